This design comes from an exercise in tuning for small area on the open sky130 flow, not from production work.
Where RTL was checked, it was by simulation tests only, not by an equivalence proof against the original.
Runs are listed by start time; runs that overlapped did not see each other's results, and the first one shown may already differ from the original design.
Some runs may be left out. An edit can pass the tests and still lose a function that they never use.
For runs 4, 9 and 12, only the layout was checked, not whether the RTL still works.

## flow/run.sh

```bash
#!/bin/bash
# synth_recipe.tcl (not shown) runs the flow's synth.tcl, then flattens the netlist and writes it again
# the make line also repeats each setting of config.mk as NAME=value (left out here)
make -C /OpenROAD-flow-scripts/flow DESIGN_CONFIG=/design/flow/config.mk WORK_HOME=/design/flow/orfs CLKGATE_MAP_FILE= SYNTH_SCRIPT=/design/flow/synth_recipe.tcl finish
```

## flow/config.mk

```make
export PLATFORM = sky130hd
export DESIGN_NAME = lc3_core
export DESIGN_NICKNAME = lc3_core
export VERILOG_FILES = /design/flow/design.v
export SDC_FILE = /design/flow/constraint.sdc
export NUM_CORES = 4
export LEC_CHECK = 0
export CAP_MARGIN = 20
export CORE_MARGIN = 2
export CORE_UTILIZATION = 30
export SLEW_MARGIN = 20
```

## flow/constraint.sdc

```tcl
create_clock -name core_clock -period 10.0 [get_ports {clk}]
set_input_delay 2.0000 -clock core_clock [delete_from_list [all_inputs] [get_ports {clk}]]
set_output_delay 2.0000 -clock core_clock [all_outputs]
set_load 0.01 [all_outputs]
```

## flow/design.v

```verilog
module lc3_core (
    input  wire        clk,
    input  wire        reset,         
    output wire        mem_req,
    output wire        mem_we,
    output wire [15:0] mem_addr,
    output wire [15:0] mem_wdata,
    input  wire [15:0] mem_rdata,
    input  wire        mem_ready,
    input  wire        kbd_avail,
    input  wire [7:0]  kbd_char,
    output wire        kbd_take,
    output wire        disp_emit,
    output wire [7:0]  disp_char,
    output wire        halted,
    output wire        double_fault
);
    localparam [15:0] RESET_PC  = 16'h3000;
    localparam [15:0] SSP_INIT  = 16'h3000;
    localparam [15:0] USP_INIT  = 16'h0000;
    localparam [15:0] IO_BASE   = 16'hFE00;
    localparam [15:0] KBSR      = 16'hFE00;
    localparam [15:0] KBDR      = 16'hFE02;
    localparam [15:0] DSR       = 16'hFE04;
    localparam [15:0] DDR       = 16'hFE06;
    localparam [15:0] IVT_BASE  = 16'h0100;
    localparam [7:0]  KBD_VEC   = 8'h80;
    localparam [2:0]  KBD_PRIO  = 3'd4;
    localparam [7:0]  HALT_VEC  = 8'h25;
    localparam [7:0]  EXC_PRIV  = 8'h00;
    localparam [7:0]  EXC_ILL   = 8'h01;
    localparam [4:0] S_FETCH  = 5'd0,
                     S_DECODE = 5'd1,
                     S_LD     = 5'd2,    
                     S_LDI1   = 5'd3,    
                     S_STI1   = 5'd4,    
                     S_ST     = 5'd5,    
                     S_RTI1   = 5'd6,    
                     S_RTI2   = 5'd7,    
                     S_ENTRY  = 5'd8,    
                     S_PUSH1  = 5'd9,    
                     S_PUSH2  = 5'd10,   
                     S_VEC    = 5'd11,   
                     S_INTCHK = 5'd12,   
                     S_STOP   = 5'd13;   
    reg [15:0] regs [0:7];
    reg [15:0] pc;
    reg        priv;          
    reg [2:0]  prio;          
    reg [2:0]  nzp;           
    reg [15:0] saved_ssp;
    reg [15:0] saved_usp;
    reg        halted_r;
    reg        df_r;
    reg        kbsr_ie;
    reg [4:0]  state;
    reg [15:0] ir;
    reg [15:0] mar;           
    reg [15:0] entry_psr;     
    reg [15:0] vec_addr;      
    reg        entry_int;     
    wire [3:0]  opcode = ir[15:12];
    wire [2:0]  f_dr   = ir[11:9];
    wire [2:0]  f_sr1  = ir[8:6];
    wire [2:0]  f_sr2  = ir[2:0];
    wire [15:0] imm5   = {{11{ir[4]}}, ir[4:0]};
    wire [15:0] off6   = {{10{ir[5]}}, ir[5:0]};
    wire [15:0] off9   = {{7{ir[8]}},  ir[8:0]};
    wire [15:0] off11  = {{5{ir[10]}}, ir[10:0]};
    wire [7:0]  trapv  = ir[7:0];
    wire [15:0] sr1_val = regs[f_sr1];
    wire [15:0] sr2_val = regs[f_sr2];
    wire [15:0] dr_val  = regs[f_dr];      
    wire [15:0] r6_val  = regs[6];
    wire [15:0] psr_word = {priv, 4'b0000, prio, 5'b00000, nzp};
    reg illegal;
    always @(*) begin
        case (opcode)
            4'b0001, 4'b0101: illegal = (ir[5] == 1'b0) && (ir[4:3] != 2'b00);
            4'b0100:          illegal = (ir[11] == 1'b0) && ((ir[10:9] != 2'b00) || (ir[5:0] != 6'd0));
            4'b1000:          illegal = (ir[11:0] != 12'd0);
            4'b1001:          illegal = (ir[5:0] != 6'b111111);
            4'b1100:          illegal = (ir[11:9] != 3'd0) || (ir[5:0] != 6'd0);
            4'b1101:          illegal = 1'b1;
            4'b1111:          illegal = (ir[11:8] != 4'd0);
            default:          illegal = 1'b0;
        endcase
    end
    reg [15:0] alu_out;
    always @(*) begin
        case (opcode)
            4'b0001: alu_out = sr1_val + (ir[5] ? imm5 : sr2_val);
            4'b0101: alu_out = sr1_val & (ir[5] ? imm5 : sr2_val);
            default: alu_out = ~sr1_val;
        endcase
    end
    reg [15:0] ea;
    always @(*) begin
        case (opcode)
            4'b0110, 4'b0111: ea = sr1_val + off6;    
            default:          ea = pc + off9;         
        endcase
    end
    function [2:0] cc;
        input [15:0] v;
        begin
            cc = v[15] ? 3'b100 : ((v == 16'd0) ? 3'b010 : 3'b001);
        end
    endfunction
    reg        acc_valid;
    reg        acc_we;
    reg [15:0] acc_addr;
    reg [15:0] acc_wdata;
    always @(*) begin
        acc_valid = 1'b0;
        acc_we    = 1'b0;
        acc_addr  = mar;
        acc_wdata = 16'd0;
        case (state)
            S_FETCH: begin acc_valid = 1'b1; acc_addr = pc; end
            S_LD, S_LDI1, S_STI1: begin acc_valid = 1'b1; acc_addr = mar; end
            S_ST:    begin acc_valid = 1'b1; acc_we = 1'b1; acc_addr = mar; acc_wdata = dr_val; end
            S_RTI1, S_RTI2: begin acc_valid = 1'b1; acc_addr = r6_val; end
            S_PUSH1: begin acc_valid = 1'b1; acc_we = 1'b1; acc_addr = r6_val; acc_wdata = entry_psr; end
            S_PUSH2: begin acc_valid = 1'b1; acc_we = 1'b1; acc_addr = r6_val; acc_wdata = pc; end
            S_VEC:   begin acc_valid = 1'b1; acc_addr = vec_addr; end
            default: ;
        endcase
    end
    wire acc_kbsr = (acc_addr == KBSR);
    wire acc_kbdr = (acc_addr == KBDR);
    wire acc_dsr  = (acc_addr == DSR);
    wire acc_ddr  = (acc_addr == DDR);
    wire acc_dev  = acc_kbsr | acc_kbdr | acc_dsr | acc_ddr;
    reg [15:0] dev_rdata;
    always @(*) begin
        if (acc_kbsr)
            dev_rdata = {kbd_avail, kbsr_ie, 14'd0};
        else if (acc_kbdr)
            dev_rdata = kbd_avail ? {8'd0, kbd_char} : 16'd0;
        else if (acc_dsr)
            dev_rdata = 16'h8000;
        else
            dev_rdata = 16'd0;
    end
    wire        acc_done  = acc_valid & (acc_dev | mem_ready);
    wire [15:0] acc_rdata = acc_dev ? dev_rdata : mem_rdata;
    assign mem_req   = acc_valid & ~acc_dev;
    assign mem_we    = acc_we;
    assign mem_addr  = acc_addr;
    assign mem_wdata = acc_wdata;
    assign kbd_take  = acc_valid & acc_kbdr & ~acc_we & kbd_avail;
    assign disp_emit = acc_valid & acc_ddr & acc_we;
    assign disp_char = acc_wdata[7:0];
    assign halted       = halted_r;
    assign double_fault = df_r;
    wire ea_priv_fault   = priv & (ea >= IO_BASE);
    wire rd_priv_fault   = priv & (acc_rdata >= IO_BASE);
    wire int_req = kbd_avail & kbsr_ie & (KBD_PRIO > prio);
    wire [15:0] entry_sp = priv ? saved_ssp : r6_val;
    integer i;
    always @(posedge clk) begin
        if (reset) begin
            for (i = 0; i < 8; i = i + 1)
                regs[i] <= 16'd0;
            pc        <= RESET_PC;
            priv      <= 1'b1;
            prio      <= 3'd0;
            nzp       <= 3'b010;
            saved_ssp <= SSP_INIT;
            saved_usp <= USP_INIT;
            halted_r  <= 1'b0;
            df_r      <= 1'b0;
            kbsr_ie   <= 1'b0;
            state     <= S_FETCH;
            ir        <= 16'd0;
            mar       <= 16'd0;
            entry_psr <= 16'd0;
            vec_addr  <= 16'd0;
            entry_int <= 1'b0;
        end else begin
            if (acc_done && acc_we && acc_kbsr)
                kbsr_ie <= acc_wdata[14];
            case (state)
                S_FETCH: begin
                    if (acc_done) begin
                        ir    <= acc_rdata;
                        pc    <= pc + 16'd1;
                        state <= S_DECODE;
                    end
                end
                S_DECODE: begin
                    entry_int <= 1'b0;
                    if (illegal) begin
                        vec_addr <= {8'd0, EXC_ILL};
                        state    <= S_ENTRY;
                    end else begin
                        case (opcode)
                            4'b0001, 4'b0101, 4'b1001: begin    
                                regs[f_dr] <= alu_out;
                                nzp        <= cc(alu_out);
                                state      <= S_INTCHK;
                            end
                            4'b1110: begin                      
                                regs[f_dr] <= ea;
                                nzp        <= cc(ea);
                                state      <= S_INTCHK;
                            end
                            4'b0000: begin                      
                                if ((ir[11] & nzp[2]) | (ir[10] & nzp[1]) | (ir[9] & nzp[0]))
                                    pc <= pc + off9;
                                state <= S_INTCHK;
                            end
                            4'b1100: begin                      
                                pc    <= sr1_val;
                                state <= S_INTCHK;
                            end
                            4'b0100: begin                      
                                regs[7] <= pc;
                                pc      <= ir[11] ? (pc + off11) : sr1_val;
                                state   <= S_INTCHK;
                            end
                            4'b0010, 4'b0110, 4'b1010,           
                            4'b0011, 4'b0111, 4'b1011: begin     
                                mar <= ea;
                                if (ea_priv_fault) begin
                                    vec_addr <= {8'd0, EXC_PRIV};
                                    state    <= S_ENTRY;
                                end else begin
                                    case (opcode)
                                        4'b1010: state <= S_LDI1;
                                        4'b1011: state <= S_STI1;
                                        4'b0011, 4'b0111: state <= S_ST;
                                        default: state <= S_LD;
                                    endcase
                                end
                            end
                            4'b1000: begin                      
                                if (priv) begin
                                    vec_addr <= {8'd0, EXC_PRIV};
                                    state    <= S_ENTRY;
                                end else begin
                                    state <= S_RTI1;
                                end
                            end
                            default: begin                      
                                if (trapv == HALT_VEC) begin
                                    halted_r <= 1'b1;
                                    state    <= S_STOP;
                                end else begin
                                    vec_addr <= {8'd0, trapv};
                                    state    <= S_ENTRY;
                                end
                            end
                        endcase
                    end
                end
                S_LD: begin
                    if (acc_done) begin
                        regs[f_dr] <= acc_rdata;
                        nzp        <= cc(acc_rdata);
                        state      <= S_INTCHK;
                    end
                end
                S_LDI1, S_STI1: begin
                    if (acc_done) begin
                        mar <= acc_rdata;
                        if (rd_priv_fault) begin
                            vec_addr <= {8'd0, EXC_PRIV};
                            state    <= S_ENTRY;
                        end else begin
                            state <= (state == S_LDI1) ? S_LD : S_ST;
                        end
                    end
                end
                S_ST: begin
                    if (acc_done)
                        state <= S_INTCHK;
                end
                S_RTI1: begin
                    if (acc_done) begin
                        pc      <= acc_rdata;
                        regs[6] <= r6_val + 16'd1;
                        state   <= S_RTI2;
                    end
                end
                S_RTI2: begin
                    if (acc_done) begin
                        priv <= acc_rdata[15];
                        prio <= acc_rdata[10:8];
                        nzp  <= acc_rdata[2:0];
                        if (acc_rdata[15]) begin
                            saved_ssp <= r6_val + 16'd1;
                            regs[6]   <= saved_usp;
                        end else begin
                            regs[6] <= r6_val + 16'd1;
                        end
                        state <= S_INTCHK;
                    end
                end
                S_ENTRY: begin
                    if (entry_sp < 16'd2) begin
                        df_r  <= 1'b1;
                        state <= S_STOP;
                    end else begin
                        entry_psr <= psr_word;
                        if (priv)
                            saved_usp <= r6_val;
                        regs[6] <= entry_sp - 16'd1;
                        priv    <= 1'b0;
                        state   <= S_PUSH1;
                    end
                end
                S_PUSH1: begin
                    if (acc_done) begin
                        regs[6] <= r6_val - 16'd1;
                        state   <= S_PUSH2;
                    end
                end
                S_PUSH2: begin
                    if (acc_done) begin
                        if (entry_int)
                            prio <= KBD_PRIO;
                        state <= S_VEC;
                    end
                end
                S_VEC: begin
                    if (acc_done) begin
                        pc <= acc_rdata;
                        state <= entry_int ? S_FETCH : S_INTCHK;
                    end
                end
                S_INTCHK: begin
                    if (int_req) begin
                        entry_int <= 1'b1;
                        vec_addr  <= IVT_BASE + {8'd0, KBD_VEC};
                        state     <= S_ENTRY;
                    end else begin
                        state <= S_FETCH;
                    end
                end
                S_STOP: ;
                default: state <= S_FETCH;
            endcase
        end
    end
endmodule
```

==> results.env, run 1 <==
OUTCOME='finished clean'
WORST_EP_ARRIVAL_TIME_NS=6.99
SYNTH_CELL_TYPE_COUNT=105
GRT_PASS1_VIAS=18750
NUMBER_OF_I_O_PINS=74
CLOCKROOTBUFFER='sky130_fd_sc_hd__clkbuf_16'
GRT_MAX_DEGREE=54
DIE_HEIGHT_UM=262.4
TIMING.MAX_SLEW.REL_SLACK_PCT=21.28
CTS_BUFFERS=29
FIN_CRIT_SH_PCT=67.79
SYN2LAYOUT_AREA_GROWTH_PCT=12.85
LAYOUT.CELLS.MOST_COMMON='sky130_fd_sc_hd__nand2_1'
STARTING_DENSITY_PCT=30.35
TOTAL_WIRE_LENGTH_AFTER_DETAILED_ROUTING_MM=86.53
WORST_SKEW_PAIR.LATE_LATENCY_NS=0.60
ROUTEDLENGTHMET1_MM=34.47
MAX_SLEW.WORST_PIN.SLEW_NS=1.168
NUMBER_OF_ENABLE_FLIP_FLOP_CELLS_AFTER_SYNTHESIS=128
SYN_AREA_MM2=0.02003
NUMCLOCKSINKS=248
PROPORTION_OF_LAYOUT_CELLS_WITH_A_DRIVE_SUFFIX_ABOVE_1_PCT=12.00
POSTSYNTHREGISTERBITS=248
SYNTH.LARGEST_AREA_CELL='sky130_fd_sc_hd__edfxtp_1'
TIMING.SETUP.TNS_NS=0
FIRST_PASS_GRT_WIRE_LENGTH_MM=126.8
FLOORPLAN.DIE.WIDTH_UM=262.4
GLOBALPLACE.CONGESTION=1.006
NUMBER_OF_LEVELS_IN_THE_CLOCK_H_TREE=1
CELLS_RESIZED_BY_POST_CTS_REPAIR=0
ROUTE.ANTENNA.REMAINING_NETS=0
TOP_LAYER_USED='met5'
SYNTH-SEQ-AREA-SHARE_PCT=31.19
FINAL_HOLD_VIOL_COUNT=0
CRITPATHKIND='reg2reg'
ROUTED-WL-MET2_MM=38.08
MULTIINPUTGATEAREA_MM2=0.01285
GRT_SETUP_UNREPAIRED='false'
REQUIRED_NS=10.21
POST_DRT_WL_PER_CELL_UM=27.21
DR.PASS1.ITERS=7
CLOCKBUFFERDEPTH=3
CRITPATHLAUNCHTYPE='flip-flop'
SYNTHARSTFLOPSHARE_PCT=0
CAP_VIOL_MAX_COUNT=0
FINALCRITICALPERIOD_NS=6.779
OVERFLOW=0
POSTCTSSETUPBUFFERS=0
HOLDBUFCOUNTCTS=0
ROWS=94
WORSTSETUPENDPOINTTYPE='flip-flop'
RR_WORST_DEPTH=12
DESIGN.FINAL.NETS=2381
N_FILL_CELL=6748
DETAILED_PLACE_HPWL_MM=63.31
SYN-MEAN-INSTANCE-AREA_UM2=8.695
GRT_USAGE_PCT=24.27
WORSTPATHMAXFANOUT=43
DRT_ITER0_DRC=3125
DRC_ERRORS=0
DIE_AREA_MM2=0.06884
ANTENNA_FOUND_INITIAL=2
PORT_BUF_INSERTS=73
SYNTH_TOP_FLOP_CELL='sky130_fd_sc_hd__edfxtp_1'
SYNTHESIS.INSTANCES=2303
CTS_CLK_PIN_SLEW_WORST_PATHS_NS=0.06
HOLD_PATH.CLASS='reg2reg'
SEQCELLAREA_MM2=0.006250
SYNTH_TOP_AREA_SHARE_PCT=19.19
HOLD_DEPTH=2
YOSYS_WARNINGS=1
ROUTED-VIA-COUNT=19850
MOST_FREQUENT_CELLS_IN_THE_LAYOUT='292 x sky130_fd_sc_hd__nand2_1, 279 x sky130_fd_sc_hd__nor2_1, 140 x sky130_fd_sc_hd__a21oi_1, 135 x sky130_fd_sc_hd__o21ai_0, 128 x sky130_fd_sc_hd__edfxtp_1'
N_ANTENNA_CELL=0
FINAL.SETUP_SKEW_NS=0.01573
POST_DRT_VIA_CELL_RATIO=6.241
SLEW_VIOL_FINAL=0
SYNTHESIS.NETS=2390
CTS_TREE='built'
PLACEABLECOREAREA_MM2=0.06598
WL_MET3_MM=9.409
F_MAX_GHz=0.1475
FINAL-SETUP-VIOL-COUNT=0
NETLIST_TOP_CELLS_AREA='sky130_fd_sc_hd__edfxtp_1 19%, sky130_fd_sc_hd__dfxtp_1 12%, sky130_fd_sc_hd__mux4_2 11%'
==> synthesized netlist by cell type (8+ instances only) <==
library cell / n
sky130_fd_sc_hd__and2_1: 14
sky130_fd_sc_hd__o22ai_1: 31
sky130_fd_sc_hd__or2_2: 8
sky130_fd_sc_hd__buf_4: 12
sky130_fd_sc_hd__xor2_1: 35
sky130_fd_sc_hd__mux2i_1: 74
sky130_fd_sc_hd__inv_1: 44
sky130_fd_sc_hd__o21ai_0: 136
sky130_fd_sc_hd__nand3_1: 58
sky130_fd_sc_hd__nand2b_1: 16
sky130_fd_sc_hd__nand4_1: 20
sky130_fd_sc_hd__o31ai_1: 12
sky130_fd_sc_hd__o221ai_1: 8
sky130_fd_sc_hd__edfxtp_1: 128
sky130_fd_sc_hd__nand3b_1: 8
sky130_fd_sc_hd__xnor2_1: 50
sky130_fd_sc_hd__a22o_1: 15
sky130_fd_sc_hd__buf_2: 26
sky130_fd_sc_hd__a21o_1: 11
sky130_fd_sc_hd__nor3_1: 54
sky130_fd_sc_hd__dfxtp_1: 120
sky130_fd_sc_hd__or3_1: 12
sky130_fd_sc_hd__mux4_2: 96
sky130_fd_sc_hd__buf_1: 20
sky130_fd_sc_hd__nand2_1: 292
sky130_fd_sc_hd__clkbuf_1: 118
sky130_fd_sc_hd__nor2_1: 280
sky130_fd_sc_hd__a22oi_1: 23
sky130_fd_sc_hd__nor2b_1: 30
sky130_fd_sc_hd__o211ai_1: 26
sky130_fd_sc_hd__mux2_2: 13
sky130_fd_sc_hd__nor4_1: 13
sky130_fd_sc_hd__a211oi_1: 41
sky130_fd_sc_hd__a221oi_1: 12
sky130_fd_sc_hd__and3_1: 25
sky130_fd_sc_hd__a21oi_1: 141
sky130_fd_sc_hd__o21a_1: 10
sky130_fd_sc_hd__o21ai_1: 25
sky130_fd_sc_hd__a32oi_1: 12
sky130_fd_sc_hd__and4_1: 9
sky130_fd_sc_hd__a31oi_1: 12
sky130_fd_sc_hd__nor3b_1: 12
sky130_fd_sc_hd__ha_1: 56
==> metrics by stage <==
stage	area [µm²]	utilization, %	setup WS, ns	hold slack, ns	std cells
floorplan	20030	-	5.135	0.4196	2303
global placement	21590	32.72	3.501	0.4388	3127
detailed placement	21590	32.72	3.356	0.4437	3127
CTS	22590	34.24	3.340	0.4546	3180
global route	22600	34.25	2.823	0.4672	3180
finish	22600	34.25	3.221	0.4567	3180
==> logic make-up after synthesis <==
logic type	Yosys count	synth area share, %
AND/OR/NAND/NOR	895	21.14
AO/OA/AOI/OAI	603	19.81
flip-flops	248	31.19
buffers and inverters	227	4.830
multiplexers	185	15.37
XOR/XNOR	86	3.855
adder cells (fa/ha/maj)	59	3.799
==> critical path, cell delays in order (launching register included) <==
cell                       delay, ns
sky130_fd_sc_hd__dfxtp_1        0.30
sky130_fd_sc_hd__buf_4          0.39
sky130_fd_sc_hd__nor2b_1        0.89
sky130_fd_sc_hd__a211oi_2       0.43
sky130_fd_sc_hd__a221oi_4       0.43
sky130_fd_sc_hd__nand2_1        0.14
sky130_fd_sc_hd__nor4b_4        0.70
sky130_fd_sc_hd__a21oi_2        0.39
sky130_fd_sc_hd__nor3_4         0.24
sky130_fd_sc_hd__buf_4          0.36
sky130_fd_sc_hd__or2_1          0.37
sky130_fd_sc_hd__nand2_1        0.65
sky130_fd_sc_hd__nand2_1        1.05
==> final cells by class <==
type                    instances  share of cell area (%)
flip-flops and latches        248                   27.66
inverters                      46                  0.7641
repair buffers                141                   5.481
well taps                     864                   4.784
clock buffers                  36                   3.328
multi-input cells            1828                   56.87
clock inverters                17                   1.118
==> registers in the layout, indices dropped and copies added (netlist names), 4 cells and up, named ones only <==
signal and cells:
entry_psr 7, ir 16, mar 16, pc 16
regs 128, saved_ssp 16, saved_usp 16, state 4
vec_addr 9
==> routing by layer <==
layer  vias up  track usage [%]
met3       234            4.273
li1       8590                -
met1      9697            32.72
met2      1322            37.68
met5         -                0
met4         4            11.63
==> path summary, 6_finish.rpt <==
check | start | endpoint | slack (ns)
min | saved_usp[6] | saved_usp[6] | 0.46
min reg2reg | saved_usp[6] | saved_usp[6] | 0.46
max reg2reg | state[3] | regs[0][9] | 3.22
max | state[3] | regs[0][9] | 3.22
Power of run 1 is not shown: the default activity estimate is doubtful for this run.
==> run 2: changes to the inputs <==
==> flow/design.v (replaced) <==
module lc3_core (
    input  wire        clk,
    input  wire        reset,         
    output wire        mem_req,
    output wire        mem_we,
    output wire [15:0] mem_addr,
    output wire [15:0] mem_wdata,
    input  wire [15:0] mem_rdata,
    input  wire        mem_ready,
    input  wire        kbd_avail,
    input  wire [7:0]  kbd_char,
    output wire        kbd_take,
    output wire        disp_emit,
    output wire [7:0]  disp_char,
    output wire        halted,
    output wire        double_fault
);
    localparam [4:0] P_INIT  = 5'd0,    
                     P_FETCH = 5'd1,    
                     A_FRD   = 5'd2,    
                     D_DEC   = 5'd3,    
                     P_STD   = 5'd4,    
                     P_ALU   = 5'd5,    
                     P_JMP   = 5'd6,    
                     P_EA    = 5'd7,    
                     A_RDLD  = 5'd8,    
                     A_RDPT  = 5'd9,    
                     P_PTR   = 5'd10,   
                     A_WRST  = 5'd11,   
                     P_POP1  = 5'd12,   
                     A_RDPC  = 5'd13,   
                     P_RPC   = 5'd14,   
                     P_POP2  = 5'd15,   
                     A_RDPS  = 5'd16,   
                     P_SWAP  = 5'd17,   
                     P_ENT1  = 5'd18,   
                     A_WRP1  = 5'd19,   
                     P_ENT2  = 5'd20,   
                     A_WRP2  = 5'd21,   
                     P_VEC   = 5'd22,   
                     A_RDV   = 5'd23,   
                     P_PCT   = 5'd24,   
                     D_INT   = 5'd25,   
                     S_STOP  = 5'd26;
    localparam [1:0] VK_TRAP = 2'd0, VK_PRIV = 2'd1, VK_ILL = 2'd2, VK_INT = 2'd3;
    reg [127:0] gpr;         
    reg [15:0]  pc;          
    reg [15:0]  spo;         
    reg [15:0]  ir;
    reg [15:0]  mar;
    reg [15:0]  t;
    reg [3:0]   bc;
    reg [4:0]   state;
    reg         act;         
    reg         cy;          
    reg         acc;         
    reg [1:0]   vk;
    reg         priv;
    reg [2:0]   prio;
    reg [2:0]   nzp;
    reg         halted_r;
    reg         df_r;
    reg         ie;
    wire first = (bc == 4'd0);
    wire last  = (bc == 4'd15);
    wire [3:0] op = ir[15:12];
    wire op_add = (op == 4'b0001);
    wire op_and = (op == 4'b0101);
    wire op_not = (op == 4'b1001);
    wire op_br  = (op == 4'b0000);
    wire op_jsr = (op == 4'b0100);
    wire op_lea = (op == 4'b1110);
    wire op_ldr_str = (op[3:1] == 3'b011);
    wire op_load  = (op == 4'b0010) | (op == 4'b0110) | (op == 4'b1010);
    wire op_store = (op == 4'b0011) | (op == 4'b0111) | (op == 4'b1011);
    wire op_ind   = (op == 4'b1010) | (op == 4'b1011);
    reg illegal;
    always @(*) begin
        case (op)
            4'b0001, 4'b0101: illegal = (ir[5] == 1'b0) && (ir[4:3] != 2'b00);
            4'b0100:          illegal = (ir[11] == 1'b0) && ((ir[10:9] != 2'b00) || (ir[5:0] != 6'd0));
            4'b1000:          illegal = (ir[11:0] != 12'd0);
            4'b1001:          illegal = (ir[5:0] != 6'b111111);
            4'b1100:          illegal = (ir[11:9] != 3'd0) || (ir[5:0] != 6'd0);
            4'b1101:          illegal = 1'b1;
            4'b1111:          illegal = (ir[11:8] != 4'd0);
            default:          illegal = 1'b0;
        endcase
    end
    wire pass_st = (state == P_INIT) | (state == P_FETCH) | (state == P_STD) |
                   (state == P_ALU) | (state == P_JMP) | (state == P_EA) |
                   (state == P_PTR) | (state == P_POP1) | (state == P_RPC) |
                   (state == P_POP2) | (state == P_SWAP) | (state == P_ENT1) |
                   (state == P_ENT2) | (state == P_VEC) | (state == P_PCT);
    wire acc_st  = (state == A_FRD) | (state == A_RDLD) | (state == A_RDPT) |
                   (state == A_WRST) | (state == A_RDPC) | (state == A_RDPS) |
                   (state == A_WRP1) | (state == A_WRP2) | (state == A_RDV);
    wire wr_st   = (state == A_WRST) | (state == A_WRP1) | (state == A_WRP2);
    wire run     = act & pass_st;
    reg [2:0] ri;
    always @(*) begin
        case (state)
            P_STD:   ri = op_store ? ir[11:9] : ir[2:0];
            P_ALU, P_JMP, P_EA: ri = ir[8:6];
            default: ri = 3'd6;
        endcase
    end
    wire g0 = gpr[{ri, 4'd0}];
    wire pc0  = pc[0];
    wire spo0 = spo[0];
    wire t0   = t[0];
    wire imm5  = ir[(bc > 4'd4)  ? 4'd4  : bc];
    wire off6  = ir[(bc > 4'd5)  ? 4'd5  : bc];
    wire off9  = ir[(bc > 4'd8)  ? 4'd8  : bc];
    wire off11 = ir[(bc > 4'd10) ? 4'd10 : bc];
    reg vbit;
    always @(*) begin
        case (vk)
            VK_TRAP: vbit = ~bc[3] & ir[bc[2:0]];
            VK_PRIV: vbit = 1'b0;
            VK_ILL:  vbit = first;
            default: vbit = (bc == 4'd7) | (bc == 4'd8);
        endcase
    end
    reg psrbit;
    always @(*) begin
        case (bc)
            4'd0:  psrbit = nzp[0];
            4'd1:  psrbit = nzp[1];
            4'd2:  psrbit = nzp[2];
            4'd8:  psrbit = prio[0];
            4'd9:  psrbit = prio[1];
            4'd10: psrbit = prio[2];
            4'd15: psrbit = priv;
            default: psrbit = 1'b0;
        endcase
    end
    reg a, b, cin0;
    always @(*) begin
        a = 1'b0; b = 1'b0; cin0 = 1'b0;
        case (state)
            P_FETCH: begin a = pc0; cin0 = 1'b1; end
            P_STD:   a = g0;
            P_ALU: begin
                if (op_lea)       begin a = pc0; b = off9; end
                else if (op_load) a = t0;
                else begin a = g0; b = ir[5] ? imm5 : t0; end
            end
            P_JMP: begin
                if (op_br)                begin a = pc0; b = off9; end
                else if (op_jsr & ir[11]) begin a = pc0; b = off11; end
                else                      a = g0;
            end
            P_EA: begin
                if (op_ldr_str) begin a = g0; b = off6; end
                else            begin a = pc0; b = off9; end
            end
            P_PTR, P_RPC, P_PCT: a = t0;
            P_POP1, P_POP2: begin a = g0; cin0 = 1'b1; end
            P_SWAP: a = spo0;
            P_ENT1: begin a = priv ? spo0 : g0; b = 1'b1; end
            P_ENT2: begin a = g0; b = 1'b1; end
            P_VEC:  a = vbit;
            default: ;
        endcase
    end
    wire ci   = first ? cin0 : cy;
    wire sum  = a ^ b ^ ci;
    wire cout = (a & b) | (a & ci) | (b & ci);
    wire res  = (state == P_ALU && op_and) ? (a & b) :
                (state == P_ALU && op_not) ? ~a : sum;
    reg m;
    always @(*) begin
        case (state)
            P_ALU:        m = ~res;                      
            P_EA, P_PTR:  m = (bc < 4'd9) | res;         
            default:      m = first | ~a;                
        endcase
    end
    wire accf = (first | acc) & m;
    wire io_page  = (mar[15:3] == 13'h1FC0) & ~mar[0];
    wire acc_kbsr = io_page & (mar[2:1] == 2'd0);
    wire acc_kbdr = io_page & (mar[2:1] == 2'd1);
    wire acc_dsr  = io_page & (mar[2:1] == 2'd2);
    wire acc_ddr  = io_page & (mar[2:1] == 2'd3);
    wire [15:0] dev_rdata = {(acc_kbsr & kbd_avail) | acc_dsr,
                             acc_kbsr & ie,
                             6'd0,
                             (acc_kbdr & kbd_avail) ? kbd_char : 8'd0};
    wire [15:0] rdata    = io_page ? dev_rdata : mem_rdata;
    wire        acc_done = acc_st & (io_page | mem_ready);
    assign mem_req   = acc_st & ~io_page;
    assign mem_we    = wr_st;
    assign mem_addr  = mar;
    assign mem_wdata = t;
    assign kbd_take  = acc_st & ~wr_st & acc_kbdr & kbd_avail;
    assign disp_emit = wr_st & acc_ddr;
    assign disp_char = t[7:0];
    assign halted       = halted_r;
    assign double_fault = df_r;
    wire int_req = kbd_avail & ie & ~prio[2];
    wire br_taken = (ir[11] & nzp[2]) | (ir[10] & nzp[1]) | (ir[9] & nzp[0]);
    wire init = (state == P_INIT);
    wire c3000 = (bc == 4'd12) | (bc == 4'd13);
    reg [7:0] gwe;
    reg       gwd;
    always @(*) begin
        gwe = 8'd0;
        gwd = res;
        if (run) begin
            case (state)
                P_INIT: begin gwe = 8'hFF; gwd = 1'b0; end
                P_ALU:  gwe[ir[11:9]] = 1'b1;
                P_JMP:  if (op_jsr) begin gwe[7] = 1'b1; gwd = pc0; end
                P_POP1, P_POP2, P_SWAP, P_ENT1, P_ENT2: gwe[6] = 1'b1;
                default: ;
            endcase
        end
    end
    wire pc_we = run & ((state == P_INIT) | (state == P_FETCH) | (state == P_JMP) |
                        (state == P_RPC) | (state == P_PCT));
    wire pc_d  = init ? c3000 : res;
    wire spo_we = run & ((state == P_INIT) | (state == P_SWAP) | ((state == P_ENT1) & priv));
    wire spo_d  = init ? c3000 : g0;
    integer k;
    always @(posedge clk) begin
        for (k = 0; k < 8; k = k + 1)
            gpr[16*k +: 16] <= {gwe[k] ? gwd : gpr[16*k], gpr[16*k+1 +: 15]};
        pc  <= {pc_we ? pc_d : pc[0], pc[15:1]};
        spo <= {spo_we ? spo_d : spo[0], spo[15:1]};
    end
    wire mar_sh = (state == P_FETCH) | (state == P_EA) | (state == P_PTR) |
                  (state == P_POP1) | (state == P_POP2) | (state == P_ENT1) |
                  (state == P_ENT2) | (state == P_VEC);
    wire mar_d = ((state == P_FETCH) | (state == P_POP1) | (state == P_POP2)) ? a : res;
    reg  t_d;
    always @(*) begin
        case (state)
            P_ENT1:  t_d = psrbit;
            P_ENT2:  t_d = pc0;
            default: t_d = res;
        endcase
    end
    wire rd_done = acc_done & ~wr_st;
    always @(posedge clk) begin
        if (mar_sh)
            mar <= {mar_d, mar[15:1]};
        if (state == A_FRD && acc_done)
            ir <= rdata;
        if (rd_done && state != A_FRD)
            t <= rdata;
        else if (run)
            t <= {t_d, t[15:1]};
        cy  <= cout;
        acc <= accf;
    end
    always @(posedge clk) begin
        if (reset) begin
            bc       <= 4'd0;
            state    <= P_INIT;
            act      <= 1'b1;
            priv     <= 1'b1;
            prio     <= 3'd0;
            nzp      <= 3'b010;
            halted_r <= 1'b0;
            df_r     <= 1'b0;
            ie       <= 1'b0;
            vk       <= VK_TRAP;
        end else begin
            bc <= bc + 4'd1;
            if (last)
                act <= 1'b1;
            else if (acc_done)
                act <= 1'b0;
            if (acc_done && wr_st && acc_kbsr)
                ie <= t[14];
            case (state)
                P_INIT:  if (act & last) state <= P_FETCH;
                P_FETCH: if (act & last) state <= A_FRD;
                A_FRD:   if (acc_done) state <= D_DEC;
                D_DEC: if (last) begin
                    if (illegal) begin
                        vk <= VK_ILL; state <= P_ENT1;
                    end else if (op_add | op_and | op_not | op_lea)
                        state <= (ir[5] | op_lea) ? P_ALU : P_STD;
                    else if (op_br)
                        state <= br_taken ? P_JMP : D_INT;
                    else if (op_jsr | (op == 4'b1100))
                        state <= P_JMP;
                    else if (op_load | op_store)
                        state <= P_EA;
                    else if (op == 4'b1000) begin
                        if (priv) begin vk <= VK_PRIV; state <= P_ENT1; end
                        else state <= P_POP1;
                    end else begin    
                        if (ir[7:0] == 8'h25) begin
                            halted_r <= 1'b1; state <= S_STOP;
                        end else begin
                            vk <= VK_TRAP; state <= P_ENT1;
                        end
                    end
                end
                P_STD: if (act & last) state <= op_store ? A_WRST : P_ALU;
                P_ALU: if (act & last) begin
                    nzp   <= {res, accf, ~res & ~accf};
                    state <= D_INT;
                end
                P_JMP: if (act & last) state <= D_INT;
                P_EA, P_PTR: if (act & last) begin
                    if (priv & accf) begin
                        vk <= VK_PRIV; state <= P_ENT1;
                    end else if (op_ind & state == P_EA)
                        state <= A_RDPT;
                    else
                        state <= op_load ? A_RDLD : P_STD;
                end
                A_RDLD: if (acc_done) state <= P_ALU;
                A_RDPT: if (acc_done) state <= P_PTR;
                A_WRST: if (acc_done) state <= D_INT;
                P_POP1: if (act & last) state <= A_RDPC;
                A_RDPC: if (acc_done) state <= P_RPC;
                P_RPC:  if (act & last) state <= P_POP2;
                P_POP2: if (act & last) state <= A_RDPS;
                A_RDPS: if (acc_done) begin
                    priv  <= rdata[15];
                    prio  <= rdata[10:8];
                    nzp   <= rdata[2:0];
                    state <= rdata[15] ? P_SWAP : D_INT;
                end
                P_SWAP: if (act & last) state <= D_INT;
                P_ENT1: if (act & last) begin
                    if (accf) begin
                        df_r <= 1'b1; state <= S_STOP;
                    end else begin
                        priv <= 1'b0; state <= A_WRP1;
                    end
                end
                A_WRP1: if (acc_done) state <= P_ENT2;
                P_ENT2: if (act & last) begin
                    if (vk == VK_INT) prio <= 3'd4;
                    state <= A_WRP2;
                end
                A_WRP2: if (acc_done) state <= P_VEC;
                P_VEC:  if (act & last) state <= A_RDV;
                A_RDV:  if (acc_done) state <= P_PCT;
                P_PCT:  if (act & last) state <= (vk == VK_INT) ? P_FETCH : D_INT;
                D_INT: if (last) begin
                    if (int_req) begin vk <= VK_INT; state <= P_ENT1; end
                    else state <= P_FETCH;
                end
                S_STOP: ;
                default: state <= P_INIT;
            endcase
        end
    end
endmodule
==> run 2 against run 1 <==
Against the previous run:
- global-route usage is 9.2 points lower
- still clean
- critical path type is now in2out
- non-clock buffer count decreased by 56
- critical path depth decreased by 5
- final cell count fell by 59%
- critical endpoint is now kbd_take
- worst hold slack got worse by 0.14 ns
- core utilization is 2.7 points higher
==> results.env, run 2 <==
FINAL_HOLD_VIOL_COUNT=0  # unchanged
ROUTED-VIA-COUNT=6655  # -66%
SYN-MEAN-INSTANCE-AREA_UM2=10.46  # +20%
DIE_AREA_MM2=0.03056  # -56%
POSTSYNTHREGISTERBITS=232  # -6.5%
CTS_TREE='built'
HOLDBUFCOUNTCTS=0  # unchanged
GRT_USAGE_PCT=15.11  # -9.2 points
SYNTHARSTFLOPSHARE_PCT=0  # unchanged
CELLS_RESIZED_BY_POST_CTS_REPAIR=0  # unchanged
SYN2LAYOUT_AREA_GROWTH_PCT=21.25
OUTCOME='finished clean'
CTS_CLK_PIN_SLEW_WORST_PATHS_NS=0.06  # about the same
SYNTH_CELL_TYPE_COUNT=85  # -19%
FIN_CRIT_SH_PCT=56.45  # -11 points
TOTAL_WIRE_LENGTH_AFTER_DETAILED_ROUTING_MM=23.20  # -73%
CRITPATHLAUNCHTYPE='input port'
POST_DRT_WL_PER_CELL_UM=17.93  # -34%
MOST_FREQUENT_CELLS_IN_THE_LAYOUT='184 x sky130_fd_sc_hd__dfxtp_1, 83 x sky130_fd_sc_hd__nand2_1, 74 x sky130_fd_sc_hd__nor2_1, 73 x sky130_fd_sc_hd__clkdlybuf4s50_1, 48 x sky130_fd_sc_hd__edfxtp_1'
TIMING.SETUP.TNS_NS=0  # unchanged
PROPORTION_OF_LAYOUT_CELLS_WITH_A_DRIVE_SUFFIX_ABOVE_1_PCT=9.451  # -2.6 points
CAP_VIOL_MAX_COUNT=0  # unchanged
WORST_SKEW_PAIR.LATE_LATENCY_NS=0.53  # -0.07 ns
SYNTHESIS.NETS=875  # -63%
FINAL-SETUP-VIOL-COUNT=0  # unchanged
FINAL.SETUP_SKEW_NS=0.01797  # +0.002240 ns
MAX_STAGE_DELAY_NS=0.54  # -0.51 ns
LARGEST_REGISTER_FFS=128  # unchanged
OVERFLOW=0  # unchanged
F_MAX_GHz=0.1771  # +20%
PORT_BUF_INSERTS=73  # unchanged
SYNTH_TOP_FLOP_CELL='sky130_fd_sc_hd__dfxtp_1'
ANTENNA_FOUND_INITIAL=1  # -1
REQUIRED_NS=8.00  # -2.21 ns
WORSTPATHMAXFANOUT=9  # -79%
DESIGN.FINAL.NETS=932  # -61%
DIE_HEIGHT_UM=174.8  # -33%
WORSTSETUPENDPOINTTYPE='primary output'
NUMBER_OF_LEVELS_IN_THE_CLOCK_H_TREE=1  # unchanged
DETAILED_PLACE_HPWL_MM=16.48  # -74%
FINALCRITICALPERIOD_NS=5.645  # -1.134 ns
GLOBALPLACE.CONGESTION=0.9074  # -9.8%
CLOCKROOTBUFFER='sky130_fd_sc_hd__clkbuf_16'
GRT_PASS1_VIAS=6319  # -66%
NUMBER_OF_ENABLE_FLIP_FLOP_CELLS_AFTER_SYNTHESIS=48  # -63%
GRT_SETUP_UNREPAIRED='false'
POST-SYNTH-TOP-COUNT-CELL='sky130_fd_sc_hd__dfxtp_1'
SETUP_WS_FINAL_NS=4.355  # +1.134 ns
CP_SLOWEST_CELL='sky130_fd_sc_hd__clkdlybuf4s50_1'
SYNTH.LARGEST_AREA_CELL='sky130_fd_sc_hd__dfxtp_1'
GRT_MAX_DEGREE=38  # -30%
YOSYS_WARNINGS=1  # unchanged
HOLD_PATH.CLASS='reg2reg'
PLACEABLECOREAREA_MM2=0.02870  # -56%
SLEW_VIOL_FINAL=0  # unchanged
MAX_SLEW.WORST_PIN.SLEW_NS=1.029  # -0.1392 ns
LAYOUT.CELLS.MOST_COMMON='sky130_fd_sc_hd__dfxtp_1'
FLOORPLAN.DIE.WIDTH_UM=174.8  # -33%
DRC_ERRORS=0  # unchanged
FIRST_PASS_GRT_WIRE_LENGTH_MM=36.59  # -71%
N_ANTENNA_CELL=0  # unchanged
SYNTH_TOP_AREA_SHARE_PCT=42.08  # +23 points
ROUTE.ANTENNA.REMAINING_NETS=0  # unchanged
SYNTHESIS.INSTANCES=837  # -64%
N_FILL_CELL=2872  # -57%
WORST_EP_ARRIVAL_TIME_NS=3.65  # -3.34 ns
DR.PASS1.ITERS=7  # unchanged
ROWS=62  # -34%
PLACE_WORST_SETUP_SLACK_NS=4.327  # +0.9709 ns
DRT_ITER0_DRC=558  # -82%
CTS_BUFFERS=23  # -21%
TIMING.MAX_SLEW.REL_SLACK_PCT=31.13  # +9.9 points
MULTIINPUTGATEAREA_MM2=0.003308  # -74%
SYNTH-SEQ-AREA-SHARE_PCT=58.54  # +27 points
POSTCTSSETUPBUFFERS=0  # unchanged
CRITPATHKIND='in2out'
NUMBER_OF_I_O_PINS=74  # unchanged
WORSTPATHCELLLIST='clkdlybuf4s50_1 -> nand2_1 -> nor3_1 -> buf_4 -> nand2_1 -> nor2_1 -> clkdlybuf4s50_1'
CLOCKBUFFERDEPTH=3  # unchanged
SYNTH.CELLS.MOST_FREQUENT='184 x sky130_fd_sc_hd__dfxtp_1, 83 x sky130_fd_sc_hd__nand2_1, 74 x sky130_fd_sc_hd__nor2_1, 48 x sky130_fd_sc_hd__edfxtp_1'
SYN_AREA_MM2=0.008755  # -56%
NUMCLOCKSINKS=232  # -6.5%
NETLIST_TOP_CELLS_AREA='sky130_fd_sc_hd__dfxtp_1 42%, sky130_fd_sc_hd__edfxtp_1 16%, sky130_fd_sc_hd__nand2_1 3.6%'
SEQCELLAREA_MM2=0.005125  # -18%
STARTING_DENSITY_PCT=30.50  # +0.15 points
POST_DRT_VIA_CELL_RATIO=5.143  # -18%
LARGEST_REGISTER_BY_FLOP_COUNT='gpr'
[run 2: cell type report]
type | count | area share (%)
Sequential cell | 232 | 48.28
Multi-Input combinational cell | 528 | 31.16
Timing Repair Buffer | 85 | 7.732
Clock buffer | 27 | 5.752
Tap cell | 384 | 4.526
Clock inverter | 14 | 1.697
Inverter | 24 | 0.8487
[run 2: cell families after synthesis]
logic type / count (synthesis) / synth area share [%]
adder cells (fa/ha/maj): 10 / 1.515
AO/OA/AOI/OAI: 215 / 17.19
multiplexers: 25 / 3.201
flip-flops: 232 / 58.54
XOR/XNOR: 4 / 0.4002
AND/OR/NAND/NOR: 274 / 15.26
buffers and inverters: 77 / 3.887
[run 2: critical path, delay by kind of cell]
family                 cells  cell delay, ns
buffers and inverters      3            1.27
AND/OR/NAND/NOR            4            0.37
[run 2: per-layer routing]
metal	vias to the layer above	GRT usage, %	routed length, µm
li1	3140	-	-
met1	3138	22.20	10680
met2	332	21.94	9660
met3	45	3.699	2281
met4	0	4.236	578
met5	-	0	0
[run 2: path summary, 6_finish.rpt]
kind	cells after the start	slack (ns)	end	from
max reg2reg	18	4.94	gpr[63]	bc[0]
min	0	0.32	gpr[106]	gpr[107]
max	7	4.35	kbd_take	kbd_avail
min reg2reg	0	0.32	gpr[106]	gpr[107]
[run 2: per-stage QoR]
step | std cells | util (%) | hold WS, ns | area [µm²]
2_1_floorplan | 837 | - | 0.3096 | 8755
6_report | 1294 | 36.98 | 0.3153 | 10620
3_3_place_gp | 1253 | 34.21 | 0.3097 | 9819
3_5_place_dp | 1253 | 34.21 | 0.3121 | 9819
5_1_grt | 1294 | 36.98 | 0.3164 | 10620
4_1_cts | 1294 | 36.97 | 0.3148 | 10610
Power of run 2 is not shown: the default activity estimate is doubtful for this run.
==> run 3: changes to the inputs <==
--- a/flow/config.mk
+++ b/flow/config.mk
@@ -7,5 +7,6 @@
 export LEC_CHECK = 0
 export CAP_MARGIN = 20
 export CORE_MARGIN = 2
-export CORE_UTILIZATION = 30
+export CORE_UTILIZATION = 60
+export CTS_BUF_LIST = sky130_fd_sc_hd__clkbuf_8
 export SLEW_MARGIN = 20
==> run 3 against run 2 <==
Against the previous run:
- final area is 3.5% lower
- largest cell class unchanged
- core utilization grew 34 points
- worst hold slack hardly changed
- final cell count shrank 14%
- critical path type unchanged
- critical path depth shrank 1
- register-to-register slack got worse by 0.10 ns
- global-route usage grew 15 points
- synthesized area did not move
==> results.env, run 3 <==
NUMCLOCKSINKS=232  # unchanged
OVERFLOW=0  # unchanged
DIE_HEIGHT_UM=124.8  # -29%
DRC_ERRORS=0  # unchanged
SYNTH_TOP_FLOP_CELL='sky130_fd_sc_hd__dfxtp_1'
FLOORPLAN.DIE.WIDTH_UM=124.8  # -29%
MOST_FREQUENT_CELLS_IN_THE_LAYOUT='184 x sky130_fd_sc_hd__dfxtp_1, 83 x sky130_fd_sc_hd__nand2_1, 74 x sky130_fd_sc_hd__nor2_1, 73 x sky130_fd_sc_hd__clkdlybuf4s50_1, 48 x sky130_fd_sc_hd__edfxtp_1'
SYNTH_CELL_TYPE_COUNT=85  # unchanged
FIRST_PASS_GRT_WIRE_LENGTH_MM=36.85  # +0.70%
F_MAX_GHz=0.1669  # -5.8%
SYNTHARSTFLOPSHARE_PCT=0  # unchanged
TIMING.SETUP.TNS_NS=0  # unchanged
POST-SYNTH-TOP-COUNT-CELL='sky130_fd_sc_hd__dfxtp_1'
POST_DRT_WL_PER_CELL_UM=21.28  # +19%
NUMBER_OF_I_O_PINS=74  # unchanged
SYNTH_COMB_AREA_LEADER='compound AO/OA/AOI/OAI gates'
SYNTHESIS.NETS=875  # unchanged
CAP_VIOL_MAX_COUNT=0  # unchanged
MAX_SLEW.WORST_PIN.SLEW_NS=1.063  # +0.03416 ns
WORSTPATHMAXFANOUT=9  # unchanged
NUMBER_OF_ENABLE_FLIP_FLOP_CELLS_AFTER_SYNTHESIS=48  # unchanged
ADDER_CELL_SHARE_OF_THE_SYNTHESIZED_AREA_PCT=1.515  # unchanged
PLACEABLECOREAREA_MM2=0.01437  # -50%
DESIGN.FINAL.NETS=941  # +0.97%
CELLS_RESIZED_BY_POST_CTS_REPAIR=0  # unchanged
SYNTH.LARGEST_AREA_CELL='sky130_fd_sc_hd__dfxtp_1'
CRITPATHKIND='in2out'
GRT_USAGE_PCT=30.11  # +15 points
DETAILED_PLACE_HPWL_MM=16.42  # -0.36%
SYNTH_TOP_AREA_SHARE_PCT=42.08  # unchanged
FINAL_HOLD_VIOL_COUNT=0  # unchanged
TOTAL_WIRE_LENGTH_AFTER_DETAILED_ROUTING_MM=23.73  # +2.3%
HOLD_PATH.CLASS='reg2reg'
SYN2LAYOUT_AREA_GROWTH_PCT=16.99
LARGEST_REGISTER_BY_FLOP_COUNT='gpr'
POST_DRT_VIA_CELL_RATIO=6.261  # +22%
SYN-MEAN-INSTANCE-AREA_UM2=10.46  # unchanged
NETLIST_TOP_CELLS_AREA='sky130_fd_sc_hd__dfxtp_1 42%, sky130_fd_sc_hd__edfxtp_1 16%, sky130_fd_sc_hd__nand2_1 3.6%'
LAYOUT.CELLS.MOST_COMMON='sky130_fd_sc_hd__dfxtp_1'
LARGEST_REGISTER_FFS=128  # unchanged
CLOCKROOTBUFFER='sky130_fd_sc_hd__clkbuf_8'
SYNTH.CELLS.MOST_FREQUENT='184 x sky130_fd_sc_hd__dfxtp_1, 83 x sky130_fd_sc_hd__nand2_1, 74 x sky130_fd_sc_hd__nor2_1, 48 x sky130_fd_sc_hd__edfxtp_1'
NUMBER_OF_LEVELS_IN_THE_CLOCK_H_TREE=2  # +1
ROUTED-VIA-COUNT=6981  # +4.9%
DR.PASS1.ITERS=6  # -1
CTS_TREE='built'
HOLDBUFCOUNTCTS=0  # unchanged
SYNTH-SEQ-AREA-SHARE_PCT=58.54  # unchanged
ROWS=44  # -29%
POSTSYNTHREGISTERBITS=232  # unchanged
FINAL-SETUP-VIOL-COUNT=0  # unchanged
FINALCRITICALPERIOD_NS=5.993  # +0.3479 ns
FINAL.SETUP_SKEW_NS=0.02043  # +0.002462 ns
OUTCOME='finished clean'
CTS_BUFFERS=36  # +57%
GRT_SETUP_UNREPAIRED='false'
MUXSHAREOFSYNTHAREA_PCT=3.201  # unchanged
WORST_SKEW_PAIR.LATE_LATENCY_NS=0.54  # about the same
REQUIRED_NS=8.00  # about the same
YOSYS_WARNINGS=1  # unchanged
PROPORTION_OF_LAYOUT_CELLS_WITH_A_DRIVE_SUFFIX_ABOVE_1_PCT=9.667  # +0.22 points
GRT_MAX_DEGREE=38  # unchanged
POSTCTSSETUPBUFFERS=0  # unchanged
YOSYS.AREA_SHARE.SIMPLE_PCT=15.26  # unchanged
WORSTSETUPENDPOINTTYPE='primary output'
STARTING_DENSITY_PCT=60.93  # +30 points
GRT_PASS1_VIAS=6644  # +5.1%
DRT_ITER0_DRC=955  # +71%
TIMING.MAX_SLEW.REL_SLACK_PCT=28.85  # -2.3 points
DIE_AREA_MM2=0.01557  # -49%
GLOBALPLACE.CONGESTION=0.9735  # +7.3%
CLOCKBUFFERDEPTH=3  # unchanged
SYN_AREA_MM2=0.008755  # unchanged
SYNTHESIS.INSTANCES=837  # unchanged
CTS_CLK_PIN_SLEW_WORST_PATHS_NS=0.06  # about the same
SYNTH_XOR_XNOR_AREA_SHARE_PCT=0.4002  # unchanged
ROUTE.ANTENNA.REMAINING_NETS=0  # unchanged
N_ANTENNA_CELL=0  # unchanged
SYNTH_COMPOUND_GATE_AREA_SHARE_PCT=17.19  # unchanged
PORT_BUF_INSERTS=73  # unchanged
WORST_EP_ARRIVAL_TIME_NS=3.99  # +0.34 ns
FIN_CRIT_SH_PCT=59.93  # +3.5 points
ANTENNA_FOUND_INITIAL=0  # -1
SLEW_VIOL_FINAL=0  # unchanged
CRITPATHLAUNCHTYPE='input port'
==> run 3: through the flow <==
stage	instance area, µm²	setup slack, ns	utilization [%]	cells	hold slack, ns
6_report	10240	4.007	71.28	1115	0.3152
5_1_grt	10240	3.917	71.28	1115	0.3253
4_1_cts	10240	4.005	71.28	1115	0.3236
3_5_place_dp	9555	4.003	66.50	1049	0.3121
3_3_place_gp	9539	3.688	66.39	1049	0.3108
2_1_floorplan	8755	5.156	-	837	0.3096
==> run 3: layout make-up <==
class | instances | area (µm²)
Multi-Input combinational cell | 528 | 3319
Sequential cell | 232 | 5125
Timing Repair Buffer | 81 | 790.8
Fill cell | 998 | 4126
Tap cell | 184 | 230.2
Clock buffer | 42 | 578.1
Clock inverter | 24 | 108.9
Inverter | 24 | 90.09
==> run 3: cell families (layout without fill, tap and decap cells) <==
logic type	Yosys count	in the layout
simple gates	274	274
flops	232	232
compound gates	215	215
buf+inv	77	171
mux	25	25
fa+ha+maj	10	10
xor+xnor	4	4
==> run 3: final timing paths <==
check	slack, ns	cells after the start	to	start
min reg2reg	0.32	0	gpr[71]	gpr[72]
min	0.32	0	gpr[71]	gpr[72]
max	4.01	6	kbd_take	kbd_avail
max reg2reg	4.84	18	gpr[63]	bc[0]
==> run 3: layer usage <==
layer	vias to the layer above	global-route usage, %	wire length (µm)	share of wire (%)
li1	3161	-	-	-
met1	3315	41.15	9940	42
met2	418	47.09	10810	46
met3	87	5.885	2054	8.7
met4	0	12.89	930	3.9
met5	-	0	0	0
==> run 3: worst max-delay path: stages <==
cell and delay, ns:
sky130_fd_sc_hd__clkdlybuf4s50_1 0.49, sky130_fd_sc_hd__nand2_1 0.07, sky130_fd_sc_hd__nor3_2 0.60, sky130_fd_sc_hd__nand2_1 0.16, sky130_fd_sc_hd__nor2_1 0.13, sky130_fd_sc_hd__clkdlybuf4s50_1 0.54
Power of run 3 is not shown: the default activity estimate is doubtful for this run.
==> run 4: changes to the inputs <==
==> flow/design.v (replaced) <==
module lc3_core (
    input  wire        clk,
    input  wire        reset,         
    output wire        mem_req,
    output wire        mem_we,
    output wire [15:0] mem_addr,
    output wire [15:0] mem_wdata,
    input  wire [15:0] mem_rdata,
    input  wire        mem_ready,
    input  wire        kbd_avail,
    input  wire [7:0]  kbd_char,
    output wire        kbd_take,
    output wire        disp_emit,
    output wire [7:0]  disp_char,
    output wire        halted,
    output wire        double_fault
);
    localparam [4:0] S_INIT  = 5'd0,    
                     S_FETCH = 5'd1,    
                     S_DEC   = 5'd2,    
                     S_STD   = 5'd3,    
                     S_ALU   = 5'd4,    
                     S_JMP   = 5'd5,    
                     S_EA    = 5'd6,    
                     S_PTR   = 5'd7,    
                     S_POP1  = 5'd8,    
                     S_POP2  = 5'd9,    
                     S_SWAP  = 5'd10,   
                     S_ENT1  = 5'd11,   
                     S_ENT2  = 5'd12,   
                     S_VEC   = 5'd13,   
                     S_PCT   = 5'd14,   
                     S_INT   = 5'd15,   
                     S_STOP  = 5'd16;
    localparam [1:0] VK_TRAP = 2'd0, VK_PRIV = 2'd1, VK_ILL = 2'd2, VK_INT = 2'd3;
    reg [127:0] gpr;         
    reg [15:0]  pc;          
    reg [15:0]  spo;         
    reg [15:0]  ir;
    reg [15:0]  mar;
    reg [15:0]  t;
    reg [3:0]   bc;
    reg [4:0]   state;
    reg         pend;        
    reg         act;         
    reg         cy;          
    reg         acc;         
    reg [1:0]   vk;
    reg         priv;
    reg [2:0]   prio;
    reg [2:0]   nzp;
    reg         halted_r;
    reg         df_r;
    reg         ie;
    wire first = (bc == 4'd0);
    wire last  = (bc == 4'd15);
    wire [3:0] op = ir[15:12];
    wire op_and = (op == 4'b0101);
    wire op_not = (op == 4'b1001);
    wire op_br  = (op == 4'b0000);
    wire op_jsr = (op == 4'b0100);
    wire op_lea = (op == 4'b1110);
    wire op_rel = op[1] & ~(op[3] & op[2]);                    
    wire op_reg = (op[3:1] == 3'b011);                         
    wire op_load  = (op[1:0] == 2'b10) & (op != 4'b1110);     
    wire op_ind   = (op[3:1] == 3'b101);                       
    wire op_st    = op[1] & op[0];                             
    reg illegal;
    always @(*) begin
        case (op)
            4'b0001, 4'b0101: illegal = (ir[5] == 1'b0) && (ir[4:3] != 2'b00);
            4'b0100:          illegal = (ir[11] == 1'b0) && ((ir[10:9] != 2'b00) || (ir[5:0] != 6'd0));
            4'b1000:          illegal = (ir[11:0] != 12'd0);
            4'b1001:          illegal = (ir[5:0] != 6'b111111);
            4'b1100:          illegal = (ir[11:9] != 3'd0) || (ir[5:0] != 6'd0);
            4'b1101:          illegal = 1'b1;
            4'b1111:          illegal = (ir[11:8] != 4'd0);
            default:          illegal = 1'b0;
        endcase
    end
    wire run = act & ~pend;
    reg [2:0] ri;
    always @(*) begin
        case (state)
            S_STD:   ri = op_st ? ir[11:9] : ir[2:0];
            S_ALU, S_JMP, S_EA: ri = ir[8:6];
            default: ri = 3'd6;
        endcase
    end
    wire g0   = gpr[{ri, 4'd0}];
    wire pc0  = pc[0];
    wire spo0 = spo[0];
    wire t0   = t[0];
    wire imm5  = ir[(bc > 4'd4)  ? 4'd4  : bc];
    wire off6  = ir[(bc > 4'd5)  ? 4'd5  : bc];
    wire off9  = ir[(bc > 4'd8)  ? 4'd8  : bc];
    wire off11 = ir[(bc > 4'd10) ? 4'd10 : bc];
    reg vbit;
    always @(*) begin
        case (vk)
            VK_TRAP: vbit = ~bc[3] & ir[bc[2:0]];
            VK_PRIV: vbit = 1'b0;
            VK_ILL:  vbit = first;
            default: vbit = (bc == 4'd7) | (bc == 4'd8);
        endcase
    end
    reg psrbit;
    always @(*) begin
        case (bc)
            4'd0:  psrbit = nzp[0];
            4'd1:  psrbit = nzp[1];
            4'd2:  psrbit = nzp[2];
            4'd8:  psrbit = prio[0];
            4'd9:  psrbit = prio[1];
            4'd10: psrbit = prio[2];
            4'd15: psrbit = priv;
            default: psrbit = 1'b0;
        endcase
    end
    reg a, b, cin0;
    always @(*) begin
        a = 1'b0; b = 1'b0; cin0 = 1'b0;
        case (state)
            S_INIT:  a = (bc == 4'd12) | (bc == 4'd13);
            S_FETCH: begin a = pc0; cin0 = 1'b1; end
            S_STD:   a = g0;
            S_ALU: begin
                if (op_lea)       begin a = pc0; b = off9; end
                else if (op_load) a = t0;
                else begin a = g0; b = ir[5] ? imm5 : t0; end
            end
            S_JMP: begin
                if (op_br)                begin a = pc0; b = off9; end
                else if (op_jsr & ir[11]) begin a = pc0; b = off11; end
                else                      a = g0;
            end
            S_EA: begin
                if (op_reg) begin a = g0; b = off6; end
                else        begin a = pc0; b = off9; end
            end
            S_PTR, S_PCT: a = t0;
            S_POP1, S_POP2: begin a = g0; cin0 = 1'b1; end
            S_SWAP: a = spo0;
            S_ENT1: begin a = priv ? spo0 : g0; b = 1'b1; end
            S_ENT2: begin a = g0; b = 1'b1; end
            S_VEC:  a = vbit;
            default: ;
        endcase
    end
    wire ci   = first ? cin0 : cy;
    wire sum  = a ^ b ^ ci;
    wire cout = (a & b) | (a & ci) | (b & ci);
    wire res  = (state == S_ALU && op_and) ? (a & b) :
                (state == S_ALU && op_not) ? ~a : sum;
    reg m;
    always @(*) begin
        case (state)
            S_ALU:        m = ~res;                      
            S_EA, S_PTR:  m = (bc < 4'd9) | res;         
            default:      m = first | ~a;                
        endcase
    end
    wire accf = (first | acc) & m;
    wire io_page  = (mar[15:3] == 13'h1FC0) & ~mar[0];
    wire acc_kbsr = io_page & (mar[2:1] == 2'd0);
    wire acc_kbdr = io_page & (mar[2:1] == 2'd1);
    wire acc_dsr  = io_page & (mar[2:1] == 2'd2);
    wire acc_ddr  = io_page & (mar[2:1] == 2'd3);
    wire [15:0] dev_rdata = {(acc_kbsr & kbd_avail) | acc_dsr,
                             acc_kbsr & ie,
                             6'd0,
                             (acc_kbdr & kbd_avail) ? kbd_char : 8'd0};
    wire [15:0] rdata = io_page ? dev_rdata : mem_rdata;
    wire is_wr    = (state == S_ENT2) | (state == S_VEC) | (state == S_INT);
    wire acc_done = pend & (io_page | mem_ready);
    assign mem_req   = pend & ~io_page;
    assign mem_we    = is_wr;
    assign mem_addr  = mar;
    assign mem_wdata = t;
    assign kbd_take  = pend & ~is_wr & acc_kbdr & kbd_avail;
    assign disp_emit = pend & is_wr & acc_ddr;
    assign disp_char = t[7:0];
    assign halted       = halted_r;
    assign double_fault = df_r;
    wire int_req  = kbd_avail & ie & ~prio[2];
    wire br_taken = (ir[11] & nzp[2]) | (ir[10] & nzp[1]) | (ir[9] & nzp[0]);
    reg [7:0] gwe;
    reg       gwd;
    always @(*) begin
        gwe = 8'd0;
        gwd = res;
        if (run) begin
            case (state)
                S_INIT: begin gwe = 8'hFF; gwd = 1'b0; end
                S_ALU:  gwe[ir[11:9]] = 1'b1;
                S_JMP:  if (op_jsr) begin gwe[7] = 1'b1; gwd = pc0; end
                S_POP1, S_POP2, S_ENT1, S_ENT2: gwe[6] = 1'b1;
                S_SWAP: gwe[6] = priv;
                default: ;
            endcase
        end
    end
    wire pc_we  = run & ((state == S_INIT) | (state == S_FETCH) | (state == S_JMP) |
                         (state == S_POP2) | (state == S_PCT));
    wire pc_d   = (state == S_POP2) ? t0 : res;
    wire spo_we = run & ((state == S_INIT) | ((state == S_SWAP) & priv) | ((state == S_ENT1) & priv));
    wire spo_d  = (state == S_INIT) ? res : g0;
    integer k;
    always @(posedge clk) begin
        for (k = 0; k < 8; k = k + 1)
            gpr[16*k +: 16] <= {gwe[k] ? gwd : gpr[16*k], gpr[16*k+1 +: 15]};
        pc  <= {pc_we ? pc_d : pc[0], pc[15:1]};
        spo <= {spo_we ? spo_d : spo[0], spo[15:1]};
    end
    wire mar_sh = run & ((state == S_FETCH) | (state == S_EA) | (state == S_PTR) |
                         (state == S_POP1) | (state == S_POP2) | (state == S_ENT1) |
                         (state == S_ENT2) | (state == S_VEC));
    wire mar_d = ((state == S_FETCH) | (state == S_POP1) | (state == S_POP2)) ? a : res;
    reg  t_d;
    always @(*) begin
        case (state)
            S_ENT1:  t_d = psrbit;
            S_ENT2:  t_d = pc0;
            default: t_d = res;
        endcase
    end
    always @(posedge clk) begin
        if (mar_sh)
            mar <= {mar_d, mar[15:1]};
        if (acc_done && state == S_DEC)
            ir <= rdata;
        if (acc_done && ~is_wr)
            t <= rdata;
        else if (run)
            t <= {t_d, t[15:1]};
        cy  <= cout;
        acc <= accf;
    end
    always @(posedge clk) begin
        if (reset) begin
            bc       <= 4'd0;
            state    <= S_INIT;
            pend     <= 1'b0;
            act      <= 1'b1;
            priv     <= 1'b1;
            prio     <= 3'd0;
            nzp      <= 3'b010;
            halted_r <= 1'b0;
            df_r     <= 1'b0;
            ie       <= 1'b0;
            vk       <= VK_TRAP;
        end else begin
            bc  <= bc + 4'd1;
            act <= last | (act & ~acc_done);
            if (acc_done)
                pend <= 1'b0;
            if (acc_done && is_wr && acc_kbsr)
                ie <= t[14];
            if (acc_done && state == S_SWAP) begin
                priv <= rdata[15];
                prio <= rdata[10:8];
                nzp  <= rdata[2:0];
            end
            if (run && last) begin
                case (state)
                    S_INIT:  state <= S_FETCH;
                    S_FETCH: begin state <= S_DEC; pend <= 1'b1; end
                    S_DEC: begin
                        if (illegal) begin
                            vk <= VK_ILL; state <= S_ENT1;
                        end else if ((op[1:0] == 2'b01) | op_lea)       
                            state <= (ir[5] | op_lea) ? S_ALU : S_STD;
                        else if (op_br)
                            state <= br_taken ? S_JMP : S_INT;
                        else if (op[2:0] == 3'b100)                      
                            state <= S_JMP;
                        else if (op_rel)
                            state <= S_EA;
                        else if (op == 4'b1000) begin
                            if (priv) begin vk <= VK_PRIV; state <= S_ENT1; end
                            else state <= S_POP1;
                        end else begin                                    
                            if (ir[7:0] == 8'h25) begin
                                halted_r <= 1'b1; state <= S_STOP;
                            end else begin
                                vk <= VK_TRAP; state <= S_ENT1;
                            end
                        end
                    end
                    S_STD: begin
                        if (op_st) begin state <= S_INT; pend <= 1'b1; end
                        else state <= S_ALU;
                    end
                    S_ALU: begin
                        nzp   <= {res, accf, ~res & ~accf};
                        state <= S_INT;
                    end
                    S_JMP: state <= S_INT;
                    S_EA, S_PTR: begin
                        if (priv & accf) begin
                            vk <= VK_PRIV; state <= S_ENT1;
                        end else if (op_ind & (state == S_EA)) begin
                            state <= S_PTR; pend <= 1'b1;
                        end else if (op_load) begin
                            state <= S_ALU; pend <= 1'b1;
                        end else
                            state <= S_STD;
                    end
                    S_POP1: begin state <= S_POP2; pend <= 1'b1; end
                    S_POP2: begin state <= S_SWAP; pend <= 1'b1; end
                    S_SWAP: state <= S_INT;
                    S_ENT1: begin
                        if (accf) begin
                            df_r <= 1'b1; state <= S_STOP;
                        end else begin
                            priv <= 1'b0; state <= S_ENT2; pend <= 1'b1;
                        end
                    end
                    S_ENT2: begin
                        if (vk == VK_INT) prio <= 3'd4;
                        state <= S_VEC; pend <= 1'b1;
                    end
                    S_VEC: begin state <= S_PCT; pend <= 1'b1; end
                    S_PCT: state <= (vk == VK_INT) ? S_FETCH : S_INT;
                    S_INT: begin
                        if (int_req) begin vk <= VK_INT; state <= S_ENT1; end
                        else state <= S_FETCH;
                    end
                    default: ;
                endcase
            end
        end
    end
endmodule
==> flow/flow/run.sh (new file) <==
#!/bin/bash
# The standard layout (standard.sh: standard synthesis, floorplan, place,
# CTS, route, finish), with two changes made through ORFS's own variables:
#  - the port buffers that global placement inserts use the smallest buffer
#    cell instead of the default clock-delay buffer;
#  - CTS builds the tree from small clock buffers and adds no dummy loads.
# The full output of the flow goes to flow_standard.log; each tool's own logs
# stay under orfs/logs/.
set -euo pipefail
export BUFFER_PORTS_ARGS="-buffer_cell sky130_fd_sc_hd__buf_1"
export CTS_ARGS="-sink_clustering_enable -repair_clock_nets -dont_use_dummy_load -buf_list {sky130_fd_sc_hd__clkbuf_4 sky130_fd_sc_hd__clkbuf_8}"
bash standard.sh > flow_standard.log 2>&1
==> flow/standard.sh (new file) <==
#!/bin/bash
# synth_recipe.tcl (not shown) runs the flow's synth.tcl, then flattens the netlist and writes it again
# the make line also repeats each setting of config.mk as NAME=value (left out here)
make -C /OpenROAD-flow-scripts/flow DESIGN_CONFIG=/design/flow/config.mk WORK_HOME=/design/flow/orfs CLKGATE_MAP_FILE= SYNTH_SCRIPT=/design/flow/synth_recipe.tcl "${@:-finish}"
--- a/flow/config.mk
+++ b/flow/config.mk
@@ -7,6 +7,5 @@
 export LEC_CHECK = 0
 export CAP_MARGIN = 20
 export CORE_MARGIN = 2
-export CORE_UTILIZATION = 60
-export CTS_BUF_LIST = sky130_fd_sc_hd__clkbuf_8
+export CORE_UTILIZATION = 50
 export SLEW_MARGIN = 20
removed: flow/run.sh
==> run 4 against run 3 <==
Against the previous run:
- critical path type is now reg2out
- critical endpoint unchanged
- global-route usage is 4.7 points lower
- final area fell by 7.1%
- routed wire length shrank 2.8%
- still clean
- count of clock-buffer cells in the layout shrank 7
- non-clock buffer count fell by 2
- clock skew grew 0.015 ns
- die area rose by 18%
- synthesized area decreased by 1.0%
- maximum frequency is 12% higher
- worst hold slack got worse by 0.010 ns
==> results.env, run 4 <==
OUTCOME='finished clean'
GLOBALPLACE.CONGESTION=0.9680  # -0.56%
WORSTPATHMAXFANOUT=22  # +13
FINAL.HOLD.WORST_SLACK_NS=0.3049  # -0.01032 ns
SYN2LAYOUT_AREA_GROWTH_PCT=9.802
DRT_ITER0_DRC=764  # -20%
DIE_AREA_MM2=0.01840  # +18%
STDCELL_AREA_MM2=0.009517  # -7.1%
SYNTH-SEQ-AREA-SHARE_PCT=59.36  # +0.82 points
POST_DP_CELL_AREA_MM2=0.009035  # -5.4%
CLOCKROOTBUFFER='sky130_fd_sc_hd__clkbuf_8'
CTS_TREE='built'
ROWS=48  # +9.1%
SYNTH_COMB_AREA_LEADER='simple AND/OR/NAND/NOR gates'
DETAILED_PLACE_HPWL_MM=16.53  # +0.71%
HOLD_PATH.CLASS='reg2reg'
DR.PASS1.ITERS=5  # -1
WORSTPATHCELLLIST='or4_4 -> or4_1 -> nor4_4 -> and3b_2 -> buf_1'
DESIGN.FINAL.NETS=904  # -3.9%
PROPORTION_OF_LAYOUT_CELLS_WITH_A_DRIVE_SUFFIX_ABOVE_1_PCT=10.42  # +0.75 points
CRITPATHLAUNCHTYPE='flip-flop'
CTS_BUFFERS=35  # -2.8%
NUMBER_OF_ENABLE_FLIP_FLOP_CELLS_AFTER_SYNTHESIS=48  # unchanged
GRT_SETUP_UNREPAIRED='false'
SYN-MEAN-INSTANCE-AREA_UM2=10.86  # +3.8%
NUMBER_OF_LEVELS_IN_THE_CLOCK_H_TREE=2  # unchanged
REQUIRED_NS=8.00  # about the same
PATH_DELAY_FAMILY='simple AND/OR/NAND/NOR gates'
WORST_EP_ARRIVAL_TIME_NS=3.35  # -0.64 ns
SYNTH_CELL_TYPE_COUNT=93  # +9.4%
SYNTH.LARGEST_AREA_CELL='sky130_fd_sc_hd__dfxtp_1'
MAX_SLEW.WORST_PIN.SLEW_NS=0.9811  # -0.08226 ns
FINAL-SETUP-VIOL-COUNT=0  # unchanged
FINAL_HOLD_VIOL_COUNT=0  # unchanged
ROUTED-VIA-COUNT=6445  # -7.7%
CELLS_RESIZED_BY_POST_CTS_REPAIR=0  # unchanged
CP_SLOWEST_CELL='sky130_fd_sc_hd__or4_1'
CLOCKBUFFERDEPTH=3  # unchanged
YOSYS.AREA_SHARE.SIMPLE_PCT=16.08  # +0.82 points
FIN_CRIT_SH_PCT=53.45  # -6.5 points
OVERFLOW=0  # unchanged
FINALCRITICALPERIOD_NS=5.345  # -0.6483 ns
PLACEABLECOREAREA_MM2=0.01712  # +19%
N_FILL_CELL=1511  # +51%
STARTING_DENSITY_PCT=50.64  # -10 points
SLEW_VIOL_FINAL=0  # unchanged
ANTENNA_FOUND_INITIAL=1  # +1
CP_NUM_BUF_INV=1  # -1
CAP_VIOL_MAX_COUNT=0  # unchanged
N_ANTENNA_CELL=0  # unchanged
POST-SYNTH-TOP-COUNT-CELL='sky130_fd_sc_hd__dfxtp_1'
SYNTH.CELLS.MOST_FREQUENT='185 x sky130_fd_sc_hd__dfxtp_1, 73 x sky130_fd_sc_hd__nand2_1, 57 x sky130_fd_sc_hd__nor2_1, 48 x sky130_fd_sc_hd__edfxtp_1, 31 x sky130_fd_sc_hd__o21ai_0'
LAYOUT.CELLS.MOST_COMMON='sky130_fd_sc_hd__dfxtp_1'
SYNTH_XOR_XNOR_AREA_SHARE_PCT=0.2021  # -0.20 points
LARGEST_REGISTER_FFS=128  # unchanged
POST_DRT_VIA_CELL_RATIO=5.918  # -5.5%
F_MAX_GHz=0.1871  # +12%
PORT_BUF_INSERTS=73  # unchanged
ADDER_CELL_SHARE_OF_THE_SYNTHESIZED_AREA_PCT=1.530  # +0.015 points
WORST_SKEW_PAIR.LATE_LATENCY_NS=0.51  # -0.03 ns
HOLDBUFCOUNTCTS=0  # unchanged
TOTAL_WIRE_LENGTH_AFTER_DETAILED_ROUTING_MM=23.07  # -2.8%
NUMCLOCKSINKS=233  # +0.43%
MUXSHAREOFSYNTHAREA_PCT=3.941  # +0.74 points
SYNTH_TOP_FLOP_CELL='sky130_fd_sc_hd__dfxtp_1'
LARGEST_REGISTER_BY_FLOP_COUNT='gpr'
SYNTHESIS.NETS=836  # -4.5%
POSTSYNTHREGISTERBITS=233  # +0.43%
NUMBER_OF_I_O_PINS=74  # unchanged
FIRST_PASS_GRT_WIRE_LENGTH_MM=35.09  # -4.8%
NETLIST_TOP_CELLS_AREA='sky130_fd_sc_hd__dfxtp_1 43%, sky130_fd_sc_hd__edfxtp_1 17%, sky130_fd_sc_hd__nand2_1 3.2%'
ROUTE.ANTENNA.REMAINING_NETS=0  # unchanged
FLOORPLAN.DIE.WIDTH_UM=135.7  # +8.7%
MOST_FREQUENT_CELLS_IN_THE_LAYOUT='185 x sky130_fd_sc_hd__dfxtp_1, 73 x sky130_fd_sc_hd__nand2_1, 73 x sky130_fd_sc_hd__buf_1, 57 x sky130_fd_sc_hd__nor2_1, 48 x sky130_fd_sc_hd__edfxtp_1'
GRT_USAGE_PCT=25.41  # -4.7 points
CRITPATHKIND='reg2out'
SYNTH_COMPOUND_GATE_AREA_SHARE_PCT=14.90  # -2.3 points
TIMING.SETUP.TNS_NS=0  # unchanged
SYNTHARSTFLOPSHARE_PCT=0  # unchanged
GRT_PASS1_VIAS=6147  # -7.5%
GRT_MAX_DEGREE=28  # -26%
CTS_CLK_PIN_SLEW_WORST_PATHS_NS=0.06  # about the same
SYNTHESIS.INSTANCES=798  # -4.7%
POSTCTSSETUPBUFFERS=0  # unchanged
SYN_AREA_MM2=0.008667  # -1.0%
MAX_STAGE_DELAY_NS=0.91  # +0.31 ns
FINAL.SETUP_SKEW_NS=0.03571  # +0.01528 ns
DRC_ERRORS=0  # unchanged
POST_DRT_WL_PER_CELL_UM=21.19  # -0.46%
YOSYS_WARNINGS=1  # unchanged
WORSTSETUPENDPOINTTYPE='primary output'
TIMING.MAX_SLEW.REL_SLACK_PCT=34.50  # +5.7 points
DIE_HEIGHT_UM=135.7  # +8.7%
SYNTH_TOP_AREA_SHARE_PCT=42.73  # +0.66 points
[run 4: cell types whose count changed after synthesis, sizes merged, moves of 7 or more]
| cell | change |
|---|---|
| o21ai | -9 |
| a211oi | +7 |
| nor2 | -17 |
| nor2b | -8 |
| nand2 | -10 |
| a21oi | -13 |
| o22ai | -8 |
| a31oi | -9 |
| nor3 | +15 |
[run 4: path summary, 6_finish.rpt]
check,startpoint,slack [ns],depth (start not counted),end
setup reg to reg,bc[0],4.77,17,state[3]
hold reg to reg,gpr[82],0.30,0,gpr[81]
hold / removal,gpr[82],0.30,0,gpr[81]
setup / recovery,mar[6],4.65,5,kbd_take
[run 4: final cells by class]
cell class,count,area [µm²],share of cell area (%)
Clock buffer,35,481.7,5.062
Inverter,27,101.3,1.065
Multi-Input combinational cell,490,3188,33.50
Sequential cell,233,5145,54.06
Tap cell,225,281.5,2.958
Timing Repair Buffer,79,319.1,3.353
[run 4: layer usage]
layer | vias up | track usage, % | routed length (µm)
met5 | - | 0 | 7
li1 | 3000 | - | -
met2 | 243 | 38.64 | 10370
met4 | 2 | 9.606 | 842
met3 | 69 | 6.472 | 1783
met1 | 3131 | 35.09 | 10070
[run 4: metrics by stage]
step                      setup WS, ns  cells  utilization [%]
after detailed placement         4.911   1054            52.79
after global routing             4.433   1089            55.60
after CTS                        4.637   1089            55.60
after global placement           4.968   1054            52.75
after floorplan                  5.278    798                -
final                            4.655   1089            55.60
[run 4: logic make-up (layout without fill, tap and decap cells)]
family	Yosys count	after routing
DFF	233	233
buffers and inverters	75	141
xor gates and xnor gates	2	2
AOI/OAI and AO/OA	178	178
and+or+nand+nor	268	268
adders and majority gates	10	10
muxes	32	32
[run 4: worst register-to-register path, delay by kind of cell, from the launching register on]
| family | cells | cell delay, ns |
|---|---|---|
| buffers and inverters | 1 | 0.23 |
| AO/OA/AOI/OAI | 8 | 2.34 |
| adder cells (fa/ha/maj) | 2 | 0.91 |
| AND/OR/NAND/NOR | 6 | 0.99 |
| flip-flops | 1 | 0.66 |
Power of run 4 is not shown: the default activity estimate is doubtful for this run.
==> run 5: changes to the inputs <==
==> flow/design.v (replaced) <==
module lc3_core (
    input  wire        clk,
    input  wire        reset,         
    output wire        mem_req,
    output wire        mem_we,
    output wire [15:0] mem_addr,
    output wire [15:0] mem_wdata,
    input  wire [15:0] mem_rdata,
    input  wire        mem_ready,
    input  wire        kbd_avail,
    input  wire [7:0]  kbd_char,
    output wire        kbd_take,
    output wire        disp_emit,
    output wire [7:0]  disp_char,
    output wire        halted,
    output wire        double_fault
);
    localparam [3:0] S_INIT  = 4'd0,    
                     S_FETCH = 4'd1,    
                     S_EX    = 4'd2,    
                     S_LDW   = 4'd3,    
                     S_PTR   = 4'd4,    
                     S_POP2  = 4'd5,    
                     S_SWAP  = 4'd6,    
                     S_ENT1  = 4'd7,    
                     S_ENT2  = 4'd8,    
                     S_VEC   = 4'd9,    
                     S_PCT   = 4'd10,   
                     S_INTW  = 4'd11,   
                     S_INT   = 4'd12,   
                     S_STOP  = 4'd13;
    localparam [1:0] VK_PRIV = 2'd0, VK_TRAP = 2'd1, VK_INT = 2'd2, VK_ILL = 2'd3;
    reg [127:0] gpr;         
    reg [15:0]  pc;          
    reg [15:0]  spo;         
    reg [15:0]  ir;
    reg [15:0]  mar;
    reg [15:0]  t;
    reg [3:0]   bc;
    reg [3:0]   state;
    reg         pend;        
    reg         act;         
    reg         cy;          
    reg         acc;         
    reg [1:0]   vk;
    reg         priv;
    reg [2:0]   prio;
    reg [2:0]   nzp;
    reg         halted_r;
    reg         df_r;
    reg         ie;
    wire first = (bc == 4'd0);
    wire last  = (bc == 4'd15);
    wire [3:0] op = ir[15:12];
    wire op_add = (op == 4'b0001);
    wire op_and = (op == 4'b0101);
    wire op_not = (op == 4'b1001);
    wire op_br  = (op == 4'b0000);
    wire op_jsr = (op == 4'b0100);
    wire op_jmp = (op == 4'b1100);
    wire op_rti = (op == 4'b1000);
    wire op_lea = (op == 4'b1110);
    wire op_mem = op[1] & ~(op[3] & op[2]);                    
    wire op_reg = (op[3:1] == 3'b011);                         
    wire op_ld  = (op[1:0] == 2'b10) & ~op[2];                 
    wire op_ind = (op[3:1] == 3'b101);                         
    wire op_st  = op[1] & op[0];                               
    wire op_opr = op_add | op_and | op_not | op_lea;           
    reg illegal;
    always @(*) begin
        case (op)
            4'b0001, 4'b0101: illegal = (ir[5] == 1'b0) && (ir[4:3] != 2'b00);
            4'b0100:          illegal = (ir[11] == 1'b0) && ((ir[10:9] != 2'b00) || (ir[5:0] != 6'd0));
            4'b1000:          illegal = (ir[11:0] != 12'd0);
            4'b1001:          illegal = (ir[5:0] != 6'b111111);
            4'b1100:          illegal = (ir[11:9] != 3'd0) || (ir[5:0] != 6'd0);
            4'b1101:          illegal = 1'b1;
            4'b1111:          illegal = (ir[11:8] != 4'd0);
            default:          illegal = 1'b0;
        endcase
    end
    wire run = act & ~pend;
    wire ex  = (state == S_EX);
    wire [2:0] ri = (ex & ~op_rti) ? ir[8:6] : 3'd6;
    wire g0 = gpr[{ri, 4'd0}];
    wire [2:0] ri2 = op_st ? ir[11:9] : ir[2:0];
    wire g2 = gpr[{ri2, 4'd0}];
    wire pc0  = pc[0];
    wire spo0 = spo[0];
    wire t0   = t[0];
    wire irbc  = ir[bc];
    wire imm5  = (bc > 4'd4)  ? ir[4]  : irbc;
    wire off6  = (bc > 4'd5)  ? ir[5]  : irbc;
    wire off9  = (bc > 4'd8)  ? ir[8]  : irbc;
    wire off11 = (bc > 4'd10) ? ir[10] : irbc;
    reg vbit;
    always @(*) begin
        case (vk)
            VK_TRAP: vbit = ~bc[3] & irbc;
            VK_PRIV: vbit = 1'b0;
            VK_ILL:  vbit = first;
            default: vbit = (bc == 4'd7) | (bc == 4'd8);
        endcase
    end
    reg psrbit;
    always @(*) begin
        case (bc)
            4'd0:  psrbit = nzp[0];
            4'd1:  psrbit = nzp[1];
            4'd2:  psrbit = nzp[2];
            4'd8:  psrbit = prio[0];
            4'd9:  psrbit = prio[1];
            4'd10: psrbit = prio[2];
            4'd15: psrbit = priv;
            default: psrbit = 1'b0;
        endcase
    end
    reg a, b, cin0;
    always @(*) begin
        a = 1'b0; b = 1'b0; cin0 = 1'b0;
        case (state)
            S_INIT:  a = (bc == 4'd12) | (bc == 4'd13);
            S_FETCH: begin a = pc0; cin0 = 1'b1; end
            S_EX: begin
                if (op_add | op_and)      begin a = g0; b = ir[5] ? imm5 : g2; end
                else if (op_reg)          begin a = g0; b = off6; end
                else if (op_jsr & ir[11]) begin a = pc0; b = off11; end
                else if (op_rti)          begin a = g0; cin0 = 1'b1; end
                else if (op_not | op_jsr | op_jmp) a = g0;
                else                      begin a = pc0; b = off9; end    
            end
            S_LDW, S_PTR, S_PCT: a = t0;
            S_POP2: begin a = g0; cin0 = 1'b1; end
            S_SWAP: a = spo0;
            S_ENT1: begin a = priv ? spo0 : g0; b = 1'b1; end
            S_ENT2: begin a = g0; b = 1'b1; end
            S_VEC:  a = vbit;
            default: ;
        endcase
    end
    wire ci   = first ? cin0 : cy;
    wire sum  = a ^ b ^ ci;
    wire cout = (a & b) | (a & ci) | (b & ci);
    wire res  = (ex & op_and) ? (a & b) :
                (ex & op_not) ? ~a : sum;
    wire rtest = (ex & op_mem) | (state == S_PTR);
    wire m = (state == S_ENT1) ? (first | ~a) :
             rtest             ? ((bc < 4'd9) | res) : ~res;
    wire accf = (first | acc) & m;
    wire io_page  = (mar[15:3] == 13'h1FC0) & ~mar[0];
    wire acc_kbsr = io_page & (mar[2:1] == 2'd0);
    wire acc_kbdr = io_page & (mar[2:1] == 2'd1);
    wire acc_dsr  = io_page & (mar[2:1] == 2'd2);
    wire acc_ddr  = io_page & (mar[2:1] == 2'd3);
    wire [15:0] dev_rdata = {(acc_kbsr & kbd_avail) | acc_dsr,
                             acc_kbsr & ie,
                             6'd0,
                             (acc_kbdr & kbd_avail) ? kbd_char : 8'd0};
    wire [15:0] rdata = io_page ? dev_rdata : mem_rdata;
    wire is_wr    = (state == S_ENT2) | (state == S_VEC) | (state == S_INTW);
    wire acc_done = pend & (io_page | mem_ready);
    assign mem_req   = pend & ~io_page;
    assign mem_we    = is_wr;
    assign mem_addr  = mar;
    assign mem_wdata = t;
    assign kbd_take  = pend & ~is_wr & acc_kbdr & kbd_avail;
    assign disp_emit = pend & is_wr & acc_ddr;
    assign disp_char = t[7:0];
    assign halted       = halted_r;
    assign double_fault = df_r;
    wire int_req  = kbd_avail & ie & ~prio[2];
    wire br_taken = (ir[11] & nzp[2]) | (ir[10] & nzp[1]) | (ir[9] & nzp[0]);
    wire legal = ~illegal;
    reg [7:0] gwe;
    reg       gwd;
    always @(*) begin
        gwe = 8'd0;
        gwd = res;
        if (run) begin
            case (state)
                S_INIT: begin gwe = 8'hFF; gwd = 1'b0; end
                S_EX: begin
                    if (op_opr & legal) gwe[ir[11:9]] = 1'b1;
                    if (op_jsr & legal) begin gwe[7] = 1'b1; gwd = pc0; end
                    if (op_rti & legal & ~priv) gwe[6] = 1'b1;
                end
                S_LDW:  gwe[ir[11:9]] = 1'b1;
                S_POP2, S_ENT1, S_ENT2: gwe[6] = 1'b1;
                S_SWAP: gwe[6] = priv;
                default: ;
            endcase
        end
    end
    wire pc_ex  = (op_br & br_taken) | ((op_jsr | op_jmp) & legal);
    wire pc_we  = run & ((state == S_INIT) | (state == S_FETCH) | (ex & pc_ex) |
                         (state == S_POP2) | (state == S_PCT));
    wire pc_d   = (state == S_POP2) ? t0 : res;
    wire spo_we = run & ((state == S_INIT) | (((state == S_SWAP) | (state == S_ENT1)) & priv));
    wire spo_d  = (state == S_INIT) ? res : g0;
    integer k;
    always @(posedge clk) begin
        for (k = 0; k < 8; k = k + 1)
            gpr[16*k +: 16] <= {gwe[k] ? gwd : gpr[16*k], gpr[16*k+1 +: 15]};
        pc  <= {pc_we ? pc_d : pc[0], pc[15:1]};
        spo <= {spo_we ? spo_d : spo[0], spo[15:1]};
    end
    wire mar_sh = run & ((state == S_FETCH) | (ex & (op_mem | op_rti)) | (state == S_PTR) |
                         (state == S_POP2) | (state == S_ENT1) | (state == S_ENT2) |
                         (state == S_VEC));
    wire mar_d = ((state == S_FETCH) | (state == S_POP2) | (ex & op_rti)) ? a : res;
    reg  t_d;
    always @(*) begin
        case (state)
            S_ENT1:  t_d = psrbit;
            S_ENT2:  t_d = pc0;
            default: t_d = g2;
        endcase
    end
    always @(posedge clk) begin
        if (mar_sh)
            mar <= {mar_d, mar[15:1]};
        if (acc_done && ex)
            ir <= rdata;
        if (acc_done && ~is_wr)
            t <= rdata;
        else if (run)
            t <= {t_d, t[15:1]};
        cy  <= cout;
        acc <= accf;
    end
    reg [3:0] nst;
    always @(*) begin
        nst = state;
        case (state)
            S_INIT:  nst = S_FETCH;
            S_FETCH: nst = S_EX;
            S_EX: begin
                if (illegal)
                    nst = S_ENT1;
                else if (op_mem)
                    nst = (priv & accf) ? S_ENT1 : op_ind ? S_PTR : op_st ? S_INTW : S_LDW;
                else if (op_rti)
                    nst = priv ? S_ENT1 : S_POP2;
                else if (op == 4'b1111)
                    nst = (ir[7:0] == 8'h25) ? S_STOP : S_ENT1;
                else
                    nst = S_INT;
            end
            S_LDW:   nst = S_INT;
            S_PTR:   nst = (priv & accf) ? S_ENT1 : op_st ? S_INTW : S_LDW;
            S_POP2:  nst = S_SWAP;
            S_SWAP:  nst = S_INT;
            S_ENT1:  nst = accf ? S_STOP : S_ENT2;
            S_ENT2:  nst = S_VEC;
            S_VEC:   nst = S_PCT;
            S_PCT:   nst = (vk == VK_INT) ? S_FETCH : S_INT;
            S_INT, S_INTW: nst = int_req ? S_ENT1 : S_FETCH;
            default: ;
        endcase
    end
    wire npend = (nst == S_EX) | (nst == S_LDW) | (nst == S_PTR) | (nst == S_POP2) |
                 (nst == S_SWAP) | (nst == S_ENT2) | (nst == S_VEC) | (nst == S_PCT) |
                 (nst == S_INTW);
    wire step = run & last;
    always @(posedge clk) begin
        if (reset) begin
            bc       <= 4'd0;
            state    <= S_INIT;
            pend     <= 1'b0;
            act      <= 1'b1;
            priv     <= 1'b1;
            prio     <= 3'd0;
            nzp      <= 3'b010;
            halted_r <= 1'b0;
            df_r     <= 1'b0;
            ie       <= 1'b0;
            vk       <= VK_PRIV;
        end else begin
            bc  <= bc + 4'd1;
            act <= last | (act & ~acc_done);
            if (step) begin
                state <= nst;
                pend  <= npend;
            end else if (acc_done)
                pend <= 1'b0;
            if (acc_done && is_wr && acc_kbsr)
                ie <= t[14];
            if (acc_done && state == S_SWAP) begin
                priv <= rdata[15];
                prio <= rdata[10:8];
                nzp  <= rdata[2:0];
            end
            if (step && (ex | (state == S_PTR) | (state == S_INT) | (state == S_INTW)))
                vk <= {(state == S_INT) | (state == S_INTW) | (ex & illegal),
                       ex & (illegal | (op == 4'b1111))};
            if (step && ((ex & op_opr & legal) | (state == S_LDW)))
                nzp <= {res, accf, ~res & ~accf};
            if (step && ex && op == 4'b1111 && ~illegal && ir[7:0] == 8'h25)
                halted_r <= 1'b1;
            if (step && state == S_ENT1) begin
                if (accf) df_r <= 1'b1;
                else      priv <= 1'b0;
            end
            if (step && state == S_ENT2 && vk == VK_INT)
                prio <= 3'd4;
        end
    end
endmodule
==> flow/flow/run.sh (replaced) <==
#!/bin/bash
# standard layout; smallest port buffers; CTS without dummy loads
set -euo pipefail
export BUFFER_PORTS_ARGS="-buffer_cell sky130_fd_sc_hd__buf_1"
export CTS_ARGS="-sink_clustering_enable -repair_clock_nets -dont_use_dummy_load -sink_clustering_size 20 -sink_clustering_max_diameter 60 -buf_list {sky130_fd_sc_hd__clkbuf_8 sky130_fd_sc_hd__clkbuf_16}"
bash standard.sh > flow_standard.log 2>&1
--- a/flow/config.mk
+++ b/flow/config.mk
@@ -5,6 +5,7 @@
 export SDC_FILE = /design/flow/constraint.sdc
 export NUM_CORES = 4
 export LEC_CHECK = 0
+export ABC_AREA = 1
 export CAP_MARGIN = 20
 export CORE_MARGIN = 2
 export CORE_UTILIZATION = 50
==> run 5 against run 4 <==
Against the previous run:
- still clean on timing, DRC and antenna
- final area is 6.1% lower
- final cell count is 4.7% higher
- clock skew is 0.0068 ns higher
- critical path depth is 1 lower
- register-to-register slack better by 0.81 ns
- maximum frequency is 16% higher
==> results.env, run 5 <==
OUTCOME='finished clean'
MULTIINPUTGATEAREA_MM2=0.002441  # -23%
RR_WORST_DEPTH=27  # +10
SYN_AREA_MM2=0.008104  # -6.5%
SYNTH-SEQ-AREA-SHARE_PCT=63.24  # +3.9 points
WORSTPATHCELLLIST='buf_1 -> nand3_1 -> nor3_1 -> buf_1'
GRT_MAX_DEGREE=24  # -14%
FINAL_HOLD_VIOL_COUNT=0  # unchanged
DETAILED_PLACE_HPWL_MM=14.09  # -15%
FIN_CRIT_SH_PCT=46.06  # -7.4 points
MAX_STAGE_DELAY_NS=0.18  # -0.73 ns
RRSETUPSLACK_NS=5.58  # +0.81 ns
POST_DRT_WL_PER_CELL_UM=16.38  # -23%
SYN2LAYOUT_AREA_GROWTH_PCT=10.25
HOLD_DEPTH=0  # unchanged
WORST_EP_ARRIVAL_TIME_NS=2.61  # -0.74 ns
ROUTE.ANTENNA.REMAINING_NETS=0  # unchanged
DIE_HEIGHT_UM=131.3  # -3.2%
SYNTH_TOP_AREA_SHARE_PCT=45.45  # +2.7 points
POSTSYNTHREGISTERBITS=232  # -0.43%
CELLS_RESIZED_BY_POST_CTS_REPAIR=0  # unchanged
DESIGN.FINAL.NETS=965  # +6.7%
GLOBALPLACE.CONGESTION=0.9695  # +0.15%
CP_NUM_BUF_INV=2  # +1
OVERFLOW=0  # unchanged
PROPORTION_OF_LAYOUT_CELLS_WITH_A_DRIVE_SUFFIX_ABOVE_1_PCT=5.411  # -5.0 points
WORSTSETUPENDPOINTTYPE='primary output'
SYNTHARSTFLOPSHARE_PCT=0  # unchanged
POST-SYNTH-TOP-COUNT-CELL='sky130_fd_sc_hd__dfxtp_1'
PATH_DELAY_FAMILY='buffers and inverters'
TOP_LAYER_USED='met4'
NETLIST_TOP_CELLS_AREA='sky130_fd_sc_hd__dfxtp_1 45%, sky130_fd_sc_hd__edfxtp_1 18%, sky130_fd_sc_hd__nand2_1 8.5%'
ROUTED-WL-MET2_MM=8.131  # -22%
ROWS=46  # -4.2%
YOSYS_WARNINGS=1  # unchanged
POST_DP_CELL_AREA_MM2=0.008534  # -5.5%
MOST_FREQUENT_CELLS_IN_THE_LAYOUT='184 x sky130_fd_sc_hd__dfxtp_1, 183 x sky130_fd_sc_hd__nand2_1, 94 x sky130_fd_sc_hd__inv_1, 75 x sky130_fd_sc_hd__nor2_1, 73 x sky130_fd_sc_hd__buf_1'
FINALCRITICALPERIOD_NS=4.606  # -0.7387 ns
WORST_SKEW_PAIR.LATE_LATENCY_NS=0.49  # -0.02 ns
DIE_AREA_MM2=0.01724  # -6.3%
NUMBER_OF_ENABLE_FLIP_FLOP_CELLS_AFTER_SYNTHESIS=48  # unchanged
WORST_PATH_MOST_REPEATED_CELL='sky130_fd_sc_hd__buf_1'
SEQCELLAREA_MM2=0.005125  # -0.39%
ROUTED-VIA-COUNT=5859  # -9.1%
PLACEABLECOREAREA_MM2=0.01589  # -7.2%
DR.PASS1.ITERS=5  # unchanged
LARGEST_REGISTER_FFS=128  # unchanged
STDCELL_AREA_MM2=0.008935  # -6.1%
ANTENNA_FOUND_INITIAL=0  # -1
SLEW_VIOL_FINAL=0  # unchanged
HOLDBUFCOUNTCTS=0  # unchanged
CTS_TREE='built'
TIMING.SETUP.TNS_NS=0  # unchanged
CAP_VIOL_MAX_COUNT=0  # unchanged
CTS_CLK_PIN_SLEW_WORST_PATHS_NS=0.08  # +0.02 ns
FINAL-SETUP-VIOL-COUNT=0  # unchanged
NUMBER_OF_LEVELS_IN_THE_CLOCK_H_TREE=1  # -1
POSTCTSSETUPBUFFERS=0  # unchanged
LARGEST_REGISTER_BY_FLOP_COUNT='gpr'
WL_MET3_MM=1.030  # -42%
TIMING.MAX_SLEW.REL_SLACK_PCT=46.64  # +12 points
NUMCLOCKSINKS=232  # -0.43%
MAX_SLEW.WORST_PIN.SLEW_NS=0.8004  # -0.1807 ns
NUMBER_OF_I_O_PINS=74  # unchanged
CTS_BUFFERS=16  # -54%
REQUIRED_NS=8.00  # about the same
DRT_ITER0_DRC=445  # -42%
CLOCKROOTBUFFER='sky130_fd_sc_hd__clkbuf_16'
FIRST_PASS_GRT_WIRE_LENGTH_MM=29.83  # -15%
SYNTHESIS.NETS=894  # +6.9%
SYNTH.CELLS.MOST_FREQUENT='184 x sky130_fd_sc_hd__dfxtp_1, 183 x sky130_fd_sc_hd__nand2_1, 94 x sky130_fd_sc_hd__inv_1, 75 x sky130_fd_sc_hd__nor2_1, 48 x sky130_fd_sc_hd__edfxtp_1'
FINAL.SETUP_SKEW_NS=0.04254  # +0.006827 ns
GRT_USAGE_PCT=21.73  # -3.7 points
CRITPATHLAUNCHTYPE='input port'
F_MAX_GHz=0.2171  # +16%
MIN-DELAY-START='gpr[87]'
POST_DRT_VIA_CELL_RATIO=5.139  # -13%
ROUTEDLENGTHMET1_MM=8.719  # -13%
SYNTHESIS.INSTANCES=855  # +7.1%
WORSTPATHMAXFANOUT=3  # -86%
GRT_PASS1_VIAS=5565  # -9.5%
TIMING.RR.START='ir[13]'
SYNTH_TOP_FLOP_CELL='sky130_fd_sc_hd__dfxtp_1'
CP_SLOWEST_CELL='sky130_fd_sc_hd__nor3_1'
REG2REG_TO='pend'
STARTING_DENSITY_PCT=51.02  # +0.38 points
DRC_ERRORS=0  # unchanged
TOTAL_WIRE_LENGTH_AFTER_DETAILED_ROUTING_MM=18.67  # -19%
HOLD_PATH.CLASS='reg2reg'
N_ANTENNA_CELL=0  # unchanged
SYNTH.LARGEST_AREA_CELL='sky130_fd_sc_hd__dfxtp_1'
HOLD_END='gpr[86]'
FLOORPLAN.DIE.WIDTH_UM=131.3  # -3.2%
CRITPATHKIND='in2out'
SYN-MEAN-INSTANCE-AREA_UM2=9.478  # -13%
SYNTH_CELL_TYPE_COUNT=44  # -53%
GRT_SETUP_UNREPAIRED='false'
CLOCKBUFFERDEPTH=3  # unchanged
N_FILL_CELL=1477  # -2.3%
LAYOUT.CELLS.MOST_COMMON='sky130_fd_sc_hd__dfxtp_1'
PORT_BUF_INSERTS=73  # unchanged
-- run 5: changes by cell type after synthesis, sizes merged, moves of 17 or more --
cell and change:
inv +78, nor3 -18, nor2 +27, mux2 -17, clkbuf -21, nand2 +114
-- run 5: cell families (layout without fill, tap and decap cells) --
family / Yosys count / after routing / share of synthesized area [%]
flip-flops: 232 / 232 / 63.24
AO/OA/AOI/OAI: 142 / 142 / 10.27
adder cells (fa/ha/maj): 11 / 11 / 1.791
buffers and inverters: 130 / 199 / 6.639
AND/OR/NAND/NOR: 340 / 340 / 18.06
-- run 5: cell type report --
type	instances	share of cell area, %
Tap cell	216	3.025
Timing Repair Buffer	76	3.319
Sequential cell	232	57.36
Multi-Input combinational cell	493	27.32
Inverter	107	4.495
Clock buffer	16	4.481
-- run 5: per-stage QoR --
step                      utilization [%]  setup slack (ns)  std cells  hold WS (ns)
final                               56.25             5.394       1140        0.3174
after global routing                56.25             5.077       1140        0.3287
after CTS                           56.25             5.386       1140        0.3242
after detailed placement            53.73             5.389       1124        0.3121
after global placement              53.73             5.427       1124        0.3116
after floorplan                         -             5.612        855        0.3096
-- run 5: metal layers --
metal	up-vias	track usage, %
li1	2933	-
met1	2701	31.04
met2	180	33.54
met3	45	3.164
met4	0	8.514
met5	-	0
-- run 5: worst max-delay path by stage --
stage,startpoint,cells past startpoint,slack [ns],to
floorplan,kbd_avail,2,5.61,kbd_take
detailed placement,kbd_avail,4,5.39,kbd_take
finish,kbd_avail,4,5.39,kbd_take
global route,mar[3],8,5.08,disp_emit
CTS,kbd_avail,4,5.39,kbd_take
global placement,kbd_avail,4,5.43,kbd_take
Power of run 5 is not shown: the default activity estimate is doubtful for this run.
==> run 6: changes to the inputs <==
==> flow/flow/run.sh (replaced) <==
#!/bin/bash
# standard layout; smallest port buffers; CTS without dummy loads
set -euo pipefail
export BUFFER_PORTS_ARGS="-buffer_cell sky130_fd_sc_hd__buf_1"
export CTS_ARGS="-sink_clustering_enable -repair_clock_nets -dont_use_dummy_load -sink_clustering_size 30 -sink_clustering_max_diameter 80 -buf_list {sky130_fd_sc_hd__clkbuf_16}"
bash standard.sh > flow_standard.log 2>&1
==> run 6 against run 5 <==
Against the previous run:
- critical path depth did not move
- sequential share of layout area rose by 0.65 points
- count of clock-buffer cells in the layout fell by 4
- register-to-register slack improved by 0.03 ns
- synthesized area did not move
- routed wire length fell by 0.73%
- highest routed layer unchanged
- global-route usage fell by 0.22 points
- worst hold slack got worse by 0.0051 ns
- worst setup slack improved by 0.0099 ns
- core utilization fell by 0.63 points
- flip-flop and latch count did not move
==> results.env, run 6 <==
STARTING_DENSITY_PCT=51.02  # unchanged
TIMING.RR.START='ir[13]'
NETLIST_TOP_CELLS_AREA='sky130_fd_sc_hd__dfxtp_1 45%, sky130_fd_sc_hd__edfxtp_1 18%, sky130_fd_sc_hd__nand2_1 8.5%'
SYNTH_COMPOUND_GATE_AREA_SHARE_PCT=10.27  # unchanged
DRT_ITER0_DRC=502  # +13%
REQUIRED_NS=8.00  # about the same
HOLD_PATH.CLASS='reg2reg'
DIE_HEIGHT_UM=131.3  # unchanged
POSTSYNTHREGISTERBITS=232  # unchanged
DR.PASS1.ITERS=7  # +2
YOSYS_WARNINGS=1  # unchanged
N_ANTENNA_CELL=0  # unchanged
SYNTH_COMB_AREA_LEADER='simple AND/OR/NAND/NOR gates'
HOLD_END='gpr[81]'
SYNTH_TOP_FLOP_CELL='sky130_fd_sc_hd__dfxtp_1'
MAX_SLEW.WORST_PIN.SLEW_NS=0.7827  # -0.01768 ns
WORSTPATHMAXFANOUT=3  # unchanged
RR_WORST_DEPTH=28  # +3.7%
CAP_VIOL_MAX_COUNT=0  # unchanged
SYNTH_TOP_AREA_SHARE_PCT=45.45  # unchanged
SYNTH_XOR_XNOR_AREA_SHARE_PCT=0  # unchanged
SYNTHARSTFLOPSHARE_PCT=0  # unchanged
CTS_TREE='built'
SYNTHESIS.NETS=894  # unchanged
FIN_CRIT_SH_PCT=45.96  # -0.099 points
N_FILL_CELL=1490  # +0.88%
FINAL_HOLD_VIOL_COUNT=0  # unchanged
WORST_SKEW_PAIR.LATE_LATENCY_NS=0.47  # -0.02 ns
GRT_SETUP_UNREPAIRED='false'
LAYOUT.CELLS.MOST_COMMON='sky130_fd_sc_hd__dfxtp_1'
FINAL.SETUP_SKEW_NS=0.02372  # -0.01882 ns
CELLS_RESIZED_BY_POST_CTS_REPAIR=0  # unchanged
FIRST_PASS_GRT_WIRE_LENGTH_MM=29.55  # -0.95%
MULTIINPUTGATEAREA_MM2=0.002441  # unchanged
ROWS=46  # unchanged
TIMING.SETUP.TNS_NS=0  # unchanged
CRITPATHKIND='in2out'
ANTENNA_FOUND_INITIAL=0  # unchanged
WORSTSETUPENDPOINTTYPE='primary output'
REG2REG_TO='pend'
SYNTHESIS.INSTANCES=855  # unchanged
TIMING.MAX_SLEW.REL_SLACK_PCT=47.82  # +1.2 points
PORT_BUF_INSERTS=73  # unchanged
GRT_USAGE_PCT=21.51  # -0.22 points
ROUTED-VIA-COUNT=5935  # +1.3%
CTS_CLK_PIN_SLEW_WORST_PATHS_NS=0.10  # +0.02 ns
MUXSHAREOFSYNTHAREA_PCT=0  # unchanged
DETAILED_PLACE_HPWL_MM=14.09  # unchanged
SYNTH_CELL_TYPE_COUNT=44  # unchanged
SYN_AREA_MM2=0.008104  # unchanged
NUMCLOCKSINKS=232  # unchanged
DESIGN.FINAL.NETS=961  # -0.41%
LARGEST_REGISTER_FFS=128  # unchanged
GRT_PASS1_VIAS=5496  # -1.2%
HOLDBUFCOUNTCTS=0  # unchanged
FINAL-SETUP-VIOL-COUNT=0  # unchanged
SEQCELLAREA_MM2=0.005125  # unchanged
FINALCRITICALPERIOD_NS=4.596  # -0.009880 ns
SYNTH-SEQ-AREA-SHARE_PCT=63.24  # unchanged
POST-SYNTH-TOP-COUNT-CELL='sky130_fd_sc_hd__dfxtp_1'
LARGEST_REGISTER_BY_FLOP_COUNT='gpr'
POSTCTSSETUPBUFFERS=0  # unchanged
GRT_MAX_DEGREE=31  # +29%
NUMBER_OF_LEVELS_IN_THE_CLOCK_H_TREE=1  # unchanged
YOSYS.AREA_SHARE.SIMPLE_PCT=18.06  # unchanged
SYNTH.LARGEST_AREA_CELL='sky130_fd_sc_hd__dfxtp_1'
TOTAL_WIRE_LENGTH_AFTER_DETAILED_ROUTING_MM=18.53  # -0.73%
SYN2LAYOUT_AREA_GROWTH_PCT=9.016
GLOBALPLACE.CONGESTION=0.9695  # unchanged
RRSETUPSLACK_NS=5.61  # +0.03 ns
WORST_EP_ARRIVAL_TIME_NS=2.60  # about the same
CTS_BUFFERS=12  # -4
MOST_FREQUENT_CELLS_IN_THE_LAYOUT='184 x sky130_fd_sc_hd__dfxtp_1, 183 x sky130_fd_sc_hd__nand2_1, 94 x sky130_fd_sc_hd__inv_1, 75 x sky130_fd_sc_hd__nor2_1, 73 x sky130_fd_sc_hd__buf_1'
POST_DRT_VIA_CELL_RATIO=5.224  # +1.7%
SYN-MEAN-INSTANCE-AREA_UM2=9.478  # unchanged
CLOCKROOTBUFFER='sky130_fd_sc_hd__clkbuf_16'
HOLD_DEPTH=0  # unchanged
F_MAX_GHz=0.2176  # +0.22%
DIE_AREA_MM2=0.01724  # unchanged
OVERFLOW=0  # unchanged
MIN-DELAY-START='gpr[82]'
FLOORPLAN.DIE.WIDTH_UM=131.3  # unchanged
POST_DRT_WL_PER_CELL_UM=16.32  # -0.38%
DRC_ERRORS=0  # unchanged
ROUTE.ANTENNA.REMAINING_NETS=0  # unchanged
CRITPATHLAUNCHTYPE='input port'
CLOCKBUFFERDEPTH=3  # unchanged
NUMBER_OF_ENABLE_FLIP_FLOP_CELLS_AFTER_SYNTHESIS=48  # unchanged
OUTCOME='finished clean'
PROPORTION_OF_LAYOUT_CELLS_WITH_A_DRIVE_SUFFIX_ABOVE_1_PCT=5.000  # -0.41 points
NUMBER_OF_I_O_PINS=74  # unchanged
SYNTH.CELLS.MOST_FREQUENT='184 x sky130_fd_sc_hd__dfxtp_1, 183 x sky130_fd_sc_hd__nand2_1, 94 x sky130_fd_sc_hd__inv_1, 75 x sky130_fd_sc_hd__nor2_1, 48 x sky130_fd_sc_hd__edfxtp_1'
SLEW_VIOL_FINAL=0  # unchanged
ADDER_CELL_SHARE_OF_THE_SYNTHESIZED_AREA_PCT=1.791  # unchanged
PLACEABLECOREAREA_MM2=0.01589  # unchanged
## run 6: cell counts after synthesis
Identical to the previous run, type by type.
## run 6: worst max-delay path: stages
cell and delay, ns:
sky130_fd_sc_hd__buf_1 0.13, sky130_fd_sc_hd__nand3_1 0.12, sky130_fd_sc_hd__nor3_1 0.18, sky130_fd_sc_hd__buf_1 0.17
## run 6: per-stage QoR
stage / utilization [%] / hold slack (ns) / area [µm²] / setup WS (ns) / std cells
final: 55.62 / 0.3123 / 8835 / 5.404 / 1136
after global routing: 55.62 / 0.3167 / 8835 / 5.063 / 1136
after CTS: 55.62 / 0.3194 / 8835 / 5.386 / 1136
after detailed placement: 53.73 / 0.3121 / 8534 / 5.389 / 1124
after global placement: 53.73 / 0.3116 / 8534 / 5.427 / 1124
after floorplan: - / 0.3096 / 8104 / 5.612 / 855
## run 6: area by class of cell
type	count	share of cell area [%]
Inverter	107	4.546
Sequential cell	232	58.01
Tap cell	216	3.059
Timing Repair Buffer	76	3.356
Clock buffer	12	3.399
Multi-Input combinational cell	493	27.63
## run 6: worst max path at each step
stage,startpoint,depth (start not counted),slack (ns),endpoint
after floorplan,kbd_avail,2,5.61,kbd_take
after global placement,kbd_avail,4,5.43,kbd_take
after detailed placement,kbd_avail,4,5.39,kbd_take
after CTS,kbd_avail,4,5.39,kbd_take
after global routing,mar[3],8,5.06,disp_emit
final,kbd_avail,4,5.40,kbd_take
## run 6: cell families (layout without fill, tap and decap cells)
kind of cell | count (synthesis) | count (layout)
flip-flops | 232 | 232
AND/OR/NAND/NOR | 340 | 340
adder cells (fa/ha/maj) | 11 | 11
buffers and inverters | 130 | 195
AO/OA/AOI/OAI | 142 | 142
## run 6: metal layers
metal  up-vias  part of all wire [%]  global-route usage, %  wire length [µm]
met5         -                     0                      0                 0
met3        49                   5.0                  3.086               919
met4         0                   3.4                  6.944               628
met2       191                    44                  33.33              8174
met1      2764                    48                  31.25              8812
li1       2931                     -                      -                 -
Power of run 6 is not shown: the default activity estimate is doubtful for this run.
==> run 7: changes to the inputs <==
==> flow/flow/run.sh (replaced) <==
#!/bin/bash
# standard layout; smallest port buffers; CTS without dummy loads
set -euo pipefail
export BUFFER_PORTS_ARGS="-buffer_cell sky130_fd_sc_hd__buf_1"
export CTS_ARGS="-sink_clustering_enable -repair_clock_nets -dont_use_dummy_load -sink_clustering_size 16 -sink_clustering_max_diameter 50 -buf_list {sky130_fd_sc_hd__clkbuf_8}"
bash standard.sh > flow_standard.log 2>&1
==> run 7 against run 6 <==
Against the previous run:
- clock skew is 0.026 ns higher
- synthesized area unchanged
- highest routed layer unchanged
- worst hold slack lost 0.0065 ns
- synthesized cell count unchanged
- routed wire length grew 0.97%
- first-iteration DRC count shrank 8.6%
- non-clock buffer count unchanged
- final cell count is 0.88% higher
==> results.env, run 7 <==
ROWS=46  # unchanged
DIE_HEIGHT_UM=131.3  # unchanged
PORT_BUF_INSERTS=73  # unchanged
MOST_FREQUENT_CELLS_IN_THE_LAYOUT='184 x sky130_fd_sc_hd__dfxtp_1, 183 x sky130_fd_sc_hd__nand2_1, 94 x sky130_fd_sc_hd__inv_1, 75 x sky130_fd_sc_hd__nor2_1, 73 x sky130_fd_sc_hd__buf_1'
WORST_SKEW_PAIR.LATE_LATENCY_NS=0.54  # +0.07 ns
POSTCTSSETUPBUFFERS=0  # unchanged
POST_DRT_WL_PER_CELL_UM=16.33  # about the same
SYNTHARSTFLOPSHARE_PCT=0  # unchanged
SYN-MEAN-INSTANCE-AREA_UM2=9.478  # unchanged
POST_DP_CELL_AREA_MM2=0.008534  # unchanged
CLOCKROOTBUFFER='sky130_fd_sc_hd__clkbuf_8'
ROUTED-VIA-COUNT=5900  # -0.59%
SLEW_VIOL_FINAL=0  # unchanged
TOTAL_WIRE_LENGTH_AFTER_DETAILED_ROUTING_MM=18.71  # +0.97%
NETLIST_TOP_CELLS_AREA='sky130_fd_sc_hd__dfxtp_1 45%, sky130_fd_sc_hd__edfxtp_1 18%, sky130_fd_sc_hd__nand2_1 8.5%'
DIE_AREA_MM2=0.01724  # unchanged
SYNTH_TOP_FLOP_CELL='sky130_fd_sc_hd__dfxtp_1'
SYNTH.LARGEST_AREA_CELL='sky130_fd_sc_hd__dfxtp_1'
ANTENNA_FOUND_INITIAL=0  # unchanged
OUTCOME='finished clean'
REQUIRED_NS=8.00  # about the same
SYNTH_CELL_TYPE_COUNT=44  # unchanged
PLACEABLECOREAREA_MM2=0.01589  # unchanged
CAP_VIOL_MAX_COUNT=0  # unchanged
PROPORTION_OF_LAYOUT_CELLS_WITH_A_DRIVE_SUFFIX_ABOVE_1_PCT=6.022  # +1.0 points
FIRST_PASS_GRT_WIRE_LENGTH_MM=29.84  # +0.98%
ROUTE.ANTENNA.REMAINING_NETS=0  # unchanged
HOLD_DEPTH=0  # unchanged
SYNTH-SEQ-AREA-SHARE_PCT=63.24  # unchanged
SYNTHESIS.NETS=894  # unchanged
TIMING.MAX_SLEW.REL_SLACK_PCT=47.42  # -0.40 points
CTS_CLK_PIN_SLEW_WORST_PATHS_NS=0.09  # about the same
DESIGN.FINAL.NETS=971  # +1.0%
F_MAX_GHz=0.2176  # about the same
YOSYS_WARNINGS=1  # unchanged
REG2REG_TO='pend'
SYN2LAYOUT_AREA_GROWTH_PCT=9.047  # about the same
CTS_TREE='built'
POSTSYNTHREGISTERBITS=232  # unchanged
FINAL_HOLD_VIOL_COUNT=0  # unchanged
SYNTH_XOR_XNOR_AREA_SHARE_PCT=0  # unchanged
NUMBER_OF_ENABLE_FLIP_FLOP_CELLS_AFTER_SYNTHESIS=48  # unchanged
POST-SYNTH-TOP-COUNT-CELL='sky130_fd_sc_hd__dfxtp_1'
HOLD_END='gpr[16]'
SYNTH_TOP_AREA_SHARE_PCT=45.45  # unchanged
NUMCLOCKSINKS=232  # unchanged
N_ANTENNA_CELL=0  # unchanged
LARGEST_REGISTER_FFS=128  # unchanged
SYNTH_COMB_AREA_LEADER='simple AND/OR/NAND/NOR gates'
RR_WORST_DEPTH=26  # -7.1%
FINAL.SETUP_SKEW_NS=0.05000  # +0.02628 ns
NUMBER_OF_I_O_PINS=74  # unchanged
SYNTH.CELLS.MOST_FREQUENT='184 x sky130_fd_sc_hd__dfxtp_1, 183 x sky130_fd_sc_hd__nand2_1, 94 x sky130_fd_sc_hd__inv_1, 75 x sky130_fd_sc_hd__nor2_1, 48 x sky130_fd_sc_hd__edfxtp_1'
FIN_CRIT_SH_PCT=45.95  # about the same
TIMING.SETUP.TNS_NS=0  # unchanged
POST_DRT_VIA_CELL_RATIO=5.148  # -1.5%
GLOBALPLACE.CONGESTION=0.9695  # unchanged
GRT_MAX_DEGREE=24  # -23%
HOLDBUFCOUNTCTS=0  # unchanged
DRC_ERRORS=0  # unchanged
WORSTPATHMAXFANOUT=3  # unchanged
GRT_SETUP_UNREPAIRED='false'
CRITPATHLAUNCHTYPE='input port'
LAYOUT.CELLS.MOST_COMMON='sky130_fd_sc_hd__dfxtp_1'
MAX_SLEW.WORST_PIN.SLEW_NS=0.7887  # +0.005967 ns
CELLS_RESIZED_BY_POST_CTS_REPAIR=0  # unchanged
MIN-DELAY-START='gpr[17]'
ADDER_CELL_SHARE_OF_THE_SYNTHESIZED_AREA_PCT=1.791  # unchanged
MUXSHAREOFSYNTHAREA_PCT=0  # unchanged
STDCELL_AREA_MM2=0.008837  # about the same
LARGEST_REGISTER_BY_FLOP_COUNT='gpr'
SYNTH_COMPOUND_GATE_AREA_SHARE_PCT=10.27  # unchanged
CRITPATHKIND='in2out'
DRT_ITER0_DRC=459  # -8.6%
SYNTHESIS.INSTANCES=855  # unchanged
GRT_USAGE_PCT=21.71  # +0.20 points
YOSYS.AREA_SHARE.SIMPLE_PCT=18.06  # unchanged
DR.PASS1.ITERS=5  # -2
RRSETUPSLACK_NS=5.59  # -0.02 ns
STARTING_DENSITY_PCT=51.02  # unchanged
TIMING.RR.START='ir[13]'
WORSTSETUPENDPOINTTYPE='primary output'
CTS_BUFFERS=22  # +10
CLOCKBUFFERDEPTH=3  # unchanged
FINALCRITICALPERIOD_NS=4.595  # -0.001270 ns
HOLD_PATH.CLASS='reg2reg'
FINAL-SETUP-VIOL-COUNT=0  # unchanged
NUMBER_OF_LEVELS_IN_THE_CLOCK_H_TREE=1  # unchanged
GRT_PASS1_VIAS=5617  # +2.2%
DETAILED_PLACE_HPWL_MM=14.09  # unchanged
WORST_EP_ARRIVAL_TIME_NS=2.60  # about the same
FLOORPLAN.DIE.WIDTH_UM=131.3  # unchanged
SYN_AREA_MM2=0.008104  # unchanged
OVERFLOW=0  # unchanged
==> run 7: area by class of cell <==
type                    count  area [µm²]
well taps                 216       270.3
inverters                 107       401.6
flip-flops and latches    232        5125
repair buffers             76       296.5
multi-input cells         493        2441
fillers                  1494        7048
clock buffers              22       302.8
==> run 7: kinds of logic (layout without fill, tap and decap cells) <==
kind of cell,Yosys count,after routing
AO/OA/AOI/OAI,142,142
adder cells (fa/ha/maj),11,11
buffers and inverters,130,205
flip-flops,232,232
AND/OR/NAND/NOR,340,340
==> run 7: metrics by stage <==
step                std cells  utilization, %  hold WS, ns  setup WS, ns
finish                   1146           55.63       0.3058         5.405
global route             1146           55.63       0.3009         5.016
CTS                      1146           55.63       0.2989         5.348
detailed placement       1124           53.73       0.3121         5.389
global placement         1124           53.73       0.3116         5.427
floorplan                 855               -       0.3096         5.612
==> run 7: critical path: stages <==
cell                      delay (ns)
sky130_fd_sc_hd__buf_1          0.13
sky130_fd_sc_hd__nand3_1        0.12
sky130_fd_sc_hd__nor3_1         0.18
sky130_fd_sc_hd__buf_1          0.17
==> run 7: how the worst max path moves through the flow <==
stage	start	end
after detailed placement	kbd_avail	kbd_take
after global placement	kbd_avail	kbd_take
after global routing	mar[3]	disp_emit
after floorplan	kbd_avail	kbd_take
final	kbd_avail	kbd_take
after CTS	mar[3]	disp_emit
==> run 7: metal layers <==
metal / vias to the layer above / global-route usage, % / share of wire, %
met5: - / 0 / 0
met4: 0 / 8.213 / 3.6
met3: 44 / 3.665 / 5.2
met2: 193 / 33.45 / 44
met1: 2716 / 30.86 / 47
li1: 2947 / - / -
Power of run 7 is not shown: the default activity estimate is doubtful for this run.
==> run 8: changes to the inputs <==
==> flow/flow/run.sh (replaced) <==
#!/bin/bash
# standard layout; smallest port buffers; CTS without dummy loads
set -euo pipefail
export BUFFER_PORTS_ARGS="-buffer_cell sky130_fd_sc_hd__buf_1"
export CTS_ARGS="-sink_clustering_enable -repair_clock_nets -dont_use_dummy_load -sink_clustering_size 40 -sink_clustering_max_diameter 70 -buf_list {sky130_fd_sc_hd__clkbuf_16}"
bash standard.sh > flow_standard.log 2>&1
==> run 8 against run 7 <==
Against the previous run:
- final area is 0.25% higher
- sequential share of layout area is 0.15 points lower
- core utilization is 0.14 points higher
- routed wire length is 1.5% lower
- first-iteration DRC count is 5.0% higher
- via count is 0.83% lower
- non-clock buffer count stayed put
- count of clock-buffer cells in the layout is 9 lower
- register-to-register slack better by 0.05 ns
- worst hold slack worse by 0.017 ns
- largest cell class unchanged
- highest routed layer unchanged
==> results.env, run 8 <==
ROUTED-VIA-COUNT=5851  # -0.83%
LARGEST_REGISTER_BY_FLOP_COUNT='gpr'
FINAL.SETUP_SKEW_NS=0.04549  # -0.004511 ns
FIRST_PASS_GRT_WIRE_LENGTH_MM=29.55  # -0.95%
REQUIRED_NS=8.00  # about the same
OUTCOME='finished clean'
MAX_STAGE_DELAY_NS=0.18  # about the same
GRT_PASS1_VIAS=5512  # -1.9%
LAYOUT.CELLS.MOST_COMMON='sky130_fd_sc_hd__dfxtp_1'
HOLDBUFCOUNTCTS=0  # unchanged
OVERFLOW=0  # unchanged
WORSTPATHMAXFANOUT=3  # unchanged
WORST_EP_ARRIVAL_TIME_NS=2.62  # +0.02 ns
SYNTHESIS.INSTANCES=855  # unchanged
PORT_BUF_INSERTS=73  # unchanged
NUMCLOCKSINKS=232  # unchanged
GRT_MAX_DEGREE=41  # +71%
SYNTH_CELL_TYPE_COUNT=44  # unchanged
DR.PASS1.ITERS=6  # +1
PLACEABLECOREAREA_MM2=0.01589  # unchanged
SYNTH.LARGEST_AREA_CELL='sky130_fd_sc_hd__dfxtp_1'
CTS_BUFFERS=13  # -41%
SYNTH-SEQ-AREA-SHARE_PCT=63.24  # unchanged
POSTCTSSETUPBUFFERS=0  # unchanged
STARTING_DENSITY_PCT=51.02  # unchanged
WORSTSETUPENDPOINTTYPE='primary output'
CTS_CLK_PIN_SLEW_WORST_PATHS_NS=0.12  # +0.03 ns
DETAILED_PLACE_HPWL_MM=14.09  # unchanged
CTS_TREE='built'
YOSYS_WARNINGS=1  # unchanged
SYNTH_TOP_FLOP_CELL='sky130_fd_sc_hd__dfxtp_1'
CRITPATHKIND='in2out'
GRT_USAGE_PCT=21.55  # -0.16 points
DIE_HEIGHT_UM=131.3  # unchanged
RRSETUPSLACK_NS=5.64  # +0.05 ns
ANTENNA_FOUND_INITIAL=0  # unchanged
SYNTHESIS.NETS=894  # unchanged
SYNTH_TOP_AREA_SHARE_PCT=45.45  # unchanged
FINALCRITICALPERIOD_NS=4.616  # +0.02092 ns
NUMBER_OF_LEVELS_IN_THE_CLOCK_H_TREE=1  # unchanged
DRT_ITER0_DRC=482  # +5.0%
CLOCKROOTBUFFER='sky130_fd_sc_hd__clkbuf_16'
NUMBER_OF_I_O_PINS=74  # unchanged
SYN-MEAN-INSTANCE-AREA_UM2=9.478  # unchanged
TIMING.SETUP.TNS_NS=0  # unchanged
ROWS=46  # unchanged
POST_DRT_WL_PER_CELL_UM=16.21  # -0.71%
WORSTPATHCELLLIST='buf_1 -> nand3_1 -> nor3_1 -> buf_1'
WORST_PATH_MOST_REPEATED_CELL='sky130_fd_sc_hd__buf_1'
POST-SYNTH-TOP-COUNT-CELL='sky130_fd_sc_hd__dfxtp_1'
FLOORPLAN.DIE.WIDTH_UM=131.3  # unchanged
DESIGN.FINAL.NETS=962  # -0.93%
POST_DRT_VIA_CELL_RATIO=5.146  # about the same
DRC_ERRORS=0  # unchanged
FIN_CRIT_SH_PCT=46.16  # +0.21 points
N_ANTENNA_CELL=0  # unchanged
SYN2LAYOUT_AREA_GROWTH_PCT=9.325
FINAL_HOLD_VIOL_COUNT=0  # unchanged
SYNTH.CELLS.MOST_FREQUENT='184 x sky130_fd_sc_hd__dfxtp_1, 183 x sky130_fd_sc_hd__nand2_1, 94 x sky130_fd_sc_hd__inv_1, 75 x sky130_fd_sc_hd__nor2_1, 48 x sky130_fd_sc_hd__edfxtp_1'
CELLS_RESIZED_BY_POST_CTS_REPAIR=0  # unchanged
CRITPATHLAUNCHTYPE='input port'
NETLIST_TOP_CELLS_AREA='sky130_fd_sc_hd__dfxtp_1 45%, sky130_fd_sc_hd__edfxtp_1 18%, sky130_fd_sc_hd__nand2_1 8.5%'
F_MAX_GHz=0.2166  # -0.45%
POSTSYNTHREGISTERBITS=232  # unchanged
CAP_VIOL_MAX_COUNT=0  # unchanged
FINAL-SETUP-VIOL-COUNT=0  # unchanged
GLOBALPLACE.CONGESTION=0.9695  # unchanged
SYNTHARSTFLOPSHARE_PCT=0  # unchanged
TIMING.MAX_SLEW.REL_SLACK_PCT=46.41  # -1.0 points
GRT_SETUP_UNREPAIRED='false'
ROUTE.ANTENNA.REMAINING_NETS=0  # unchanged
MOST_FREQUENT_CELLS_IN_THE_LAYOUT='184 x sky130_fd_sc_hd__dfxtp_1, 183 x sky130_fd_sc_hd__nand2_1, 94 x sky130_fd_sc_hd__inv_1, 75 x sky130_fd_sc_hd__nor2_1, 73 x sky130_fd_sc_hd__buf_1'
MULTIINPUTGATEAREA_MM2=0.002441  # unchanged
SYN_AREA_MM2=0.008104  # unchanged
WORST_SKEW_PAIR.LATE_LATENCY_NS=0.49  # -0.05 ns
SLEW_VIOL_FINAL=0  # unchanged
CLOCKBUFFERDEPTH=3  # unchanged
DIE_AREA_MM2=0.01724  # unchanged
TOTAL_WIRE_LENGTH_AFTER_DETAILED_ROUTING_MM=18.44  # -1.5%
MAX_SLEW.WORST_PIN.SLEW_NS=0.8039  # +0.01523 ns
LARGEST_REGISTER_FFS=128  # unchanged
NUMBER_OF_ENABLE_FLIP_FLOP_CELLS_AFTER_SYNTHESIS=48  # unchanged
SEQCELLAREA_MM2=0.005125  # unchanged
PROPORTION_OF_LAYOUT_CELLS_WITH_A_DRIVE_SUFFIX_ABOVE_1_PCT=5.103  # -0.92 points
N_FILL_CELL=1486  # -0.54%
HOLD_PATH.CLASS='reg2reg'
CP_SLOWEST_CELL='sky130_fd_sc_hd__nor3_1'
[run 8: cell types whose count changed in the layout (fill, tap and decap cells not counted), sizes merged]
cell    before  now
clkbuf      22   13
[run 8: kinds of logic after synthesis]
kind of cell / share of synthesized area (%)
compound gates: 10.27
fa+ha+maj: 1.791
buf+inv: 6.639
flops: 63.24
simple gates: 18.06
[run 8: worst max-delay path: cells and delay by family]
family / cells / cell delay, ns
simple gates: 2 / 0.30
buf+inv: 2 / 0.31
[run 8: final timing paths]
kind                   from  cells after the start        to
setup reg to reg     ir[13]                     27      pend
hold reg to reg      spo[7]                      0    spo[6]
setup / recovery  kbd_avail                      4  kbd_take
hold / removal       spo[7]                      0    spo[6]
[run 8: stage by stage]
step / cells / hold slack [ns] / utilization (%) / setup slack, ns / cell area, µm²
finish: 1137 / 0.2891 / 55.77 / 5.384 / 8860
global route: 1137 / 0.2828 / 55.77 / 5.084 / 8860
CTS: 1137 / 0.2833 / 55.77 / 5.377 / 8860
detailed placement: 1124 / 0.3121 / 53.73 / 5.389 / 8534
global placement: 1124 / 0.3116 / 53.73 / 5.427 / 8534
floorplan: 855 / 0.3096 / - / 5.612 / 8104
[run 8: metal layers]
| metal | track usage [%] | part of all wire (%) |
|---|---|---|
| met2 | 33.33 | 44 |
| met5 | 0 | 0 |
| met4 | 8.092 | 3.8 |
| met1 | 30.82 | 47 |
| met3 | 3.241 | 4.9 |
[run 8: final cells by class]
cell class	count	area share, %
timing repair buffer	76	3.347
sequential	232	57.84
tap	216	3.050
multi-input combinational	493	27.55
clock buffer	13	3.672
inverter	107	4.533
Power of run 8 is not shown: the default activity estimate is doubtful for this run.
==> run 9: changes to the inputs <==
--- a/flow/design.v
+++ b/flow/design.v
@@ -28,7 +28,8 @@
                      S_PCT   = 4'd10,   
                      S_INTW  = 4'd11,   
                      S_INT   = 4'd12,   
-                     S_STOP  = 4'd13;
+                     S_HALT  = 4'd13,   
+                     S_DFLT  = 4'd14;   
     localparam [1:0] VK_PRIV = 2'd0, VK_TRAP = 2'd1, VK_INT = 2'd2, VK_ILL = 2'd3;
     reg [127:0] gpr;         
     reg [15:0]  pc;          
@@ -46,8 +47,6 @@
     reg         priv;
     reg [2:0]   prio;
     reg [2:0]   nzp;
-    reg         halted_r;
-    reg         df_r;
     reg         ie;
     wire first = (bc == 4'd0);
     wire last  = (bc == 4'd15);
@@ -166,8 +165,8 @@
     assign kbd_take  = pend & ~is_wr & acc_kbdr & kbd_avail;
     assign disp_emit = pend & is_wr & acc_ddr;
     assign disp_char = t[7:0];
-    assign halted       = halted_r;
-    assign double_fault = df_r;
+    assign halted       = (state == S_HALT);
+    assign double_fault = (state == S_DFLT);
     wire int_req  = kbd_avail & ie & ~prio[2];
     wire br_taken = (ir[11] & nzp[2]) | (ir[10] & nzp[1]) | (ir[9] & nzp[0]);
     wire legal = ~illegal;
@@ -242,7 +241,7 @@
                 else if (op_rti)
                     nst = priv ? S_ENT1 : S_POP2;
                 else if (op == 4'b1111)
-                    nst = (ir[7:0] == 8'h25) ? S_STOP : S_ENT1;
+                    nst = (ir[7:0] == 8'h25) ? S_HALT : S_ENT1;
                 else
                     nst = S_INT;
             end
@@ -250,7 +249,7 @@
             S_PTR:   nst = (priv & accf) ? S_ENT1 : op_st ? S_INTW : S_LDW;
             S_POP2:  nst = S_SWAP;
             S_SWAP:  nst = S_INT;
-            S_ENT1:  nst = accf ? S_STOP : S_ENT2;
+            S_ENT1:  nst = accf ? S_DFLT : S_ENT2;
             S_ENT2:  nst = S_VEC;
             S_VEC:   nst = S_PCT;
             S_PCT:   nst = (vk == VK_INT) ? S_FETCH : S_INT;
@@ -271,10 +270,7 @@
             priv     <= 1'b1;
             prio     <= 3'd0;
             nzp      <= 3'b010;
-            halted_r <= 1'b0;
-            df_r     <= 1'b0;
             ie       <= 1'b0;
-            vk       <= VK_PRIV;
         end else begin
             bc  <= bc + 4'd1;
             act <= last | (act & ~acc_done);
@@ -295,12 +291,8 @@
                        ex & (illegal | (op == 4'b1111))};
             if (step && ((ex & op_opr & legal) | (state == S_LDW)))
                 nzp <= {res, accf, ~res & ~accf};
-            if (step && ex && op == 4'b1111 && ~illegal && ir[7:0] == 8'h25)
-                halted_r <= 1'b1;
-            if (step && state == S_ENT1) begin
-                if (accf) df_r <= 1'b1;
-                else      priv <= 1'b0;
-            end
+            if (step && state == S_ENT1)
+                priv <= 1'b0;
             if (step && state == S_ENT2 && vk == VK_INT)
                 prio <= 3'd4;
         end
==> flow/flow/run.sh (replaced) <==
#!/bin/bash
# standard layout; smallest port buffers; CTS without dummy loads
set -euo pipefail
export BUFFER_PORTS_ARGS="-buffer_cell sky130_fd_sc_hd__buf_1"
export CTS_ARGS="-sink_clustering_enable -repair_clock_nets -dont_use_dummy_load -sink_clustering_size 30 -sink_clustering_max_diameter 80 -buf_list {sky130_fd_sc_hd__clkbuf_16}"
bash standard.sh > flow_standard.log 2>&1
==> run 9 against run 8 <==
Against the previous run:
- worst hold slack better by 0.015 ns
- final cell count is 0.26% lower
- critical endpoint unchanged
- largest cell class unchanged
- critical path type unchanged
- global-route usage is 0.12 points higher
- worst setup slack worse by 0.84 ns
- flip-flop and latch count is 2 lower
==> results.env, run 9 <==
OUTCOME='finished clean'
FLOORPLAN.DIE.WIDTH_UM=131.3  # about the same
OVERFLOW=0  # unchanged
LARGEST_REGISTER_BY_FLOP_COUNT='gpr'
POST_DRT_WL_PER_CELL_UM=16.67  # +2.8%
POSTSYNTHREGISTERBITS=230  # -0.86%
YOSYS_WARNINGS=1  # unchanged
WORSTPATHMAXFANOUT=9  # +6
PROPORTION_OF_LAYOUT_CELLS_WITH_A_DRIVE_SUFFIX_ABOVE_1_PCT=5.011  # -0.092 points
CAP_VIOL_MAX_COUNT=0  # unchanged
REQUIRED_NS=8.00  # about the same
DIE_HEIGHT_UM=131.3  # about the same
N_ANTENNA_CELL=0  # unchanged
FINAL_HOLD_VIOL_COUNT=0  # unchanged
LARGEST_REGISTER_FFS=128  # unchanged
CP_SLOWEST_CELL='sky130_fd_sc_hd__nor3_1'
FINAL.SETUP_SKEW_NS=0.03267  # -0.01282 ns
WORST_SKEW_PAIR.LATE_LATENCY_NS=0.48  # about the same
DESIGN.FINAL.NETS=958  # -0.42%
MIN-DELAY-START='gpr[4]'
TIMING.RR.START='ir[13]'
GRT_PASS1_VIAS=5683  # +3.1%
GRT_SETUP_UNREPAIRED='false'
CLOCKROOTBUFFER='sky130_fd_sc_hd__clkbuf_16'
SYNTH_CELL_TYPE_COUNT=41  # -6.8%
HOLD_PATH.CLASS='reg2reg'
POST_DRT_VIA_CELL_RATIO=5.216  # +1.4%
GRT_MAX_DEGREE=31  # -24%
GLOBALPLACE.CONGESTION=0.9081  # -6.3%
FIRST_PASS_GRT_WIRE_LENGTH_MM=29.99  # +1.5%
SYN-MEAN-INSTANCE-AREA_UM2=9.514  # +0.38%
NUMBER_OF_LEVELS_IN_THE_CLOCK_H_TREE=1  # unchanged
CRITPATHLAUNCHTYPE='input port'
ANTENNA_FOUND_INITIAL=0  # unchanged
WORST_PATH_MOST_REPEATED_CELL='sky130_fd_sc_hd__buf_1'
WORSTPATHCELLLIST='buf_1 -> inv_1 -> nor3_1 -> nand2_1 -> nor2_1 -> buf_1'
CTS_CLK_PIN_SLEW_WORST_PATHS_NS=0.10  # -0.02 ns
DR.PASS1.ITERS=5  # -1
SYN2LAYOUT_AREA_GROWTH_PCT=9.179
CLOCKBUFFERDEPTH=3  # unchanged
NETLIST_TOP_CELLS_AREA='sky130_fd_sc_hd__dfxtp_1 45%, sky130_fd_sc_hd__edfxtp_1 19%, sky130_fd_sc_hd__nand2_1 7.6%'
SYNTH.CELLS.MOST_FREQUENT='180 x sky130_fd_sc_hd__dfxtp_1, 163 x sky130_fd_sc_hd__nand2_1, 96 x sky130_fd_sc_hd__inv_1, 93 x sky130_fd_sc_hd__nor2_1, 50 x sky130_fd_sc_hd__edfxtp_1'
MAX_SLEW.WORST_PIN.SLEW_NS=1.056  # +0.2517 ns
SYNTH_COMB_AREA_LEADER='simple AND/OR/NAND/NOR gates'
DIE_AREA_MM2=0.01723  # about the same
NUMBER_OF_ENABLE_FLIP_FLOP_CELLS_AFTER_SYNTHESIS=50  # +4.2%
ROUTE.ANTENNA.REMAINING_NETS=0  # unchanged
CTS_TREE='built'
F_MAX_GHz=0.1832  # -15%
GRT_USAGE_PCT=21.68  # +0.12 points
TOTAL_WIRE_LENGTH_AFTER_DETAILED_ROUTING_MM=18.90  # +2.5%
FINAL-SETUP-VIOL-COUNT=0  # unchanged
SYNTH_TOP_FLOP_CELL='sky130_fd_sc_hd__dfxtp_1'
CRITPATHKIND='in2out'
WORSTSETUPENDPOINTTYPE='primary output'
SYN_AREA_MM2=0.008097  # about the same
MUXSHAREOFSYNTHAREA_PCT=0.2473  # +0.25 points
POSTCTSSETUPBUFFERS=0  # unchanged
SYNTH-SEQ-AREA-SHARE_PCT=63.05  # -0.19 points
SYNTH_XOR_XNOR_AREA_SHARE_PCT=0  # unchanged
SYNTHARSTFLOPSHARE_PCT=0  # unchanged
SYNTH_COMPOUND_GATE_AREA_SHARE_PCT=9.488  # -0.78 points
SYNTHESIS.INSTANCES=851  # -0.47%
HOLDBUFCOUNTCTS=0  # unchanged
DRT_ITER0_DRC=544  # +13%
STARTING_DENSITY_PCT=51.15  # +0.14 points
MAX_STAGE_DELAY_NS=0.81  # +0.63 ns
NUMCLOCKSINKS=230  # -0.86%
ADDER_CELL_SHARE_OF_THE_SYNTHESIZED_AREA_PCT=1.638  # -0.15 points
MOST_FREQUENT_CELLS_IN_THE_LAYOUT='180 x sky130_fd_sc_hd__dfxtp_1, 163 x sky130_fd_sc_hd__nand2_1, 96 x sky130_fd_sc_hd__inv_1, 93 x sky130_fd_sc_hd__nor2_1, 73 x sky130_fd_sc_hd__buf_1'
ROUTED-VIA-COUNT=5915  # +1.1%
POST-SYNTH-TOP-COUNT-CELL='sky130_fd_sc_hd__dfxtp_1'
ROWS=46  # unchanged
TIMING.SETUP.TNS_NS=0  # unchanged
PLACEABLECOREAREA_MM2=0.01583  # -0.36%
SLEW_VIOL_FINAL=0  # unchanged
CTS_BUFFERS=12  # -1
N_FILL_CELL=1422  # -4.3%
NUMBER_OF_I_O_PINS=74  # unchanged
SYNTH_TOP_AREA_SHARE_PCT=44.51  # -0.95 points
FINALCRITICALPERIOD_NS=5.459  # +0.8429 ns
WORST_EP_ARRIVAL_TIME_NS=3.46  # +0.84 ns
LAYOUT.CELLS.MOST_COMMON='sky130_fd_sc_hd__dfxtp_1'
PORT_BUF_INSERTS=73  # unchanged
DRC_ERRORS=0  # unchanged
FIN_CRIT_SH_PCT=54.59  # +8.4 points
CP-STARTPOINT='kbd_avail'
SYNTHESIS.NETS=889  # -0.56%
DETAILED_PLACE_HPWL_MM=14.33  # +1.7%
SYNTH.LARGEST_AREA_CELL='sky130_fd_sc_hd__dfxtp_1'
CELLS_RESIZED_BY_POST_CTS_REPAIR=0  # unchanged
TIMING.MAX_SLEW.REL_SLACK_PCT=29.09  # -17 points
YOSYS.AREA_SHARE.SIMPLE_PCT=19.15  # +1.1 points
==> run 9: routing by layer <==
layer	routed length (µm)	global-route usage, %
met3	952	2.701
met2	8202	33.25
met1	9135	31.83
met5	0	0
met4	609	7.548
==> run 9: cell type report <==
cell class	count	area (µm²)	share of cell area, %
Sequential cell	230	5105	57.75
Timing Repair Buffer	76	296.5	3.355
Inverter	104	390.4	4.416
Tap cell	216	270.3	3.057
Clock buffer	12	300.3	3.397
Multi-Input combinational cell	496	2477	28.03
==> run 9: kinds of logic (layout without fill, tap and decap cells) <==
group	count (synthesis)	after routing
adders and majority gates	10	10
muxes	2	2
and+or+nand+nor	350	350
buffers and inverters	125	192
DFF	230	230
AOI/OAI and AO/OA	134	134
==> run 9: path summary, 6_finish.rpt <==
| kind | endpoint | slack (ns) | cells after the start |
|---|---|---|---|
| setup / recovery | kbd_take | 4.54 | 6 |
| hold / removal | gpr[3] | 0.30 | 0 |
| setup reg to reg | pend | 5.61 | 27 |
| hold reg to reg | gpr[3] | 0.30 | 0 |
==> run 9: critical path: cells and delay by family <==
family	cells	cell delay [ns]
and+or+nand+nor	3	1.10
buffers and inverters	3	0.36
==> run 9: per-stage QoR <==
step / utilization, % / std cells / hold WS, ns / setup slack (ns) / instance area [µm²]
after floorplan: - / 851 / 0.3096 / 5.163 / 8097
after global placement: 53.95 / 1122 / 0.3101 / 4.768 / 8539
after detailed placement: 53.95 / 1122 / 0.3121 / 4.634 / 8539
after CTS: 55.85 / 1134 / 0.3044 / 4.630 / 8840
after global routing: 55.85 / 1134 / 0.3047 / 4.450 / 8840
final: 55.85 / 1134 / 0.3043 / 4.541 / 8840
Power of run 9 is not shown: the default activity estimate is doubtful for this run.
==> run 10: changes to the inputs <==
--- a/flow/design.v
+++ b/flow/design.v
@@ -15,21 +15,21 @@
     output wire        halted,
     output wire        double_fault
 );
-    localparam [3:0] S_INIT  = 4'd0,    
+    localparam [3:0] S_INIT  = 4'd13,    
                      S_FETCH = 4'd1,    
-                     S_EX    = 4'd2,    
-                     S_LDW   = 4'd3,    
-                     S_PTR   = 4'd4,    
-                     S_POP2  = 4'd5,    
-                     S_SWAP  = 4'd6,    
-                     S_ENT1  = 4'd7,    
-                     S_ENT2  = 4'd8,    
-                     S_VEC   = 4'd9,    
-                     S_PCT   = 4'd10,   
-                     S_INTW  = 4'd11,   
-                     S_INT   = 4'd12,   
-                     S_HALT  = 4'd13,   
-                     S_DFLT  = 4'd14;   
+                     S_EX    = 4'd11,    
+                     S_LDW   = 4'd9,    
+                     S_PTR   = 4'd8,    
+                     S_POP2  = 4'd10,    
+                     S_SWAP  = 4'd15,    
+                     S_ENT1  = 4'd3,    
+                     S_ENT2  = 4'd12,    
+                     S_VEC   = 4'd2,    
+                     S_PCT   = 4'd5,   
+                     S_INTW  = 4'd0,   
+                     S_INT   = 4'd14,   
+                     S_HALT  = 4'd6,   
+                     S_DFLT  = 4'd7;   
     localparam [1:0] VK_PRIV = 2'd0, VK_TRAP = 2'd1, VK_INT = 2'd2, VK_ILL = 2'd3;
     reg [127:0] gpr;         
     reg [15:0]  pc;          
==> run 10 against run 9 <==
Against the previous run:
- flip-flop and latch count stayed put
- routed wire length fell by 3.3%
- critical endpoint unchanged
- sequential share of layout area up 0.35 points
- largest cell class unchanged
- critical path type unchanged
==> results.env, run 10 <==
WORST_EP_ARRIVAL_TIME_NS=3.30  # -0.16 ns
TIMING.MAX_SLEW.REL_SLACK_PCT=34.58  # +5.5 points
SYNTHESIS.INSTANCES=833  # -2.1%
SYNTHARSTFLOPSHARE_PCT=0  # unchanged
HOLD_PATH.CLASS='reg2reg'
FIN_CRIT_SH_PCT=53.03  # -1.6 points
ROWS=46  # unchanged
SYNTHESIS.NETS=871  # -2.0%
POST_DRT_WL_PER_CELL_UM=16.39  # -1.6%
PROPORTION_OF_LAYOUT_CELLS_WITH_A_DRIVE_SUFFIX_ABOVE_1_PCT=5.228  # +0.22 points
DESIGN.FINAL.NETS=939  # -2.0%
MOST_FREQUENT_CELLS_IN_THE_LAYOUT='180 x sky130_fd_sc_hd__dfxtp_1, 142 x sky130_fd_sc_hd__nand2_1, 99 x sky130_fd_sc_hd__inv_1, 81 x sky130_fd_sc_hd__nor2_1, 73 x sky130_fd_sc_hd__buf_1'
SYNTH.LARGEST_AREA_CELL='sky130_fd_sc_hd__dfxtp_1'
POST_DRT_VIA_CELL_RATIO=5.232  # +0.31%
SYNTH_TOP_AREA_SHARE_PCT=44.80  # +0.30 points
SYNTH_TOP_FLOP_CELL='sky130_fd_sc_hd__dfxtp_1'
DIE_HEIGHT_UM=130.8  # -0.32%
CRITPATHLAUNCHTYPE='input port'
GRT_MAX_DEGREE=31  # unchanged
PLACEABLECOREAREA_MM2=0.01583  # unchanged
OUTCOME='finished clean'
LAYOUT.CELLS.MOST_COMMON='sky130_fd_sc_hd__dfxtp_1'
ROUTED-VIA-COUNT=5834  # -1.4%
CLOCKROOTBUFFER='sky130_fd_sc_hd__clkbuf_16'
REQUIRED_NS=8.00  # about the same
CLOCKBUFFERDEPTH=3  # unchanged
CELLS_RESIZED_BY_POST_CTS_REPAIR=0  # unchanged
LARGEST_REGISTER_BY_FLOP_COUNT='gpr'
YOSYS_WARNINGS=1  # unchanged
TIMING.SETUP.TNS_NS=0  # unchanged
NUMBER_OF_I_O_PINS=74  # unchanged
DETAILED_PLACE_HPWL_MM=13.90  # -3.0%
FINAL_HOLD_VIOL_COUNT=0  # unchanged
MAX_SLEW.WORST_PIN.SLEW_NS=0.9738  # -0.08175 ns
DIE_AREA_MM2=0.01712  # -0.64%
FIRST_PASS_GRT_WIRE_LENGTH_MM=28.46  # -5.1%
ROUTE.ANTENNA.REMAINING_NETS=0  # unchanged
SYN2LAYOUT_AREA_GROWTH_PCT=9.241  # about the same
DR.PASS1.ITERS=7  # +2
STARTING_DENSITY_PCT=50.81  # -0.34 points
CRITPATHKIND='in2out'
FINALCRITICALPERIOD_NS=5.303  # -0.1555 ns
ANTENNA_FOUND_INITIAL=0  # unchanged
DRT_ITER0_DRC=429  # -21%
NUMBER_OF_LEVELS_IN_THE_CLOCK_H_TREE=1  # unchanged
FLOORPLAN.DIE.WIDTH_UM=130.8  # -0.32%
FINAL.SETUP_SKEW_NS=0.04549  # +0.01282 ns
CTS_TREE='built'
TOTAL_WIRE_LENGTH_AFTER_DETAILED_ROUTING_MM=18.28  # -3.3%
POSTSYNTHREGISTERBITS=230  # unchanged
NUMBER_OF_ENABLE_FLIP_FLOP_CELLS_AFTER_SYNTHESIS=50  # unchanged
NUMCLOCKSINKS=230  # unchanged
GRT_SETUP_UNREPAIRED='false'
DRC_ERRORS=0  # unchanged
FINAL-SETUP-VIOL-COUNT=0  # unchanged
LARGEST_REGISTER_FFS=128  # unchanged
SYN_AREA_MM2=0.008043  # -0.66%
WORSTSETUPENDPOINTTYPE='primary output'
HOLDBUFCOUNTCTS=0  # unchanged
SYNTH.CELLS.MOST_FREQUENT='180 x sky130_fd_sc_hd__dfxtp_1, 142 x sky130_fd_sc_hd__nand2_1, 99 x sky130_fd_sc_hd__inv_1, 81 x sky130_fd_sc_hd__nor2_1, 50 x sky130_fd_sc_hd__edfxtp_1'
NETLIST_TOP_CELLS_AREA='sky130_fd_sc_hd__dfxtp_1 45%, sky130_fd_sc_hd__edfxtp_1 19%, sky130_fd_sc_hd__nand2_1 6.6%'
GLOBALPLACE.CONGESTION=0.9294  # +2.3%
N_ANTENNA_CELL=0  # unchanged
GRT_PASS1_VIAS=5485  # -3.5%
POST-SYNTH-TOP-COUNT-CELL='sky130_fd_sc_hd__dfxtp_1'
SYNTH_CELL_TYPE_COUNT=45  # +9.8%
OVERFLOW=0  # unchanged
PORT_BUF_INSERTS=73  # unchanged
GRT_USAGE_PCT=21.58  # -0.096 points
WORSTPATHMAXFANOUT=9  # unchanged
SYN-MEAN-INSTANCE-AREA_UM2=9.655  # +1.5%
CTS_CLK_PIN_SLEW_WORST_PATHS_NS=0.10  # about the same
CAP_VIOL_MAX_COUNT=0  # unchanged
SYNTH-SEQ-AREA-SHARE_PCT=63.47  # +0.42 points
F_MAX_GHz=0.1886  # +2.9%
CTS_BUFFERS=12  # unchanged
WORST_SKEW_PAIR.LATE_LATENCY_NS=0.49  # about the same
POSTCTSSETUPBUFFERS=0  # unchanged
SLEW_VIOL_FINAL=0  # unchanged
==> run 10: logic make-up (layout without fill, tap and decap cells) <==
group	count (synthesis)	in the layout	synth area share [%]
and+or+nand+nor	320	320	17.69
DFF	230	230	63.47
AOI/OAI and AO/OA	143	143	10.66
buffers and inverters	130	196	6.534
adders and majority gates	10	10	1.649
==> run 10: metal layers <==
metal	GRT usage, %	up-vias	routed length, µm
met3	2.972	33	1128
met4	7.947	0	502
met1	30.13	2687	8509
li1	-	2887	-
met2	34.47	227	8136
met5	0	-	0
==> run 10: worst paths after layout <==
check	from	end	slack, ns	cells past startpoint
hold reg to reg	spo[14]	spo[13]	0.32	0
setup / recovery	kbd_avail	kbd_take	4.70	6
hold / removal	spo[14]	spo[13]	0.32	0
setup reg to reg	ir[13]	pend	5.78	23
==> run 10: worst max-delay path: stages <==
cell and delay, ns:
sky130_fd_sc_hd__buf_1 0.10, sky130_fd_sc_hd__inv_1 0.07, sky130_fd_sc_hd__nor3_1 0.75, sky130_fd_sc_hd__nand2_1 0.11, sky130_fd_sc_hd__nor2_1 0.12, sky130_fd_sc_hd__buf_1 0.15
==> run 10: layout make-up <==
| type | instances | area (µm²) |
|---|---|---|
| fill | 1418 | 7042 |
| sequential | 230 | 5105 |
| multi-input combinational | 473 | 2412 |
| inverter | 109 | 409.1 |
| clock buffer | 12 | 300.3 |
| timing repair buffer | 75 | 289.0 |
| tap | 216 | 270.3 |
==> run 10: stage by stage <==
stage          utilization, %  instance area, µm²  setup WS (ns)  hold WS [ns]  instances
2_1_floorplan               -                8043          5.162        0.3096        833
3_3_place_gp            53.61                8486          4.729        0.3095       1103
3_5_place_dp            53.61                8486          4.719        0.3121       1103
4_1_cts                 55.51                8786          4.701        0.3250       1115
5_1_grt                 55.51                8786          4.553        0.3243       1115
6_report                55.51                8786          4.697        0.3193       1115
Power of run 10 is not shown: the default activity estimate is doubtful for this run.
==> run 11: changes to the inputs <==
==> flow/flow/run.sh (replaced) <==
#!/bin/bash
# standard layout; smallest port buffers; CTS without dummy loads
set -euo pipefail
export BUFFER_PORTS_ARGS="-buffer_cell sky130_fd_sc_hd__buf_1"
export CTS_ARGS="-sink_clustering_enable -repair_clock_nets -dont_use_dummy_load -sink_clustering_size 40 -sink_clustering_max_diameter 60 -buf_list {sky130_fd_sc_hd__clkbuf_16}"
bash standard.sh > flow_standard.log 2>&1
--- a/flow/config.mk
+++ b/flow/config.mk
@@ -8,5 +8,6 @@
 export ABC_AREA = 1
 export CAP_MARGIN = 20
 export CORE_MARGIN = 2
-export CORE_UTILIZATION = 50
+export CORE_UTILIZATION = 60
+export PLACE_DENSITY = 0.8
 export SLEW_MARGIN = 20
==> run 11 against run 10 <==
Against the previous run:
- global-route usage is 3.1 points higher
- highest routed layer unchanged
- worst hold slack worse by 0.035 ns
- count of clock-buffer cells in the layout stayed put
- critical path type unchanged
- flip-flop and latch count stayed put
- die area is 16% lower
- still clean
==> results.env, run 11 <==
WORST_EP_ARRIVAL_TIME_NS=3.21  # -0.09 ns
SYNTH.CELLS.MOST_FREQUENT='180 x sky130_fd_sc_hd__dfxtp_1, 142 x sky130_fd_sc_hd__nand2_1, 99 x sky130_fd_sc_hd__inv_1, 81 x sky130_fd_sc_hd__nor2_1, 50 x sky130_fd_sc_hd__edfxtp_1'
GRT_PASS1_VIAS=5324  # -2.9%
REG2REG_TO='pend'
POST_DRT_VIA_CELL_RATIO=5.479  # +4.7%
CTS_CLK_PIN_SLEW_WORST_PATHS_NS=0.12  # +0.02 ns
FINAL_HOLD_VIOL_COUNT=0  # unchanged
TIMING.SETUP.TNS_NS=0  # unchanged
N_ANTENNA_CELL=0  # unchanged
ROUTED-VIA-COUNT=5890  # +0.96%
OVERFLOW=0  # unchanged
SYNTH.LARGEST_AREA_CELL='sky130_fd_sc_hd__dfxtp_1'
NUMBER_OF_I_O_PINS=74  # unchanged
SYNTH_COMB_AREA_LEADER='simple AND/OR/NAND/NOR gates'
ANTENNA_FOUND_INITIAL=0  # unchanged
POSTSYNTHREGISTERBITS=230  # unchanged
F_MAX_GHz=0.1921  # +1.9%
ROUTE.ANTENNA.REMAINING_NETS=0  # unchanged
NUMCLOCKSINKS=230  # unchanged
NUMBER_OF_ENABLE_FLIP_FLOP_CELLS_AFTER_SYNTHESIS=50  # unchanged
HOLD_END='gpr[99]'
FINAL-SETUP-VIOL-COUNT=0  # unchanged
YOSYS_WARNINGS=1  # unchanged
YOSYS.AREA_SHARE.SIMPLE_PCT=17.69  # unchanged
SLEW_VIOL_FINAL=0  # unchanged
RRSETUPSLACK_NS=5.79  # about the same
CLOCKROOTBUFFER='sky130_fd_sc_hd__clkbuf_16'
DETAILED_PLACE_HPWL_MM=12.99  # -6.6%
CRITPATHLAUNCHTYPE='input port'
CRITPATHKIND='in2out'
GRT_USAGE_PCT=24.70  # +3.1 points
DR.PASS1.ITERS=6  # -1
LAYOUT.CELLS.MOST_COMMON='sky130_fd_sc_hd__dfxtp_1'
CAP_VIOL_MAX_COUNT=0  # unchanged
DRC_ERRORS=0  # unchanged
ADDER_CELL_SHARE_OF_THE_SYNTHESIZED_AREA_PCT=1.649  # unchanged
ROUTED-WL-MET2_MM=7.680  # -5.6%
POST_DRT_WL_PER_CELL_UM=16.41  # +0.12%
DESIGN.FINAL.NETS=939  # unchanged
FINALCRITICALPERIOD_NS=5.205  # -0.09832 ns
CTS_BUFFERS=12  # unchanged
TIMING.MAX_SLEW.REL_SLACK_PCT=42.44  # +7.9 points
SYN2LAYOUT_AREA_GROWTH_PCT=8.619
SYNTH_XOR_XNOR_AREA_SHARE_PCT=0  # unchanged
TIMING.RR.START='ir[13]'
MOST_FREQUENT_CELLS_IN_THE_LAYOUT='180 x sky130_fd_sc_hd__dfxtp_1, 142 x sky130_fd_sc_hd__nand2_1, 99 x sky130_fd_sc_hd__inv_1, 81 x sky130_fd_sc_hd__nor2_1, 73 x sky130_fd_sc_hd__buf_1'
DIE_HEIGHT_UM=119.8  # -8.4%
FINAL.SETUP_SKEW_NS=0.07046  # +0.02497 ns
CTS_TREE='built'
FLOORPLAN.DIE.WIDTH_UM=119.8  # -8.4%
TOTAL_WIRE_LENGTH_AFTER_DETAILED_ROUTING_MM=17.64  # -3.5%
HOLD_PATH.CLASS='reg2reg'
FIRST_PASS_GRT_WIRE_LENGTH_MM=27.62  # -2.9%
CLOCKBUFFERDEPTH=3  # unchanged
WL_MET3_MM=1.227  # +8.8%
WORST_SKEW_PAIR.LATE_LATENCY_NS=0.50  # about the same
SYNTH_TOP_AREA_SHARE_PCT=44.80  # unchanged
ROWS=42  # -8.7%
SYN_AREA_MM2=0.008043  # unchanged
SYNTHESIS.NETS=871  # unchanged
SYNTHESIS.INSTANCES=833  # unchanged
OUTCOME='finished clean'
FIN_CRIT_SH_PCT=52.05  # -0.98 points
SYNTH_CELL_TYPE_COUNT=45  # unchanged
HOLD_DEPTH=0  # unchanged
LARGEST_REGISTER_FFS=128  # unchanged
HOLDBUFCOUNTCTS=0  # unchanged
ROUTEDLENGTHMET1_MM=8.243  # -3.1%
GLOBALPLACE.CONGESTION=0.9826  # +5.7%
CP-STARTPOINT='kbd_avail'
CELLS_RESIZED_BY_POST_CTS_REPAIR=0  # unchanged
RR_WORST_DEPTH=23  # unchanged
POST-SYNTH-TOP-COUNT-CELL='sky130_fd_sc_hd__dfxtp_1'
POSTCTSSETUPBUFFERS=0  # unchanged
MAX_SLEW.WORST_PIN.SLEW_NS=0.8568  # -0.1171 ns
TOP_LAYER_USED='met4'
WORSTSETUPENDPOINTTYPE='primary output'
NUMBER_OF_LEVELS_IN_THE_CLOCK_H_TREE=1  # unchanged
STARTING_DENSITY_PCT=60.98  # +10 points
PORT_BUF_INSERTS=73  # unchanged
DIE_AREA_MM2=0.01435  # -16%
GRT_MAX_DEGREE=41  # +32%
SYNTHARSTFLOPSHARE_PCT=0  # unchanged
WORSTPATHMAXFANOUT=9  # unchanged
PROPORTION_OF_LAYOUT_CELLS_WITH_A_DRIVE_SUFFIX_ABOVE_1_PCT=5.228  # unchanged
SYNTH_COMPOUND_GATE_AREA_SHARE_PCT=10.66  # unchanged
MIN-DELAY-START='gpr[100]'
MUXSHAREOFSYNTHAREA_PCT=0  # unchanged
NETLIST_TOP_CELLS_AREA='sky130_fd_sc_hd__dfxtp_1 45%, sky130_fd_sc_hd__edfxtp_1 19%, sky130_fd_sc_hd__nand2_1 6.6%'
GRT_SETUP_UNREPAIRED='false'
SYN-MEAN-INSTANCE-AREA_UM2=9.655  # unchanged
SYNTH_TOP_FLOP_CELL='sky130_fd_sc_hd__dfxtp_1'
REQUIRED_NS=8.00  # about the same
LARGEST_REGISTER_BY_FLOP_COUNT='gpr'
PLACEABLECOREAREA_MM2=0.01319  # -17%
SYNTH-SEQ-AREA-SHARE_PCT=63.47  # unchanged
DRT_ITER0_DRC=592  # +38%
-- run 11: cell counts in the layout (fill, tap and decap cells not counted) --
Identical to the previous run, type by type.
-- run 11: cell families (layout without fill, tap and decap cells) --
| group | after synthesis | in the layout |
|---|---|---|
| DFF | 230 | 230 |
| adders and majority gates | 10 | 10 |
| and+or+nand+nor | 320 | 320 |
| buffers and inverters | 130 | 196 |
| AOI/OAI and AO/OA | 143 | 143 |
-- run 11: worst max path at each step --
stage	to	slack (ns)	cells after the start
CTS	kbd_take	4.82	6
finish	kbd_take	4.79	6
global placement	kbd_take	4.86	6
detailed placement	kbd_take	4.83	6
global route	kbd_take	4.64	6
floorplan	kbd_take	5.16	4
-- run 11: per-layer routing --
metal	GRT usage, %	vias to the layer above
li1	-	2891
met1	36.19	2739
met2	38.14	221
met3	3.897	39
met4	7.353	0
met5	0	-
-- run 11: worst max-delay path: stages --
cell and delay [ns]:
sky130_fd_sc_hd__buf_1 0.09, sky130_fd_sc_hd__inv_1 0.06, sky130_fd_sc_hd__nor3_1 0.66, sky130_fd_sc_hd__nand2_1 0.11
sky130_fd_sc_hd__nor2_1 0.13, sky130_fd_sc_hd__buf_1 0.16
-- run 11: metrics by stage --
step | cells | worst slack (ns) | hold WS (ns) | util, % | cell area, µm²
2_1_floorplan | 833 | 5.162 | 0.3096 | - | 8043
3_3_place_gp | 1063 | 4.861 | 0.3096 | 63.95 | 8436
3_5_place_dp | 1063 | 4.832 | 0.3121 | 63.95 | 8436
4_1_cts | 1075 | 4.822 | 0.2891 | 66.23 | 8736
5_1_grt | 1075 | 4.645 | 0.3048 | 66.23 | 8736
6_report | 1075 | 4.795 | 0.2845 | 66.23 | 8736
-- run 11: layout make-up --
cell class | instances | area [µm²]
timing repair buffer | 75 | 289.0
multi-input combinational | 473 | 2412
clock buffer | 12 | 300.3
fill | 1061 | 4454
tap | 176 | 220.2
sequential | 230 | 5105
inverter | 109 | 409.1
Power of run 11 is not shown: the default activity estimate is doubtful for this run.
==> run 12: changes to the inputs <==
--- a/flow/design.v
+++ b/flow/design.v
@@ -15,21 +15,21 @@
     output wire        halted,
     output wire        double_fault
 );
-    localparam [3:0] S_INIT  = 4'd13,    
-                     S_FETCH = 4'd1,    
-                     S_EX    = 4'd11,    
-                     S_LDW   = 4'd9,    
-                     S_PTR   = 4'd8,    
-                     S_POP2  = 4'd10,    
-                     S_SWAP  = 4'd15,    
-                     S_ENT1  = 4'd3,    
-                     S_ENT2  = 4'd12,    
-                     S_VEC   = 4'd2,    
-                     S_PCT   = 4'd5,   
+    localparam [3:0] S_INIT  = 4'd3,    
+                     S_FETCH = 4'd9,    
+                     S_EX    = 4'd13,    
+                     S_LDW   = 4'd5,    
+                     S_PTR   = 4'd7,    
+                     S_POP2  = 4'd12,    
+                     S_SWAP  = 4'd1,    
+                     S_ENT1  = 4'd8,    
+                     S_ENT2  = 4'd14,    
+                     S_VEC   = 4'd6,    
+                     S_PCT   = 4'd15,   
                      S_INTW  = 4'd0,   
-                     S_INT   = 4'd14,   
-                     S_HALT  = 4'd6,   
-                     S_DFLT  = 4'd7;   
+                     S_INT   = 4'd4,   
+                     S_HALT  = 4'd11,   
+                     S_DFLT  = 4'd2;   
     localparam [1:0] VK_PRIV = 2'd0, VK_TRAP = 2'd1, VK_INT = 2'd2, VK_ILL = 2'd3;
     reg [127:0] gpr;         
     reg [15:0]  pc;          
@@ -87,7 +87,7 @@
     wire pc0  = pc[0];
     wire spo0 = spo[0];
     wire t0   = t[0];
-    wire irbc  = ir[bc];
+    wire irbc  = bc[3] ? (bc[1] ? ir[10] : bc[0] ? ir[9] : ir[8]) : ir[bc[2:0]];
     wire imm5  = (bc > 4'd4)  ? ir[4]  : irbc;
     wire off6  = (bc > 4'd5)  ? ir[5]  : irbc;
     wire off9  = (bc > 4'd8)  ? ir[8]  : irbc;
@@ -203,9 +203,7 @@
         pc  <= {pc_we ? pc_d : pc[0], pc[15:1]};
         spo <= {spo_we ? spo_d : spo[0], spo[15:1]};
     end
-    wire mar_sh = run & ((state == S_FETCH) | (ex & (op_mem | op_rti)) | (state == S_PTR) |
-                         (state == S_POP2) | (state == S_ENT1) | (state == S_ENT2) |
-                         (state == S_VEC));
+    wire mar_sh = ~pend;
     wire mar_d = ((state == S_FETCH) | (state == S_POP2) | (ex & op_rti)) ? a : res;
     reg  t_d;
     always @(*) begin
@@ -218,9 +216,9 @@
     always @(posedge clk) begin
         if (mar_sh)
             mar <= {mar_d, mar[15:1]};
-        if (acc_done && ex)
+        if (pend && ex)
             ir <= rdata;
-        if (acc_done && ~is_wr)
+        if (pend && ~is_wr)
             t <= rdata;
         else if (run)
             t <= {t_d, t[15:1]};
@@ -286,7 +284,7 @@
                 prio <= rdata[10:8];
                 nzp  <= rdata[2:0];
             end
-            if (step && (ex | (state == S_PTR) | (state == S_INT) | (state == S_INTW)))
+            if (step && (state != S_ENT1) && (state != S_ENT2) && (state != S_VEC) && (state != S_PCT))
                 vk <= {(state == S_INT) | (state == S_INTW) | (ex & illegal),
                        ex & (illegal | (op == 4'b1111))};
             if (step && ((ex & op_opr & legal) | (state == S_LDW)))
==> flow/flow/run.sh (replaced) <==
#!/bin/bash
# standard layout; smallest port buffers; CTS without dummy loads
set -euo pipefail
export BUFFER_PORTS_ARGS="-buffer_cell sky130_fd_sc_hd__buf_1"
export CTS_ARGS="-sink_clustering_enable -repair_clock_nets -dont_use_dummy_load -sink_clustering_size 30 -sink_clustering_max_diameter 80 -buf_list {sky130_fd_sc_hd__clkbuf_16}"
bash standard.sh > flow_standard.log 2>&1
--- a/flow/config.mk
+++ b/flow/config.mk
@@ -8,6 +8,5 @@
 export ABC_AREA = 1
 export CAP_MARGIN = 20
 export CORE_MARGIN = 2
-export CORE_UTILIZATION = 60
-export PLACE_DENSITY = 0.8
+export CORE_UTILIZATION = 50
 export SLEW_MARGIN = 20
==> run 12 against run 11 <==
Against the previous run:
- die area up 19%
- count of clock-buffer cells in the layout is the same
- synthesized area did not move
- worst hold slack better by 0.039 ns
- synthesized cell count fell by 0.48%
- flip-flop and latch count unchanged
- sequential share of layout area shrank 0.28 points
- largest cell class unchanged
- critical endpoint unchanged
- clock skew down 0.021 ns
- non-clock buffer count unchanged
- worst setup slack improved by 0.072 ns
==> results.env, run 12 <==
ROWS=46  # +9.5%
SYNTH_TOP_AREA_SHARE_PCT=44.80  # unchanged
SYNTH_CELL_TYPE_COUNT=46  # +2.2%
POST_DRT_VIA_CELL_RATIO=5.157  # -5.9%
PROPORTION_OF_LAYOUT_CELLS_WITH_A_DRIVE_SUFFIX_ABOVE_1_PCT=5.357  # +0.13 points
DIE_HEIGHT_UM=130.8  # +9.2%
SYNTHESIS.INSTANCES=829  # -0.48%
CAP_VIOL_MAX_COUNT=0  # unchanged
FIN_CRIT_SH_PCT=51.33  # -0.72 points
SYNTH-SEQ-AREA-SHARE_PCT=63.47  # unchanged
MAX_SLEW.WORST_PIN.SLEW_NS=0.8047  # -0.05212 ns
SYNTH.LARGEST_AREA_CELL='sky130_fd_sc_hd__dfxtp_1'
SETUP_WS_FINAL_NS=4.867  # +0.07188 ns
ANTENNA_FOUND_INITIAL=0  # unchanged
POST_DRT_WL_PER_CELL_UM=15.90  # -3.1%
CTS_TREE='built'
POST-SYNTH-TOP-COUNT-CELL='sky130_fd_sc_hd__dfxtp_1'
HOLDBUFCOUNTCTS=0  # unchanged
YOSYS_WARNINGS=1  # unchanged
CRITPATHKIND='reg2out'
LAYOUT.CELLS.MOST_COMMON='sky130_fd_sc_hd__dfxtp_1'
SYN2LAYOUT_AREA_GROWTH_PCT=9.147
STARTING_DENSITY_PCT=50.81  # -10 points
ROUTE.ANTENNA.REMAINING_NETS=0  # unchanged
NUMBER_OF_LEVELS_IN_THE_CLOCK_H_TREE=1  # unchanged
FLOORPLAN.DIE.WIDTH_UM=130.8  # +9.2%
SYNTHESIS.NETS=867  # -0.46%
SYN_AREA_MM2=0.008043  # unchanged
DETAILED_PLACE_HPWL_MM=13.37  # +2.9%
F_MAX_GHz=0.1948  # +1.4%
CLOCKROOTBUFFER='sky130_fd_sc_hd__clkbuf_16'
DIE_AREA_MM2=0.01712  # +19%
DESIGN.FINAL.NETS=936  # -0.32%
LARGEST_REGISTER_BY_FLOP_COUNT='gpr'
PLACEABLECOREAREA_MM2=0.01583  # +20%
GRT_MAX_DEGREE=31  # -24%
CLOCKBUFFERDEPTH=3  # unchanged
MAX_STAGE_DELAY_NS=0.60  # -0.06 ns
GRT_USAGE_PCT=20.95  # -3.8 points
CRITPATHLAUNCHTYPE='flip-flop'
GRT_PASS1_VIAS=5265  # -1.1%
GRT_SETUP_UNREPAIRED='false'
FINAL.SETUP_SKEW_NS=0.04911  # -0.02135 ns
CTS_BUFFERS=12  # unchanged
POSTSYNTHREGISTERBITS=230  # unchanged
LARGEST_REGISTER_FFS=128  # unchanged
MULTIINPUTGATEAREA_MM2=0.002446  # +1.4%
NUMCLOCKSINKS=230  # unchanged
HOLD_PATH.CLASS='reg2reg'
STDCELL_AREA_MM2=0.008778  # +0.49%
ROUTED-VIA-COUNT=5735  # -2.6%
PORT_BUF_INSERTS=73  # unchanged
GLOBALPLACE.CONGESTION=0.9213  # -6.2%
OVERFLOW=0  # unchanged
CELLS_RESIZED_BY_POST_CTS_REPAIR=0  # unchanged
TOTAL_WIRE_LENGTH_AFTER_DETAILED_ROUTING_MM=17.68  # +0.23%
SYNTHARSTFLOPSHARE_PCT=0  # unchanged
WORSTSETUPENDPOINTTYPE='primary output'
WORSTPATHCELLLIST='or4_1 -> nor4b_1 -> nand3b_1 -> nor4_4 -> inv_1 -> nor2_1 -> buf_1'
CTS_CLK_PIN_SLEW_WORST_PATHS_NS=0.10  # -0.02 ns
MOST_FREQUENT_CELLS_IN_THE_LAYOUT='180 x sky130_fd_sc_hd__dfxtp_1, 177 x sky130_fd_sc_hd__nand2_1, 90 x sky130_fd_sc_hd__inv_1, 76 x sky130_fd_sc_hd__nor2_1, 73 x sky130_fd_sc_hd__buf_1'
LAYOUT.CELLS.NON_FILLER=1112  # +3.4%
WORST_SKEW_PAIR.LATE_LATENCY_NS=0.48  # -0.02 ns
WORST_EP_ARRIVAL_TIME_NS=3.13  # -0.08 ns
DR.PASS1.ITERS=5  # -1
SYN-MEAN-INSTANCE-AREA_UM2=9.702  # +0.48%
CP_SLOWEST_CELL='sky130_fd_sc_hd__or4_1'
N_FILL_CELL=1441  # +36%
DRT_ITER0_DRC=320  # -46%
NETLIST_TOP_CELLS_AREA='sky130_fd_sc_hd__dfxtp_1 45%, sky130_fd_sc_hd__edfxtp_1 19%, sky130_fd_sc_hd__nand2_1 8.3%'
SEQCELLAREA_MM2=0.005105  # unchanged
TIMING.SETUP.TNS_NS=0  # unchanged
NUMBER_OF_ENABLE_FLIP_FLOP_CELLS_AFTER_SYNTHESIS=50  # unchanged
DRC_ERRORS=0  # unchanged
TIMING.MAX_SLEW.REL_SLACK_PCT=45.91  # +3.5 points
OUTCOME='finished clean'
WORSTPATHMAXFANOUT=13  # +4
FINAL_HOLD_VIOL_COUNT=0  # unchanged
NUMBER_OF_I_O_PINS=74  # unchanged
FINALCRITICALPERIOD_NS=5.133  # -0.07188 ns
POSTCTSSETUPBUFFERS=0  # unchanged
REQUIRED_NS=8.00  # about the same
FINAL-SETUP-VIOL-COUNT=0  # unchanged
POST_DP_CELL_AREA_MM2=0.008478  # +0.50%
DP_CELLS=1100  # +3.5%
SYNTH_TOP_FLOP_CELL='sky130_fd_sc_hd__dfxtp_1'
FIRST_PASS_GRT_WIRE_LENGTH_MM=27.81  # +0.68%
N_ANTENNA_CELL=0  # unchanged
SLEW_VIOL_FINAL=0  # unchanged
SYNTH.CELLS.MOST_FREQUENT='180 x sky130_fd_sc_hd__dfxtp_1, 177 x sky130_fd_sc_hd__nand2_1, 90 x sky130_fd_sc_hd__inv_1, 76 x sky130_fd_sc_hd__nor2_1, 50 x sky130_fd_sc_hd__edfxtp_1'
PLACE_WORST_SETUP_SLACK_NS=4.945  # +0.1129 ns
run 12: changes by cell type in the layout (fill, tap and decap cells not counted), sizes merged, moves of 4 or more:
cell | previous run | this run
o31ai | 5 | 1
nor2 | 87 | 80
a31oi | 18 | 13
o21ai | 46 | 39
nand2 | 154 | 191
inv | 108 | 95
a22o | 1 | 7
run 12: path summary, 6_finish.rpt:
kind,from,slack [ns],depth (start not counted),endpoint
worst min register to register,gpr[125],0.32,0,gpr[124]
worst max-delay path,mar[6],4.87,7,kbd_take
worst max register to register,bc[0],5.79,27,pend
worst min-delay path,gpr[125],0.32,0,gpr[124]
run 12: worst max-delay path: cells and delay by family (launching register included):
family	cells	cell delay, ns
buffers and inverters	2	0.25
flip-flops	1	0.42
AND/OR/NAND/NOR	5	2.01
run 12: logic make-up (layout without fill, tap and decap cells):
group / count (synthesis) / in the layout / synth area share [%]
buf+inv: 118 / 185 / 6.114
compound gates: 120 / 120 / 8.821
mux: 2 / 2 / 0.2489
simple gates: 348 / 348 / 19.59
xor+xnor: 1 / 1 / 0.1089
fa+ha+maj: 10 / 10 / 1.649
flops: 230 / 230 / 63.47
run 12: final cells by class:
cell class,count,share of cell area [%]
clock buffer,12,3.421
sequential,230,58.15
tap,216,3.079
inverter,98,4.190
timing repair buffer,75,3.292
multi-input combinational,481,27.86
run 12: through the flow:
stage	hold slack [ns]	utilization [%]
after floorplan	0.3096	-
after global placement	0.3096	53.57
after detailed placement	0.3121	53.57
after CTS	0.3261	55.46
after global routing	0.3316	55.46
final	0.3237	55.46
run 12: per-layer routing:
| layer | global-route usage (%) | wire (µm) | vias to the layer above |
|---|---|---|---|
| met2 | 33.09 | 7767 | 174 |
| li1 | - | - | 2841 |
| met4 | 6.320 | 474 | 0 |
| met5 | 0 | 0 | - |
| met3 | 3.094 | 862 | 30 |
| met1 | 30.03 | 8579 | 2690 |
Power of run 12 is not shown: the default activity estimate is doubtful for this run.
==> run 13: changes to the inputs <==
--- a/flow/design.v
+++ b/flow/design.v
@@ -15,21 +15,21 @@
     output wire        halted,
     output wire        double_fault
 );
-    localparam [3:0] S_INIT  = 4'd3,    
-                     S_FETCH = 4'd9,    
-                     S_EX    = 4'd13,    
-                     S_LDW   = 4'd5,    
-                     S_PTR   = 4'd7,    
-                     S_POP2  = 4'd12,    
-                     S_SWAP  = 4'd1,    
-                     S_ENT1  = 4'd8,    
-                     S_ENT2  = 4'd14,    
-                     S_VEC   = 4'd6,    
-                     S_PCT   = 4'd15,   
-                     S_INTW  = 4'd0,   
-                     S_INT   = 4'd4,   
-                     S_HALT  = 4'd11,   
-                     S_DFLT  = 4'd2;   
+    localparam [3:0] S_INIT  = 4'd0,    
+                     S_FETCH = 4'd1,    
+                     S_EX    = 4'd2,    
+                     S_LDW   = 4'd3,    
+                     S_PTR   = 4'd4,    
+                     S_POP2  = 4'd5,    
+                     S_SWAP  = 4'd6,    
+                     S_ENT1  = 4'd7,    
+                     S_ENT2  = 4'd8,    
+                     S_VEC   = 4'd9,    
+                     S_PCT   = 4'd10,   
+                     S_INTW  = 4'd11,   
+                     S_INT   = 4'd12,   
+                     S_HALT  = 4'd13,   
+                     S_DFLT  = 4'd14;   
     localparam [1:0] VK_PRIV = 2'd0, VK_TRAP = 2'd1, VK_INT = 2'd2, VK_ILL = 2'd3;
     reg [127:0] gpr;         
     reg [15:0]  pc;          
--- a/flow/config.mk
+++ b/flow/config.mk
@@ -9,4 +9,5 @@
 export CAP_MARGIN = 20
 export CORE_MARGIN = 2
 export CORE_UTILIZATION = 50
+export GPL_TIMING_DRIVEN = 0
 export SLEW_MARGIN = 20
==> run 13 against run 12 <==
Against the previous run:
- highest routed layer unchanged
- count of clock-buffer cells in the layout unchanged
- maximum frequency up 11%
- die area down 0.97%
- largest cell class unchanged
- register-to-register slack worse by 0.05 ns
- sequential share of layout area down 0.18 points
==> results.env, run 13 <==
OUTCOME='finished clean'
WORSTSETUPENDPOINTTYPE='primary output'
GLOBALPLACE.CONGESTION=0.9734  # +5.7%
DESIGN.FINAL.NETS=953  # +1.8%
NUMBER_OF_ENABLE_FLIP_FLOP_CELLS_AFTER_SYNTHESIS=50  # unchanged
MAX_SLEW.WORST_PIN.SLEW_NS=0.8227  # +0.01800 ns
WORSTPATHMAXFANOUT=10  # -3
STARTING_DENSITY_PCT=50.68  # -0.14 points
GRT_MAX_DEGREE=31  # unchanged
REQUIRED_NS=8.00  # about the same
SYN_AREA_MM2=0.007963  # -1.0%
LARGEST_REGISTER_FFS=128  # unchanged
WORST_SKEW_PAIR.LATE_LATENCY_NS=0.48  # about the same
CTS_CLK_PIN_SLEW_WORST_PATHS_NS=0.10  # about the same
DRT_ITER0_DRC=406  # +27%
REG2REG_TO='pend'
ROWS=46  # unchanged
SYN-MEAN-INSTANCE-AREA_UM2=9.605  # -1.0%
SYNTHESIS.INSTANCES=829  # unchanged
SYNTH_CELL_TYPE_COUNT=47  # +2.2%
SLEW_VIOL_FINAL=0  # unchanged
WORST_EP_ARRIVAL_TIME_NS=2.61  # -0.52 ns
ROUTE.ANTENNA.REMAINING_NETS=0  # unchanged
HOLD_END='gpr[105]'
YOSYS_WARNINGS=1  # unchanged
POSTCTSSETUPBUFFERS=0  # unchanged
CLOCKROOTBUFFER='sky130_fd_sc_hd__clkbuf_16'
NUMBER_OF_I_O_PINS=74  # unchanged
TOTAL_WIRE_LENGTH_AFTER_DETAILED_ROUTING_MM=18.08  # +2.2%
POST_DP_CELL_AREA_MM2=0.008506  # +0.32%
CELLS_RESIZED_BY_POST_CTS_REPAIR=0  # unchanged
PLACE_WORST_SETUP_SLACK_NS=5.419  # +0.4743 ns
N_ANTENNA_CELL=0  # unchanged
POST-SYNTH-TOP-COUNT-CELL='sky130_fd_sc_hd__dfxtp_1'
MOST_FREQUENT_CELLS_IN_THE_LAYOUT='180 x sky130_fd_sc_hd__dfxtp_1, 170 x sky130_fd_sc_hd__nand2_1, 100 x sky130_fd_sc_hd__inv_1, 80 x sky130_fd_sc_hd__nor2_1, 72 x sky130_fd_sc_hd__buf_1'
PROPORTION_OF_LAYOUT_CELLS_WITH_A_DRIVE_SUFFIX_ABOVE_1_PCT=5.148  # -0.21 points
DR.PASS1.ITERS=5  # unchanged
OVERFLOW=0  # unchanged
FLOORPLAN.DIE.WIDTH_UM=130.2  # -0.49%
DETAILED_PLACE_HPWL_MM=14.01  # +4.8%
SYNTHARSTFLOPSHARE_PCT=0  # unchanged
FIRST_PASS_GRT_WIRE_LENGTH_MM=27.99  # +0.67%
DIE_HEIGHT_UM=130.2  # -0.49%
TIMING.RR.START='ir[13]'
TIMING.SETUP.TNS_NS=0  # unchanged
MIN-DELAY-START='gpr[106]'
SYNTH_TOP_AREA_SHARE_PCT=45.25  # +0.45 points
ROUTED-VIA-COUNT=5740  # +0.087%
FINALCRITICALPERIOD_NS=4.614  # -0.5195 ns
LAYOUT.CELLS.MOST_COMMON='sky130_fd_sc_hd__dfxtp_1'
NUMBER_OF_LEVELS_IN_THE_CLOCK_H_TREE=1  # unchanged
ANTENNA_FOUND_INITIAL=0  # unchanged
FINAL.SETUP_SKEW_NS=0.04057  # -0.008536 ns
CTS_TREE='built'
TIMING.MAX_SLEW.REL_SLACK_PCT=45.10  # -0.81 points
RR_WORST_DEPTH=26  # -3.7%
CAP_VIOL_MAX_COUNT=0  # unchanged
SETUP_WS_FINAL_NS=5.386  # +0.5195 ns
FIN_CRIT_SH_PCT=46.14  # -5.2 points
GRT_SETUP_UNREPAIRED='false'
SYNTH-SEQ-AREA-SHARE_PCT=64.11  # +0.64 points
STDCELL_AREA_MM2=0.008806  # +0.31%
PORT_BUF_INSERTS=72  # -1.4%
NETLIST_TOP_CELLS_AREA='sky130_fd_sc_hd__dfxtp_1 45%, sky130_fd_sc_hd__edfxtp_1 19%, sky130_fd_sc_hd__nand2_1 8.0%'
POST_DRT_VIA_CELL_RATIO=5.084  # -1.4%
F_MAX_GHz=0.2167  # +11%
CRITPATHLAUNCHTYPE='flip-flop'
RRSETUPSLACK_NS=5.74  # -0.05 ns
GRT_PASS1_VIAS=5312  # +0.89%
FINAL_HOLD_VIOL_COUNT=0  # unchanged
HOLDBUFCOUNTCTS=0  # unchanged
POST_DRT_WL_PER_CELL_UM=16.01  # +0.71%
SYNTHESIS.NETS=867  # unchanged
CRITPATHKIND='reg2out'
DIE_AREA_MM2=0.01695  # -0.97%
SYN2LAYOUT_AREA_GROWTH_PCT=10.59
SYNTH.LARGEST_AREA_CELL='sky130_fd_sc_hd__dfxtp_1'
NUMCLOCKSINKS=230  # unchanged
CLOCKBUFFERDEPTH=3  # unchanged
FINAL-SETUP-VIOL-COUNT=0  # unchanged
SYNTH.CELLS.MOST_FREQUENT='180 x sky130_fd_sc_hd__dfxtp_1, 170 x sky130_fd_sc_hd__nand2_1, 100 x sky130_fd_sc_hd__inv_1, 81 x sky130_fd_sc_hd__nor2_1, 50 x sky130_fd_sc_hd__edfxtp_1'
SYNTH_TOP_FLOP_CELL='sky130_fd_sc_hd__dfxtp_1'
POSTSYNTHREGISTERBITS=230  # unchanged
GRT_USAGE_PCT=21.62  # +0.66 points
HOLD_DEPTH=0  # unchanged
PLACEABLECOREAREA_MM2=0.01571  # -0.73%
LARGEST_REGISTER_BY_FLOP_COUNT='gpr'
HOLD_PATH.CLASS='reg2reg'
CTS_BUFFERS=12  # unchanged
FINAL_UTIL_PCT=56.04  # +0.58 points
DRC_ERRORS=0  # unchanged
## run 13: cell count changes after synthesis, sizes merged, moves of 4 or more
cell	previous run	this run
nand2	191	178
o211ai	9	4
inv	95	105
a22o	7	0
nand3	45	41
a21oi	39	45
## run 13: cell type report
cell class	instances	area, µm²
clock buffer	12	300.3
buffer	21	120.1
timing repair buffer	72	270.3
multi-input combinational	471	2338
fill	1405	6907
sequential	230	5105
inverter	107	401.6
tap	216	270.3
## run 13: logic make-up (layout without fill, tap and decap cells)
family | Yosys count | count (layout) | share of synthesized area, %
flops | 230 | 230 | 64.11
fa+ha+maj | 10 | 10 | 1.666
mux | 3 | 3 | 0.3771
simple gates | 325 | 325 | 17.36
buf+inv | 128 | 212 | 6.552
xor+xnor | 1 | 1 | 0.1100
compound gates | 132 | 132 | 9.821
## run 13: how the worst max path moves through the flow
stage              start  endpoint  slack (ns)  cells after the start
2_1_floorplan  kbd_avail  kbd_take        5.72                      2
3_3_place_gp   kbd_avail  kbd_take        5.43                      4
3_5_place_dp   kbd_avail  kbd_take        5.42                      4
4_1_cts        kbd_avail  kbd_take        5.41                      4
5_1_grt           mar[3]  kbd_take        5.18                      7
6_report        state[0]  kbd_take        5.39                      9
## run 13: metrics by stage
step | cells | hold WS, ns
floorplan | 829 | 0.3096
global placement | 1117 | 0.3099
detailed placement | 1117 | 0.3121
CTS | 1129 | 0.3312
global route | 1129 | 0.3298
finish | 1129 | 0.3235
## run 13: metal layers
layer / track usage, % / up-vias / share of wire [%] / wire [µm]
li1: - / 2869 / - / -
met1: 31.52 / 2697 / 49 / 8898
met2: 33.60 / 144 / 44 / 7871
met3: 3.239 / 30 / 4.6 / 825
met4: 6.325 / 0 / 2.7 / 485
met5: 0 / - / 0 / 0
## run 13: critical path, cell delays in order (launching register included)
cell and delay (ns):
sky130_fd_sc_hd__dfxtp_1 0.49, sky130_fd_sc_hd__inv_2 0.11, sky130_fd_sc_hd__nand2_4 0.12, sky130_fd_sc_hd__inv_1 0.07, sky130_fd_sc_hd__nor2_1 0.35, sky130_fd_sc_hd__nor2_1 0.22
sky130_fd_sc_hd__inv_1 0.17, sky130_fd_sc_hd__clkbuf_1 0.40, sky130_fd_sc_hd__nor2_1 0.10, sky130_fd_sc_hd__buf_1 0.14
Power of run 13 is not shown: the default activity estimate is doubtful for this run.
==> run 14: changes to the inputs <==
--- a/flow/config.mk
+++ b/flow/config.mk
@@ -9,5 +9,4 @@
 export CAP_MARGIN = 20
 export CORE_MARGIN = 2
 export CORE_UTILIZATION = 50
-export GPL_TIMING_DRIVEN = 0
 export SLEW_MARGIN = 20
==> run 14 against run 13 <==
Against the previous run:
- routed wire length shrank 1.1%
- synthesized area is the same
- die area is the same
- worst hold slack lost 0.015 ns
- count of clock-buffer cells in the layout is the same
- synthesized cell count is the same
- core utilization shrank 0.66 points
- register-to-register slack gained 0.20 ns
- highest routed layer unchanged
==> results.env, run 14 <==
MOST_FREQUENT_CELLS_IN_THE_LAYOUT='180 x sky130_fd_sc_hd__dfxtp_1, 170 x sky130_fd_sc_hd__nand2_1, 100 x sky130_fd_sc_hd__inv_1, 81 x sky130_fd_sc_hd__nor2_1, 73 x sky130_fd_sc_hd__buf_1'
CRITPATHLAUNCHTYPE='flip-flop'
STDCELL_AREA_MM2=0.008702  # -1.2%
PORT_BUF_INSERTS=73  # +1.4%
CLOCKROOTBUFFER='sky130_fd_sc_hd__clkbuf_16'
WORST_SKEW_PAIR.LATE_LATENCY_NS=0.46  # -0.02 ns
SYNTHESIS.INSTANCES=829  # unchanged
CAP_VIOL_MAX_COUNT=0  # unchanged
WORSTSETUPENDPOINTTYPE='primary output'
GLOBALPLACE.CONGESTION=0.9614  # -1.2%
LARGEST_REGISTER_FFS=128  # unchanged
HOLDBUFCOUNTCTS=0  # unchanged
OVERFLOW=0  # unchanged
DESIGN.FINAL.NETS=935  # -1.9%
POST_DRT_WL_PER_CELL_UM=16.10  # +0.51%
PLACEABLECOREAREA_MM2=0.01571  # unchanged
DR.PASS1.ITERS=5  # unchanged
LARGEST_REGISTER_BY_FLOP_COUNT='gpr'
DETAILED_PLACE_HPWL_MM=13.54  # -3.3%
SYNTH-SEQ-AREA-SHARE_PCT=64.11  # unchanged
CLOCKBUFFERDEPTH=3  # unchanged
SYN_AREA_MM2=0.007963  # unchanged
POST_DRT_VIA_CELL_RATIO=5.200  # +2.3%
CRITPATHKIND='reg2out'
SYNTH_TOP_AREA_SHARE_PCT=45.25  # unchanged
CTS_CLK_PIN_SLEW_WORST_PATHS_NS=0.10  # about the same
TOTAL_WIRE_LENGTH_AFTER_DETAILED_ROUTING_MM=17.88  # -1.1%
ROWS=46  # unchanged
SYNTH.CELLS.MOST_FREQUENT='180 x sky130_fd_sc_hd__dfxtp_1, 170 x sky130_fd_sc_hd__nand2_1, 100 x sky130_fd_sc_hd__inv_1, 81 x sky130_fd_sc_hd__nor2_1, 50 x sky130_fd_sc_hd__edfxtp_1'
SYNTHESIS.NETS=867  # unchanged
SLEW_VIOL_FINAL=0  # unchanged
NUMBER_OF_LEVELS_IN_THE_CLOCK_H_TREE=1  # unchanged
FINAL-SETUP-VIOL-COUNT=0  # unchanged
CP_NUM_BUF_INV=2  # -3
TIMING.MAX_SLEW.REL_SLACK_PCT=45.62  # +0.53 points
SYNTHARSTFLOPSHARE_PCT=0  # unchanged
CP_SLOWEST_CELL='sky130_fd_sc_hd__or4_1'
GRT_PASS1_VIAS=5183  # -2.4%
F_MAX_GHz=0.2076  # -4.2%
POSTSYNTHREGISTERBITS=230  # unchanged
LAYOUT.CELLS.MOST_COMMON='sky130_fd_sc_hd__dfxtp_1'
DRC_ERRORS=0  # unchanged
SYNTH.LARGEST_AREA_CELL='sky130_fd_sc_hd__dfxtp_1'
NETLIST_TOP_CELLS_AREA='sky130_fd_sc_hd__dfxtp_1 45%, sky130_fd_sc_hd__edfxtp_1 19%, sky130_fd_sc_hd__nand2_1 8.0%'
WORSTPATHCELLLIST='or4_1 -> nor4_1 -> nand2_1 -> inv_1 -> nand4_1 -> nor2_1 -> buf_1'
FINAL.SETUP_SKEW_NS=0.02294  # -0.01763 ns
MAX_SLEW.WORST_PIN.SLEW_NS=0.8157  # -0.006992 ns
CELLS_RESIZED_BY_POST_CTS_REPAIR=0  # unchanged
SYNTH_CELL_TYPE_COUNT=47  # unchanged
NUMBER_OF_I_O_PINS=74  # unchanged
NUMCLOCKSINKS=230  # unchanged
FLOORPLAN.DIE.WIDTH_UM=130.2  # unchanged
SYN2LAYOUT_AREA_GROWTH_PCT=9.287
MAX_STAGE_DELAY_NS=0.51  # +0.02 ns
ROUTE.ANTENNA.REMAINING_NETS=0  # unchanged
TIMING.SETUP.TNS_NS=0  # unchanged
GRT_USAGE_PCT=20.90  # -0.72 points
WORST_EP_ARRIVAL_TIME_NS=2.82  # +0.21 ns
NUMBER_OF_ENABLE_FLIP_FLOP_CELLS_AFTER_SYNTHESIS=50  # unchanged
YOSYS_WARNINGS=1  # unchanged
GRT_MAX_DEGREE=31  # unchanged
N_FILL_CELL=1420  # +1.1%
CTS_TREE='built'
POST-SYNTH-TOP-COUNT-CELL='sky130_fd_sc_hd__dfxtp_1'
PROPORTION_OF_LAYOUT_CELLS_WITH_A_DRIVE_SUFFIX_ABOVE_1_PCT=3.911  # -1.2 points
SYN-MEAN-INSTANCE-AREA_UM2=9.605  # unchanged
POSTCTSSETUPBUFFERS=0  # unchanged
POST_DP_CELL_AREA_MM2=0.008402  # -1.2%
N_ANTENNA_CELL=0  # unchanged
REQUIRED_NS=8.00  # about the same
STARTING_DENSITY_PCT=50.68  # unchanged
HOLD_PATH.CLASS='reg2reg'
CTS_BUFFERS=12  # unchanged
FIRST_PASS_GRT_WIRE_LENGTH_MM=27.45  # -1.9%
DIE_HEIGHT_UM=130.2  # unchanged
OUTCOME='finished clean'
PATH_DELAY_FAMILY='simple AND/OR/NAND/NOR gates'
ANTENNA_FOUND_INITIAL=0  # unchanged
FINAL_HOLD_VIOL_COUNT=0  # unchanged
FINALCRITICALPERIOD_NS=4.816  # +0.2026 ns
RRSETUPSLACK_NS=5.94  # +0.20 ns
WORSTPATHMAXFANOUT=15  # +5
FIN_CRIT_SH_PCT=48.16  # +2.0 points
GRT_SETUP_UNREPAIRED='false'
DRT_ITER0_DRC=418  # +3.0%
DIE_AREA_MM2=0.01695  # unchanged
ROUTED-VIA-COUNT=5777  # +0.64%
SYNTH_TOP_FLOP_CELL='sky130_fd_sc_hd__dfxtp_1'
## run 14: cell counts after synthesis
No cell type changed its count.
## run 14: area by class of cell
cell class / instances / area [µm²] / area share [%]
Timing Repair Buffer: 75 / 289.0 / 3.321
Sequential cell: 230 / 5105 / 58.66
Multi-Input combinational cell: 471 / 2336 / 26.84
Tap cell: 216 / 270.3 / 3.106
Clock buffer: 12 / 300.3 / 3.451
Inverter: 107 / 401.6 / 4.615
## run 14: through the flow
step | utilization (%) | hold WS, ns | worst slack (ns) | std cells
after floorplan | - | 0.3096 | 5.720 | 829
after global placement | 53.47 | 0.3095 | 5.472 | 1099
after detailed placement | 53.47 | 0.3121 | 5.447 | 1099
after CTS | 55.38 | 0.3132 | 5.170 | 1111
after global routing | 55.38 | 0.3207 | 4.940 | 1111
final | 55.38 | 0.3085 | 5.184 | 1111
## run 14: worst paths after layout
check | start | endpoint | cells after the start
hold reg to reg | gpr[60] | gpr[59] | 0
setup / recovery | mar[3] | kbd_take | 7
hold / removal | gpr[60] | gpr[59] | 0
setup reg to reg | bc[0] | pend | 29
## run 14: per-layer routing
metal / vias up / track usage [%] / part of all wire (%)
met5: - / 0 / 0
met4: 0 / 5.187 / 1.8
met3: 29 / 2.952 / 5.7
met2: 180 / 33.02 / 45
met1: 2730 / 30.49 / 48
li1: 2838 / - / -
## run 14: logic make-up (layout without fill, tap and decap cells)
family	Yosys count	count (layout)	synth area share, %
XOR/XNOR	1	1	0.1100
flip-flops	230	230	64.11
adder cells (fa/ha/maj)	10	10	1.666
AND/OR/NAND/NOR	325	325	17.36
AO/OA/AOI/OAI	132	132	9.821
buffers and inverters	128	194	6.552
multiplexers	3	3	0.3771
Power of run 14 is not shown: the default activity estimate is doubtful for this run.
==> run 15: changes to the inputs <==
==> flow/flow/run.sh (replaced) <==
#!/bin/bash
# standard layout; smallest port buffers; CTS without dummy loads
set -euo pipefail
export BUFFER_PORTS_ARGS="-buffer_cell sky130_fd_sc_hd__buf_1"
export CTS_ARGS="-sink_clustering_enable -repair_clock_nets -dont_use_dummy_load -sink_clustering_size 22 -sink_clustering_max_diameter 70 -buf_list {sky130_fd_sc_hd__clkbuf_8} -root_buf sky130_fd_sc_hd__clkbuf_16"
bash standard.sh > flow_standard.log 2>&1
==> run 15 against run 14 <==
Against the previous run:
- sequential share of layout area grew 0.41 points
- flip-flop and latch count is the same
- critical endpoint unchanged
- global-route usage grew 0.25 points
- synthesized cell count is the same
- first-iteration DRC count grew 1.4%
- via count is essentially flat
- final cell count grew 0.27%
- final area shrank 0.69%
- maximum frequency shrank 1.1%
- count of clock-buffer cells in the layout grew 3
- highest routed layer unchanged
==> results.env, run 15 <==
SYN2LAYOUT_AREA_GROWTH_PCT=8.532
REG2REG_TO='pend'
WORST_SKEW_PAIR.LATE_LATENCY_NS=0.48  # +0.02 ns
FINAL_HOLD_VIOL_COUNT=0  # unchanged
DETAILED_PLACE_HPWL_MM=13.54  # unchanged
WORSTSETUPENDPOINTTYPE='primary output'
F_MAX_GHz=0.2054  # -1.1%
CRIT_CELLS=7  # unchanged
FLOORPLAN.DIE.WIDTH_UM=130.2  # unchanged
SYNTH-SEQ-AREA-SHARE_PCT=64.11  # unchanged
POST_DRT_WL_PER_CELL_UM=16.20  # +0.64%
TIMING.MAX_SLEW.REL_SLACK_PCT=44.50  # -1.1 points
FINALCRITICALPERIOD_NS=4.868  # +0.05211 ns
GRT_USAGE_PCT=21.14  # +0.25 points
MAX_SLEW.WORST_PIN.SLEW_NS=0.8325  # +0.01684 ns
CTS_TREE='built'
DESIGN.FINAL.NETS=938  # +0.32%
WORSTSETUPENDPOINT='kbd_take'
SYNTHESIS.INSTANCES=829  # unchanged
TOTAL_WIRE_LENGTH_AFTER_DETAILED_ROUTING_MM=18.05  # +0.91%
CRITPATHLAUNCHTYPE='flip-flop'
DR.PASS1.ITERS=6  # +1
DIE_AREA_MM2=0.01695  # unchanged
PROPORTION_OF_LAYOUT_CELLS_WITH_A_DRIVE_SUFFIX_ABOVE_1_PCT=4.232  # +0.32 points
CLOCKBUFFERDEPTH=3  # unchanged
SYNTH.LARGEST_AREA_CELL='sky130_fd_sc_hd__dfxtp_1'
GRT_SETUP_UNREPAIRED='false'
NETLIST_TOP_CELLS_AREA='sky130_fd_sc_hd__dfxtp_1 45%, sky130_fd_sc_hd__edfxtp_1 19%, sky130_fd_sc_hd__nand2_1 8.0%'
STARTING_DENSITY_PCT=50.68  # unchanged
CTS_BUFFERS=15  # +3
PATH_DELAY_FAMILY='simple AND/OR/NAND/NOR gates'
POST_DRT_VIA_CELL_RATIO=5.189  # -0.20%
LARGEST_REGISTER_BY_FLOP_COUNT='gpr'
CELLS_RESIZED_BY_POST_CTS_REPAIR=0  # unchanged
FIN_CRIT_SH_PCT=48.68  # +0.52 points
DRC_ERRORS=0  # unchanged
HOLDBUFCOUNTCTS=0  # unchanged
CP_SLOWEST_CELL='sky130_fd_sc_hd__or4_1'
LAYOUT.CELLS.MOST_COMMON='sky130_fd_sc_hd__dfxtp_1'
CP-STARTPOINT='mar[4]'
RR_WORST_DEPTH=29  # unchanged
FINAL-SETUP-VIOL-COUNT=0  # unchanged
N_ANTENNA_CELL=0  # unchanged
OVERFLOW=0  # unchanged
MIN-DELAY-START='pc[9]'
TIMING.SETUP.TNS_NS=0  # unchanged
SYNTHARSTFLOPSHARE_PCT=0  # unchanged
SYNTH.CELLS.MOST_FREQUENT='180 x sky130_fd_sc_hd__dfxtp_1, 170 x sky130_fd_sc_hd__nand2_1, 100 x sky130_fd_sc_hd__inv_1, 81 x sky130_fd_sc_hd__nor2_1, 50 x sky130_fd_sc_hd__edfxtp_1'
REQUIRED_NS=8.00  # about the same
MAX_STAGE_DELAY_NS=0.53  # +0.02 ns
TIMING.RR.START='bc[0]'
CRITPATHKIND='reg2out'
MOST_FREQUENT_CELLS_IN_THE_LAYOUT='180 x sky130_fd_sc_hd__dfxtp_1, 170 x sky130_fd_sc_hd__nand2_1, 100 x sky130_fd_sc_hd__inv_1, 81 x sky130_fd_sc_hd__nor2_1, 73 x sky130_fd_sc_hd__buf_1'
ROUTED-VIA-COUNT=5781  # +0.069%
DIE_HEIGHT_UM=130.2  # unchanged
SYN_AREA_MM2=0.007963  # unchanged
ANTENNA_FOUND_INITIAL=0  # unchanged
CAP_VIOL_MAX_COUNT=0  # unchanged
CP_NUM_BUF_INV=2  # unchanged
YOSYS_WARNINGS=1  # unchanged
HOLD_PATH.CLASS='reg2reg'
NUMBER_OF_ENABLE_FLIP_FLOP_CELLS_AFTER_SYNTHESIS=50  # unchanged
FINAL.SETUP_SKEW_NS=0.03802  # +0.01508 ns
CTS_CLK_PIN_SLEW_WORST_PATHS_NS=0.11  # about the same
WORSTPATHMAXFANOUT=15  # unchanged
GRT_MAX_DEGREE=24  # -23%
FIRST_PASS_GRT_WIRE_LENGTH_MM=27.64  # +0.70%
NUMBER_OF_I_O_PINS=74  # unchanged
DRT_ITER0_DRC=424  # +1.4%
POST-SYNTH-TOP-COUNT-CELL='sky130_fd_sc_hd__dfxtp_1'
SYN-MEAN-INSTANCE-AREA_UM2=9.605  # unchanged
LARGEST_REGISTER_FFS=128  # unchanged
POSTSYNTHREGISTERBITS=230  # unchanged
ROUTE.ANTENNA.REMAINING_NETS=0  # unchanged
ROWS=46  # unchanged
SYNTH_TOP_AREA_SHARE_PCT=45.25  # unchanged
RRSETUPSLACK_NS=5.96  # +0.02 ns
GLOBALPLACE.CONGESTION=0.9614  # unchanged
GRT_PASS1_VIAS=5241  # +1.1%
PLACEABLECOREAREA_MM2=0.01571  # unchanged
CLOCKROOTBUFFER='sky130_fd_sc_hd__clkbuf_16'
SYNTH_TOP_FLOP_CELL='sky130_fd_sc_hd__dfxtp_1'
NUMBER_OF_LEVELS_IN_THE_CLOCK_H_TREE=1  # unchanged
SYNTHESIS.NETS=867  # unchanged
WORST_EP_ARRIVAL_TIME_NS=2.87  # +0.05 ns
OUTCOME='finished clean'
NUMCLOCKSINKS=230  # unchanged
POSTCTSSETUPBUFFERS=0  # unchanged
SYNTH_CELL_TYPE_COUNT=47  # unchanged
PORT_BUF_INSERTS=73  # unchanged
WORSTPATHCELLLIST='or4_1 -> nor4_1 -> nand2_1 -> inv_1 -> nand4_1 -> nor2_1 -> buf_1'
SLEW_VIOL_FINAL=0  # unchanged
## run 15: cell counts after synthesis
Identical to the previous run, type by type.
## run 15: area by class of cell
cell class | count | area [µm²]
fillers | 1436 | 7071
well taps | 216 | 270.3
multi-input cells | 471 | 2336
repair buffers | 75 | 289.0
clock buffers | 15 | 240.2
flip-flops and latches | 230 | 5105
inverters | 107 | 401.6
## run 15: worst min path at each step
stage	to	slack, ns	cells past startpoint
final	pc[8]	0.28	0
after CTS	pc[8]	0.29	0
after global placement	gpr[100]	0.31	0
after floorplan	gpr[0]	0.31	0
after detailed placement	gpr[30]	0.31	0
after global routing	pc[8]	0.29	0
## run 15: kinds of logic after synthesis
group	synth area share, %
xor+xnor	0.1100
mux	0.3771
compound gates	9.821
flops	64.11
fa+ha+maj	1.666
simple gates	17.36
buf+inv	6.552
## run 15: per-stage QoR
stage | cell area (µm²) | hold WS [ns] | std cells | utilization [%] | setup WS [ns]
after floorplan | 7963 | 0.3096 | 829 | - | 5.720
after global placement | 8402 | 0.3095 | 1099 | 53.47 | 5.472
after detailed placement | 8402 | 0.3121 | 1099 | 53.47 | 5.447
after CTS | 8642 | 0.2864 | 1114 | 55.00 | 5.119
after global routing | 8642 | 0.2909 | 1114 | 55.00 | 4.890
final | 8642 | 0.2834 | 1114 | 55.00 | 5.132
## run 15: per-layer routing
layer	vias to the layer above	routed length, µm	track usage (%)	part of all wire [%]
li1	2841	-	-	-
met1	2717	8623	30.23	48
met2	182	7930	32.95	44
met3	41	983	3.608	5.4
met4	0	508	6.705	2.8
met5	-	0	0	0
Power of run 15 is not shown: the default activity estimate is doubtful for this run.
==> run 16: changes to the inputs <==
==> flow/flow/run.sh (replaced) <==
#!/bin/bash
# standard layout; smallest port buffers; CTS without dummy loads
set -euo pipefail
export BUFFER_PORTS_ARGS="-buffer_cell sky130_fd_sc_hd__buf_1"
export CTS_ARGS="-sink_clustering_enable -repair_clock_nets -dont_use_dummy_load -sink_clustering_size 22 -sink_clustering_max_diameter 70 -buf_list {sky130_fd_sc_hd__clkbuf_8} -root_buf sky130_fd_sc_hd__clkbuf_8 -tree_buf sky130_fd_sc_hd__clkbuf_8"
bash standard.sh > flow_standard.log 2>&1
==> run 16 against run 15 <==
Against the previous run:
- final cell count stayed put
- highest routed layer unchanged
- maximum frequency is 0.55% lower
- sequential share of layout area is 0.23 points higher
- clock skew hardly changed
- count of clock-buffer cells in the layout stayed put
- global-route usage hardly changed
- first-iteration DRC count is 0.24% lower
==> results.env, run 16 <==
HOLD_PATH.CLASS='reg2reg'
NUMBER_OF_ENABLE_FLIP_FLOP_CELLS_AFTER_SYNTHESIS=50  # unchanged
SYNTH.CELLS.MOST_FREQUENT='180 x sky130_fd_sc_hd__dfxtp_1, 170 x sky130_fd_sc_hd__nand2_1, 100 x sky130_fd_sc_hd__inv_1, 81 x sky130_fd_sc_hd__nor2_1, 50 x sky130_fd_sc_hd__edfxtp_1'
SYN_AREA_MM2=0.007963  # unchanged
WORST_SKEW_PAIR.LATE_LATENCY_NS=0.52  # +0.04 ns
FINALCRITICALPERIOD_NS=4.895  # +0.02683 ns
POST_DRT_VIA_CELL_RATIO=5.189  # about the same
SYNTHESIS.NETS=867  # unchanged
HOLDBUFCOUNTCTS=0  # unchanged
DETAILED_PLACE_HPWL_MM=13.54  # unchanged
ROWS=46  # unchanged
MOST_FREQUENT_CELLS_IN_THE_LAYOUT='180 x sky130_fd_sc_hd__dfxtp_1, 170 x sky130_fd_sc_hd__nand2_1, 100 x sky130_fd_sc_hd__inv_1, 81 x sky130_fd_sc_hd__nor2_1, 73 x sky130_fd_sc_hd__buf_1'
CP-STARTPOINT='mar[4]'
SYN-MEAN-INSTANCE-AREA_UM2=9.605  # unchanged
YOSYS_WARNINGS=1  # unchanged
FINAL-SETUP-VIOL-COUNT=0  # unchanged
RR_WORST_DEPTH=26  # -10%
NUMBER_OF_I_O_PINS=74  # unchanged
F_MAX_GHz=0.2043  # -0.55%
OUTCOME='finished clean'
GRT_PASS1_VIAS=5236  # -0.095%
DESIGN.FINAL.NETS=938  # unchanged
DIE_HEIGHT_UM=130.2  # unchanged
TIMING.RR.START='ir[13]'
GRT_MAX_DEGREE=24  # unchanged
WORSTSETUPENDPOINTTYPE='primary output'
FINAL.SETUP_SKEW_NS=0.03813  # +0.0001104 ns
WORSTSETUPENDPOINT='kbd_take'
CELLS_RESIZED_BY_POST_CTS_REPAIR=0  # unchanged
MULTIINPUTGATEAREA_MM2=0.002336  # unchanged
OVERFLOW=0  # unchanged
CRITPATHLAUNCHTYPE='flip-flop'
NUMCLOCKSINKS=230  # unchanged
DRC_ERRORS=0  # unchanged
TIMING.MAX_SLEW.REL_SLACK_PCT=44.99  # +0.49 points
POST-SYNTH-TOP-COUNT-CELL='sky130_fd_sc_hd__dfxtp_1'
SYNTH-SEQ-AREA-SHARE_PCT=64.11  # unchanged
GLOBALPLACE.CONGESTION=0.9614  # unchanged
SYNTH.LARGEST_AREA_CELL='sky130_fd_sc_hd__dfxtp_1'
ROUTED-VIA-COUNT=5780  # -0.017%
PROPORTION_OF_LAYOUT_CELLS_WITH_A_DRIVE_SUFFIX_ABOVE_1_PCT=4.232  # unchanged
TOTAL_WIRE_LENGTH_AFTER_DETAILED_ROUTING_MM=18.01  # -0.18%
FINAL_HOLD_VIOL_COUNT=0  # unchanged
POST_DP_CELL_AREA_MM2=0.008402  # unchanged
STARTING_DENSITY_PCT=50.68  # unchanged
CTS_BUFFERS=15  # unchanged
REG2REG_TO='pend'
POSTSYNTHREGISTERBITS=230  # unchanged
POST_DRT_WL_PER_CELL_UM=16.17  # -0.18%
SYNTH_TOP_AREA_SHARE_PCT=45.25  # unchanged
FIRST_PASS_GRT_WIRE_LENGTH_MM=27.61  # -0.10%
PORT_BUF_INSERTS=73  # unchanged
FLOORPLAN.DIE.WIDTH_UM=130.2  # unchanged
DRT_ITER0_DRC=423  # -0.24%
DIE_AREA_MM2=0.01695  # unchanged
LARGEST_REGISTER_BY_FLOP_COUNT='gpr'
N_FILL_CELL=1443  # +0.49%
REQUIRED_NS=8.00  # about the same
ANTENNA_FOUND_INITIAL=0  # unchanged
SYNTHARSTFLOPSHARE_PCT=0  # unchanged
CTS_TREE='built'
TIMING.SETUP.TNS_NS=0  # unchanged
SYNTHESIS.INSTANCES=829  # unchanged
NUMBER_OF_LEVELS_IN_THE_CLOCK_H_TREE=1  # unchanged
POSTCTSSETUPBUFFERS=0  # unchanged
NETLIST_TOP_CELLS_AREA='sky130_fd_sc_hd__dfxtp_1 45%, sky130_fd_sc_hd__edfxtp_1 19%, sky130_fd_sc_hd__nand2_1 8.0%'
WORSTPATHMAXFANOUT=15  # unchanged
GRT_SETUP_UNREPAIRED='false'
CAP_VIOL_MAX_COUNT=0  # unchanged
SYNTH_TOP_FLOP_CELL='sky130_fd_sc_hd__dfxtp_1'
SLEW_VIOL_FINAL=0  # unchanged
MAX_SLEW.WORST_PIN.SLEW_NS=0.8252  # -0.007365 ns
DR.PASS1.ITERS=5  # -1
CTS_CLK_PIN_SLEW_WORST_PATHS_NS=0.11  # about the same
CLOCKROOTBUFFER='sky130_fd_sc_hd__clkbuf_8'
SYN2LAYOUT_AREA_GROWTH_PCT=8.108
N_ANTENNA_CELL=0  # unchanged
LARGEST_REGISTER_FFS=128  # unchanged
CRITPATHKIND='reg2out'
PLACEABLECOREAREA_MM2=0.01571  # unchanged
SEQCELLAREA_MM2=0.005105  # unchanged
WORST_EP_ARRIVAL_TIME_NS=2.90  # +0.03 ns
RRSETUPSLACK_NS=5.96  # about the same
CLOCKBUFFERDEPTH=3  # unchanged
LAYOUT.CELLS.MOST_COMMON='sky130_fd_sc_hd__dfxtp_1'
GRT_USAGE_PCT=21.13  # about the same
SYNTH_CELL_TYPE_COUNT=47  # unchanged
FIN_CRIT_SH_PCT=48.95  # +0.27 points
ROUTE.ANTENNA.REMAINING_NETS=0  # unchanged
STDCELL_AREA_MM2=0.008608  # -0.39%
[run 16: kinds of logic (layout without fill, tap and decap cells)]
logic type      Yosys count  count (layout)  share of synthesized area [%]
compound gates          132             132                          9.821
xor+xnor                  1               1                         0.1100
fa+ha+maj                10              10                          1.666
buf+inv                 128             197                          6.552
flops                   230             230                          64.11
mux                       3               3                         0.3771
simple gates            325             325                          17.36
[run 16: final cells by class]
| cell class | count | share of cell area, % |
|---|---|---|
| sequential | 230 | 59.30 |
| timing repair buffer | 75 | 3.358 |
| tap | 216 | 3.140 |
| inverter | 107 | 4.666 |
| clock buffer | 15 | 2.398 |
| multi-input combinational | 471 | 27.14 |
[run 16: worst min path at each step]
stage / to / from / cells after the start
finish: pc[8] / pc[9] / 0
global route: pc[8] / pc[9] / 0
CTS: pc[8] / pc[9] / 0
detailed placement: gpr[30] / gpr[31] / 0
global placement: gpr[100] / gpr[101] / 0
floorplan: gpr[0] / gpr[1] / 0
[run 16: metrics by stage]
| step | utilization (%) | setup slack [ns] | hold WS, ns | std cells |
|---|---|---|---|---|
| 3_5_place_dp | 53.47 | 5.447 | 0.3121 | 1099 |
| 5_1_grt | 54.79 | 4.842 | 0.2911 | 1114 |
| 4_1_cts | 54.79 | 5.076 | 0.2865 | 1114 |
| 6_report | 54.79 | 5.105 | 0.2844 | 1114 |
| 2_1_floorplan | - | 5.720 | 0.3096 | 829 |
| 3_3_place_gp | 53.47 | 5.472 | 0.3095 | 1099 |
[run 16: metal layers]
layer  GRT usage, %  share of wire [%]
met1          30.23                 48
met2          32.95                 44
met3          3.772                5.7
met4          6.388                2.7
met5              0                  0
[run 16: critical path: stages, from the launching register on]
cell and delay (ns):
sky130_fd_sc_hd__edfxtp_1 0.42, sky130_fd_sc_hd__or4_1 0.53, sky130_fd_sc_hd__nor4_1 0.19, sky130_fd_sc_hd__nand2_1 0.40, sky130_fd_sc_hd__inv_1 0.37, sky130_fd_sc_hd__nand4_1 0.19, sky130_fd_sc_hd__nor2_1 0.12, sky130_fd_sc_hd__buf_1 0.16
Power of run 16 is not shown: the default activity estimate is doubtful for this run.
==> run 17: changes to the inputs <==
==> flow/flow/run.sh (replaced) <==
#!/bin/bash
# standard layout; smallest port buffers; CTS without dummy loads
set -euo pipefail
export BUFFER_PORTS_ARGS="-buffer_cell sky130_fd_sc_hd__buf_1"
export CTS_ARGS="-sink_clustering_enable -repair_clock_nets -dont_use_dummy_load -sink_clustering_size 24 -sink_clustering_max_diameter 60 -buf_list {sky130_fd_sc_hd__clkbuf_8} -root_buf sky130_fd_sc_hd__clkbuf_8 -tree_buf sky130_fd_sc_hd__clkbuf_8"
bash standard.sh > flow_standard.log 2>&1
==> run 17 against run 16 <==
Against the previous run:
- still clean on timing, DRC and antenna
- critical path depth unchanged
- via count about the same
- global-route usage about the same
- die area unchanged
- non-clock buffer count unchanged
- flip-flop and latch count unchanged
==> results.env, run 17 <==
CRITPATHLAUNCHTYPE='flip-flop'
LARGEST_REGISTER_FFS=128  # unchanged
TIMING.MAX_SLEW.REL_SLACK_PCT=44.37  # -0.62 points
LAYOUT.CELLS.MOST_COMMON='sky130_fd_sc_hd__dfxtp_1'
WORSTSETUPENDPOINTTYPE='primary output'
NUMBER_OF_I_O_PINS=74  # unchanged
DRC_ERRORS=0  # unchanged
NETLIST_TOP_CELLS_AREA='sky130_fd_sc_hd__dfxtp_1 45%, sky130_fd_sc_hd__edfxtp_1 19%, sky130_fd_sc_hd__nand2_1 8.0%'
POST_DRT_VIA_CELL_RATIO=5.182  # -0.12%
WORSTPATHMAXFANOUT=15  # unchanged
GRT_SETUP_UNREPAIRED='false'
GRT_PASS1_VIAS=5263  # +0.52%
PROPORTION_OF_LAYOUT_CELLS_WITH_A_DRIVE_SUFFIX_ABOVE_1_PCT=4.338  # +0.11 points
FINAL_HOLD_VIOL_COUNT=0  # unchanged
STARTING_DENSITY_PCT=50.68  # unchanged
N_FILL_CELL=1436  # -0.49%
FIRST_PASS_GRT_WIRE_LENGTH_MM=27.54  # -0.25%
DR.PASS1.ITERS=7  # +2
FINAL_UTIL_PCT=54.87  # +0.088 points
SYNTHARSTFLOPSHARE_PCT=0  # unchanged
ANTENNA_FOUND_INITIAL=0  # unchanged
REQUIRED_NS=8.00  # about the same
CELLS_RESIZED_BY_POST_CTS_REPAIR=0  # unchanged
MOST_FREQUENT_CELLS_IN_THE_LAYOUT='180 x sky130_fd_sc_hd__dfxtp_1, 170 x sky130_fd_sc_hd__nand2_1, 100 x sky130_fd_sc_hd__inv_1, 81 x sky130_fd_sc_hd__nor2_1, 73 x sky130_fd_sc_hd__buf_1'
SYNTH_TOP_FLOP_CELL='sky130_fd_sc_hd__dfxtp_1'
FIN_CRIT_SH_PCT=48.71  # -0.24 points
GRT_USAGE_PCT=21.10  # -0.035 points
POSTCTSSETUPBUFFERS=0  # unchanged
N_ANTENNA_CELL=0  # unchanged
FINALCRITICALPERIOD_NS=4.871  # -0.02450 ns
NUMBER_OF_ENABLE_FLIP_FLOP_CELLS_AFTER_SYNTHESIS=50  # unchanged
SYNTHESIS.INSTANCES=829  # unchanged
SLEW_VIOL_FINAL=0  # unchanged
FINAL-SETUP-VIOL-COUNT=0  # unchanged
DIE_AREA_MM2=0.01695  # unchanged
PORT_BUF_INSERTS=73  # unchanged
CLOCKBUFFERDEPTH=3  # unchanged
ROWS=46  # unchanged
SYNTH.LARGEST_AREA_CELL='sky130_fd_sc_hd__dfxtp_1'
PLACEABLECOREAREA_MM2=0.01571  # unchanged
SYNTHESIS.NETS=867  # unchanged
CAP_VIOL_MAX_COUNT=0  # unchanged
FLOORPLAN.DIE.WIDTH_UM=130.2  # unchanged
FINAL.HOLD.WORST_SLACK_NS=0.3132  # +0.02879 ns
CTS_BUFFERS=16  # +1
WORST_EP_ARRIVAL_TIME_NS=2.87  # -0.03 ns
ROUTED-VIA-COUNT=5778  # -0.035%
SYNTH-SEQ-AREA-SHARE_PCT=64.11  # unchanged
SYNTH.CELLS.MOST_FREQUENT='180 x sky130_fd_sc_hd__dfxtp_1, 170 x sky130_fd_sc_hd__nand2_1, 100 x sky130_fd_sc_hd__inv_1, 81 x sky130_fd_sc_hd__nor2_1, 50 x sky130_fd_sc_hd__edfxtp_1'
FINAL.SETUP_SKEW_NS=0.07567  # +0.03754 ns
GLOBALPLACE.CONGESTION=0.9614  # unchanged
OVERFLOW=0  # unchanged
SYNTH_CELL_TYPE_COUNT=47  # unchanged
SYN_AREA_MM2=0.007963  # unchanged
POST-SYNTH-TOP-COUNT-CELL='sky130_fd_sc_hd__dfxtp_1'
POSTSYNTHREGISTERBITS=230  # unchanged
CRITPATHKIND='reg2out'
RR_WORST_DEPTH=29  # +12%
HOLD_DEPTH=0  # unchanged
TIMING.SETUP.TNS_NS=0  # unchanged
WORST_SKEW_PAIR.LATE_LATENCY_NS=0.52  # about the same
POST_DRT_WL_PER_CELL_UM=16.09  # -0.48%
NUMCLOCKSINKS=230  # unchanged
YOSYS_WARNINGS=1  # unchanged
TOTAL_WIRE_LENGTH_AFTER_DETAILED_ROUTING_MM=17.94  # -0.39%
DRT_ITER0_DRC=443  # +4.7%
DESIGN.FINAL.NETS=939  # +0.11%
CTS_TREE='built'
F_MAX_GHz=0.2053  # +0.50%
CTS_CLK_PIN_SLEW_WORST_PATHS_NS=0.11  # about the same
HOLD_PATH.CLASS='reg2reg'
DETAILED_PLACE_HPWL_MM=13.54  # unchanged
SYN2LAYOUT_AREA_GROWTH_PCT=8.281
NUMBER_OF_LEVELS_IN_THE_CLOCK_H_TREE=1  # unchanged
HOLDBUFCOUNTCTS=0  # unchanged
DIE_HEIGHT_UM=130.2  # unchanged
SYN-MEAN-INSTANCE-AREA_UM2=9.605  # unchanged
MAX_SLEW.WORST_PIN.SLEW_NS=0.8344  # +0.009241 ns
CLOCKROOTBUFFER='sky130_fd_sc_hd__clkbuf_8'
OUTCOME='finished clean'
ROUTE.ANTENNA.REMAINING_NETS=0  # unchanged
LARGEST_REGISTER_BY_FLOP_COUNT='gpr'
GRT_MAX_DEGREE=25  # +4.2%
SYNTH_TOP_AREA_SHARE_PCT=45.25  # unchanged
==> run 17: cell counts after synthesis <==
No cell type changed its count.
==> run 17: cell families after synthesis <==
family / after synthesis / share of synthesized area (%)
and+or+nand+nor: 325 / 17.36
DFF: 230 / 64.11
AOI/OAI and AO/OA: 132 / 9.821
buffers and inverters: 128 / 6.552
adders and majority gates: 10 / 1.666
muxes: 3 / 0.3771
xor gates and xnor gates: 1 / 0.1100
==> run 17: through the flow <==
step / area [µm²] / setup WS, ns / std cells
CTS: 8622 / 5.091 / 1115
detailed placement: 8402 / 5.447 / 1099
floorplan: 7963 / 5.720 / 829
global route: 8622 / 4.869 / 1115
finish: 8622 / 5.129 / 1115
global placement: 8402 / 5.472 / 1099
==> run 17: path summary, 6_finish.rpt <==
check          from  endpoint  slack, ns
max          mar[3]  kbd_take       5.13
min          pc[13]    pc[12]       0.31
min reg2reg  pc[13]    pc[12]       0.31
max reg2reg   bc[0]      pend       5.91
==> run 17: per-layer routing <==
metal	vias to the layer above	routed length [µm]	GRT usage [%]
li1	2845	-	-
met1	2707	8535	30.31
met2	183	7739	32.40
met3	43	1124	3.198
met4	0	544	7.970
met5	-	0	0
==> run 17: cell type report <==
type                    instances  area (µm²)  share of cell area, %
clock buffers                  16       220.2                  2.554
inverters                     107       401.6                  4.658
multi-input cells             471        2336                  27.09
flip-flops and latches        230        5105                  59.21
well taps                     216       270.3                  3.135
repair buffers                 75       289.0                  3.352
==> run 17: critical path, stage by stage (launching register included) <==
cell and delay (ns):
sky130_fd_sc_hd__edfxtp_1 0.43, sky130_fd_sc_hd__or4_1 0.51, sky130_fd_sc_hd__nor4_1 0.19, sky130_fd_sc_hd__nand2_1 0.40, sky130_fd_sc_hd__inv_1 0.37, sky130_fd_sc_hd__nand4_1 0.18
sky130_fd_sc_hd__nor2_1 0.12, sky130_fd_sc_hd__buf_1 0.16
Power of run 17 is not shown: the default activity estimate is doubtful for this run.
==> run 18: changes to the inputs <==
==> flow/flow/run.sh (replaced) <==
#!/bin/bash
# standard layout; smallest port buffers; CTS without dummy loads
set -euo pipefail
export BUFFER_PORTS_ARGS="-buffer_cell sky130_fd_sc_hd__buf_1"
export CTS_ARGS="-sink_clustering_enable -repair_clock_nets -dont_use_dummy_load -sink_clustering_size 12 -sink_clustering_max_diameter 40 -buf_list {sky130_fd_sc_hd__clkbuf_4} -root_buf sky130_fd_sc_hd__clkbuf_8 -tree_buf sky130_fd_sc_hd__clkbuf_8"
bash standard.sh > flow_standard.log 2>&1
==> run 18 against run 17 <==
Against the previous run:
- clock skew decreased by 0.012 ns
- synthesized area unchanged
- maximum frequency about the same
- flip-flop and latch count unchanged
- still clean on timing, DRC and antenna
- register-to-register slack about the same
- via count increased by 1.9%
- routed wire length increased by 1.6%
- non-clock buffer count unchanged
- worst setup slack about the same
- sequential share of layout area decreased by 0.50 points
==> results.env, run 18 <==
FINAL.SETUP_SKEW_NS=0.06381  # -0.01186 ns
CTS_TREE='built'
FINALCRITICALPERIOD_NS=4.871  # -0.0001000 ns
SYN-MEAN-INSTANCE-AREA_UM2=9.605  # unchanged
TIMING.MAX_SLEW.REL_SLACK_PCT=44.73  # +0.35 points
NUMBER_OF_LEVELS_IN_THE_CLOCK_H_TREE=2  # +1
WORST_SKEW_PAIR.LATE_LATENCY_NS=0.51  # about the same
LARGEST_REGISTER_FFS=128  # unchanged
NUMBER_OF_ENABLE_FLIP_FLOP_CELLS_AFTER_SYNTHESIS=50  # unchanged
POST_DRT_VIA_CELL_RATIO=5.191  # +0.18%
LARGEST_REGISTER_BY_FLOP_COUNT='gpr'
HOLD_PATH.CLASS='reg2reg'
FINAL_UTIL_PCT=55.34  # +0.47 points
SYNTHARSTFLOPSHARE_PCT=0  # unchanged
FIN_CRIT_SH_PCT=48.71  # about the same
MAX_STAGE_DELAY_NS=0.51  # about the same
ROUTED-VIA-COUNT=5887  # +1.9%
DRC_ERRORS=0  # unchanged
TOTAL_WIRE_LENGTH_AFTER_DETAILED_ROUTING_MM=18.23  # +1.6%
DR.PASS1.ITERS=6  # -1
DIE_AREA_MM2=0.01695  # unchanged
MOST_FREQUENT_CELLS_IN_THE_LAYOUT='180 x sky130_fd_sc_hd__dfxtp_1, 170 x sky130_fd_sc_hd__nand2_1, 100 x sky130_fd_sc_hd__inv_1, 81 x sky130_fd_sc_hd__nor2_1, 73 x sky130_fd_sc_hd__buf_1'
SYN_AREA_MM2=0.007963  # unchanged
SYNTH_CELL_TYPE_COUNT=47  # unchanged
POST-SYNTH-TOP-COUNT-CELL='sky130_fd_sc_hd__dfxtp_1'
WORSTPATHMAXFANOUT=15  # unchanged
SYNTH_TOP_AREA_SHARE_PCT=45.25  # unchanged
N_ANTENNA_CELL=0  # unchanged
FLOORPLAN.DIE.WIDTH_UM=130.2  # unchanged
GRT_MAX_DEGREE=24  # -4.0%
CAP_VIOL_MAX_COUNT=0  # unchanged
CLOCKBUFFERDEPTH=3  # unchanged
SLEW_VIOL_FINAL=0  # unchanged
POST_DRT_WL_PER_CELL_UM=16.07  # -0.13%
FINAL-SETUP-VIOL-COUNT=0  # unchanged
MAX_SLEW.WORST_PIN.SLEW_NS=0.8291  # -0.005315 ns
SYNTH_TOP_FLOP_CELL='sky130_fd_sc_hd__dfxtp_1'
POSTCTSSETUPBUFFERS=0  # unchanged
ANTENNA_FOUND_INITIAL=0  # unchanged
GRT_SETUP_UNREPAIRED='false'
SYNTH.CELLS.MOST_FREQUENT='180 x sky130_fd_sc_hd__dfxtp_1, 170 x sky130_fd_sc_hd__nand2_1, 100 x sky130_fd_sc_hd__inv_1, 81 x sky130_fd_sc_hd__nor2_1, 50 x sky130_fd_sc_hd__edfxtp_1'
DETAILED_PLACE_HPWL_MM=13.54  # unchanged
SYN2LAYOUT_AREA_GROWTH_PCT=9.208
FINAL_HOLD_VIOL_COUNT=0  # unchanged
SYNTH.LARGEST_AREA_CELL='sky130_fd_sc_hd__dfxtp_1'
CRITPATHKIND='reg2out'
N_FILL_CELL=1443  # +0.49%
STARTING_DENSITY_PCT=50.68  # unchanged
ROWS=46  # unchanged
WORSTSETUPENDPOINTTYPE='primary output'
SYNTHESIS.NETS=867  # unchanged
HOLDBUFCOUNTCTS=0  # unchanged
F_MAX_GHz=0.2053  # about the same
CTS_CLK_PIN_SLEW_WORST_PATHS_NS=0.09  # -0.02 ns
POSTSYNTHREGISTERBITS=230  # unchanged
LAYOUT.CELLS.MOST_COMMON='sky130_fd_sc_hd__dfxtp_1'
ROUTE.ANTENNA.REMAINING_NETS=0  # unchanged
CP_SLOWEST_CELL='sky130_fd_sc_hd__or4_1'
FIRST_PASS_GRT_WIRE_LENGTH_MM=27.97  # +1.6%
DESIGN.FINAL.NETS=958  # +2.0%
CRITPATHLAUNCHTYPE='flip-flop'
WORSTPATHCELLLIST='or4_1 -> nor4_1 -> nand2_1 -> inv_1 -> nand4_1 -> nor2_1 -> buf_1'
GLOBALPLACE.CONGESTION=0.9614  # unchanged
SYNTH-SEQ-AREA-SHARE_PCT=64.11  # unchanged
PORT_BUF_INSERTS=73  # unchanged
CP_NUM_BUF_INV=2  # unchanged
PLACE_WORST_SETUP_SLACK_NS=5.447  # unchanged
GRT_PASS1_VIAS=5429  # +3.2%
PATH_DELAY_FAMILY='simple AND/OR/NAND/NOR gates'
YOSYS_WARNINGS=1  # unchanged
SYNTHESIS.INSTANCES=829  # unchanged
NUMCLOCKSINKS=230  # unchanged
NETLIST_TOP_CELLS_AREA='sky130_fd_sc_hd__dfxtp_1 45%, sky130_fd_sc_hd__edfxtp_1 19%, sky130_fd_sc_hd__nand2_1 8.0%'
SETUP_WS_FINAL_NS=5.129  # +0.0001000 ns
DIE_HEIGHT_UM=130.2  # unchanged
TIMING.SETUP.TNS_NS=0  # unchanged
DRT_ITER0_DRC=406  # -8.4%
GRT_USAGE_PCT=21.60  # +0.50 points
OUTCOME='finished clean'
CELLS_RESIZED_BY_POST_CTS_REPAIR=0  # unchanged
OVERFLOW=0  # unchanged
REQUIRED_NS=8.00  # about the same
PLACEABLECOREAREA_MM2=0.01571  # unchanged
NUMBER_OF_I_O_PINS=74  # unchanged
WORST_EP_ARRIVAL_TIME_NS=2.87  # about the same
PROPORTION_OF_LAYOUT_CELLS_WITH_A_DRIVE_SUFFIX_ABOVE_1_PCT=6.318  # +2.0 points
CLOCKROOTBUFFER='sky130_fd_sc_hd__clkbuf_8'
CTS_BUFFERS=35  # +19
[run 18: cell type report]
cell class / instances / area (µm²) / area share [%]
clock buffers: 35 / 294.0 / 3.381
repair buffers: 75 / 289.0 / 3.324
multi-input cells: 471 / 2336 / 26.86
flip-flops and latches: 230 / 5105 / 58.71
well taps: 216 / 270.3 / 3.108
inverters: 107 / 401.6 / 4.619
[run 18: worst paths after layout]
check           from       end  slack (ns)  cells past startpoint
min          spo[15]   spo[14]        0.27                      0
max           mar[3]  kbd_take        5.13                      7
max reg2reg   ir[13]      pend        5.92                     26
min reg2reg  spo[15]   spo[14]        0.27                      0
[run 18: kinds of logic (layout without fill, tap and decap cells)]
kind of cell	count (synthesis)	after routing	share of synthesized area, %
multiplexers	3	3	0.3771
AND/OR/NAND/NOR	325	325	17.36
XOR/XNOR	1	1	0.1100
AO/OA/AOI/OAI	132	132	9.821
flip-flops	230	230	64.11
buffers and inverters	128	217	6.552
adder cells (fa/ha/maj)	10	10	1.666
[run 18: metrics by stage]
stage	area [µm²]	std cells	hold WS (ns)
floorplan	7963	829	0.3096
finish	8696	1134	0.2743
global placement	8402	1099	0.3095
detailed placement	8402	1099	0.3121
CTS	8696	1134	0.2804
global route	8696	1134	0.2763
[run 18: worst register-to-register path: cells and delay by family (launching register included)]
family / cells / cell delay, ns
adder cells (fa/ha/maj): 1 / 0.48
buffers and inverters: 1 / 0.06
multiplexers: 1 / 0.27
AO/OA/AOI/OAI: 6 / 1.39
flip-flops: 1 / 0.42
AND/OR/NAND/NOR: 17 / 1.35
[run 18: metal layers]
metal	wire length, µm	GRT usage [%]	share of wire, %	up-vias
met5	0	0	0	-
met4	552	8.539	3.0	0
met3	1031	4.633	5.7	54
met2	7925	33.08	43	195
met1	8716	30.07	48	2744
li1	-	-	-	2894
Power of run 18 is not shown: the default activity estimate is doubtful for this run.

-- port drivers added, routing unchanged --
No port has a modelled driver above. Below, the same layouts with a new extraction and two added sets of constraints.
Step 1 (the two cells are an assumption about what drives the block):
set clk [get_ports {clk}]
set_driving_cell -lib_cell sky130_fd_sc_hd__clkbuf_16 $clk
set_driving_cell -lib_cell sky130_fd_sc_hd__buf_2 [delete_from_list [all_inputs] $clk]
Step 2 moves the port delays by t, midway between the first and last clock arrival at a register: inputs arrive t later, outputs are due t later. That takes back most of the time a late clock gives input paths.
a / b / c = no drivers / after step 1 / after step 2; a / b = the first two.
| run | shift t [ns] | setup slack, ns | hold slack, ns | slew at the worst register clock pin (ns) | cell pins on the clock port's net |
|---|---|---|---|---|---|
| run 1 | 0.658 | 3.221 / 3.221 / 3.221 | 0.457 / 0.457 / 0.457 | 0.07 / 0.07 | 1 |
| run 2 | 0.562 | 4.355 / 4.317 / 4.317 | 0.315 / 0.315 / 0.315 | 0.06 / 0.06 | 1 |
| run 3 | 0.568 | 4.007 / 3.984 / 3.984 | 0.315 / 0.315 / 0.315 | 0.07 / 0.07 | 1 |
| run 4 | 0.530 | 4.655 / 4.617 / 4.766 | 0.305 / 0.305 / 0.305 | 0.06 / 0.06 | 1 |
| run 5 | 0.510 | 5.394 / 5.372 / 5.372 | 0.317 / 0.317 / 0.317 | 0.08 / 0.08 | 1 |
| run 6 | 0.503 | 5.404 / 5.382 / 5.382 | 0.312 / 0.312 / 0.312 | 0.10 / 0.10 | 1 |
| run 7 | 0.549 | 5.405 / 5.366 / 5.383 | 0.306 / 0.306 / 0.306 | 0.09 / 0.09 | 1 |
| run 8 | 0.504 | 5.384 / 5.362 / 5.362 | 0.289 / 0.289 / 0.289 | 0.12 / 0.12 | 1 |
| run 9 | 0.502 | 4.541 / 4.504 / 4.504 | 0.304 / 0.304 / 0.304 | 0.10 / 0.10 | 1 |
| run 10 | 0.506 | 4.697 / 4.673 / 4.673 | 0.319 / 0.319 / 0.319 | 0.11 / 0.11 | 1 |
| run 11 | 0.504 | 4.795 / 4.771 / 4.771 | 0.284 / 0.284 / 0.284 | 0.12 / 0.12 | 1 |
| run 12 | 0.495 | 4.867 / 4.824 / 4.917 | 0.324 / 0.324 / 0.324 | 0.11 / 0.11 | 1 |
| run 13 | 0.506 | 5.386 / 5.341 / 5.394 | 0.324 / 0.324 / 0.324 | 0.10 / 0.10 | 1 |
| run 14 | 0.493 | 5.184 / 5.143 / 5.433 | 0.309 / 0.309 / 0.309 | 0.10 / 0.10 | 1 |
| run 15 | 0.503 | 5.132 / 5.091 / 5.424 | 0.283 / 0.283 / 0.283 | 0.12 / 0.12 | 1 |
| run 16 | 0.532 | 5.105 / 5.069 / 5.426 | 0.284 / 0.284 / 0.284 | 0.12 / 0.12 | 1 |
| run 17 | 0.522 | 5.129 / 5.092 / 5.436 | 0.313 / 0.313 / 0.313 | 0.12 / 0.12 | 1 |
| run 18 | 0.518 | 5.129 / 5.091 / 5.422 | 0.274 / 0.274 / 0.274 | 0.11 / 0.11 | 1 |
After both steps setup and hold are still met in every run listed. For run 2, which loses most, drivers alone change the setup slack by -0.038 ns; drivers and shift together by -0.038 ns.
